What follows belongs to an exercise in optimizing a design on an open flow for small area; a production flow would make more cautious choices.
At most, simulation tests tie the RTL to the original design; equivalence was not proved.
Order is by start time. A run may have started before the one above it ended, and the first run may already hold edits.
The series may have gaps, and a smaller design here may also do less where the tests do not look.
Function not checked in runs 6 to 8: the RTL went through the layout flow alone.
The clock cells of runs 14 to 21 come from the design's own scripts or RTL, not from TritonCTS.
The flow treats the clock pin as an ideal source. Dropping or thinning the clock tree relies on that and would not hold on a real chip.
Power figures rest on the tool's default switching activity, not on a simulated workload.

$ cat flow/design.v
module spi_mtc (
    input             clk,
    input             rst,
    input             cmd0_valid,
    input      [31:0] cmd0_word,
    output            cmd0_ready,
    output reg        rsp0_valid,
    output reg [31:0] rsp0_word,
    input             cmd1_valid,
    input      [31:0] cmd1_word,
    output            cmd1_ready,
    output reg        rsp1_valid,
    output reg [31:0] rsp1_word,
    output            cs_rtc,
    output            cs_sns,
    output            cs_lcd,
    output            lcd_rs,
    output            spi_cpol,
    output            spi_cpha,
    output     [3:0]  spi_clksel,
    output            sh_start,
    output reg [7:0]  sh_tx,
    input             sh_done,
    input      [7:0]  sh_rx,
    output            mem_en,
    output            mem_we,
    output reg [7:0]  mem_addr,
    output     [7:0]  mem_wdata,
    input      [7:0]  mem_rdata
);
    localparam [1:0] DEV_RTC = 2'd0, DEV_SNS = 2'd1, DEV_LCD = 2'd2, DEV_NONE = 2'd3;
    localparam [5:0] MODE_RTC = {4'd0, 1'b1, 1'b1};
    localparam [5:0] MODE_SNS = {4'd0, 1'b0, 1'b0};
    localparam [5:0] MODE_LCD = {4'd0, 1'b1, 1'b1};
    localparam CS_ACT_RTC = 1'b1;
    localparam CS_ACT_SNS = 1'b0;
    localparam CS_ACT_LCD = 1'b0;
    localparam RS_CMD  = 1'b0;
    localparam RS_DATA = 1'b1;
    localparam integer TUNIT         = 4;
    localparam integer T_SETUP       = 1;
    localparam integer T_HOLD        = 1;
    localparam integer T_SETTLE      = 2;
    localparam integer T_SNS_WARMUP  = 3;
    localparam integer T_LCD_POWERUP = 40;
    localparam [7:0] DLY_SETUP   = TUNIT * T_SETUP - 1;
    localparam [7:0] DLY_HOLD    = TUNIT * T_HOLD - 1;
    localparam [7:0] DLY_SETTLE  = TUNIT * T_SETTLE - 1;
    localparam [7:0] DLY_WARMUP  = TUNIT * T_SNS_WARMUP - 1;
    localparam [7:0] DLY_POWERUP = TUNIT * T_LCD_POWERUP - 1;
    localparam [7:0] DUMMY_BYTE    = 8'h00;
    localparam       RTC_WRITE_TAG = 1'b1;
    localparam [6:0] RTC_ADDR_SEC  = 7'h00;
    localparam [6:0] RTC_ADDR_MIN  = 7'h01;
    localparam [6:0] RTC_ADDR_HR   = 7'h02;
    localparam [3:0] OP_RTC_WR   = 4'h1, OP_RTC_RD   = 4'h2, OP_RTC_BWR = 4'h3,
                     OP_RTC_BRD  = 4'h4, OP_RTC_TIME = 4'h5, OP_FMT_TIME = 4'h6,
                     OP_SNS_CFG  = 4'h7, OP_SNS_RD   = 4'h8, OP_LCD_CMD = 4'h9,
                     OP_LCD_DAT  = 4'hA, OP_LCD_INIT = 4'hB, OP_LCD_DRAW = 4'hC,
                     OP_CR_RD    = 4'hD;
    localparam [3:0] ST_OK = 4'h0, ST_ILLEGAL = 4'h1, ST_BAD_OPERAND = 4'h2;
    function [7:0] lcd_init_seq(input [3:0] j);
        case (j)
            4'd0: lcd_init_seq = 8'h39;
            4'd1: lcd_init_seq = 8'h39;
            4'd2: lcd_init_seq = 8'h1E;
            4'd3: lcd_init_seq = 8'h55;
            4'd4: lcd_init_seq = 8'h6C;
            4'd5: lcd_init_seq = 8'h7F;
            4'd6: lcd_init_seq = 8'h0C;
            4'd7: lcd_init_seq = 8'h01;
            default: lcd_init_seq = 8'h06;
        endcase
    endfunction
    function [7:0] lcd_line_base(input [1:0] n);
        case (n)
            2'd0: lcd_line_base = 8'h80;
            2'd1: lcd_line_base = 8'h90;
            default: lcd_line_base = 8'hA0;
        endcase
    endfunction
    function [6:0] rtc_time_addr(input [1:0] k);
        case (k)
            2'd0: rtc_time_addr = RTC_ADDR_HR;
            2'd1: rtc_time_addr = RTC_ADDR_MIN;
            default: rtc_time_addr = RTC_ADDR_SEC;
        endcase
    endfunction
    function [7:0] tag_w(input [7:0] a);
        tag_w = {RTC_WRITE_TAG, a[6:0]};
    endfunction
    function [7:0] tag_r(input [7:0] a);
        tag_r = {~RTC_WRITE_TAG, a[6:0]};
    endfunction
    function is_legal(input [31:0] w);
        reg [7:0] c, a, b;
        begin
            c = w[23:16];
            a = w[15:8];
            b = w[7:0];
            if (w[27:24] != 4'h0)
                is_legal = 1'b0;
            else begin
                case (w[31:28])
                    OP_RTC_WR:                                  is_legal = (c == 8'h00);
                    OP_RTC_RD:                                  is_legal = (c == 8'h00) && (b == 8'h00);
                    OP_RTC_BWR, OP_RTC_BRD, OP_LCD_DRAW:        is_legal = 1'b1;
                    OP_RTC_TIME, OP_SNS_CFG, OP_SNS_RD, OP_LCD_INIT:
                                                                is_legal = (c == 8'h00) && (a == 8'h00) && (b == 8'h00);
                    OP_FMT_TIME, OP_LCD_CMD, OP_LCD_DAT, OP_CR_RD:
                                                                is_legal = (c == 8'h00) && (a == 8'h00);
                    default:                                    is_legal = 1'b0;
                endcase
            end
        end
    endfunction
    function is_bad_operand(input [31:0] w);
        reg [8:0] c, a, b;
        begin
            c = {1'b0, w[23:16]};
            a = {1'b0, w[15:8]};
            b = {1'b0, w[7:0]};
            case (w[31:28])
                OP_RTC_BWR, OP_RTC_BRD: is_bad_operand = (b == 9'd0) || (c + b > 9'd256);
                OP_LCD_DRAW:            is_bad_operand = (c > 9'd240) || (a > 9'd240) || (b > 9'd240);
                OP_CR_RD:               is_bad_operand = (b > 9'd4);
                default:                is_bad_operand = 1'b0;
            endcase
        end
    endfunction
    function is_bus_cmd(input [31:0] w);
        begin
            is_bus_cmd = is_legal(w) && !is_bad_operand(w) &&
                         (w[31:28] != OP_FMT_TIME) && (w[31:28] != OP_CR_RD);
        end
    endfunction
    reg        pend0, pend1;         
    reg [31:0] cmdw0, cmdw1;         
    reg        owned;                
    reg        owner;                
    reg [3:0]  op;                   
    reg [1:0]  sp_dev;               
    reg        sp_cpol, sp_cpha;
    reg [3:0]  sp_clksel;
    reg        done_f;               
    reg        busy_f;               
    reg [7:0]  rxhold;               
    reg        cs_rtc_r, cs_sns_r, cs_lcd_r, rs_r;
    reg [7:0]  t0, t1, t2, t3;       
    assign cmd0_ready = !pend0;
    assign cmd1_ready = !pend1;
    assign cs_rtc = cs_rtc_r;
    assign cs_sns = cs_sns_r;
    assign cs_lcd = cs_lcd_r;
    assign lcd_rs = rs_r;
    assign spi_cpol   = sp_cpol;
    assign spi_cpha   = sp_cpha;
    assign spi_clksel = sp_clksel;
    wire [9:0] cr0 = {sp_dev, sp_clksel, 2'b00, sp_cpol, sp_cpha};
    wire [1:0] cr1 = {busy_f, done_f};
    wire [7:0] cr2 = rxhold;
    wire [3:0] cr3 = {rs_r, cs_lcd_r, cs_sns_r, cs_rtc_r};
    wire [7:0] cr4 = {op, 2'b00, owner, owned};
    function [31:0] immediate_rsp(input [31:0] w);
        reg [7:0] b;
        begin
            b = w[7:0];
            if (!is_legal(w))
                immediate_rsp = {ST_ILLEGAL, 28'd0};
            else if (is_bad_operand(w))
                immediate_rsp = {ST_BAD_OPERAND, 28'd0};
            else if (w[31:28] == OP_FMT_TIME)
                immediate_rsp = {ST_OK, 20'd0, b[7:4] * 8'd10 + {4'd0, b[3:0]}};
            else begin
                case (b[2:0])
                    3'd0: immediate_rsp = {ST_OK, 18'd0, cr0};
                    3'd1: immediate_rsp = {ST_OK, 26'd0, cr1};
                    3'd2: immediate_rsp = {ST_OK, 20'd0, cr2};
                    3'd3: immediate_rsp = {ST_OK, 24'd0, cr3};
                    default: immediate_rsp = {ST_OK, 20'd0, cr4};
                endcase
            end
        end
    endfunction
    wire pend0_bus = pend0 && is_bus_cmd(cmdw0);
    wire pend1_bus = pend1 && is_bus_cmd(cmdw1);
    wire pend0_imm = pend0 && !is_bus_cmd(cmdw0);
    wire pend1_imm = pend1 && !is_bus_cmd(cmdw1);
    localparam [4:0] S_IDLE   = 5'd0,
                     S_PWRUP  = 5'd1,    
                     S_SCFG   = 5'd2,    
                     S_SDRAIN = 5'd3,    
                     S_TSTART = 5'd4,    
                     S_TMRD   = 5'd5,    
                     S_TMRDW  = 5'd6,
                     S_CFG    = 5'd7,
                     S_RSL    = 5'd8,    
                     S_SEL    = 5'd9,
                     S_SETUP  = 5'd10,
                     S_XSTART = 5'd11,   
                     S_XMRD   = 5'd12,   
                     S_XMRDW  = 5'd13,
                     S_RESEL  = 5'd14,   
                     S_DRAINB = 5'd15,
                     S_SHIFT  = 5'd16,
                     S_WAIT   = 5'd17,
                     S_TAKE   = 5'd18,
                     S_DRAINA = 5'd19,
                     S_MWR    = 5'd20,   
                     S_XEND   = 5'd21,
                     S_WARM   = 5'd22,   
                     S_XNEXT  = 5'd23,
                     S_HOLD   = 5'd24,
                     S_DESEL  = 5'd25,
                     S_SETTLE = 5'd26,
                     S_TNEXT  = 5'd27,
                     S_RESP   = 5'd28;
    reg [4:0]  st;
    reg [7:0]  dcnt;         
    reg [3:0]  tn;           
    reg [4:0]  chr;          
    reg [8:0]  xi;           
    wire [31:0] ow    = owner ? cmdw1 : cmdw0;
    wire [7:0]  opc   = ow[23:16];
    wire [7:0]  opa   = ow[15:8];
    wire [7:0]  opb   = ow[7:0];
    reg [1:0] t_dev;
    always @(*) begin
        case (op)
            OP_RTC_WR, OP_RTC_RD, OP_RTC_BWR, OP_RTC_BRD, OP_RTC_TIME: t_dev = DEV_RTC;
            OP_SNS_CFG, OP_SNS_RD:                                     t_dev = DEV_SNS;
            default:                                                   t_dev = DEV_LCD;
        endcase
    end
    wire t_is_data = (op == OP_LCD_DAT) || (op == OP_LCD_DRAW && chr != 5'd0);
    wire t_rs      = t_is_data ? RS_DATA : RS_CMD;
    reg [7:0] line_buf;
    always @(*) begin
        case (tn[1:0])
            2'd0: line_buf = opc;
            2'd1: line_buf = opa;
            default: line_buf = opb;
        endcase
    end
    wire       t_prerd   = (op == OP_LCD_DRAW) && (chr != 5'd0);
    wire [7:0] t_rd_addr = line_buf + {3'd0, chr} - 8'd1;
    reg [8:0] t_nx;          
    always @(*) begin
        case (op)
            OP_RTC_BWR, OP_RTC_BRD: t_nx = {1'b0, opb} + 9'd1;
            OP_SNS_RD:              t_nx = 9'd4;
            OP_RTC_WR, OP_RTC_RD, OP_RTC_TIME: t_nx = 9'd2;
            default:                t_nx = 9'd1;
        endcase
    end
    wire t_last = (op == OP_RTC_TIME) ? (tn == 4'd2) :
                  (op == OP_LCD_INIT) ? (tn == 4'd8) :
                  (op == OP_LCD_DRAW) ? (tn == 4'd2 && chr == 5'd16) : 1'b1;
    wire x_first  = (xi == 9'd0);
    wire x_prerd  = (op == OP_RTC_BWR) && !x_first;
    wire x_resel  = (op == OP_SNS_RD) && !x_first;
    wire x_drainb = (t_dev == DEV_LCD) && !t_is_data;
    wire x_draina = (t_dev == DEV_LCD) && t_is_data;
    wire x_take   = ((op == OP_RTC_RD || op == OP_RTC_TIME || op == OP_RTC_BRD) && !x_first) ||
                    (op == OP_SNS_RD);
    wire x_memwr  = (op == OP_RTC_BRD) && !x_first;
    wire x_warm   = (op == OP_SNS_RD) && x_first;
    wire [7:0] x_mem_addr = opc + xi[7:0] - 8'd1;
    reg [7:0] x_tx;
    always @(*) begin
        case (op)
            OP_RTC_WR:   x_tx = x_first ? tag_w(opa) : opb;
            OP_RTC_RD:   x_tx = x_first ? tag_r(opa) : DUMMY_BYTE;
            OP_RTC_BWR:  x_tx = x_first ? tag_w(opa) : t0;
            OP_RTC_BRD:  x_tx = x_first ? tag_r(opa) : DUMMY_BYTE;
            OP_RTC_TIME: x_tx = x_first ? tag_r({1'b0, rtc_time_addr(tn[1:0])}) : DUMMY_BYTE;
            OP_LCD_CMD, OP_LCD_DAT: x_tx = opb;
            OP_LCD_INIT: x_tx = lcd_init_seq(tn);
            OP_LCD_DRAW: x_tx = (chr == 5'd0) ? lcd_line_base(tn[1:0]) : t0;
            default:     x_tx = DUMMY_BYTE;
        endcase
    end
    reg [27:0] res;
    always @(*) begin
        case (op)
            OP_RTC_RD:   res = {20'd0, t0};
            OP_RTC_TIME: res = {4'd0, t1, t2, t3};
            OP_SNS_RD:   res = {t0[5:0], t1, t2, t3[7:2]};
            default:     res = 28'd0;
        endcase
    end
    assign sh_start  = (st == S_SHIFT);
    always @(*) sh_tx = (st == S_SHIFT) ? x_tx : 8'h00;
    assign mem_en    = (st == S_TMRD) || (st == S_XMRD) || (st == S_MWR);
    assign mem_we    = (st == S_MWR);
    assign mem_wdata = (st == S_MWR) ? t0 : 8'h00;
    always @(*) begin
        case (st)
            S_TMRD:         mem_addr = t_rd_addr;
            S_XMRD, S_MWR:  mem_addr = x_mem_addr;
            default:        mem_addr = 8'h00;
        endcase
    end
    task drive_cs(input [1:0] dev, input active);
        begin
            case (dev)
                DEV_RTC: cs_rtc_r <= active ? CS_ACT_RTC : ~CS_ACT_RTC;
                DEV_SNS: cs_sns_r <= active ? CS_ACT_SNS : ~CS_ACT_SNS;
                default: cs_lcd_r <= active ? CS_ACT_LCD : ~CS_ACT_LCD;
            endcase
        end
    endtask
    task load_mode(input [1:0] dev);
        begin
            sp_dev <= dev;
            case (dev)
                DEV_RTC: {sp_clksel, sp_cpol, sp_cpha} <= MODE_RTC;
                DEV_SNS: {sp_clksel, sp_cpol, sp_cpha} <= MODE_SNS;
                default: {sp_clksel, sp_cpol, sp_cpha} <= MODE_LCD;
            endcase
        end
    endtask
    always @(posedge clk) begin
        if (rst) begin
            pend0      <= 1'b0;
            pend1      <= 1'b0;
            rsp0_valid <= 1'b0;
            rsp1_valid <= 1'b0;
            rsp0_word  <= 32'd0;
            rsp1_word  <= 32'd0;
            owned      <= 1'b0;
            owner      <= 1'b0;
            op         <= 4'd0;
            sp_dev     <= DEV_NONE;
            sp_cpol    <= 1'b0;
            sp_cpha    <= 1'b0;
            sp_clksel  <= 4'd0;
            done_f     <= 1'b0;
            busy_f     <= 1'b0;
            rxhold     <= 8'h00;
            cs_rtc_r   <= ~CS_ACT_RTC;
            cs_sns_r   <= ~CS_ACT_SNS;
            cs_lcd_r   <= ~CS_ACT_LCD;
            rs_r       <= RS_CMD;
            st         <= S_IDLE;
            dcnt       <= 8'd0;
            tn         <= 4'd0;
            chr        <= 5'd0;
            xi         <= 9'd0;
        end else begin
            rsp0_valid <= 1'b0;
            rsp1_valid <= 1'b0;
            if (cmd0_valid && !pend0) begin
                pend0 <= 1'b1;
                cmdw0 <= cmd0_word;
            end else if (pend0_imm) begin
                pend0      <= 1'b0;
                rsp0_valid <= 1'b1;
                rsp0_word  <= immediate_rsp(cmdw0);
            end
            if (cmd1_valid && !pend1) begin
                pend1 <= 1'b1;
                cmdw1 <= cmd1_word;
            end else if (pend1_imm) begin
                pend1      <= 1'b0;
                rsp1_valid <= 1'b1;
                rsp1_word  <= immediate_rsp(cmdw1);
            end
            if (busy_f && sh_done) begin
                busy_f <= 1'b0;
                done_f <= 1'b1;
                rxhold <= sh_rx;
            end
            case (st)
                S_IDLE: begin
                    if (pend0_bus || pend1_bus) begin
                        owned <= 1'b1;
                        owner <= pend0_bus ? 1'b0 : 1'b1;
                        op    <= pend0_bus ? cmdw0[31:28] : cmdw1[31:28];
                        tn    <= 4'd0;
                        chr   <= 5'd0;
                        xi    <= 9'd0;
                        if ((pend0_bus ? cmdw0[31:28] : cmdw1[31:28]) == OP_LCD_INIT) begin
                            dcnt <= DLY_POWERUP;
                            st   <= S_PWRUP;
                        end else if ((pend0_bus ? cmdw0[31:28] : cmdw1[31:28]) == OP_SNS_CFG)
                            st <= S_SCFG;
                        else
                            st <= S_TSTART;
                    end
                end
                S_PWRUP: begin
                    if (dcnt == 8'd0) st <= S_TSTART;
                    else              dcnt <= dcnt - 8'd1;
                end
                S_SCFG: begin
                    load_mode(DEV_SNS);
                    st <= S_SDRAIN;
                end
                S_SDRAIN: begin
                    done_f <= 1'b0;
                    st     <= S_RESP;
                end
                S_TSTART: st <= t_prerd ? S_TMRD : S_CFG;
                S_TMRD:  st <= S_TMRDW;
                S_TMRDW: begin
                    t0 <= mem_rdata;
                    st <= S_CFG;
                end
                S_CFG: begin
                    load_mode(t_dev);
                    st <= (t_dev == DEV_LCD) ? S_RSL : S_SEL;
                end
                S_RSL: begin
                    rs_r <= t_rs;
                    st   <= S_SEL;
                end
                S_SEL: begin
                    drive_cs(t_dev, 1'b1);
                    dcnt <= DLY_SETUP;
                    st   <= S_SETUP;
                end
                S_SETUP: begin
                    if (dcnt == 8'd0) st <= S_XSTART;
                    else              dcnt <= dcnt - 8'd1;
                end
                S_XSTART: begin
                    if (x_prerd)       st <= S_XMRD;
                    else if (x_resel)  st <= S_RESEL;
                    else if (x_drainb) st <= S_DRAINB;
                    else               st <= S_SHIFT;
                end
                S_XMRD:  st <= S_XMRDW;
                S_XMRDW: begin
                    t0 <= mem_rdata;
                    st <= S_SHIFT;
                end
                S_RESEL: begin
                    drive_cs(DEV_SNS, 1'b1);
                    st <= S_SHIFT;
                end
                S_DRAINB: begin
                    done_f <= 1'b0;
                    st     <= S_SHIFT;
                end
                S_SHIFT: begin
                    busy_f <= 1'b1;
                    done_f <= 1'b0;
                    st     <= S_WAIT;
                end
                S_WAIT: begin
                    if (done_f) begin
                        if (x_take)        st <= S_TAKE;
                        else if (x_draina) st <= S_DRAINA;
                        else               st <= S_XEND;
                    end
                end
                S_TAKE: begin
                    done_f <= 1'b0;
                    case (op)
                        OP_RTC_TIME: begin
                            if (tn == 4'd0)      t1 <= rxhold;
                            else if (tn == 4'd1) t2 <= rxhold;
                            else                 t3 <= rxhold;
                        end
                        OP_SNS_RD: begin
                            case (xi[1:0])
                                2'd0: t0 <= rxhold;
                                2'd1: t1 <= rxhold;
                                2'd2: t2 <= rxhold;
                                default: t3 <= rxhold;
                            endcase
                        end
                        default: t0 <= rxhold;
                    endcase
                    st <= x_memwr ? S_MWR : S_XEND;
                end
                S_DRAINA: begin
                    done_f <= 1'b0;
                    st     <= S_XEND;
                end
                S_MWR: st <= S_XEND;
                S_XEND: begin
                    if (x_warm) begin
                        dcnt <= DLY_WARMUP;
                        st   <= S_WARM;
                    end else
                        st <= S_XNEXT;
                end
                S_WARM: begin
                    if (dcnt == 8'd0) st <= S_XNEXT;
                    else              dcnt <= dcnt - 8'd1;
                end
                S_XNEXT: begin
                    if (xi + 9'd1 < t_nx) begin
                        xi <= xi + 9'd1;
                        st <= S_XSTART;
                    end else begin
                        xi   <= 9'd0;
                        dcnt <= DLY_HOLD;
                        st   <= S_HOLD;
                    end
                end
                S_HOLD: begin
                    if (dcnt == 8'd0) st <= S_DESEL;
                    else              dcnt <= dcnt - 8'd1;
                end
                S_DESEL: begin
                    drive_cs(t_dev, 1'b0);
                    dcnt <= DLY_SETTLE;
                    st   <= S_SETTLE;
                end
                S_SETTLE: begin
                    if (dcnt == 8'd0) st <= S_TNEXT;
                    else              dcnt <= dcnt - 8'd1;
                end
                S_TNEXT: begin
                    if (t_last)
                        st <= S_RESP;
                    else begin
                        if (op == OP_LCD_DRAW) begin
                            if (chr == 5'd16) begin
                                chr <= 5'd0;
                                tn  <= tn + 4'd1;
                            end else
                                chr <= chr + 5'd1;
                        end else
                            tn <= tn + 4'd1;
                        st <= S_TSTART;
                    end
                end
                S_RESP: begin
                    if (owner) begin
                        pend1      <= 1'b0;
                        rsp1_valid <= 1'b1;
                        rsp1_word  <= {ST_OK, res};
                    end else begin
                        pend0      <= 1'b0;
                        rsp0_valid <= 1'b1;
                        rsp0_word  <= {ST_OK, res};
                    end
                    owned <= 1'b0;
                    owner <= 1'b0;
                    op    <= 4'd0;
                    st    <= S_IDLE;
                end
                default: st <= S_IDLE;
            endcase
        end
    end
endmodule
$ cat flow/run.sh
#!/bin/bash
# synth_recipe.tcl (not shown) runs the flow's synth.tcl, then flattens the netlist and writes it again
# the make line also repeats each setting of config.mk as NAME=value (left out here)
make -C /OpenROAD-flow-scripts/flow DESIGN_CONFIG=/design/flow/config.mk WORK_HOME=/design/flow/orfs CLKGATE_MAP_FILE= SYNTH_SCRIPT=/design/flow/synth_recipe.tcl finish
$ cat flow/config.mk
export PLATFORM = sky130hd
export DESIGN_NAME = spi_mtc
export DESIGN_NICKNAME = spi_mtc
export VERILOG_FILES = /design/flow/design.v
export SDC_FILE = /design/flow/constraint.sdc
export NUM_CORES = 4
export LEC_CHECK = 0
export CAP_MARGIN = 20
export CORE_MARGIN = 2
export CORE_UTILIZATION = 40
export PLACE_DENSITY = 0.6
export SLEW_MARGIN = 20
$ cat flow/constraint.sdc
create_clock -name core_clock -period 8.0 [get_ports {clk}]
set_input_delay 1.6000 -clock core_clock [delete_from_list [all_inputs] [get_ports {clk}]]
set_output_delay 1.6000 -clock core_clock [all_outputs]
set_load 0.01 [all_outputs]
==> results of run 1 <==
[state kept, by name, indices dropped and copies added, names as in the netlist, 4 cells and up, named ones only]
signal and count:
cmdw0 32, cmdw1 32, rsp0_word 32, rsp1_word 32
xi 9, dcnt 8, rxhold 8, t0 8
t1 8, t2 8, t3 8, chr 5
st 5, op 4, tn 4
[stage by stage]
stage,setup slack [ns],cells
3_3_place_gp,2.192,2157
4_1_cts,1.426,2206
5_1_grt,1.138,2207
6_report,1.376,2207
2_1_floorplan,2.397,1601
3_5_place_dp,2.018,2157
[metal layers]
| metal | vias up | part of all wire | global-route usage |
|---|---|---|---|
| li1 | 6184 | - | - |
| met5 | - | 0 | 0 |
| met1 | 6238 | 0.44 | 0.3546 |
| met3 | 106 | 0.069 | 0.03179 |
| met4 | 0 | 0.041 | 0.09527 |
| met2 | 603 | 0.45 | 0.4074 |
[path summary, 6_finish.rpt]
check                 from             to  slack (ns)
max                  tn[0]    mem_addr[7]        1.38
max reg2reg       cmdw0[0]        dcnt[7]        3.11
min reg2reg  rsp1_word[25]  rsp1_word[25]        0.47
min          rsp1_word[25]  rsp1_word[25]        0.47
[Yosys cell counts, types with 15 or more instances]
| master | count | area (um2) |
|---|---|---|
| nor2_1 | 183 | 686.9 |
| a21oi_1 | 130 | 650.6 |
| dfxtp_1 | 129 | 2582 |
| nand2_1 | 112 | 420.4 |
| edfxtp_1 | 96 | 2883 |
| ha_1 | 77 | 963.4 |
| clkbuf_1 | 70 | 262.8 |
| inv_1 | 66 | 247.7 |
| o21ai_0 | 61 | 305.3 |
| nand3_1 | 50 | 250.2 |
| nor3_1 | 50 | 250.2 |
| a31oi_1 | 43 | 269.0 |
| mux2i_1 | 37 | 370.4 |
| a22oi_1 | 35 | 262.8 |
| nand2b_1 | 30 | 187.7 |
| xnor2_1 | 27 | 236.5 |
| a211oi_1 | 24 | 180.2 |
| nor2b_1 | 23 | 143.9 |
| a21o_1 | 22 | 165.2 |
| mux2_2 | 19 | 214.0 |
| nor4_1 | 19 | 118.9 |
| o22ai_1 | 19 | 118.9 |
| a221oi_1 | 18 | 157.7 |
| a311oi_1 | 18 | 157.7 |
| and2_1 | 17 | 106.4 |
| xor2_1 | 15 | 131.4 |
[worst max-delay path: stages, from the launching register on]
cell	delay, ns
dfxtp_1	0.59
inv_1	0.17
ha_1	0.40
nor2_1	0.39
a221oi_1	0.18
ha_1	0.33
inv_1	0.05
ha_1	0.21
fa_1	0.40
a21o_1	0.17
a21o_1	0.20
a21o_1	0.19
a21oi_1	0.17
xnor2_1	0.12
nor2b_1	0.23
a41o_1	0.13
clkdlybuf4s50_1	0.53
[power groups by stage]
stage          Sequential, uW  Combinational, uW  Clock (uW)
3_5_place_dp             1370               1200           0
6_report                 1350               1220        1260
5_1_grt                  1360               1340        1320
3_3_place_gp             1370               1190           0
4_1_cts                  1350               1210        1280
2_1_floorplan            1300                907           0
[area by class of cell]
cell class              count  area, um2
well taps                 455      569.3
clock buffers              33      729.5
repair buffers            205       1999
multi-input cells        1206       7979
clock inverters            16      176.4
inverters                  67      251.5
fillers                  3276      17460
flip-flops and latches    225       5465
[logic make-up after synthesis]
family / Yosys count
buffers and inverters: 170
DFF: 225
other: 1
muxes: 60
AOI/OAI and AO/OA: 455
xor gates and xnor gates: 42
and+or+nand+nor: 560
adders and majority gates: 85
==> impl_results.md, run 1 <==
* Post-synthesis compound-gate area fraction at 0.2141
* MaxCap Viol Count at 0
* Sequential element share of the synthesized area at 0.3881
* Clock Path Buffers at 3
* Req. time, crit path at 6.40 ns
* Diodes inserted at 0
* Die W at 191.6 um
* CTS tree: done
* Post-CTS setup buffers at 0
* Die ar. at between 30000 and 40000 um2
* Period utilization at 0.8280
* Largest net degree at the start of global routing at 65
* Endpoints failing setup at 0
* RSZ-0062 raised after global routing: false
* 1st-pass router iterations at 6
* Antenna viol nets, final at 0
* Share of power burned in registers at 0.353
* Synth cell types at 82
* Final HPWL DP at 35820 um
* Relative slew slack at 0.2970
* Post-Synthesis Cells at roughly 1600
* Worst Reg-to-Reg Cells at 16
* Hold-fix buffer count after cts at 0
* # port buffers at 185
* Final Net Count at 1902
* Hold path depth at 2
* Die Ht at 191.6 um
* Io pins at 190
* Hold WC Path Type: register to register
* Initial Utilization at 0.4067
* Leak pwr at 0.006073 uW
* Global-route wire length before repair at about 72000 um
* Vias in the first global route at ~12000
* Synthesis-stage register bit count at 225
* CP Max Fanout at 14
* Gp weighted congestion at 0.9421
* Power Density at 223.0 nW/um2
* Ys flop type: dfxtp_1
* Asr flop ratio synth at 0
* Final core occ at 0.4958
* Layout Skew at 0.01767 ns
* Number of synthesized flops with an enable pin at 96
* Peak supply drop at 189.9 uV
* Adder-cell share of the synthesized area at 0.07979
* Initial antenna violation count at 0
* Final Cell Area at between 15000 and 20000 um2
* Slew Viols, Final at 0
* Setup TNS at 0 ns
* Fin Hold WS at about 0.47 ns
* Avg Inst Size Synth at 8.812 um2
* Power share of the clock group at 0.328
* Ys Warns at 1
* Area grow syn2layout at 21.93%
* Status: timing/DRC/antenna clean
* Rows at 68
* Final wirelength at 47870 um
* CTS Buf Count at 27
* CP Launch Type: register
* Ratio of cells with drive above 1 in the final layout at 0.06450
* Area after DPL at between 15000 and 20000 um2
* Clk latency of the worst-skew pair at 0.56 ns
* Net load switching power at 1351 uW
* Internal power at roughly 2500 uW
* Tot Pwr at ~3800 uW
* Drt drc at 0
* Global route overflow at 0
* Switching share of power at 0.3529
* Mapped cell area at about 14000 um2
* Fin. Hold Viols at 0
* Critical path class: register to output port
* Gr usage total at 0.2556
* # clock sinks at 225
* Arrival time worst endpoint at 5.02 ns
* Number of H-tree levels at 1
* Largest family of logic cells by synthesized area: compound AO/OA/AOI/OAI gates
* Clk slew on worst S/H paths at 0.06 ns
* Comb pwr share at 0.319
* Crit. End Element: output port
* Multiplexer area fraction after synthesis at 0.04789
* Fmax at ~150 MHz
* Initial DRC count at 1235
* Simple-Gate Fraction of Synth Area at 0.1953
* DR WL/cell at 21.69 um
* Via count at ~13000
* Core area at 34630 um2
* Via density at 5.950
* Measured slew at the worst slew-check pin at 1.051 ns
* Clk root buf: clkbuf_16
* Commonest non-fill, non-tap cell in the layout: clkdlybuf4s50_1
* PostCTS Resize Cnt at 0
* Xor and xnor area share after synthesis at 0.02612
* Tmin final at 6.624 ns
* Most frequent cells in the layout: clkdlybuf4s50_1 (184), nor2_1 (182), a21oi_1 (130)
==> run 2: changes to the inputs <==
==> flow/design.v (replaced) <==
module spi_mtc (
    input             clk,
    input             rst,
    input             cmd0_valid,
    input      [31:0] cmd0_word,
    output            cmd0_ready,
    output            rsp0_valid,
    output     [31:0] rsp0_word,
    input             cmd1_valid,
    input      [31:0] cmd1_word,
    output            cmd1_ready,
    output            rsp1_valid,
    output     [31:0] rsp1_word,
    output            cs_rtc,
    output            cs_sns,
    output            cs_lcd,
    output            lcd_rs,
    output            spi_cpol,
    output            spi_cpha,
    output     [3:0]  spi_clksel,
    output            sh_start,
    output     [7:0]  sh_tx,
    input             sh_done,
    input      [7:0]  sh_rx,
    output            mem_en,
    output            mem_we,
    output     [7:0]  mem_addr,
    output     [7:0]  mem_wdata,
    input      [7:0]  mem_rdata
);
    localparam [3:0] S_IDLE  = 4'd0,  S_PWR   = 4'd1,  S_TCFG  = 4'd2,  S_TSEL  = 4'd3,
                     S_SETUP = 4'd4,  S_XPRE  = 4'd5,  S_XMEM  = 4'd6,  S_WAIT  = 4'd7,
                     S_XPOST = 4'd8,  S_WARM  = 4'd9,  S_HOLD  = 4'd10, S_DESEL = 4'd11,
                     S_SETTLE= 4'd12, S_RESP  = 4'd13;
    reg        pend0, pend1;
    reg [27:0] s0, s1;
    reg        sel, owner;
    reg [3:0]  st;
    reg [3:0]  dly;
    reg [6:0]  idx;
    reg        xf;
    reg [1:0]  dev;
    reg        csel;
    reg        rs;
    reg        done;
    reg [7:0]  rxh;
    wire [27:0] w  = sel ? s1 : s0;
    wire [3:0]  op = w[27:24];
    wire [7:0]  c  = w[23:16];
    wire [7:0]  a  = w[15:8];
    wire [7:0]  b  = w[7:0];
    wire        pend_w = sel ? pend1 : pend0;
    wire cz = (c == 8'd0), az = (a == 8'd0), bz = (b == 8'd0);
    reg legal;
    always @(*) begin
        case (op)
            4'd1:                   legal = cz;
            4'd2:                   legal = cz & bz;
            4'd3, 4'd4, 4'd12:      legal = 1'b1;
            4'd5, 4'd7, 4'd8, 4'd11: legal = cz & az & bz;
            4'd6, 4'd9, 4'd10, 4'd13: legal = cz & az;
            default:                legal = 1'b0;
        endcase
    end
    wire [8:0] cpb = {1'b0, c} + {1'b0, b};
    reg bad;
    always @(*) begin
        case (op)
            4'd3, 4'd4: bad = bz | (cpb > 9'd256);
            4'd12:      bad = (c > 8'd240) | (a > 8'd240) | (b > 8'd240);
            4'd13:      bad = (b > 8'd4);
            default:    bad = 1'b0;
        endcase
    end
    wire is_imm_op = (op == 4'd6) | (op == 4'd13);
    wire bus       = legal & ~bad & ~is_imm_op;
    wire owned = (st != S_IDLE);
    wire act   = owned & (sel == owner);
    wire op_wr   = (op == 4'd1);
    wire op_rd   = (op == 4'd2);
    wire op_bwr  = (op == 4'd3);
    wire op_brd  = (op == 4'd4);
    wire op_time = (op == 4'd5);
    wire op_scfg = (op == 4'd7);
    wire op_sns  = (op == 4'd8);
    wire op_lcmd = (op == 4'd9);
    wire op_ldat = (op == 4'd10);
    wire op_init = (op == 4'd11);
    wire op_draw = (op == 4'd12);
    wire op_blk  = op_bwr | op_brd;
    wire is_rtc  = (op <= 4'd5);
    wire is_sns  = op_scfg | op_sns;
    wire [1:0] t_dev    = is_rtc ? 2'd0 : is_sns ? 2'd1 : 2'd2;
    wire       draw_dat = op_draw & (idx[4:0] != 5'd0);
    wire       t_rs     = op_ldat | draw_dat;
    wire       need_mem = (op_bwr & xf) | draw_dat;
    function [7:0] init_seq(input [3:0] j);
        case (j)
            4'd0: init_seq = 8'h39;
            4'd1: init_seq = 8'h39;
            4'd2: init_seq = 8'h1E;
            4'd3: init_seq = 8'h55;
            4'd4: init_seq = 8'h6C;
            4'd5: init_seq = 8'h7F;
            4'd6: init_seq = 8'h0C;
            4'd7: init_seq = 8'h01;
            default: init_seq = 8'h06;
        endcase
    endfunction
    reg [7:0] tx_w;
    always @(*) begin
        case (op)
            4'd1:        tx_w = xf ? b : {1'b1, a[6:0]};
            4'd2, 4'd4:  tx_w = xf ? 8'h00 : {1'b0, a[6:0]};
            4'd3:        tx_w = {1'b1, a[6:0]};
            4'd5:        tx_w = xf ? 8'h00 : {6'd0, idx[1:0] == 2'd0, idx[1:0] == 2'd1};
            4'd9, 4'd10: tx_w = b;
            4'd11:       tx_w = init_seq(idx[3:0]);
            4'd12:       tx_w = {2'b10, idx[6:5], 4'h0};
            default:     tx_w = 8'h00;
        endcase
    end
    wire in_xpre   = act & (st == S_XPRE);
    wire in_xpost  = act & (st == S_XPOST);
    wire settle_ok = act & (st == S_SETTLE) & dly[3];
    wire in_resp   = act & (st == S_RESP);
    wire sns_last  = (idx[1:0] == 2'd3);
    wire b_one     = (b == 8'd1);
    wire more_x    = ((op_wr | op_rd | op_time) & ~xf) |
                     (op_blk & (~xf | ~b_one)) |
                     (op_sns & ~sns_last);
    wire line_end  = (idx[4:0] == 5'd16);
    wire more_t    = (op_time & (idx[1:0] != 2'd2)) |
                     (op_init & (idx[3:0] != 4'd8)) |
                     (op_draw & ~(line_end & idx[6:5] == 2'd2));
    wire sh_mem    = (st == S_XMEM);
    assign sh_start = (in_xpre & ~need_mem) | sh_mem;
    assign sh_tx    = sh_mem ? mem_rdata : tx_w;
    wire mem_wr    = in_xpost & op_brd & xf;
    assign mem_en    = (in_xpre & need_mem) | mem_wr;
    assign mem_we    = (st == S_XPOST);
    assign mem_addr  = c;
    assign mem_wdata = rxh;
    wire shift = (in_xpost & ((op_time & xf) | (op_sns & ~sns_last))) |
                 (settle_ok & op_draw & line_end);
    wire incc  = in_xpost & ((op_blk & xf) | draw_dat);
    wire decb  = in_xpost & op_blk & xf;
    wire upd   = shift | incc;
    wire [23:0] w_next = shift ? {a, b, rxh} : {incc ? c + 8'd1 : c, a, decb ? b - 8'd1 : b};
    wire imm_rsp  = pend_w & ~bus & ~act;
    wire rsp_any  = imm_rsp | in_resp;
    assign rsp0_valid = rsp_any & ~sel;
    assign rsp1_valid = rsp_any & sel;
    assign cmd0_ready = ~pend0 | rsp0_valid;
    assign cmd1_ready = ~pend1 | rsp1_valid;
    wire acc0 = cmd0_valid & cmd0_ready;
    wire acc1 = cmd1_valid & cmd1_ready;
    assign cs_rtc = csel & (dev == 2'd0);
    assign cs_sns = ~(csel & (dev == 2'd1));
    assign cs_lcd = ~(csel & (dev == 2'd2));
    assign lcd_rs = rs;
    assign spi_cpol   = ~dev[0];
    assign spi_cpha   = ~dev[0];
    assign spi_clksel = 4'd0;
    wire [3:0] op_other = sel ? s0[27:24] : s1[27:24];
    reg [9:0] cr;
    always @(*) begin
        case (b[2:0])
            3'd0:    cr = {dev, 6'd0, ~dev[0], ~dev[0]};
            3'd1:    cr = {8'd0, st == S_WAIT, done};
            3'd2:    cr = {2'd0, rxh};
            3'd3:    cr = {6'd0, lcd_rs, cs_lcd, cs_sns, cs_rtc};
            default: cr = owned ? {2'd0, op_other, 2'b00, owner, 1'b1} : 10'd0;
        endcase
    end
    wire [7:0] fmt = {1'b0, b[7:4], 3'b000} + {3'b000, b[7:4], 1'b0} + {4'd0, b[3:0]};
    reg [27:0] bus_data;
    always @(*) begin
        case (op)
            4'd2:    bus_data = {20'd0, rxh};
            4'd5:    bus_data = {4'd0, c, a, b};
            4'd8:    bus_data = {c[5:0], a, b, rxh[7:2]};
            default: bus_data = 28'd0;
        endcase
    end
    wire        ok_imm   = legal & ~bad;
    wire [27:0] imm_data = ~ok_imm ? 28'd0 : op[3] ? {18'd0, cr} : {20'd0, fmt};
    wire [31:0] rsp_word = act ? {4'd0, bus_data}
                               : {2'b00, legal & bad, ~legal, imm_data};
    assign rsp0_word = rsp_word;
    assign rsp1_word = rsp_word;
    wire [3:0] op_in0 = (cmd0_word[27:24] == 4'd0) ? cmd0_word[31:28] : 4'd0;
    wire [3:0] op_in1 = (cmd1_word[27:24] == 4'd0) ? cmd1_word[31:28] : 4'd0;
    always @(posedge clk) begin
        if (acc0)
            s0 <= {op_in0, cmd0_word[23:0]};
        else if (upd & ~sel)
            s0[23:0] <= w_next;
        if (acc1)
            s1 <= {op_in1, cmd1_word[23:0]};
        else if (upd & sel)
            s1[23:0] <= w_next;
    end
    always @(posedge clk) begin
        if (rst) begin
            pend0 <= 1'b0;
            pend1 <= 1'b0;
        end else begin
            if (acc0) pend0 <= 1'b1;
            else if (rsp0_valid) pend0 <= 1'b0;
            if (acc1) pend1 <= 1'b1;
            else if (rsp1_valid) pend1 <= 1'b0;
        end
    end
    always @(posedge clk) begin
        dly <= dly + 4'd1;
        if (rst) begin
            st   <= S_IDLE;
            sel  <= 1'b0;
            dev  <= 2'd3;
            csel <= 1'b0;
            rs   <= 1'b0;
            done <= 1'b0;
            rxh  <= 8'h00;
        end else begin
            sel <= ~sel;
            case (st)
                S_IDLE: begin
                    if (pend_w & bus) begin
                        owner <= sel;
                        idx   <= 7'd0;
                        dly   <= 4'd0;
                        xf    <= 1'b0;
                        if (op_init)
                            st <= S_PWR;
                        else if (op_scfg) begin
                            dev  <= 2'd1;
                            done <= 1'b0;
                            st   <= S_RESP;
                        end else
                            st <= S_TCFG;
                    end
                end
                S_PWR: begin
                    if (dly == 4'd15) idx <= idx + 7'd1;
                    if (act & (idx[3:0] == 4'd10)) begin
                        idx <= 7'd0;
                        st  <= S_TCFG;
                    end
                end
                S_TCFG: if (act) begin
                    dev <= t_dev;
                    if (t_dev == 2'd2) rs <= t_rs;
                    xf  <= 1'b0;
                    st  <= S_TSEL;
                end
                S_TSEL: begin
                    csel <= 1'b1;
                    dly  <= 4'd0;
                    st   <= S_SETUP;
                end
                S_SETUP: if (dly[2]) st <= S_XPRE;
                S_XPRE: if (act) begin
                    if (need_mem)
                        st <= S_XMEM;
                    else begin
                        done <= 1'b0;
                        st   <= S_WAIT;
                    end
                end
                S_XMEM: begin
                    done <= 1'b0;
                    st   <= S_WAIT;
                end
                S_WAIT: if (sh_done) begin
                    rxh  <= sh_rx;
                    done <= 1'b1;
                    st   <= S_XPOST;
                end
                S_XPOST: if (act) begin
                    if (op_rd | op_brd | op_time | op_sns | op_ldat | op_draw)
                        done <= 1'b0;
                    xf  <= 1'b1;
                    dly <= 4'd0;
                    if (op_sns) idx <= idx + 7'd1;
                    if (more_x)
                        st <= (op_sns & (idx[1:0] == 2'd0)) ? S_WARM : S_XPRE;
                    else
                        st <= S_HOLD;
                end
                S_WARM: if (dly[3] & dly[2]) st <= S_XPRE;
                S_HOLD: if (dly[2]) st <= S_DESEL;
                S_DESEL: begin
                    csel <= 1'b0;
                    dly  <= 4'd0;
                    st   <= S_SETTLE;
                end
                S_SETTLE: if (settle_ok) begin
                    if (more_t) begin
                        if (op_draw & line_end)
                            idx <= {idx[6:5] + 2'd1, 5'd0};
                        else
                            idx <= idx + 7'd1;
                        st <= S_TCFG;
                    end else
                        st <= S_RESP;
                end
                S_RESP: if (act) begin
                    sel <= 1'b0;
                    st  <= S_IDLE;
                end
                default: st <= S_IDLE;
            endcase
        end
    end
endmodule
--- a/flow/config.mk
+++ b/flow/config.mk
@@ -5,6 +5,7 @@
 export SDC_FILE = /design/flow/constraint.sdc
 export NUM_CORES = 4
 export LEC_CHECK = 0
+export ABC_AREA = 1
 export CAP_MARGIN = 20
 export CORE_MARGIN = 2
 export CORE_UTILIZATION = 40
==> impl_results.md, run 2 <==
* Final Net Count at 1458
* Gp weighted congestion at 0.9218
* Final wirelength at 28430 um
* Global-route wire length before repair at 44220 um
* Layout Skew at 0.01888 ns
* Global route overflow at 0
* CP Launch Type: register
* Number of synthesized flops with an enable pin at between 60 and 70
* Slew Viols, Final at 0
* Sequential element share of the synthesized area at 0.3146
* Synth area leader: edfxtp_1
* Period utilization at 0.8355
* Post-Synthesis Cells at 1214
* Diodes inserted at 0
* R2r setup slk at roughly 3 ns
* Fmax at 149.6 MHz
* DR WL/cell at around 18 um
* Arrival time worst endpoint at slightly above 5 ns
* Worst Reg-to-Reg Cells at 24
* Largest registers: s0 (28), s1 (28), rxh (8)
* Initial antenna violation count at 0
* Synth cell types at 57
* Number of H-tree levels at 3
* Power share of the clock group at 0.220
* Peak supply drop at 134.8 uV
* Net load switching power at 964.2 uW
* Measured slew at the worst slew-check pin at 0.9761 ns
* Post-CTS setup buffers at 0
* Relative slew slack at 0.3472
* CTS Buf Count at 9
* Clk latency of the worst-skew pair at 0.36 ns
* Initial DRC count at 757
* Critical path class: register to output port
* Io pins at 190
* Power Density at 221.6 nW/um2
* Endpoints failing setup at 0
* Status: timing/DRC/antenna clean
* Fin. Hold Viols at 0
* Asr flop ratio synth at 0
* Synthesis-stage register bit count at 96
* Internal power at 1302 uW
* Area grow syn2layout at 25.07%
* Hold WC Path Type: register to register
* Share of the synthesized area in the top cell type at 0.2387
* Gr usage total at 0.2591
* Largest net degree at the start of global routing at 49
* Clk slew on worst S/H paths at 0.07 ns
* CP Max Fanout at 48
* # port buffers at 181
* Req. time, crit path at 6.40 ns
* Clk root buf: clkbuf_16
* Core area at 20170 um2
* MaxCap Viol Count at 0
* Grt met2 use at 0.4146
* Tmin final at roughly 6.7 ns
* Top cells by area, synth: edfxtp_1 (24%), nand2_1 (16%), dfxtp_1 (7.6%), inv_1 (6.4%), nand3_1 (5.4%)
* RSZ-0062 raised after global routing: false
* Setup TNS at 0 ns
* Mapped cell area at 8177 um2
* Commonest non-fill, non-tap cell in the layout: nand2_1
* Drt drc at 0
* Antenna viol nets, final at 0
* Ys flop type: edfxtp_1
* 1st-pass router iterations at 5
* Die ar. at ~22000 um2
* Grt peak-use layer: met2
* Fin Hold WS at approximately 0.48 ns
* Synth top cells by count: nand2_1 (356), inv_1 (139), nor2_1 (101)
* Ys Warns at 1
* Initial Utilization at 0.4054
* Avg Inst Size Synth at 6.735 um2
* Leak pwr at 0.004434 uW
* # clock sinks at 96
* Rows at 52
* Clock Path Buffers at 2
* M3 GR Usage at 0.03509
* Via density at 5.306
* CTS tree: done
* PostCTS Resize Cnt at 0
* M1 GR Usage at 0.3605
* Crit. End Element: output port
* Comb pwr share at 0.470
* Switching share of power at 0.4254
* Hold path depth at 2
* Vias in the first global route at 8045
* Die Ht at 147.0 um
* Most frequent cell after synthesis: nand2_1
* Ratio of cells with drive above 1 in the final layout at 0.06315
* Final HPWL DP at about 21000 um
* Most frequent cells in the layout: nand2_1 (356), clkdlybuf4s50_1 (181), inv_1 (139)
* Via count at 8575
* Hold-fix buffer count after cts at 0
* Die W at 147.0 um
* Share of power burned in registers at 0.309
[run 2: layout make-up]
cell class	count	area [um2]
clock buffer	9	225.2
clock inverter	7	106.4
fill	2043	9943
inverter	150	563.0
multi-input combinational	894	4542
sequential	96	2572
tap	270	337.8
timing repair buffer	190	1879
[run 2: power by group through the flow]
stage | Clock (uW) | Combinational, uW | Sequential, uW
global route | 520 | 1180 | 712
CTS | 501 | 1060 | 700
global placement | 0 | 1050 | 710
finish | 500 | 1070 | 701
detailed placement | 0 | 1050 | 712
floorplan | 0 | 714 | 693
[run 2: worst paths after layout]
check / startpoint / to
worst max-delay path: sel / rsp0_word[7]
worst min-delay path: done / done
worst max register to register: sel / s1[2]
worst min register to register: done / done
[run 2: stage by stage]
stage                 util  power (uW)  setup slack, ns  cell area, um2  cells
detailed placement  0.4906        1761            1.789            9894   1600
floorplan                -        1406            2.546            8203   1221
global route        0.5070        2415            1.003           10230   1616
finish              0.5070        2267            1.316           10230   1616
CTS                 0.5070        2259            1.399           10230   1616
global placement    0.4906        1762            1.791            9894   1600
[run 2: logic make-up after synthesis]
kind of cell             synth area share
other                           0.0004586
XOR/XNOR                          0.01591
adder cells (fa/ha/maj)           0.05172
buffers and inverters              0.1340
AO/OA/AOI/OAI                      0.1578
AND/OR/NAND/NOR                    0.3255
flip-flops                         0.3146
[run 2: routing by layer]
layer	vias up	wire length (um)
met4	0	816
met2	382	12640
met5	-	0
li1	4216	-
met3	50	2024
met1	3927	12940
[run 2: critical path: stages, from the launching register on]
cell,delay [ns]
dfxtp_1,0.35
buf_4,0.48
o21ai_0,0.23
inv_1,0.25
ha_1,0.23
fa_1,0.41
or2_2,0.27
nor2_1,0.10
nand2_1,0.06
nor2_1,0.07
nand2_1,0.05
nor2_1,0.08
nand2_1,0.06
nand2_1,0.09
nand2_1,0.07
a21oi_2,0.16
and2_4,0.20
inv_1,0.06
nor2_1,0.50
nand2_1,0.09
o21ai_0,0.21
clkdlybuf4s50_1,0.67
==> run 3: changes to the inputs <==
==> flow/flow/run.sh (new file) <==
#!/bin/bash
# Standard ORFS layout, with two changes: ports are buffered with the smallest
# buffer (buf_1) instead of the default pick, and CTS inserts no dummy loads.
set -euo pipefail
bash standard.sh \
  "BUFFER_PORTS_ARGS=-buffer_cell sky130_fd_sc_hd__buf_1" \
  "CTS_ARGS=-sink_clustering_enable -repair_clock_nets -dont_use_dummy_load" \
  finish > orfs_make.log 2>&1
==> flow/standard.sh (new file) <==
#!/bin/bash
# synth_recipe.tcl (not shown) runs the flow's synth.tcl, then flattens the netlist and writes it again
# the make line also repeats each setting of config.mk as NAME=value (left out here)
make -C /OpenROAD-flow-scripts/flow DESIGN_CONFIG=/design/flow/config.mk WORK_HOME=/design/flow/orfs CLKGATE_MAP_FILE= SYNTH_SCRIPT=/design/flow/synth_recipe.tcl "${@:-finish}"
removed: flow/run.sh
==> impl_results.md, run 3 <==
* Req. time, crit path at 6.40 ns
* CP Launch Type: register
* Die W at 147.0 um
* Gr usage total at 0.2520
* Cell Count Post-Placement at around 1600
* 1st-pass router iterations at 6
* Clk root buf: clkbuf_16
* Measured slew at the worst slew-check pin at 0.9081 ns
* Via density at 5.333
* Number of synthesized flops with an enable pin at 65
* Via count at 8586
* Power Density at 227.9 nW/um2
* Leak pwr at 0.003929 uW
* # clock sinks at 96
* Global-route wire length before repair at 42800 um
* Area grow syn2layout at 10.02%
* Initial DRC count at roughly 740
* Setup TNS at 0 ns
* Share of the synthesized area in the top cell type at 0.2387
* Largest net degree at the start of global routing at about 50
* Avg Inst Size Synth at 6.735 um2
* Asr flop ratio synth at 0
* CTS tree: done
* CP max stage cell: nor2_1
* Final HPWL DP at about 21000 um
* Slew Viols, Final at 0
* Peak supply drop at 117.2 uV
* Tmin final at 6.179 ns
* Ratio of cells with drive above 1 in the final layout at 0.06045
* Layout Skew at between 0.02 and 0.03 ns
* Top cells by area, synth: edfxtp_1 (24%), nand2_1 (16%), dfxtp_1 (7.6%), inv_1 (6.4%), nand3_1 (5.4%)
* Ys Warns at 1
* Clk latency of the worst-skew pair at 0.37 ns
* Hold WC Path Type: register to register
* Global route overflow at 0
* Vias in the first global route at around 7900
* Ys flop type: edfxtp_1
* Synthesis-stage register bit count at 96
* CTS Buf Count at 9
* Clock Path Buffers at 2
* DR WL/cell at 17.09 um
* Rows at 52
* Die ar. at 21600 um2
* Number of H-tree levels at 3
* CP Max Fanout at 48
* Mapped cell area at 8177 um2
* Fin. Hold Viols at 0
* Worst path max stage delay at roughly 0.5 ns
* Crit. End Element: output port
* Worst path bufs/invs at 4
* PostCTS Resize Cnt at 0
* Post-CTS setup buffers at 0
* Filler Cell Count at roughly 2200
* Critical path class: register to output port
* Core area at 20170 um2
* Initial Utilization at 0.4054
* Hold-fix buffer count after cts at 0
* Non-filler cells, final at roughly 1600
* Final wirelength at 27510 um
* Clk slew on worst S/H paths at 0.06 ns
* Io pins at 190
* # port buffers at 181
* Period utilization at 0.7724
* Diodes inserted at 0
* Endpoints failing setup at 0
* Arrival time worst endpoint at around 4.6 ns
* Multi-input gate area at 4542 um2
* CP most frequent cell: nand2_1
* Critical path's top delay family: simple AND/OR/NAND/NOR gates
* Most frequent cell after synthesis: nand2_1
* Largest registers: s0 (28), s1 (28), rxh (8)
* Initial antenna violation count at 0
* Final Net Count at 1459
* Relative slew slack at 0.3869
* RSZ-0062 raised after global routing: false
* Die Ht at 147.0 um
* Gp weighted congestion at between 0.9 and 1
* Status: timing/DRC/antenna clean
* Commonest non-fill, non-tap cell in the layout: nand2_1
* Antenna viol nets, final at 0
* Post-Synthesis Cells at about 1200
* MaxCap Viol Count at 0
* Fmax at ~160 MHz
* Most frequent cells in the layout: nand2_1 (356), buf_1 (181), inv_1 (139)
* Synth area leader: edfxtp_1
* Synth cell types at 57
* Drt drc at 0
* Fin Hold WS at 0.4690 ns
* CP cell instances: buf_4 > o21ai_0 > inv_1 > ha_1 > fa_1 > or2_2 > nor2_1 > nand2_1 > nor2_1 > nand2_1 > nor2_1 > nand2_1 > nand2_1 > nand2_1 > a21oi_2 > and2_4 > inv_1 > nor2_1 > o211ai_1 > o21ai_0 > buf_1
* Synth top cells by count: nand2_1 (356), inv_1 (139), nor2_1 (101)
* Register area at 2574 um2
* Sequential element share of the synthesized area at 0.3146
[run 3: changes by cell type in the layout (fill, tap and decap cells not counted), moves of 2 or more]
cell	delta
buf_1	+181
bufinv_16	-2
clkdlybuf4s50_1	-181
inv_8	-3
[run 3: worst register-to-register path, stage by stage, from the launching register on]
cell and delay [ns]:
dfxtp_2 0.33, buf_4 0.43, o21ai_0 0.28, inv_1 0.26
ha_1 0.24, fa_1 0.41, or2_2 0.28, nor2_1 0.12
nand2_1 0.06, nor2_1 0.08, nand2_1 0.05, nor2_1 0.08
nand2_1 0.06, nand2_1 0.07, nand2_1 0.07, a21oi_2 0.16
and2_4 0.18, nand2_1 0.05, nand2_1 0.07, nand2_2 0.08
nand2_2 0.11, nand2_4 0.20, nand2_4 0.38, o21ai_2 0.20
buf_4 0.28
[run 3: power by group]
group / internal (uW) / leakage (uW) / switching (uW)
registers: 643 / 0.000887 / 60.3
logic: 286 / 0.00293 / 683
clock network: 199 / 0.000111 / 179
total: 1130 / 0.00393 / 923
[run 3: cells by family after synthesis]
logic type,count (synthesis),synth area share
other,1,0.0004586
adder cells (fa/ha/maj),32,0.05172
AO/OA/AOI/OAI,219,0.1578
flip-flops,96,0.3146
AND/OR/NAND/NOR,621,0.3255
XOR/XNOR,14,0.01591
buffers and inverters,231,0.1340
[run 3: area by class of cell]
class                      count  area share
multi-input combinational    894      0.5049
sequential                    96      0.2861
timing repair buffer         191     0.08387
inverter                     150     0.06259
tap                          270     0.03755
clock buffer                   9     0.02503
[run 3: worst paths after layout]
| path | to | cells after the start | slack, ns | startpoint |
|---|---|---|---|---|
| max | rsp0_word[6] | 21 | 1.82 | sel |
| min reg2reg | done | 2 | 0.47 | done |
| max reg2reg | s0[3] | 24 | 3.19 | sel |
| min | done | 2 | 0.47 | done |
[run 3: per-layer routing]
metal | share of wire | track usage
met1 | 0.44 | 0.3437
met2 | 0.45 | 0.4000
met3 | 0.081 | 0.04814
met4 | 0.031 | 0.09183
met5 | 0 | 0
[run 3: per-stage QoR]
step | cell area (um2) | power [uW] | utilization | worst slack (ns)
final | 8996 | 2051 | 0.4460 | 1.821
after global routing | 8996 | 2203 | 0.4460 | 1.402
after CTS | 8996 | 2045 | 0.4460 | 1.854
after detailed placement | 8771 | 1669 | 0.4349 | 2.237
after floorplan | 8203 | 1406 | - | 2.546
after global placement | 8771 | 1667 | 0.4349 | 2.279
==> run 4: changes to the inputs <==
==> flow/design.v (replaced) <==
module spi_mtc (
    input             clk,
    input             rst,
    input             cmd0_valid,
    input      [31:0] cmd0_word,
    output            cmd0_ready,
    output            rsp0_valid,
    output     [31:0] rsp0_word,
    input             cmd1_valid,
    input      [31:0] cmd1_word,
    output            cmd1_ready,
    output            rsp1_valid,
    output     [31:0] rsp1_word,
    output            cs_rtc,
    output            cs_sns,
    output            cs_lcd,
    output            lcd_rs,
    output            spi_cpol,
    output            spi_cpha,
    output     [3:0]  spi_clksel,
    output            sh_start,
    output     [7:0]  sh_tx,
    input             sh_done,
    input      [7:0]  sh_rx,
    output            mem_en,
    output            mem_we,
    output     [7:0]  mem_addr,
    output     [7:0]  mem_wdata,
    input      [7:0]  mem_rdata
);
    localparam [3:0] S_IDLE  = 4'd0,  S_PWR   = 4'd1,  S_TCFG  = 4'd2,  S_TSEL  = 4'd3,
                     S_SETUP = 4'd4,  S_XPRE  = 4'd5,  S_XMEM  = 4'd6,  S_WAIT  = 4'd7,
                     S_XPOST = 4'd8,  S_WARM  = 4'd9,  S_HOLD  = 4'd10, S_DESEL = 4'd11,
                     S_SETTLE= 4'd12, S_RESP  = 4'd13;
    reg        pend0, pend1;
    reg [27:0] X, Y;
    reg        sel, owner;
    reg [3:0]  st;
    reg [3:0]  dly;
    reg [5:0]  idx;
    reg        xf;
    reg [1:0]  dev;
    reg        csel;
    reg        rs;
    reg        done;
    reg [7:0]  rxh;
    wire [3:0]  op = X[27:24];
    wire [7:0]  c  = X[23:16];
    wire [7:0]  a  = X[15:8];
    wire [7:0]  b  = X[7:0];
    wire        pend_x = sel ? pend1 : pend0;
    wire cz = ~|c, az = ~|a, bz = ~|b;
    wire op1  = (op == 4'd1);
    wire op2  = (op == 4'd2);
    wire op3  = (op == 4'd3);
    wire op4  = (op == 4'd4);
    wire op5  = (op == 4'd5);
    wire op6  = (op == 4'd6);
    wire op7  = (op == 4'd7);
    wire op8  = (op == 4'd8);
    wire op9  = (op == 4'd9);
    wire op10 = (op == 4'd10);
    wire op11 = (op == 4'd11);
    wire op12 = (op == 4'd12);
    wire op13 = (op == 4'd13);
    wire opblk = op3 | op4;
    wire legal = (op1 & cz) | (op2 & cz & bz) | opblk | op12 |
                 ((op5 | op7 | op8 | op11) & cz & az & bz) |
                 ((op6 | op9 | op10 | op13) & cz & az);
    wire [7:0] bdec;
    wire [8:0] bw;
    assign bw[0] = 1'b1;
    wire [7:0] cinc;
    wire [8:0] cw;
    assign cw[0] = 1'b1;
    wire [8:0] cq;
    assign cq[0] = 1'b0;
    genvar gi;
    generate
        for (gi = 0; gi < 8; gi = gi + 1) begin : g_ar
            assign bdec[gi]  = b[gi] ^ bw[gi];
            assign bw[gi+1]  = ~b[gi] & bw[gi];
            assign cinc[gi]  = c[gi] ^ cw[gi];
            assign cw[gi+1]  = c[gi] & cw[gi];
            assign cq[gi+1]  = (c[gi] & bdec[gi]) | ((c[gi] | bdec[gi]) & cq[gi]);
        end
    endgenerate
    wire c_gt240 = (&c[7:4]) & (|c[3:0]);
    wire a_gt240 = (&a[7:4]) & (|a[3:0]);
    wire b_gt240 = (&b[7:4]) & (|b[3:0]);
    wire b_gt4   = (|b[7:3]) | (b[2] & (b[1] | b[0]));
    wire bad = (opblk & (bz | cq[8])) |
               (op12 & (c_gt240 | a_gt240 | b_gt240)) |
               (op13 & b_gt4);
    wire ok  = legal & ~bad;
    wire bus = ok & ~op6 & ~op13;
    wire owned = (st != S_IDLE);
    wire act   = owned & (sel == owner);
    wire is_rtc = op1 | op2 | opblk | op5;
    wire is_sns = op7 | op8;
    wire [1:0] t_dev = is_rtc ? 2'd0 : is_sns ? 2'd1 : 2'd2;
    wire draw_dat = op12 & xf;
    wire t_rs     = op10 | draw_dat;
    wire need_mem = (op3 & xf) | draw_dat;
    reg [7:0] init_b;
    always @(*) begin
        case (idx[3:0])
            4'd0:    init_b = 8'h39;
            4'd1:    init_b = 8'h39;
            4'd2:    init_b = 8'h1E;
            4'd3:    init_b = 8'h55;
            4'd4:    init_b = 8'h6C;
            4'd5:    init_b = 8'h7F;
            4'd6:    init_b = 8'h0C;
            4'd7:    init_b = 8'h01;
            default: init_b = 8'h06;
        endcase
    end
    wire [7:0] tx_w =
        ({8{(op1 | op2 | opblk) & ~xf}} & {op[0], a[6:0]}) |
        ({8{op5 & ~xf}} & {6'd0, idx[1:0] == 2'd0, idx[1:0] == 2'd1}) |
        ({8{(op1 & xf) | op9 | op10}} & b) |
        ({8{op11}} & init_b) |
        ({8{op12}} & {2'b10, idx[5:4], 4'h0});
    wire in_xpre   = act & (st == S_XPRE);
    wire in_xpost  = act & (st == S_XPOST);
    wire settle_ok = act & (st == S_SETTLE) & dly[3];
    wire in_resp   = act & (st == S_RESP);
    wire sns_last  = (idx[1:0] == 2'd3);
    wire b_one     = (b == 8'd1);
    wire more_x    = ((op1 | op2 | op5) & ~xf) |
                     (opblk & (~xf | ~b_one)) |
                     (op8 & ~sns_last);
    wire line_end  = op12 & rs & (idx[3:0] == 4'd15);
    wire more_t    = (op5 & (idx[1:0] != 2'd2)) |
                     (op11 & (idx[3:0] != 4'd8)) |
                     (op12 & ~(line_end & idx[5:4] == 2'd2));
    wire sh_mem    = (st == S_XMEM);
    assign sh_start = (in_xpre & ~need_mem) | sh_mem;
    assign sh_tx    = sh_mem ? mem_rdata : tx_w;
    assign mem_en    = (in_xpre & need_mem) | (in_xpost & op4 & xf);
    assign mem_we    = (st == S_XPOST);
    assign mem_addr  = c;
    assign mem_wdata = rxh;
    wire shift = (in_xpost & ((op5 & xf & (idx[1:0] != 2'd2)) | (op8 & ~sns_last))) |
                 (settle_ok & line_end);
    wire incc  = in_xpost & ((opblk & xf) | draw_dat);
    wire decb  = in_xpost & opblk & xf;
    wire [23:0] x_next = shift ? {a, b, rxh}
                               : {incc ? cinc : c, a, decb ? bdec : b};
    wire [5:0] iinc;
    wire [6:0] iw;
    assign iw[0] = 1'b1;
    generate
        for (gi = 0; gi < 6; gi = gi + 1) begin : g_ii
            assign iinc[gi] = idx[gi] ^ iw[gi];
            assign iw[gi+1] = idx[gi] & iw[gi];
        end
    endgenerate
    wire [3:0] dinc = {dly[3] ^ (&dly[2:0]), dly[2] ^ (&dly[1:0]), dly[1] ^ dly[0], ~dly[0]};
    wire imm_rsp  = pend_x & ~bus & ~act;
    wire rsp_any  = imm_rsp | in_resp;
    assign rsp0_valid = rsp_any & ~sel;
    assign rsp1_valid = rsp_any & sel;
    assign cmd0_ready = ~pend0 | rsp0_valid;
    assign cmd1_ready = ~pend1 | rsp1_valid;
    wire acc0 = cmd0_valid & cmd0_ready;
    wire acc1 = cmd1_valid & cmd1_ready;
    assign cs_rtc = csel & (dev == 2'd0);
    assign cs_sns = ~(csel & (dev == 2'd1));
    assign cs_lcd = ~(csel & (dev == 2'd2));
    assign lcd_rs = rs;
    assign spi_cpol   = ~dev[0];
    assign spi_cpha   = ~dev[0];
    assign spi_clksel = 4'd0;
    reg [9:0] cr;
    always @(*) begin
        case (b[2:0])
            3'd0:    cr = {dev, 6'd0, ~dev[0], ~dev[0]};
            3'd1:    cr = {8'd0, st == S_WAIT, done};
            3'd2:    cr = {2'd0, rxh};
            3'd3:    cr = {6'd0, lcd_rs, cs_lcd, cs_sns, cs_rtc};
            default: cr = owned ? {2'd0, Y[27:24], 2'b00, owner, 1'b1} : 10'd0;
        endcase
    end
    wire [3:0] fh = b[7:4];
    wire [4:0] f1;
    wire [4:0] f2;
    wire [3:0] k1, k2;
    assign f1[0] = fh[0] ^ b[1];
    assign k1[0] = fh[0] & b[1];
    assign f1[1] = fh[1] ^ b[2] ^ k1[0];
    assign k1[1] = (fh[1] & b[2]) | ((fh[1] | b[2]) & k1[0]);
    assign f1[2] = fh[2] ^ b[3] ^ k1[1];
    assign k1[2] = (fh[2] & b[3]) | ((fh[2] | b[3]) & k1[1]);
    assign f1[3] = fh[3] ^ k1[2];
    assign f1[4] = fh[3] & k1[2];
    assign f2[0] = fh[0] ^ f1[2];
    assign k2[0] = fh[0] & f1[2];
    assign f2[1] = fh[1] ^ f1[3] ^ k2[0];
    assign k2[1] = (fh[1] & f1[3]) | ((fh[1] | f1[3]) & k2[0]);
    assign f2[2] = fh[2] ^ f1[4] ^ k2[1];
    assign k2[2] = (fh[2] & f1[4]) | ((fh[2] | f1[4]) & k2[1]);
    assign f2[3] = fh[3] ^ k2[2];
    assign f2[4] = fh[3] & k2[2];
    wire [7:0] fmt = {f2, f1[1:0], b[0]};
    wire [27:0] data =
        ({28{op2 & act}} & {20'd0, rxh}) |
        ({28{op5 & act}} & {4'd0, a, b, rxh}) |
        ({28{op8 & act}} & {c[5:0], a, b, rxh[7:2]}) |
        ({28{op6 & ok}}  & {20'd0, fmt}) |
        ({28{op13 & ok}} & {18'd0, cr});
    wire [31:0] rsp_word = {2'b00, ~act & legal & bad, ~act & ~legal, data};
    assign rsp0_word = rsp_word;
    assign rsp1_word = rsp_word;
    wire [31:0] in_x = sel ? cmd0_word : cmd1_word;
    wire [31:0] in_y = sel ? cmd1_word : cmd0_word;
    wire        acc_x = sel ? acc0 : acc1;
    wire        acc_y = sel ? acc1 : acc0;
    wire [3:0]  op_in_x = (in_x[27:24] == 4'd0) ? in_x[31:28] : 4'd0;
    wire [3:0]  op_in_y = (in_y[27:24] == 4'd0) ? in_y[31:28] : 4'd0;
    always @(posedge clk) begin
        X <= acc_x ? {op_in_x, in_x[23:0]} : Y;
        Y <= acc_y ? {op_in_y, in_y[23:0]} : {op, x_next};
    end
    always @(posedge clk) begin
        if (rst) begin
            pend0 <= 1'b0;
            pend1 <= 1'b0;
        end else begin
            if (acc0) pend0 <= 1'b1;
            else if (rsp0_valid) pend0 <= 1'b0;
            if (acc1) pend1 <= 1'b1;
            else if (rsp1_valid) pend1 <= 1'b0;
        end
    end
    always @(posedge clk) begin
        dly <= dinc;
        if (rst) begin
            st   <= S_IDLE;
            sel  <= 1'b0;
            dev  <= 2'd3;
            csel <= 1'b0;
            rs   <= 1'b0;
            done <= 1'b0;
            rxh  <= 8'h00;
        end else begin
            sel <= ~sel;
            case (st)
                S_IDLE: begin
                    if (pend_x & bus) begin
                        owner <= sel;
                        idx   <= 6'd0;
                        dly   <= 4'd0;
                        xf    <= 1'b0;
                        if (op11)
                            st <= S_PWR;
                        else if (op7) begin
                            dev  <= 2'd1;
                            done <= 1'b0;
                            st   <= S_RESP;
                        end else
                            st <= S_TCFG;
                    end
                end
                S_PWR: begin
                    if (dly == 4'd15) idx <= iinc;
                    if (act & (idx[3:0] == 4'd10)) begin
                        idx <= 6'd0;
                        st  <= S_TCFG;
                    end
                end
                S_TCFG: if (act) begin
                    dev <= t_dev;
                    if (t_dev == 2'd2) rs <= t_rs;
                    if (~op12) xf <= 1'b0;
                    st  <= S_TSEL;
                end
                S_TSEL: begin
                    csel <= 1'b1;
                    dly  <= 4'd0;
                    st   <= S_SETUP;
                end
                S_SETUP: if (dly[2]) st <= S_XPRE;
                S_XPRE: if (act) begin
                    if (need_mem)
                        st <= S_XMEM;
                    else begin
                        done <= 1'b0;
                        st   <= S_WAIT;
                    end
                end
                S_XMEM: begin
                    done <= 1'b0;
                    st   <= S_WAIT;
                end
                S_WAIT: if (sh_done) begin
                    rxh  <= sh_rx;
                    done <= 1'b1;
                    st   <= S_XPOST;
                end
                S_XPOST: if (act) begin
                    if (op2 | op4 | op5 | op8 | op10 | op12)
                        done <= 1'b0;
                    xf  <= 1'b1;
                    dly <= 4'd0;
                    if (op8) idx <= iinc;
                    if (more_x)
                        st <= (op8 & (idx[1:0] == 2'd0)) ? S_WARM : S_XPRE;
                    else
                        st <= S_HOLD;
                end
                S_WARM: if (dly[3] & dly[2]) st <= S_XPRE;
                S_HOLD: if (dly[2]) st <= S_DESEL;
                S_DESEL: begin
                    csel <= 1'b0;
                    dly  <= 4'd0;
                    st   <= S_SETTLE;
                end
                S_SETTLE: if (settle_ok) begin
                    if (more_t) begin
                        if (~op12 | rs) idx <= iinc;
                        if (line_end) xf <= 1'b0;
                        st <= S_TCFG;
                    end else
                        st <= S_RESP;
                end
                S_RESP: if (act) st <= S_IDLE;
                default: st <= S_IDLE;
            endcase
        end
    end
endmodule
==> impl_results.md, run 4 <==
* Status: timing/DRC/antenna clean
* Relative slew slack at 0.3942
* Post-synthesis compound-gate area fraction at 0.1824
* Drt drc at 0
* Adder-cell share of the synthesized area at 0.06360
* CTS Buf Count at 9
* Xor and xnor area share after synthesis at 0.007339
* Hold WC Path Type: register to register
* Period utilization at 0.6952
* Asr flop ratio synth at 0
* Crit. End Element: output port
* Initial DRC count at 656
* Multiplexer area fraction after synthesis at 0
* Commonest non-fill, non-tap cell in the layout: nand2_1
* Hold-fix buffer count after cts at 0
* Setup TNS at 0 ns
* Sequential element share of the synthesized area at 0.2768
* Io pins at 190
* Post-Synthesis Cells at ~1100
* Non-filler cells, final at 1451
* Synthesis-stage register bit count at 95
* Gr usage total at 0.2597
* Final Cell Area at 7856 um2
* Simple-Gate Fraction of Synth Area at 0.3219
* Ys Warns at 1
* Initial antenna violation count at 0
* Fmax at 179.8 MHz
* Fin Hold WS at approximately 0.42 ns
* Critical path class: register to output port
* Largest registers: X (28), Y (28), rxh (8)
* Register area at 1983 um2
* Fin. Hold Viols at 0
* Share of the synthesized area in the top cell type at 0.2432
* Cell Count Post-Placement at about 1400
* Global route overflow at 0
* Tmin final at 5.561 ns
* Clk latency of the worst-skew pair at approximately 0.36 ns
* CP Launch Type: register
* Area after DPL at 7622 um2
* Synth top cells by count: nand2_1 (304), nor2_1 (110), inv_1 (109)
* 1st-pass router iterations at 8
* Power Density at 256.3 nW/um2
* Pre-CTS setup slack at 2.907 ns
* DR WL/cell at 16.84 um
* RSZ-0062 raised after global routing: false
* Setup ws final at 2.439 ns
* MaxCap Viol Count at 0
* Die W at 137.8 um
* Die Ht at 137.8 um
* Req. time, crit path at 6.40 ns
* Top cells by area, synth: dfxtp_1 (24%), nand2_1 (16%), nor2_1 (5.8%), inv_1 (5.7%), ha_1 (5.2%)
* Diodes inserted at 0
* Peak supply drop at 114.6 uV
* Via density at 5.383
* Number of H-tree levels at 3
* Avg Inst Size Synth at 6.445 um2
* Global-route wire length before repair at 37850 um
* Measured slew at the worst slew-check pin at 0.9053 ns
* Area grow syn2layout at 9.715%
* # port buffers at 181
* Clk slew on worst S/H paths at about 0.070 ns
* Ys flop type: dfxtp_1
* Layout Skew at 0.02095 ns
* Largest net degree at the start of global routing at 67
* Mapped cell area at a little over 7000 um2
* Final wirelength at 24430 um
* Slew Viols, Final at 0
* Synth area leader: dfxtp_1
* CTS tree: done
* Endpoints failing setup at 0
* PostCTS Resize Cnt at 0
* Rows at 48
* Clk root buf: clkbuf_16
* Arrival time worst endpoint at 3.96 ns
* Core area at approximately 17000 um2
* Ratio of cells with drive above 1 in the final layout at 0.05546
* Leak pwr at 0.003542 uW
* Vias in the first global route at a little under 7000
* Antenna viol nets, final at 0
* Synth cell types at 50
* Gp weighted congestion at roughly 0.99
* Filler Cell Count at between 1500 and 2000
* Multi-input gate area at 4150 um2
* Largest family of logic cells by synthesized area: simple AND/OR/NAND/NOR gates
* CP Max Fanout at 7
* Via count at 7811
* Initial Utilization at 0.4111
* Most frequent cells in the layout: nand2_1 (304), buf_1 (181), nor2_1 (110)
* Final HPWL DP at 18880 um
* Number of synthesized flops with an enable pin at 8
* Final Net Count at ~1300
* Clock Path Buffers at 2
* Die ar. at 18990 um2
* Post-CTS setup buffers at 0
* # clock sinks at between 90 and 100
* Most frequent cell after synthesis: nand2_1
-- run 4: cell types whose count changed in the layout (fill, tap and decap cells not counted), moves of 10 or more --
cell | before | now
edfxtp_1 | 65 | 8
dfxtp_1 | 30 | 86
nand2_1 | 356 | 304
inv_1 | 139 | 109
a31oi_1 | 3 | 30
a21oi_1 | 62 | 37
nand3_1 | 88 | 69
o211ai_1 | 5 | 20
inv_2 | 10 | 23
o22ai_1 | 16 | 26
-- run 4: layer usage --
layer | global-route usage | part of all wire | vias to the layer above
li1 | - | - | 3849
met1 | 0.3883 | 0.47 | 3553
met2 | 0.3839 | 0.42 | 379
met3 | 0.04709 | 0.095 | 30
met4 | 0.06236 | 0.015 | 0
met5 | 0 | 0 | -
-- run 4: power by group --
| group | switching (uW) | total, uW | internal (uW) |
|---|---|---|---|
| clock | 173 | 371 | 199 |
| sequential | 98.7 | 707 | 608 |
| combinational | 638 | 936 | 298 |
-- run 4: final timing paths --
check / startpoint / endpoint / slack, ns / cells past startpoint
worst max-delay path: X[0] / rsp1_word[5] / 2.44 / 19
worst min-delay path: dly[0] / dly[0] / 0.42 / 1
worst max register to register: X[0] / Y[24] / 3.48 / 24
worst min register to register: dly[0] / dly[0] / 0.42 / 1
-- run 4: metrics by stage --
step	util	total power (uW)
2_1_floorplan	-	1379
3_3_place_gp	0.4376	1641
3_5_place_dp	0.4376	1636
4_1_cts	0.4506	2011
5_1_grt	0.4511	2169
6_report	0.4511	2014
-- run 4: cells by family (layout without fill, tap and decap cells) --
family / count (synthesis) / in the layout
AOI/OAI and AO/OA: 216 / 216
other: 1 / 8
adders and majority gates: 34 / 34
DFF: 95 / 95
buffers and inverters: 220 / 328
xor gates and xnor gates: 6 / 6
and+or+nand+nor: 539 / 539
-- run 4: cell type report --
| type | instances | share of cell area |
|---|---|---|
| flip-flops and latches | 95 | 0.2524 |
| multi-input cells | 803 | 0.5283 |
| clock buffers | 9 | 0.02867 |
| inverters | 133 | 0.06355 |
| well taps | 225 | 0.03583 |
| repair buffers | 186 | 0.09126 |
-- run 4: critical path, cell delays in order, from the launching register on --
cell and delay, ns:
dfxtp_1 0.54, inv_2 0.14, ha_1 0.27, ha_1 0.26
ha_1 0.21, ha_1 0.18, ha_1 0.18, ha_1 0.18
xor2_1 0.17, or2_2 0.29, nand2_1 0.10, nand2_1 0.06
nand2_1 0.08, nand2_1 0.08, nor2_1 0.13, nand2_1 0.14
inv_1 0.19, a21oi_1 0.08, o21ai_0 0.15, buf_1 0.19
==> run 5: changes to the inputs <==
--- a/flow/design.v
+++ b/flow/design.v
@@ -28,17 +28,15 @@
     output     [7:0]  mem_wdata,
     input      [7:0]  mem_rdata
 );
-    localparam [3:0] S_IDLE  = 4'd0,  S_PWR   = 4'd1,  S_TCFG  = 4'd2,  S_TSEL  = 4'd3,
-                     S_SETUP = 4'd4,  S_XPRE  = 4'd5,  S_XMEM  = 4'd6,  S_WAIT  = 4'd7,
-                     S_XPOST = 4'd8,  S_WARM  = 4'd9,  S_HOLD  = 4'd10, S_DESEL = 4'd11,
-                     S_SETTLE= 4'd12, S_RESP  = 4'd13;
+    localparam [2:0] S_IDLE = 3'd0, S_PRE  = 3'd1, S_XMEM = 3'd2, S_WAIT = 3'd3,
+                     S_XPOST = 3'd4, S_POST = 3'd5, S_RESP = 3'd6;
     reg        pend0, pend1;
     reg [27:0] X, Y;
     reg        sel, owner;
-    reg [3:0]  st;
+    reg [2:0]  st;
     reg [3:0]  dly;
     reg [5:0]  idx;
-    reg        xf;
+    reg        xf;       
     reg [1:0]  dev;
     reg        csel;
     reg        rs;
@@ -67,12 +65,36 @@
     wire legal = (op1 & cz) | (op2 & cz & bz) | opblk | op12 |
                  ((op5 | op7 | op8 | op11) & cz & az & bz) |
                  ((op6 | op9 | op10 | op13) & cz & az);
+    wire owned = (st != S_IDLE);
+    wire act   = owned & (sel == owner);
+    wire in_pre   = act & (st == S_PRE);
+    wire in_xpost = act & (st == S_XPOST);
+    wire in_post  = act & (st == S_POST);
+    wire in_resp  = act & (st == S_RESP);
+    wire sns_last = (idx[1:0] == 2'd3);
+    wire b_one    = (b == 8'd1);
+    wire draw_dat = op12 & rs;
+    wire need_mem = (op3 & xf) | draw_dat;
+    wire line_end = draw_dat & (idx[3:0] == 4'd15);
+    wire more_x   = ((op1 | op2 | op5) & ~xf) |
+                    (opblk & (~xf | ~b_one)) |
+                    (op8 & ~sns_last);
+    wire more_t   = (op5 & (idx[1:0] != 2'd2)) |
+                    (op11 & (idx[3:0] != 4'd8)) |
+                    (op12 & ~(line_end & idx[5:4] == 2'd2));
+    wire powering = op11 & ~xf;
+    wire warm     = op8 & (idx[1:0] == 2'd1);
+    wire go_x     = in_pre & csel & dly[2] & (~warm | dly[3]);
+    wire shift    = (in_xpost & ((op5 & xf & (idx[1:0] != 2'd2)) | (op8 & ~sns_last))) |
+                    (in_post & ~csel & dly[3] & line_end);
+    wire incc     = in_xpost & ((opblk & xf) | draw_dat);
+    wire decb     = in_xpost & opblk & xf;
     wire [7:0] bdec;
     wire [8:0] bw;
     assign bw[0] = 1'b1;
     wire [7:0] cinc;
     wire [8:0] cw;
-    assign cw[0] = 1'b1;
+    assign cw[0] = incc;
     wire [8:0] cq;
     assign cq[0] = 1'b0;
     genvar gi;
@@ -94,60 +116,35 @@
                (op13 & b_gt4);
     wire ok  = legal & ~bad;
     wire bus = ok & ~op6 & ~op13;
-    wire owned = (st != S_IDLE);
-    wire act   = owned & (sel == owner);
     wire is_rtc = op1 | op2 | opblk | op5;
     wire is_sns = op7 | op8;
-    wire [1:0] t_dev = is_rtc ? 2'd0 : is_sns ? 2'd1 : 2'd2;
-    wire draw_dat = op12 & xf;
-    wire t_rs     = op10 | draw_dat;
-    wire need_mem = (op3 & xf) | draw_dat;
-    reg [7:0] init_b;
-    always @(*) begin
-        case (idx[3:0])
-            4'd0:    init_b = 8'h39;
-            4'd1:    init_b = 8'h39;
-            4'd2:    init_b = 8'h1E;
-            4'd3:    init_b = 8'h55;
-            4'd4:    init_b = 8'h6C;
-            4'd5:    init_b = 8'h7F;
-            4'd6:    init_b = 8'h0C;
-            4'd7:    init_b = 8'h01;
-            default: init_b = 8'h06;
-        endcase
-    end
+    wire is_lcd = op9 | op10 | op11 | op12;
+    wire [2:0] jl = idx[2:0];
+    wire [7:0] jd = {jl == 3'd7, jl == 3'd6, jl == 3'd5, jl == 3'd4,
+                     jl == 3'd3, jl == 3'd2, jl == 3'd1, jl == 3'd0};
+    wire [7:0] init_b = idx[3] ? 8'h06 :
+        {1'b0,
+         jd[3] | jd[4] | jd[5],
+         jd[0] | jd[1] | jd[4] | jd[5],
+         jd[0] | jd[1] | jd[2] | jd[3] | jd[5],
+         jd[0] | jd[1] | jd[2] | jd[4] | jd[5] | jd[6],
+         jd[2] | jd[3] | jd[4] | jd[5] | jd[6],
+         jd[2] | jd[5],
+         jd[0] | jd[1] | jd[3] | jd[5] | jd[7]};
     wire [7:0] tx_w =
         ({8{(op1 | op2 | opblk) & ~xf}} & {op[0], a[6:0]}) |
         ({8{op5 & ~xf}} & {6'd0, idx[1:0] == 2'd0, idx[1:0] == 2'd1}) |
         ({8{(op1 & xf) | op9 | op10}} & b) |
         ({8{op11}} & init_b) |
         ({8{op12}} & {2'b10, idx[5:4], 4'h0});
-    wire in_xpre   = act & (st == S_XPRE);
-    wire in_xpost  = act & (st == S_XPOST);
-    wire settle_ok = act & (st == S_SETTLE) & dly[3];
-    wire in_resp   = act & (st == S_RESP);
-    wire sns_last  = (idx[1:0] == 2'd3);
-    wire b_one     = (b == 8'd1);
-    wire more_x    = ((op1 | op2 | op5) & ~xf) |
-                     (opblk & (~xf | ~b_one)) |
-                     (op8 & ~sns_last);
-    wire line_end  = op12 & rs & (idx[3:0] == 4'd15);
-    wire more_t    = (op5 & (idx[1:0] != 2'd2)) |
-                     (op11 & (idx[3:0] != 4'd8)) |
-                     (op12 & ~(line_end & idx[5:4] == 2'd2));
     wire sh_mem    = (st == S_XMEM);
-    assign sh_start = (in_xpre & ~need_mem) | sh_mem;
+    assign sh_start = (go_x & ~need_mem) | sh_mem;
     assign sh_tx    = sh_mem ? mem_rdata : tx_w;
-    assign mem_en    = (in_xpre & need_mem) | (in_xpost & op4 & xf);
+    assign mem_en    = (go_x & need_mem) | (in_xpost & op4 & xf);
     assign mem_we    = (st == S_XPOST);
     assign mem_addr  = c;
     assign mem_wdata = rxh;
-    wire shift = (in_xpost & ((op5 & xf & (idx[1:0] != 2'd2)) | (op8 & ~sns_last))) |
-                 (settle_ok & line_end);
-    wire incc  = in_xpost & ((opblk & xf) | draw_dat);
-    wire decb  = in_xpost & opblk & xf;
-    wire [23:0] x_next = shift ? {a, b, rxh}
-                               : {incc ? cinc : c, a, decb ? bdec : b};
+    wire [23:0] x_next = shift ? {a, b, rxh} : {cinc, a, decb ? bdec : b};
     wire [5:0] iinc;
     wire [6:0] iw;
     assign iw[0] = 1'b1;
@@ -173,11 +170,12 @@
     assign spi_cpol   = ~dev[0];
     assign spi_cpha   = ~dev[0];
     assign spi_clksel = 4'd0;
+    wire busy = (st == S_WAIT);
     reg [9:0] cr;
     always @(*) begin
         case (b[2:0])
             3'd0:    cr = {dev, 6'd0, ~dev[0], ~dev[0]};
-            3'd1:    cr = {8'd0, st == S_WAIT, done};
+            3'd1:    cr = {8'd0, busy, done & ~busy};
             3'd2:    cr = {2'd0, rxh};
             3'd3:    cr = {6'd0, lcd_rs, cs_lcd, cs_sns, cs_rtc};
             default: cr = owned ? {2'd0, Y[27:24], 2'b00, owner, 1'b1} : 10'd0;
@@ -251,81 +249,59 @@
                     if (pend_x & bus) begin
                         owner <= sel;
                         idx   <= 6'd0;
-                        dly   <= 4'd0;
                         xf    <= 1'b0;
-                        if (op11)
-                            st <= S_PWR;
-                        else if (op7) begin
-                            dev  <= 2'd1;
-                            done <= 1'b0;
-                            st   <= S_RESP;
-                        end else
-                            st <= S_TCFG;
-                    end
-                end
-                S_PWR: begin
-                    if (dly == 4'd15) idx <= iinc;
-                    if (act & (idx[3:0] == 4'd10)) begin
-                        idx <= 6'd0;
-                        st  <= S_TCFG;
-                    end
-                end
-                S_TCFG: if (act) begin
-                    dev <= t_dev;
-                    if (t_dev == 2'd2) rs <= t_rs;
-                    if (~op12) xf <= 1'b0;
-                    st  <= S_TSEL;
-                end
-                S_TSEL: begin
-                    csel <= 1'b1;
-                    dly  <= 4'd0;
-                    st   <= S_SETUP;
-                end
-                S_SETUP: if (dly[2]) st <= S_XPRE;
-                S_XPRE: if (act) begin
-                    if (need_mem)
-                        st <= S_XMEM;
-                    else begin
-                        done <= 1'b0;
-                        st   <= S_WAIT;
+                        dly   <= 4'd0;
+                        dev   <= is_rtc ? 2'd0 : is_sns ? 2'd1 : 2'd2;
+                        if (is_lcd) rs <= op10;
+                        st    <= op7 ? S_RESP : S_PRE;
                     end
                 end
-                S_XMEM: begin
-                    done <= 1'b0;
-                    st   <= S_WAIT;
+                S_PRE: if (act) begin
+                    if (~csel) begin
+                        if (powering) begin
+                            if (dly[3:1] == 3'b111) idx <= iinc;
+                            if (idx[3:0] == 4'd10) begin
+                                idx <= 6'd0;
+                                xf  <= 1'b1;
+                            end
+                        end else begin
+                            csel <= 1'b1;
+                            dly  <= 4'd0;
+                        end
+                    end else if (go_x)
+                        st <= need_mem ? S_XMEM : S_WAIT;
                 end
+                S_XMEM: st <= S_WAIT;
                 S_WAIT: if (sh_done) begin
-                    rxh  <= sh_rx;
-                    done <= 1'b1;
-                    st   <= S_XPOST;
+                    rxh <= sh_rx;
+                    st  <= S_XPOST;
                 end
                 S_XPOST: if (act) begin
-                    if (op2 | op4 | op5 | op8 | op10 | op12)
-                        done <= 1'b0;
                     xf  <= 1'b1;
                     dly <= 4'd0;
                     if (op8) idx <= iinc;
-                    if (more_x)
-                        st <= (op8 & (idx[1:0] == 2'd0)) ? S_WARM : S_XPRE;
-                    else
-                        st <= S_HOLD;
+                    st  <= more_x ? S_PRE : S_POST;
                 end
-                S_WARM: if (dly[3] & dly[2]) st <= S_XPRE;
-                S_HOLD: if (dly[2]) st <= S_DESEL;
-                S_DESEL: begin
-                    csel <= 1'b0;
-                    dly  <= 4'd0;
-                    st   <= S_SETTLE;
+                S_POST: if (act) begin
+                    if (csel) begin
+                        if (dly[2]) begin
+                            csel <= 1'b0;
+                            dly  <= 4'd0;
+                        end
+                    end else if (dly[3]) begin
+                        if (more_t) begin
+                            if (~op12 | rs) idx <= iinc;
+                            if (op12) rs <= ~line_end;
+                            xf <= op11;
+                            st <= S_PRE;
+                        end else
+                            st <= S_RESP;
+                    end
                 end
-                S_SETTLE: if (settle_ok) begin
-                    if (more_t) begin
-                        if (~op12 | rs) idx <= iinc;
-                        if (line_end) xf <= 1'b0;
-                        st <= S_TCFG;
-                    end else
-                        st <= S_RESP;
+                S_RESP: if (act) begin
+                    done <= op1 | op3 | op9 | op11;
+                    st   <= S_IDLE;
                 end
-                S_RESP: if (act) st <= S_IDLE;
                 default: st <= S_IDLE;
             endcase
         end
==> impl_results.md, run 5 <==
* Setup TNS at 0 ns
* Fin Hold WS at approximately 0.46 ns
* Antenna viol nets, final at 0
* Drt drc at 0
* Comb pwr share at 0.436
* Period utilization at 0.6981
* Area after DPL at 7187 um2
* Ratio of cells with drive above 1 in the final layout at 0.03675
* Peak supply drop at 117.9 uV
* Worst Reg-to-Reg Cells at 24
* Req. time, crit path at about 6.4 ns
* CP Max Fanout at 8
* Die Ht at 133.8 um
* Post-Synthesis Cells at 1057
* MaxCap Viol Count at 0
* Share of the synthesized area in the top cell type at 0.2346
* RSZ-0062 raised after global routing: false
* Endpoints failing setup at 0
* Die ar. at 17910 um2
* Fmax at approximately 180 MHz
* CP Launch Type: register
* Switching share of power at 0.4350
* Vias in the first global route at 6544
* Clock Path Buffers at 2
* Largest registers: X (28), Y (28), rxh (8)
* Arrival time worst endpoint at 3.99 ns
* Die W at 133.8 um
* Most frequent cell after synthesis: nand2_1
* Area grow syn2layout at 9.928%
* Critical R2R Capture: Y[27]
* Filler Cell Count at 1873
* Synth cell types at 53
* Clk latency of the worst-skew pair at 0.35 ns
* Worst path max stage delay at about 0.55 ns
* Fin. Hold Viols at 0
* Crit. End Element: output port
* Initial DRC count at 551
* Tmin final at between 5 and 6 ns
* Ys Warns at 1
* Synthesis-stage register bit count at between 80 and 90
* Hold path start: Y[12]
* Critical path class: register to output port
* Internal power at 1002 uW
* Initial Utilization at 0.4080
* Status: timing/DRC/antenna clean
* Measured slew at the worst slew-check pin at 0.8569 ns
* Leak pwr at 0.003409 uW
* Hold WC Path Type: register to register
* # clock sinks at between 80 and 90
* Rows at between 40 and 50
* Final HPWL DP at roughly 18000 um
* Power share of the clock group at 0.203
* Synth top cells by count: nand2_1 (310), inv_1 (114), nor2_1 (97)
* Reg-to-reg startpoint: X[0]
* Commonest non-fill, non-tap cell in the layout: nand2_1
* Top cells by area, synth: dfxtp_1 (23%), nand2_1 (17%), inv_1 (6.3%), ha_1 (5.8%), nor2_1 (5.4%)
* Relative slew slack at 0.4252
* Via count at 7358
* Worst path bufs/invs at 4
* CTS tree: done
* Io pins at 190
* Number of synthesized flops with an enable pin at 8
* Slew Viols, Final at 0
* Via density at 5.294
* Gp weighted congestion at 0.9595
* Avg Inst Size Synth at 6.379 um2
* R2r setup slk at 3.67 ns
* Largest net degree at the start of global routing at 67
* Global-route wire length before repair at ~35000 um
* Clk slew on worst S/H paths at 0.07 ns
* Gr usage total at 0.2505
* # port buffers at about 180
* Hold path depth at 2
* PostCTS Resize Cnt at 0
* Diodes inserted at 0
* 1st-pass router iterations at 5
* Net load switching power at 771.5 uW
* CP cell instances: inv_1 > ha_1 > nand2_4 > inv_1 > ha_1 > ha_1 > ha_1 > ha_1 > xnor2_1 > nand2_1 > o21ai_0 > inv_1 > nand2_1 > nand2_1 > nand2_1 > nand2_1 > nor2_1 > nand2_1 > o21ai_0 > buf_1
* Mapped cell area at roughly 6700 um2
* CP most frequent cell: nand2_1
* Layout Skew at 0.01941 ns
* Min-Delay Endpoint: X[12]
* Asr flop ratio synth at 0
* CP max stage cell: dfxtp_1
* Hold-fix buffer count after cts at 0
* Global route overflow at 0
* Number of H-tree levels at 3
* Final Net Count at 1292
* Synth area leader: dfxtp_1
* Critical path's top delay family: adder cells
* Core area at 16520 um2
* Sequential element share of the synthesized area at 0.2702
* Initial antenna violation count at 0
* Share of power burned in registers at 0.362
* Post-CTS setup buffers at 0
* Clk root buf: clkbuf_16
* Ys flop type: dfxtp_1
* Most frequent cells in the layout: nand2_1 (310), buf_1 (181), inv_1 (113)
* Power Density at between 200 and 250 nW/um2
* Final wirelength at 22540 um
* Final Cell Area at 7412 um2
* DR WL/cell at 16.22 um
* CTS Buf Count at 9
-- run 5: changes by cell type after synthesis, sizes merged, moves of 4 or more --
cell | before | now
clkbuf | 20 | 29
dfxtp | 87 | 79
buf | 67 | 59
nor2 | 116 | 105
o211ai | 20 | 8
a21oi | 37 | 41
o21ai | 77 | 71
nand3 | 72 | 62
inv | 132 | 118
a211oi | 1 | 5
-- run 5: cell families (layout without fill, tap and decap cells) --
kind of cell | count (synthesis) | after routing | share of synthesized area
muxes | 1 | 1 | 0.001670
other | 1 | 8 | 0.0005562
xor gates and xnor gates | 6 | 6 | 0.007794
DFF | 87 | 87 | 0.2702
AOI/OAI and AO/OA | 205 | 205 | 0.1806
adders and majority gates | 35 | 35 | 0.06940
buffers and inverters | 207 | 313 | 0.1505
and+or+nand+nor | 515 | 515 | 0.3194
-- run 5: cell type report --
type | instances | area [um2] | area share
Multi-Input combinational cell | 770 | 3933 | 0.5306
Inverter | 119 | 446.7 | 0.06026
Timing Repair Buffer | 185 | 709.4 | 0.09571
Sequential cell | 87 | 1823 | 0.2459
Clock buffer | 9 | 225.2 | 0.03038
Tap cell | 220 | 275.3 | 0.03714
-- run 5: worst max path at each step --
| stage | from | endpoint | slack [ns] | cells after the start |
|---|---|---|---|---|
| 4_1_cts | X[0] | rsp0_word[6] | 2.45 | 20 |
| 2_1_floorplan | X[1] | rsp1_word[6] | 3.28 | 14 |
| 3_3_place_gp | X[0] | rsp1_word[8] | 2.91 | 22 |
| 3_5_place_dp | X[0] | rsp0_word[6] | 2.85 | 20 |
| 6_report | X[0] | rsp0_word[6] | 2.41 | 20 |
| 5_1_grt | X[0] | rsp0_word[6] | 1.99 | 20 |
-- run 5: power by group through the flow --
stage	registers, uW	logic, uW	clock network [uW]
2_1_floorplan	615	570	0
3_3_place_gp	648	767	0
3_5_place_dp	649	760	0
4_1_cts	640	765	368
5_1_grt	654	874	385
6_report	641	773	360
-- run 5: stage by stage --
step                      setup slack [ns]    util  std cells  power [uW]
after floorplan                      3.279       -       1064        1184
after global placement               2.906  0.4349       1381        1415
after detailed placement             2.847  0.4349       1381        1409
after CTS                            2.448  0.4486       1390        1772
after global routing                 1.994  0.4486       1390        1914
final                                2.415  0.4486       1390        1774
-- run 5: per-layer routing --
layer	global-route usage	share of wire	wire length, um	up-vias
li1	-	-	-	3652
met1	0.3551	0.46	10370	3368
met2	0.3897	0.45	10150	298
met3	0.04157	0.068	1539	40
met4	0.07742	0.021	472	0
met5	0	0	0	-
-- run 5: worst register-to-register path, cell delays in order (launching register included) --
cell	delay [ns]
dfxtp_1	0.55
inv_1	0.21
ha_1	0.30
nand2_4	0.10
inv_1	0.09
ha_1	0.19
ha_1	0.18
ha_1	0.18
ha_1	0.19
xnor2_1	0.15
nand2_1	0.07
o21ai_0	0.07
inv_1	0.06
nand2_1	0.05
nand2_1	0.06
nand2_1	0.07
nand4_1	0.11
nand2_1	0.06
nand2_1	0.12
nand2_1	0.10
nand2_2	0.12
nand3_2	0.49
nand2_4	0.56
nand2_1	0.12
nand2_1	0.07
==> run 6: changes to the inputs <==
--- a/flow/design.v
+++ b/flow/design.v
@@ -144,7 +144,7 @@
     assign mem_we    = (st == S_XPOST);
     assign mem_addr  = c;
     assign mem_wdata = rxh;
-    wire [23:0] x_next = shift ? {a, b, rxh} : {cinc, a, decb ? bdec : b};
+    wire [7:0]  bmod   = b ^ ({8{decb}} & bw[7:0]);
     wire [5:0] iinc;
     wire [6:0] iw;
     assign iw[0] = 1'b1;
@@ -211,15 +211,20 @@
     wire [31:0] rsp_word = {2'b00, ~act & legal & bad, ~act & ~legal, data};
     assign rsp0_word = rsp_word;
     assign rsp1_word = rsp_word;
-    wire [31:0] in_x = sel ? cmd0_word : cmd1_word;
-    wire [31:0] in_y = sel ? cmd1_word : cmd0_word;
-    wire        acc_x = sel ? acc0 : acc1;
-    wire        acc_y = sel ? acc1 : acc0;
-    wire [3:0]  op_in_x = (in_x[27:24] == 4'd0) ? in_x[31:28] : 4'd0;
-    wire [3:0]  op_in_y = (in_y[27:24] == 4'd0) ? in_y[31:28] : 4'd0;
+    wire [27:0] w0 = {cmd0_word[31:28] & {4{cmd0_word[27:24] == 4'd0}}, cmd0_word[23:0]};
+    wire [27:0] w1 = {cmd1_word[31:28] & {4{cmd1_word[27:24] == 4'd0}}, cmd1_word[23:0]};
+    wire xs0 = sel & acc0;
+    wire xs1 = ~sel & acc1;
+    wire xh  = ~(xs0 | xs1);
+    wire ys0 = ~sel & acc0;
+    wire ys1 = sel & acc1;
+    wire yh  = ~(ys0 | ys1);
+    wire ysh = yh & shift;
+    wire ym  = yh & ~shift;
     always @(posedge clk) begin
-        X <= acc_x ? {op_in_x, in_x[23:0]} : Y;
-        Y <= acc_y ? {op_in_y, in_y[23:0]} : {op, x_next};
+        X <= ({28{xs0}} & w0) | ({28{xs1}} & w1) | ({28{xh}} & Y);
+        Y <= ({28{ys0}} & w0) | ({28{ys1}} & w1) |
+             {{4{yh}} & op, ({24{ysh}} & {a, b, rxh}) | ({24{ym}} & {cinc, a, bmod})};
     end
     always @(posedge clk) begin
         if (rst) begin
==> flow/flow/run.sh (replaced) <==
#!/bin/bash
# Standard ORFS layout, with three changes: ports are buffered with the
# smallest buffer (buf_1) instead of the default pick, CTS inserts no dummy
# loads, and after placement resizing, cells on paths with slack are sized
# down (repair_timing -recover_power).
set -euo pipefail
bash standard.sh \
  "BUFFER_PORTS_ARGS=-buffer_cell sky130_fd_sc_hd__buf_1" \
  "CTS_ARGS=-sink_clustering_enable -repair_clock_nets -dont_use_dummy_load" \
  "POST_RESIZE_TCL=$PWD/flow/recover.tcl" \
  finish > orfs_make.log 2>&1
==> flow/flow/recover.tcl (new file) <==
# Downsize cells on paths with positive slack (area recovery).
repair_timing -recover_power 100
--- a/flow/config.mk
+++ b/flow/config.mk
@@ -5,7 +5,7 @@
 export SDC_FILE = /design/flow/constraint.sdc
 export NUM_CORES = 4
 export LEC_CHECK = 0
-export ABC_AREA = 1
+export ABC_AREA = 0
 export CAP_MARGIN = 20
 export CORE_MARGIN = 2
 export CORE_UTILIZATION = 40
==> impl_results.md, run 6 <==
* 1st-pass router iterations at 6
* Period utilization at 0.8084
* CP Max Fanout at 10
* R2r setup slk at 3.01 ns
* Sequential element share of the synthesized area at 0.2819
* CP Launch Type: register
* Reg-to-reg startpoint: X[0]
* Fin. Hold Viols at 0
* Hold path start: Y[15]
* Asr flop ratio synth at 0
* CTS Buf Count at 9
* DR WL/cell at 19.05 um
* Filler Cell Count at 1687
* Vias in the first global route at between 6000 and 7000
* Die ar. at 17190 um2
* Synth cell types at 79
* Status: timing/DRC/antenna clean
* Tot Pwr at 1627 uW
* Initial DRC count at 647
* Peak supply drop at 108.0 uV
* Area grow syn2layout at 10.63%
* Gp weighted congestion at around 0.96
* Req. time, crit path at 6.40 ns
* Post-Synthesis Cells at 829
* Final core occ at 0.4517
* CTS tree: done
* Top cells by area, synth: dfxtp_1 (24%), nand2_1 (7.2%), ha_1 (6.2%), buf_4 (5.6%), a21oi_1 (3.8%)
* Hold-fix buffer count after cts at 0
* Most frequent cells in the layout: buf_1 (181), nand2_1 (124), dfxtp_1 (79)
* Synth area leader: dfxtp_1
* Commonest non-fill, non-tap cell in the layout: buf_1
* Pre-CTS setup slack at 2.020 ns
* Most frequent cell after synthesis: nand2_1
* Register area at between 1500 and 2000 um2
* Ys Warns at 1
* Synth top cells by count: nand2_1 (124), dfxtp_1 (79), nor2_1 (56)
* Largest net degree at the start of global routing at 34
* Die Ht at 131.1 um
* Core area at roughly 16000 um2
* Crit. End Element: output port
* Avg Inst Size Synth at between 7 and 8 um2
* Slew Viols, Final at 0
* Setup ws final at 1.532 ns
* Initial Utilization at 0.4083
* Via count at 6611
* Multi-input gate area at between 3000 and 4000 um2
* Io pins at 190
* Endpoints failing setup at 0
* # clock sinks at 87
* Synthesis-stage register bit count at 87
* Antenna viol nets, final at 0
* Worst Reg-to-Reg Cells at 17
* Mapped cell area at around 6500 um2
* Arrival time worst endpoint at 4.87 ns
* Non-filler cells, final at approximately 1200
* Cell Count Post-Placement at 1150
* Via density at 5.699
* Clk latency of the worst-skew pair at roughly 0.36 ns
* Die W at 131.1 um
* Fmax at about 150 MHz
* RSZ-0062 raised after global routing: false
* Hold path depth at 2
* Tmin final at 6.468 ns
* Power Density at between 200 and 250 nW/um2
* Critical path class: register to output port
* Min-Delay Endpoint: X[15]
* MaxCap Viol Count at 0
* Drt drc at 0
* PostCTS Resize Cnt at 0
* Final wirelength at 22100 um
* Rows at 46
* Clk root buf: clkbuf_16
* Final HPWL DP at 16970 um
* Measured slew at the worst slew-check pin at roughly 1.1 ns
* Global route overflow at 0
* Number of H-tree levels at 3
* Clk slew on worst S/H paths at around 0.060 ns
* Ratio of cells with drive above 1 in the final layout at 0.03606
* Clock Path Buffers at 2
* Number of synthesized flops with an enable pin at 8
* Relative slew slack at 0.2593
* Share of the synthesized area in the top cell type at 0.2447
* Ys flop type: dfxtp_1
* Setup TNS at 0 ns
* Leak pwr at 0.002764 uW
* Global-route wire length before repair at 34800 um
* Post-CTS setup buffers at 0
* # port buffers at 181
* Layout Skew at 0.02044 ns
* Largest registers: X (28), Y (28), rxh (8)
* Final Net Count at 1066
* Hold WC Path Type: register to register
* Gr usage total at 0.2541
* Initial antenna violation count at 1
* Critical R2R Capture: Y[20]
[run 6: critical path, stage by stage, from the launching register on]
cell      delay (ns)
dfxtp_1         0.53
inv_1           0.17
ha_1            0.24
inv_1           0.14
nor2_1          0.08
ha_1            0.20
ha_1            0.21
ha_1            0.21
ha_1            0.21
xor2_1          0.17
a222oi_1        0.31
nand2_1         0.09
o21bai_1        0.18
a211oi_1        0.48
nand4_1         0.46
o41ai_1         0.62
buf_1           0.20
[run 6: final cells by class]
type / count / area share
inverters: 52 / 0.02730
multi-input cells: 605 / 0.5453
diodes: 1 / 0.0003500
well taps: 216 / 0.03780
flip-flops and latches: 87 / 0.2548
clock buffers: 9 / 0.03150
repair buffers: 190 / 0.1029
[run 6: logic make-up after synthesis]
family | synth area share
adder cells (fa/ha/maj) | 0.07764
other | 0.0005803
AND/OR/NAND/NOR | 0.2178
XOR/XNOR | 0.02033
buffers and inverters | 0.1144
flip-flops | 0.2819
AO/OA/AOI/OAI | 0.2625
multiplexers | 0.02478
[run 6: worst max path at each step]
stage,startpoint,to,slack (ns),cells after the start
5_1_grt,X[0],rsp0_word[9],1.15,16
4_1_cts,X[0],rsp0_word[8],1.63,16
3_3_place_gp,X[0],rsp1_word[8],2.45,16
6_report,X[0],rsp0_word[9],1.53,16
3_5_place_dp,X[0],rsp0_word[9],2.02,16
2_1_floorplan,X[0],rsp1_word[9],2.70,16
[run 6: stage by stage]
step	hold slack (ns)	area, um2
floorplan	0.3952	6489
global placement	0.4041	6962
detailed placement	0.4073	6913
CTS	0.4119	7138
global route	0.4433	7147
finish	0.4133	7149
[run 6: power by group]
part,switching [uW],internal [uW],leakage [uW]
clock,166,198,0.000111
sequential,125,534,0.000732
combinational,377,228,0.00192
[run 6: layer usage]
| layer | wire [um] | GRT usage | up-vias |
|---|---|---|---|
| li1 | - | - | 3179 |
| met1 | 10400 | 0.3677 | 3059 |
| met2 | 9495 | 0.3798 | 341 |
| met3 | 1779 | 0.05710 | 32 |
| met4 | 420 | 0.06884 | 0 |
| met5 | 0 | 0 | - |
==> run 7: changes to the inputs <==
--- a/flow/config.mk
+++ b/flow/config.mk
@@ -9,5 +9,8 @@
 export CAP_MARGIN = 20
 export CORE_MARGIN = 2
 export CORE_UTILIZATION = 40
+export CTS_BUF_LIST = sky130_fd_sc_hd__clkbuf_8
+export CTS_CLUSTER_DIAMETER = 200
+export CTS_CLUSTER_SIZE = 50
 export PLACE_DENSITY = 0.6
 export SLEW_MARGIN = 20
==> impl_results.md, run 7 <==
* CP Launch Type: register
* # clock sinks at between 80 and 90
* Most frequent cell after synthesis: nand2_1
* Initial Utilization at 0.4083
* Clk latency of the worst-skew pair at 0.36 ns
* Relative slew slack at 0.2593
* Tot Pwr at 1627 uW
* Hold WC Path Type: register to register
* Peak supply drop at 108.0 uV
* Fmax at 154.6 MHz
* MaxCap Viol Count at 0
* Req. time, crit path at 6.40 ns
* Post-Synthesis Cells at 829
* Via density at 5.699
* Post-CTS setup buffers at 0
* Final wirelength at 22100 um
* Clock Path Buffers at 2
* Core area at 15830 um2
* Clk root buf: clkbuf_16
* Gr usage total at 0.2541
* Power Density at 227.5 nW/um2
* Slew Viols, Final at 0
* Ys Warns at 1
* Wire length on met3 at 1779 um
* Largest registers: X (28), Y (28), rxh (8)
* Die ar. at 17190 um2
* Measured slew at the worst slew-check pin at 1.111 ns
* Io pins at 190
* Leak pwr at 0.002764 uW
* Crit. End Element: output port
* R2r setup slk at roughly 3.0 ns
* Setup TNS at 0 ns
* Crit path from: X[0]
* Rows at 46
* Status: timing/DRC/antenna clean
* Synth area leader: dfxtp_1
* RSZ-0062 raised after global routing: false
* Critical path class: register to output port
* Arrival time worst endpoint at 4.87 ns
* CTS tree: done
* Die W at 131.1 um
* Vias in the first global route at slightly above 6000
* PostCTS Resize Cnt at 0
* 1st-pass router iterations at 6
* CTS Buf Count at 9
* Ratio of cells with drive above 1 in the final layout at 0.03606
* Antenna viol nets, final at 0
* Met2 wire length at between 9000 and 10000 um
* Hold path start: Y[15]
* Synthesis-stage register bit count at 87
* Initial antenna violation count at 1
* Largest net degree at the start of global routing at 34
* Reg-to-reg startpoint: X[0]
* Via count at 6611
* CP Max Fanout at 10
* Final HPWL DP at ~17000 um
* Global-route wire length before repair at 34800 um
* # port buffers at about 180
* Top Metal Used: met4
* Filler Cell Count at 1687
* Share of the synthesized area in the top cell type at 0.2447
* Layout Skew at 0.02044 ns
* Clk slew on worst S/H paths at 0.06 ns
* Mapped cell area at 6462 um2
* Number of H-tree levels at 3
* Most frequent cells in the layout: buf_1 (181), nand2_1 (124), dfxtp_1 (79)
* Number of synthesized flops with an enable pin at 8
* Avg Inst Size Synth at 7.795 um2
* Sequential element share of the synthesized area at 0.2819
* Area grow syn2layout at 10.63%
* DR WL/cell at 19.05 um
* Synth top cells by count: nand2_1 (124), dfxtp_1 (79), nor2_1 (56)
* Period utilization at 0.8084
* Tmin final at 6.468 ns
* Length of routed wiring on met1 at between 10000 and 15000 um
* Gp weighted congestion at between 0.9 and 1
* Asr flop ratio synth at 0
* Endpoints failing setup at 0
* Ys flop type: dfxtp_1
* Drt drc at 0
* Initial DRC count at 647
* Global route overflow at 0
* Synth cell types at about 80
* Commonest non-fill, non-tap cell in the layout: buf_1
* Hold-fix buffer count after cts at 0
* Top cells by area, synth: dfxtp_1 (24%), nand2_1 (7.2%), ha_1 (6.2%), buf_4 (5.6%), a21oi_1 (3.8%)
* Die Ht at 131.1 um
* Fin. Hold Viols at 0
* Final Net Count at about 1100
==> run 7: cell counts in the layout (fill, tap and decap cells not counted) <==
Identical to the previous run, type by type.
==> run 7: path summary, 6_finish.rpt <==
path | endpoint | cells after the start
max reg2reg | Y[20] | 17
min reg2reg | X[15] | 2
max | rsp0_word[9] | 16
min | X[15] | 2
==> run 7: area by class of cell <==
class	count	area, um2	share of cell area
timing repair buffer	190	735.7	0.1029
tap	216	270.3	0.03780
antenna	1	2.502	0.0003500
sequential	87	1822	0.2548
multi-input combinational	605	3899	0.5453
inverter	52	195.2	0.02730
clock buffer	9	225.2	0.03150
==> run 7: worst max-delay path, stage by stage, from the launching register on <==
cell and delay, ns:
dfxtp_1 0.53, inv_1 0.17, ha_1 0.24, inv_1 0.14
nor2_1 0.08, ha_1 0.20, ha_1 0.21, ha_1 0.21
ha_1 0.21, xor2_1 0.17, a222oi_1 0.31, nand2_1 0.09
o21bai_1 0.18, a211oi_1 0.48, nand4_1 0.46, o41ai_1 0.62
buf_1 0.20
==> run 7: logic make-up (layout without fill, tap and decap cells) <==
family	after synthesis	after routing	share of synthesized area
multiplexers	16	16	0.02478
AND/OR/NAND/NOR	289	289	0.2178
flip-flops	87	87	0.2819
adder cells (fa/ha/maj)	38	38	0.07764
other	1	9	0.0005803
XOR/XNOR	15	15	0.02033
buffers and inverters	144	251	0.1144
AO/OA/AOI/OAI	239	239	0.2625
==> run 7: metal layers <==
metal	global-route usage	vias up
met2	0.3798	341
met3	0.05710	32
met5	0	-
met1	0.3677	3059
li1	-	3179
met4	0.06884	0
==> run 7: stage by stage <==
| step | util | cell area, um2 | hold slack [ns] | setup slack (ns) | std cells |
|---|---|---|---|---|---|
| 2_1_floorplan | - | 6489 | 0.3952 | 2.704 | 836 |
| 3_3_place_gp | 0.4398 | 6962 | 0.4041 | 2.452 | 1150 |
| 3_5_place_dp | 0.4368 | 6913 | 0.4073 | 2.020 | 1150 |
| 4_1_cts | 0.4510 | 7138 | 0.4119 | 1.630 | 1159 |
| 5_1_grt | 0.4515 | 7147 | 0.4433 | 1.153 | 1159 |
| 6_report | 0.4517 | 7149 | 0.4133 | 1.532 | 1160 |
==> run 7: power by group <==
group / internal [uW] / leakage (uW) / switching, uW
Clock: 198 / 0.000111 / 166
Combinational: 228 / 0.00192 / 377
Sequential: 534 / 0.000732 / 125
==> run 8: changes to the inputs <==
--- a/flow/config.mk
+++ b/flow/config.mk
@@ -9,8 +9,7 @@
 export CAP_MARGIN = 20
 export CORE_MARGIN = 2
 export CORE_UTILIZATION = 40
-export CTS_BUF_LIST = sky130_fd_sc_hd__clkbuf_8
-export CTS_CLUSTER_DIAMETER = 200
-export CTS_CLUSTER_SIZE = 50
+export CTS_BUF_LIST = sky130_fd_sc_hd__clkbuf_4
+export CTS_CLUSTER_SIZE = 30
 export PLACE_DENSITY = 0.6
 export SLEW_MARGIN = 20
==> impl_results.md, run 8 <==
* CTS tree: done
* Clk root buf: clkbuf_16
* Number of synthesized flops with an enable pin at 8
* MaxCap Viol Count at 0
* CP cell instances: inv_1 > ha_1 > inv_1 > nor2_1 > ha_1 > ha_1 > ha_1 > ha_1 > xor2_1 > a222oi_1 > nand2_1 > o21bai_1 > a211oi_1 > nand4_1 > o41ai_1 > buf_1
* Top cells by area, synth: dfxtp_1 (24%), nand2_1 (7.2%), ha_1 (6.2%), buf_4 (5.6%), a21oi_1 (3.8%)
* Synthesis-stage register bit count at 87
* Fmax at approximately 150 MHz
* Clk slew on worst S/H paths at 0.06 ns
* Avg Inst Size Synth at 7.795 um2
* Measured slew at the worst slew-check pin at 1.111 ns
* Asr flop ratio synth at 0
* Hold WC Path Type: register to register
* Relative slew slack at 0.2593
* Clk latency of the worst-skew pair at 0.36 ns
* Initial antenna violation count at 1
* Synth cell types at 79
* Post-Synthesis Cells at 829
* Area grow syn2layout at 10.63%
* Gp weighted congestion at 0.9628
* Tot Pwr at about 1600 uW
* Crit. End Element: output port
* Share of power burned in registers at 0.405
* Global-route wire length before repair at 34800 um
* Mapped cell area at 6462 um2
* RSZ-0062 raised after global routing: false
* Initial DRC count at between 600 and 700
* Cell Count Post-Placement at between 1000 and 1500
* Die Ht at 131.1 um
* Layout Skew at 0.02044 ns
* Die ar. at 17190 um2
* 1st-pass router iterations at 6
* Ys flop type: dfxtp_1
* Most frequent cell after synthesis: nand2_1
* Arrival time worst endpoint at 4.87 ns
* PostCTS Resize Cnt at 0
* Synth area leader: dfxtp_1
* Initial Utilization at 0.4083
* CP Max Fanout at 10
* Critical path class: register to output port
* Period utilization at 0.8084
* Ratio of cells with drive above 1 in the final layout at 0.03606
* Largest net degree at the start of global routing at 34
* Post-CTS setup buffers at 0
* Die W at approximately 130 um
* Final core occ at 0.4517
* Status: timing/DRC/antenna clean
* Comb pwr share at 0.372
* Switching share of power at 0.4102
* Tmin final at 6.468 ns
* CP most frequent cell: ha_1
* CP Launch Type: register
* # port buffers at 181
* Endpoints failing setup at 0
* Vias in the first global route at 6169
* Core area at 15830 um2
* Synth top cells by count: nand2_1 (124), dfxtp_1 (79), nor2_1 (56)
* Req. time, crit path at 6.40 ns
* Largest registers: X (28), Y (28), rxh (8)
* # clock sinks at 87
* DR WL/cell at 19.05 um
* Via density at 5.699
* Antenna viol nets, final at 0
* Peak supply drop at 108.0 uV
* Ys Warns at 1
* Hold-fix buffer count after cts at 0
* Leak pwr at about 0.0028 uW
* Sequential element share of the synthesized area at 0.2819
* Internal power at between 900 and 1000 uW
* Io pins at between 150 and 200
* Clock Path Buffers at 2
* Filler Cell Count at 1687
* Power Density at 227.5 nW/um2
* Commonest non-fill, non-tap cell in the layout: buf_1
* Non-filler cells, final at 1160
* Most frequent cells in the layout: buf_1 (181), nand2_1 (124), dfxtp_1 (79)
* Final Net Count at roughly 1100
* Number of H-tree levels at 3
* Multi-input gate area at 3899 um2
* Worst path max stage delay at 0.62 ns
* Net load switching power at 667.3 uW
* CP max stage cell: o41ai_1
* Fin. Hold Viols at 0
* Global route overflow at 0
* Final wirelength at 22100 um
* Final HPWL DP at roughly 17000 um
* Fin Hold WS at around 0.41 ns
* Drt drc at 0
* Power share of the clock group at 0.224
* CTS Buf Count at 9
* Rows at between 40 and 50
* Via count at 6611
* Setup TNS at 0 ns
* Gr usage total at 0.2541
* Register area at 1822 um2
* Slew Viols, Final at 0
* Share of the synthesized area in the top cell type at 0.2447
## run 8: cell counts in the layout (fill, tap and decap cells not counted)
No cell type changed its count.
## run 8: cell type report
| cell class | count | share of cell area |
|---|---|---|
| inverter | 52 | 0.02730 |
| timing repair buffer | 190 | 0.1029 |
| sequential | 87 | 0.2548 |
| antenna | 1 | 0.0003500 |
| multi-input combinational | 605 | 0.5453 |
| tap | 216 | 0.03780 |
| clock buffer | 9 | 0.03150 |
## run 8: through the flow
stage	worst slack, ns	cell area (um2)
after floorplan	2.704	6489
after global placement	2.452	6962
after detailed placement	2.020	6913
after CTS	1.630	7138
after global routing	1.153	7147
final	1.532	7149
## run 8: logic make-up (layout without fill, tap and decap cells)
kind of cell               count (synthesis)  count (layout)  share of synthesized area
adders and majority gates                 38              38                    0.07764
buffers and inverters                    144             251                     0.1144
and+or+nand+nor                          289             289                     0.2178
DFF                                       87              87                     0.2819
xor gates and xnor gates                  15              15                    0.02033
other                                      1               9                  0.0005803
AOI/OAI and AO/OA                        239             239                     0.2625
muxes                                     16              16                    0.02478
## run 8: metal layers
layer	GRT usage	part of all wire	wire length (um)	up-vias
met5	0	0	0	-
li1	-	-	-	3179
met1	0.3677	0.47	10400	3059
met3	0.05710	0.081	1779	32
met2	0.3798	0.43	9495	341
met4	0.06884	0.019	420	0
## run 8: power groups by stage
stage               clock [uW]  combinational [uW]  sequential, uW
floorplan                    0                 469             604
global placement             0                 598             662
detailed placement           0                 594             664
CTS                        369                 598             655
global route               389                 674             671
finish                     364                 605             658
## run 8: final timing paths
kind         start           end  slack [ns]  cells past startpoint
max           X[0]  rsp0_word[9]        1.53                     16
min          Y[15]         X[15]        0.41                      2
max reg2reg   X[0]         Y[20]        3.01                     17
min reg2reg  Y[15]         X[15]        0.41                      2
## run 8: worst max-delay path: cells and delay by family, from the launching register on
| kind | cells | cell delay [ns] |
|---|---|---|
| fa+ha+maj | 5 | 1.07 |
| compound gates | 4 | 1.59 |
| simple gates | 3 | 0.63 |
| flops | 1 | 0.53 |
| xor+xnor | 1 | 0.17 |
| buf+inv | 3 | 0.51 |
==> run 9: changes to the inputs <==
--- a/flow/design.v
+++ b/flow/design.v
@@ -31,7 +31,8 @@
     localparam [2:0] S_IDLE = 3'd0, S_PRE  = 3'd1, S_XMEM = 3'd2, S_WAIT = 3'd3,
                      S_XPOST = 3'd4, S_POST = 3'd5, S_RESP = 3'd6;
     reg        pend0, pend1;
-    reg [27:0] X, Y;
+    reg [27:0] Xn, Y;    
+    wire [27:0] X = ~Xn;
     reg        sel, owner;
     reg [2:0]  st;
     reg [3:0]  dly;
@@ -222,7 +223,7 @@
     wire ysh = yh & shift;
     wire ym  = yh & ~shift;
     always @(posedge clk) begin
-        X <= ({28{xs0}} & w0) | ({28{xs1}} & w1) | ({28{xh}} & Y);
+        Xn <= ~(({28{xs0}} & w0) | ({28{xs1}} & w1) | ({28{xh}} & Y));
         Y <= ({28{ys0}} & w0) | ({28{ys1}} & w1) |
              {{4{yh}} & op, ({24{ysh}} & {a, b, rxh}) | ({24{ym}} & {cinc, a, bmod})};
     end
==> flow/flow/run.sh (replaced) <==
#!/bin/bash
# Standard ORFS layout with these changes:
#  - ports are buffered with the smallest buffer (buf_1)
#  - CTS inserts no dummy loads; extra CTS options come from flow/cts_extra
#  - after placement resizing, cells on paths with slack are sized down
#    (flow/recover.tcl)
# Each ORFS step keeps its own log under orfs/logs; make's output goes to
# orfs_make.log.
set -euo pipefail
W=$PWD
rm -rf "$W/scripts_abc"
cp -r "$FLOW_HOME/scripts" "$W/scripts_abc"
cp "$W/flow/abc.script" "$W/scripts_abc/abc_speed.script"
CTS="-sink_clustering_enable -repair_clock_nets -dont_use_dummy_load"
if [[ -f "$W/flow/cts_extra" ]]; then CTS="$CTS $(cat "$W/flow/cts_extra")"; fi
bash standard.sh \
  "SCRIPTS_DIR=$W/scripts_abc" \
  "BUFFER_PORTS_ARGS=-buffer_cell sky130_fd_sc_hd__buf_1" \
  "CTS_ARGS=$CTS" \
  "POST_RESIZE_TCL=$W/flow/recover.tcl" \
  finish > orfs_make.log 2>&1
==> flow/flow/abc.script (new file) <==
strash
&get -n
&st
&syn2
&dch -f
&nf -R 1000 -p -a
&put
topo
==> flow/flow/cts_extra (new file) <==
-buf_list sky130_fd_sc_hd__clkbuf_8 -sink_clustering_size 50 -sink_clustering_max_diameter 200
--- a/flow/config.mk
+++ b/flow/config.mk
@@ -9,7 +9,5 @@
 export CAP_MARGIN = 20
 export CORE_MARGIN = 2
 export CORE_UTILIZATION = 40
-export CTS_BUF_LIST = sky130_fd_sc_hd__clkbuf_4
-export CTS_CLUSTER_SIZE = 30
 export PLACE_DENSITY = 0.6
 export SLEW_MARGIN = 20
==> impl_results.md, run 9 <==
* Worst path max stage delay at 0.97 ns
* Top cells by area, synth: dfxtp_1 (28%), ha_1 (7.0%), nand2_1 (6.3%), a21oi_1 (5.3%), buf_4 (5.1%)
* CP most frequent cell: ha_1
* Clock Path Buffers at 2
* Ys Warns at 1
* Synth top cells by count: nand2_1 (96), dfxtp_1 (79), nor2_1 (66)
* DR WL/cell at 19.62 um
* Synthesis-stage register bit count at 87
* Via density at 5.975
* CP cell instances: nand2_1 > clkinv_1 > ha_1 > ha_1 > ha_1 > ha_1 > xor2_1 > a22oi_1 > o21ai_0 > o211ai_1 > a21oi_1 > nand2_1 > nor3_1 > nor3_1 > or2_0 > nor2b_1 > nand2b_1 > and3_1 > clkbuf_2 > nor2_1 > clkbuf_1 > a21oi_1
* Initial DRC count at approximately 640
* Fmax at 158.5 MHz
* Filler Cell Count at 1455
* Initial antenna violation count at 0
* # clock sinks at slightly below 90
* Avg Inst Size Synth at 8.042 um2
* Area grow syn2layout at 14.32%
* Number of synthesized flops with an enable pin at 8
* Final Cell Area at 6564 um2
* Post-synthesis compound-gate area fraction at 0.2970
* Hold path depth at 1
* Die Ht at 123.8 um
* Multiplexer area fraction after synthesis at 0.005230
* Tmin final at 6.309 ns
* Via count at between 6000 and 7000
* Commonest non-fill, non-tap cell in the layout: buf_1
* CTS tree: done
* Most frequent cell after synthesis: nand2_1
* Ratio of cells with drive above 1 in the final layout at 0.02162
* Most frequent cells in the layout: buf_1 (181), nand2_1 (96), dfxtp_1 (79)
* Layout Skew at around 0.041 ns
* Gp weighted congestion at 0.9185
* Largest family of logic cells by synthesized area: compound AO/OA/AOI/OAI gates
* Global-route wire length before repair at roughly 32000 um
* Critical path's top delay family: simple AND/OR/NAND/NOR gates
* CP Launch Type: register
* Sequential element share of the synthesized area at 0.3173
* MaxCap Viol Count at 0
* 1st-pass router iterations at 9
* Die W at around 120 um
* Synth area leader: dfxtp_1
* # port buffers at 181
* CP Max Fanout at 29
* Hold-fix buffer count after cts at 0
* Vias in the first global route at 5803
* Die ar. at between 15000 and 20000 um2
* Clk latency of the worst-skew pair at roughly 0.40 ns
* WP depth at 22
* Req. time, crit path at 8.22 ns
* Worst path bufs/invs at 3
* Final core occ at 0.4710
* Crit. End Element: register
* CP max stage cell: nor2_1
* Power Density at 200.1 nW/um2
* RSZ-0062 raised after global routing: false
* Clk slew on worst S/H paths at 0.10 ns
* Simple-Gate Fraction of Synth Area at 0.2051
* Share of the synthesized area in the top cell type at 0.2754
* Worst Reg-to-Reg Cells at 22
* Rows at 43
* PostCTS Resize Cnt at 0
* Setup TNS at 0 ns
* Area after DPL at 6422 um2
* Arrival time worst endpoint at roughly 6.5 ns
* Largest net degree at the start of global routing at 31
* Period utilization at 0.7886
* Relative slew slack at 0.2855
* Hold WC Path Type: register to register
* Drt drc at 0
* Slew Viols, Final at 0
* Endpoints failing setup at 0
* Diodes inserted at 0
* Largest registers: Xn (28), Y (28), rxh (8)
* Adder-cell share of the synthesized area at 0.08368
* Final HPWL DP at 15470 um
* Global route overflow at 0
* Xor and xnor area share after synthesis at 0.01983
* Initial Utilization at 0.4120
* Peak supply drop at roughly 100 uV
* Leak pwr at 0.002326 uW
* Measured slew at the worst slew-check pin at 1.072 ns
* Fin. Hold Viols at 0
* Critical path class: register to register
* Asr flop ratio synth at 0
* Synth cell types at 51
* Post-Synthesis Cells at 714
* Mapped cell area at 5742 um2
* Ys flop type: dfxtp_1
* Io pins at 190
* Final Net Count at 1002
* Post-CTS setup buffers at 0
* Final wirelength at a little over 20000 um
* Core area at 13930 um2
* Antenna viol nets, final at 0
* Status: timing/DRC/antenna clean
* CTS Buf Count at 9
* Clk root buf: clkbuf_8
* Number of H-tree levels at 3
* Gr usage total at 0.2712
## run 9: cell count changes in the layout (fill, tap and decap cells not counted), moves of 7 or more
cell | previous run | this run
mux2i_1 | 16 | 3
nand2_1 | 124 | 96
a222oi_1 | 12 | 21
a21o_1 | 13 | 1
clkbuf_8 | 0 | 9
a22o_1 | 14 | 24
nor2_1 | 56 | 63
o221ai_1 | 17 | 6
clkinv_1 | 0 | 31
a22oi_1 | 20 | 4
clkbuf_16 | 9 | 0
inv_1 | 52 | 0
a21oi_1 | 49 | 61
o21ai_0 | 35 | 45
## run 9: power by group
group          switching (uW)  leakage (uW)  total (uW)  internal (uW)
registers                 108      0.000731         626            519
logic                     262       0.00153         436            174
clock network             150     0.0000647         251            101
## run 9: kinds of logic after synthesis
kind of cell               after synthesis
and+or+nand+nor                        258
AOI/OAI and AO/OA                      246
DFF                                     87
buffers and inverters                   70
adders and majority gates               36
xor gates and xnor gates                13
muxes                                    3
other                                    1
## run 9: cell type report
cell class                 count  area [um2]  share of cell area
clock buffer                   9       123.9             0.01887
inverter                      31       116.4             0.01773
multi-input combinational    564        3557              0.5419
sequential                    87        1822              0.2775
tap                          180       225.2             0.03431
timing repair buffer         188       719.4              0.1096
## run 9: worst register-to-register path: cells and delay by family (launching register included)
family                     cells  cell delay, ns
and+or+nand+nor                9            2.34
buffers and inverters          3            1.24
AOI/OAI and AO/OA              5            0.89
DFF                            1            0.76
adders and majority gates      4            0.71
xor gates and xnor gates       1            0.20
## run 9: metal layers
| layer | routed length, um | track usage | vias up |
|---|---|---|---|
| met1 | 8819 | 0.3576 | 2996 |
| met5 | 0 | 0 | - |
| met2 | 9890 | 0.4402 | 281 |
| met3 | 1523 | 0.05266 | 41 |
| met4 | 546 | 0.09943 | 0 |
| li1 | - | - | 3010 |
## run 9: stage by stage
step                std cells  worst slack (ns)  hold WS [ns]  total power [uW]
floorplan                 721             2.930        0.3804             900.3
global placement         1050             2.675        0.3822              1063
detailed placement       1050             1.571        0.3870              1065
CTS                      1059             1.503        0.3906              1314
global route             1059             1.202        0.3964              1405
finish                   1059             1.691        0.3912              1313
## run 9: worst paths after layout
check	startpoint	to	slack (ns)
max	Xn[2]	Xn[1]	1.69
min	Y[19]	Xn[19]	0.39
max reg2reg	Xn[2]	Xn[1]	1.69
min reg2reg	Y[19]	Xn[19]	0.39
==> run 10: changes to the inputs <==
==> flow/flow/abc.script (replaced) <==
strash
&get -n
&st
&syn2
&dch -f
&nf -R 1000 -p -a -F 8 -C 32
&put
topo
==> flow/flow/cts_extra (replaced) <==
-buf_list {sky130_fd_sc_hd__clkbuf_4 sky130_fd_sc_hd__clkbuf_8} -sink_clustering_size 20
==> impl_results.md, run 10 <==
* Initial antenna violation count at 0
* Post-Synthesis Cells at ~690
* Initial Utilization at 0.4103
* Via density at 6.216
* PostCTS Resize Cnt at 0
* Hold path start: Y[4]
* Ys Warns at 1
* Number of synthesized flops with an enable pin at 8
* Sequential element share of the synthesized area at 0.3187
* Diodes inserted at 0
* Die W at about 120 um
* DR WL/cell at 20.30 um
* Measured slew at the worst slew-check pin at 1.051 ns
* Critical R2R Capture: Y[14]
* Final wirelength at 21030 um
* Gr usage total at 0.2745
* Global route overflow at 0
* Clk root buf: clkbuf_8
* Worst Reg-to-Reg Cells at 21
* Leak pwr at 0.002284 uW
* Antenna viol nets, final at 0
* Reg-to-reg startpoint: Xn[2]
* Arrival time worst endpoint at a little over 6 ns
* Final HPWL DP at 15900 um
* Commonest non-fill, non-tap cell in the layout: buf_1
* Via count at approximately 6400
* Share of the synthesized area in the top cell type at 0.2766
* Layout Skew at about 0.029 ns
* Synth cell types at 51
* Asr flop ratio synth at 0
* Fmax at 170.3 MHz
* CP Launch Type: register
* Ys flop type: dfxtp_1
* Core area at 13930 um2
* Rows at 43
* Clock Path Buffers at 2
* CP most frequent cell: ha_1
* Most frequent cell after synthesis: dfxtp_1
* Setup TNS at 0 ns
* Clk latency of the worst-skew pair at 0.39 ns
* Critical path class: register to register
* Slew Viols, Final at 0
* Largest net degree at the start of global routing at 31
* Number of H-tree levels at 3
* Final core occ at 0.4703
* Final Net Count at about 980
* CP Max Fanout at 30
* 1st-pass router iterations at 6
* Hold path depth at 1
* Worst path max stage delay at 0.72 ns
* Tmin final at 5.874 ns
* Req. time, crit path at 8.27 ns
* Relative slew slack at 0.2992
* Period utilization at 0.7342
* CP max stage cell: dfxtp_1
* Ratio of cells with drive above 1 in the final layout at 0.02687
* Crit. End Element: register
* CTS tree: done
* Die Ht at ~120 um
* Hold-fix buffer count after cts at 0
* Status: timing/DRC/antenna clean
* Largest registers: Xn (28), Y (28), rxh (8)
* Top cells by area, synth: dfxtp_1 (28%), ha_1 (7.0%), buf_4 (5.1%), nor2_1 (4.7%), a21oi_1 (4.6%)
* Synthesis-stage register bit count at 87
* Synth area leader: dfxtp_1
* Mapped cell area at 5717 um2
* CP cell instances: and2_0 > ha_1 > ha_1 > ha_1 > ha_1 > xor2_1 > a22oi_1 > a21oi_1 > o21ai_0 > a21oi_1 > nand2_1 > nor3_1 > nor3_1 > nor2_1 > o21ai_0 > nand2_1 > nor2_2 > clkbuf_2 > or2_0 > nand2b_1 > o221ai_1
* Clk slew on worst S/H paths at roughly 0.1 ns
* # port buffers at between 150 and 200
* Area grow syn2layout at 14.64%
* Initial DRC count at 782
* Io pins at 190
* Hold WC Path Type: register to register
* Global-route wire length before repair at 31920 um
* Post-CTS setup buffers at 0
* Gp weighted congestion at 0.9398
* Synth top cells by count: dfxtp_1 (79), nor2_1 (71), nand2_1 (54)
* RSZ-0062 raised after global routing: false
* Peak supply drop at 102.2 uV
* R2r setup slk at 2.13 ns
* Die ar. at around 15000 um2
* CTS Buf Count at 9
* MaxCap Viol Count at 0
* Endpoints failing setup at 0
* Min-Delay Endpoint: Xn[4]
* Drt drc at 0
* Power Density at 199.0 nW/um2
* Vias in the first global route at 5908
* # clock sinks at 87
* Most frequent cells in the layout: buf_1 (181), dfxtp_1 (79), nor2_1 (68)
* Fin. Hold Viols at 0
* Avg Inst Size Synth at 8.273 um2
## run 10: cell types whose count changed after synthesis, moves of 4 or more
cell / delta
a211oi_1: +10
a21oi_1: -8
a221oi_1: -9
a22oi_1: +9
clkinv_1: +8
nand2_1: -42
nand4_1: -4
nor2_1: +5
o221ai_1: +10
## run 10: worst max path at each step
stage	cells past startpoint	startpoint	end
floorplan	21	Xn[0]	Xn[24]
detailed placement	22	Xn[2]	Xn[27]
global route	21	Xn[2]	Y[11]
global placement	23	Xn[1]	Y[7]
CTS	22	Xn[2]	Xn[27]
finish	21	Xn[2]	Y[14]
## run 10: routing by layer
layer,GRT usage,share of wire,vias to the layer above
li1,-,-,2967
met1,0.3604,0.43,3034
met2,0.4433,0.45,399
met3,0.05581,0.096,40
met4,0.1037,0.025,0
met5,0,0,-
## run 10: stage by stage
| stage | total power [uW] | worst slack (ns) | cells | area [um2] | hold slack, ns |
|---|---|---|---|---|---|
| after floorplan | 886.9 | 2.800 | 698 | 5743 | 0.3804 |
| after global placement | 1038 | 2.739 | 1027 | 6420 | 0.3862 |
| after detailed placement | 1048 | 1.742 | 1027 | 6402 | 0.3847 |
| after CTS | 1298 | 1.709 | 1036 | 6526 | 0.3812 |
| after global routing | 1386 | 1.635 | 1036 | 6554 | 0.4038 |
| final | 1304 | 2.126 | 1036 | 6554 | 0.3899 |
## run 10: layout make-up
| class | instances | area, um2 |
|---|---|---|
| Timing Repair Buffer | 188 | 721.9 |
| Sequential cell | 87 | 1822 |
| Clock buffer | 9 | 123.9 |
| Fill cell | 1446 | 7381 |
| Multi-Input combinational cell | 533 | 3515 |
| Tap cell | 180 | 225.2 |
| Inverter | 39 | 146.4 |
## run 10: cell families after synthesis
logic type               Yosys count  share of synthesized area
XOR/XNOR                          13                    0.01992
multiplexers                       4                   0.007004
buffers and inverters             78                    0.07682
AO/OA/AOI/OAI                    258                     0.3191
adder cells (fa/ha/maj)           36                    0.08404
AND/OR/NAND/NOR                  214                     0.1738
other                              1                  0.0006560
flip-flops                        87                     0.3187
## run 10: critical path, delay by kind of cell (launching register included)
kind / cells / cell delay [ns]
AOI/OAI and AO/OA: 6 / 1.30
adders and majority gates: 4 / 0.74
xor gates and xnor gates: 1 / 0.18
DFF: 1 / 0.72
buffers and inverters: 1 / 0.43
and+or+nand+nor: 9 / 2.36
## run 10: report_power, final
part | switching (uW) | internal [uW]
Sequential | 104 | 518
Clock | 152 | 101
Combinational | 260 | 170
==> run 11: changes to the inputs <==
==> flow/flow/cts_extra (replaced) <==
-buf_list sky130_fd_sc_hd__clkbuf_8
==> impl_results.md, run 11 <==
* Status: timing/DRC/antenna clean
* Rows at 43
* Via density at 6.216
* Core area at about 14000 um2
* CP max stage cell: dfxtp_1
* Gp weighted congestion at roughly 0.94
* Peak supply drop at 102.2 uV
* Synth top cells by count: dfxtp_1 (79), nor2_1 (71), nand2_1 (54)
* CP Max Fanout at 30
* Die W at 123.6 um
* Antenna viol nets, final at 0
* CTS Buf Count at 9
* Fin. Hold Viols at 0
* Top Metal Used: met4
* Fin Hold WS at between 0.3 and 0.4 ns
* Largest net degree at the start of global routing at 31
* Worst path bufs/invs at 1
* Final core occ at 0.4703
* Sequential element share of the synthesized area at 0.3187
* Comb pwr share at 0.330
* Ys flop type: dfxtp_1
* # clock sinks at 87
* Global-route wire length before repair at 31920 um
* Initial Utilization at 0.4103
* Clk slew on worst S/H paths at 0.10 ns
* Clk latency of the worst-skew pair at 0.39 ns
* Initial DRC count at 782
* Wire length on met3 at 2028 um
* PostCTS Resize Cnt at 0
* Net load switching power at 515.8 uW
* # port buffers at 181
* Fmax at around 170 MHz
* Diodes inserted at 0
* Vias in the first global route at 5908
* Mapped cell area at 5717 um2
* Top cells by area, synth: dfxtp_1 (28%), ha_1 (7.0%), buf_4 (5.1%), nor2_1 (4.7%), a21oi_1 (4.6%)
* Largest registers: Xn (28), Y (28), rxh (8)
* Post-CTS setup buffers at 0
* Endpoints failing setup at 0
* Share of power burned in registers at 0.476
* Length of routed wiring on met1 at approximately 8900 um
* Power share of the clock group at 0.194
* CP Launch Type: register
* Area grow syn2layout at 14.64%
* 1st-pass router iterations at 6
* Number of synthesized flops with an enable pin at 8
* Die ar. at 15260 um2
* Final Net Count at roughly 980
* Power Density at 199.0 nW/um2
* Switching share of power at 0.3954
* Worst path max stage delay at 0.72 ns
* Relative slew slack at 0.2992
* Number of H-tree levels at 3
* Internal power at between 700 and 800 uW
* Post-Synthesis Cells at 691
* Tmin final at 5.874 ns
* Share of the synthesized area in the top cell type at 0.2766
* CTS tree: done
* Gr usage total at 0.2745
* Period utilization at 0.7342
* Avg Inst Size Synth at approximately 8.3 um2
* Synth area leader: dfxtp_1
* Arrival time worst endpoint at between 6 and 7 ns
* Synth cell types at 51
* Layout Skew at approximately 0.029 ns
* DR WL/cell at 20.30 um
* Met2 wire length at 9542 um
* RSZ-0062 raised after global routing: false
* Global route overflow at 0
* Leak pwr at around 0.0023 uW
* Critical path class: register to register
* Most frequent cell after synthesis: dfxtp_1
* Synthesis-stage register bit count at 87
* Clock Path Buffers at 2
* Setup TNS at 0 ns
* Slew Viols, Final at 0
* Critical path's top delay family: simple AND/OR/NAND/NOR gates
* Commonest non-fill, non-tap cell in the layout: buf_1
* Final HPWL DP at about 16000 um
* CP cell instances: and2_0 > ha_1 > ha_1 > ha_1 > ha_1 > xor2_1 > a22oi_1 > a21oi_1 > o21ai_0 > a21oi_1 > nand2_1 > nor3_1 > nor3_1 > nor2_1 > o21ai_0 > nand2_1 > nor2_2 > clkbuf_2 > or2_0 > nand2b_1 > o221ai_1
* Hold WC Path Type: register to register
* Final wirelength at 21030 um
* Hold-fix buffer count after cts at 0
* Initial antenna violation count at 0
* Ys Warns at 1
* Clk root buf: clkbuf_8
* MaxCap Viol Count at 0
* Req. time, crit path at approximately 8.3 ns
* Die Ht at about 120 um
* Asr flop ratio synth at 0
* Io pins at 190
* Ratio of cells with drive above 1 in the final layout at 0.02687
* Most frequent cells in the layout: buf_1 (181), dfxtp_1 (79), nor2_1 (68)
* Measured slew at the worst slew-check pin at 1.051 ns
* CP most frequent cell: ha_1
* Drt drc at 0
* Crit. End Element: register
* Via count at 6440
* Filler Cell Count at 1446
-- run 11: through the flow --
| stage | cell area [um2] | worst slack [ns] | std cells | power [uW] |
|---|---|---|---|---|
| after floorplan | 5743 | 2.800 | 698 | 886.9 |
| after global placement | 6420 | 2.739 | 1027 | 1038 |
| after detailed placement | 6402 | 1.742 | 1027 | 1048 |
| after CTS | 6526 | 1.709 | 1036 | 1298 |
| after global routing | 6554 | 1.635 | 1036 | 1386 |
| final | 6554 | 2.126 | 1036 | 1304 |
-- run 11: cell families after synthesis --
kind of cell,Yosys count,share of synthesized area
AO/OA/AOI/OAI,258,0.3191
AND/OR/NAND/NOR,214,0.1738
flip-flops,87,0.3187
buffers and inverters,78,0.07682
adder cells (fa/ha/maj),36,0.08404
XOR/XNOR,13,0.01992
multiplexers,4,0.007004
other,1,0.0006560
-- run 11: layout make-up --
| cell class | count | area (um2) | area share |
|---|---|---|---|
| multi-input cells | 533 | 3515 | 0.5363 |
| flip-flops and latches | 87 | 1822 | 0.2780 |
| repair buffers | 188 | 721.9 | 0.1102 |
| well taps | 180 | 225.2 | 0.03436 |
| inverters | 39 | 146.4 | 0.02234 |
| clock buffers | 9 | 123.9 | 0.01890 |
-- run 11: path summary, 6_finish.rpt --
path,start,endpoint,cells past startpoint,slack (ns)
max,Xn[2],Y[14],21,2.13
min,Y[4],Xn[4],1,0.39
max reg2reg,Xn[2],Y[14],21,2.13
min reg2reg,Y[4],Xn[4],1,0.39
-- run 11: per-layer routing --
metal | GRT usage | vias up
met3 | 0.05581 | 40
met1 | 0.3604 | 3034
met4 | 0.1037 | 0
li1 | - | 2967
met2 | 0.4433 | 399
met5 | 0 | -
-- run 11: power groups by stage --
stage / combinational (uW) / clock [uW] / sequential, uW
floorplan: 299 / 0 / 588
global placement: 410 / 0 / 628
detailed placement: 418 / 0 / 629
CTS: 423 / 256 / 619
global route: 482 / 271 / 633
finish: 430 / 253 / 621
==> run 12: changes to the inputs <==
--- a/flow/design.v
+++ b/flow/design.v
@@ -29,7 +29,7 @@
     input      [7:0]  mem_rdata
 );
     localparam [2:0] S_IDLE = 3'd0, S_PRE  = 3'd1, S_XMEM = 3'd2, S_WAIT = 3'd3,
-                     S_XPOST = 3'd4, S_POST = 3'd5, S_RESP = 3'd6;
+                     S_XPOST = 3'd4, S_POST = 3'd5;
     reg        pend0, pend1;
     reg [27:0] Xn, Y;    
     wire [27:0] X = ~Xn;
@@ -71,7 +71,6 @@
     wire in_pre   = act & (st == S_PRE);
     wire in_xpost = act & (st == S_XPOST);
     wire in_post  = act & (st == S_POST);
-    wire in_resp  = act & (st == S_RESP);
     wire sns_last = (idx[1:0] == 2'd3);
     wire b_one    = (b == 8'd1);
     wire draw_dat = op12 & rs;
@@ -86,6 +85,10 @@
     wire powering = op11 & ~xf;
     wire warm     = op8 & (idx[1:0] == 2'd1);
     wire go_x     = in_pre & csel & dly[2] & (~warm | dly[3]);
+    wire sel_evt  = in_pre & ~csel & ~powering;
+    wire desel_evt = in_post & csel & dly[2];
+    wire post_end = in_post & ~csel & dly[3];
+    wire in_resp  = post_end & ~more_t;
     wire shift    = (in_xpost & ((op5 & xf & (idx[1:0] != 2'd2)) | (op8 & ~sns_last))) |
                     (in_post & ~csel & dly[3] & line_end);
     wire incc     = in_xpost & ((opblk & xf) | draw_dat);
@@ -239,7 +242,7 @@
         end
     end
     always @(posedge clk) begin
-        dly <= dinc;
+        dly <= (st == S_IDLE || st == S_WAIT || sel_evt || desel_evt) ? 4'd0 : dinc;
         if (rst) begin
             st   <= S_IDLE;
             sel  <= 1'b0;
@@ -252,30 +255,25 @@
             sel <= ~sel;
             case (st)
                 S_IDLE: begin
+                    idx <= 6'd0;
+                    xf  <= 1'b0;
                     if (pend_x & bus) begin
                         owner <= sel;
-                        idx   <= 6'd0;
-                        xf    <= 1'b0;
-                        dly   <= 4'd0;
                         dev   <= is_rtc ? 2'd0 : is_sns ? 2'd1 : 2'd2;
                         if (is_lcd) rs <= op10;
-                        st    <= op7 ? S_RESP : S_PRE;
+                        st    <= op7 ? S_POST : S_PRE;
                     end
                 end
-                S_PRE: if (act) begin
-                    if (~csel) begin
-                        if (powering) begin
-                            if (dly[3:1] == 3'b111) idx <= iinc;
-                            if (idx[3:0] == 4'd10) begin
-                                idx <= 6'd0;
-                                xf  <= 1'b1;
-                            end
-                        end else begin
-                            csel <= 1'b1;
-                            dly  <= 4'd0;
+                S_PRE: begin
+                    if (act & ~csel & powering) begin
+                        if (dly[3:1] == 3'b111) idx <= iinc;
+                        if (idx[3:0] == 4'd10) begin
+                            idx <= 6'd0;
+                            xf  <= 1'b1;
                         end
-                    end else if (go_x)
-                        st <= need_mem ? S_XMEM : S_WAIT;
+                    end
+                    if (sel_evt) csel <= 1'b1;
+                    if (go_x) st <= need_mem ? S_XMEM : S_WAIT;
                 end
                 S_XMEM: st <= S_WAIT;
                 S_WAIT: if (sh_done) begin
@@ -284,30 +282,23 @@
                 end
                 S_XPOST: if (act) begin
                     xf  <= 1'b1;
-                    dly <= 4'd0;
                     if (op8) idx <= iinc;
                     st  <= more_x ? S_PRE : S_POST;
                 end
-                S_POST: if (act) begin
-                    if (csel) begin
-                        if (dly[2]) begin
-                            csel <= 1'b0;
-                            dly  <= 4'd0;
-                        end
-                    end else if (dly[3]) begin
+                S_POST: begin
+                    if (desel_evt) csel <= 1'b0;
+                    if (post_end) begin
                         if (more_t) begin
                             if (~op12 | rs) idx <= iinc;
                             if (op12) rs <= ~line_end;
                             xf <= op11;
                             st <= S_PRE;
-                        end else
-                            st <= S_RESP;
+                        end else begin
+                            done <= op1 | op3 | op9 | op11;
+                            st   <= S_IDLE;
+                        end
                     end
                 end
-                S_RESP: if (act) begin
-                    done <= op1 | op3 | op9 | op11;
-                    st   <= S_IDLE;
-                end
                 default: st <= S_IDLE;
             endcase
         end
==> impl_results.md, run 12 <==
* Clock Path Buffers at 2
* CP max stage cell: dfxtp_1
* Post-Synthesis Cells at ~680
* Endpoints failing setup at 0
* Synth area leader: dfxtp_1
* # clock sinks at between 80 and 90
* Critical path's top delay family: adder cells
* Final HPWL DP at between 15000 and 20000 um
* CTS tree: done
* Most frequent cell after synthesis: dfxtp_1
* Measured slew at the worst slew-check pin at 1.105 ns
* Slew Viols, Final at 0
* Initial Utilization at 0.4053
* Clk root buf: clkbuf_8
* CP Launch Type: register
* Mapped cell area at between 5000 and 6000 um2
* Commonest non-fill, non-tap cell in the layout: buf_1
* Req. time, crit path at 6.40 ns
* Arrival time worst endpoint at 4.44 ns
* Hold WC Path Type: register to register
* Tot Pwr at roughly 1200 uW
* Crit path from: Xn[2]
* Die ar. at 14920 um2
* RSZ-0062 raised after global routing: false
* Worst path bufs/invs at 1
* Setup TNS at 0 ns
* Reg-to-reg startpoint: Xn[2]
* Area grow syn2layout at 14.72%
* Most frequent cells in the layout: buf_1 (181), dfxtp_1 (79), nor2_1 (64)
* Gr usage total at 0.2723
* Avg Inst Size Synth at 8.259 um2
* Via density at approximately 6.1
* Post-CTS setup buffers at 0
* Layout Skew at 0.04019 ns
* CP Max Fanout at 19
* CP cell instances: and2_0 > ha_1 > ha_1 > o22ai_1 > o21ai_0 > maj3_1 > maj3_1 > a21oi_1 > o21ai_0 > nand2_1 > a21oi_1 > and3_1 > and2_0 > nand2_1 > o221ai_1 > buf_1
* Largest net degree at the start of global routing at 31
* Synth top cells by count: dfxtp_1 (79), nor2_1 (65), nand2_1 (62)
* Fmax at between 150 and 200 MHz
* Period utilization at 0.7550
* Antenna viol nets, final at 0
* Ys Warns at 1
* Rows at 43
* Gp weighted congestion at 0.9425
* Ratio of cells with drive above 1 in the final layout at 0.02019
* Leak pwr at about 0.0022 uW
* Number of synthesized flops with an enable pin at 8
* Global route overflow at 0
* Status: timing/DRC/antenna clean
* CTS Buf Count at 9
* Synth cell types at 54
* Io pins at 190
* Filler Cell Count at around 1400
* PostCTS Resize Cnt at 0
* Clk slew on worst S/H paths at 0.08 ns
* Drt drc at 0
* Die Ht at between 100 and 150 um
* # port buffers at 181
* Asr flop ratio synth at 0
* DR WL/cell at 20.33 um
* Final wirelength at 20770 um
* Largest registers: Xn (28), Y (28), rxh (8)
* Hold-fix buffer count after cts at 0
* Fin. Hold Viols at 0
* Via count at between 6000 and 7000
* Clk latency of the worst-skew pair at 0.40 ns
* Power Density at 183.3 nW/um2
* Critical path class: register to output port
* Crit. End Element: output port
* Synthesis-stage register bit count at 87
* Ys flop type: dfxtp_1
* Initial antenna violation count at 0
* Core area at ~14000 um2
* Initial DRC count at about 750
* Tmin final at slightly above 6 ns
* Number of H-tree levels at 3
* Hold path start: Y[6]
* 1st-pass router iterations at 7
* Diodes inserted at 0
* Global-route wire length before repair at 31130 um
* Sequential element share of the synthesized area at 0.3263
* Relative slew slack at 0.2634
* Vias in the first global route at 5756
* MaxCap Viol Count at 0
* Share of the synthesized area in the top cell type at 0.2833
* Top cells by area, synth: dfxtp_1 (28%), ha_1 (6.9%), buf_4 (5.2%), a21oi_1 (5.2%), nor2_1 (4.4%)
* Worst path max stage delay at roughly 0.75 ns
* Final Net Count at 964
* Peak supply drop at 83.51 uV
* Die W at 122.1 um
## run 12: cell types whose count changed after synthesis, sizes merged, moves of 5 or more
cell	change
clkinv	-9
nand3	+9
a211oi	-8
nand2	+8
nand2b	-6
nor2	-6
nor3	+6
a21oi	+5
## run 12: final timing paths
path | to | slack [ns] | cells after the start
worst max-delay path | rsp1_word[9] | 1.96 | 16
worst min-delay path | Xn[6] | 0.38 | 1
worst max register to register | Y[4] | 2.02 | 22
worst min register to register | Xn[6] | 0.38 | 1
## run 12: worst register-to-register path, stage by stage (launching register included)
cell and delay [ns]:
dfxtp_1 0.75, and2_0 0.36, ha_1 0.22, ha_1 0.24, o22ai_1 0.16, o21ai_0 0.12, maj3_1 0.37, maj3_1 0.36
a21oi_1 0.13, o21ai_0 0.11, nand2_1 0.08, a21oi_1 0.09, nand2_1 0.15, nor3_1 0.06, nor3_1 0.21, nor2_1 0.12
o21ai_0 0.29, and3_1 0.21, clkbuf_2 0.57, or2_0 0.48, nor2_1 0.29, a222oi_1 0.28, o21ai_0 0.16
## run 12: routing by layer
metal / part of all wire / wire, um / vias up / global-route usage
li1: - / - / 2902 / -
met1: 0.42 / 8796 / 2980 / 0.3572
met2: 0.47 / 9856 / 311 / 0.4438
met3: 0.081 / 1681 / 39 / 0.05899
met4: 0.021 / 438 / 0 / 0.09195
met5: 0 / 0 / - / 0
## run 12: area by class of cell
class,instances,area [um2],area share
inverters,30,112.6,0.01758
well taps,180,225.2,0.03516
multi-input cells,527,3402,0.5312
repair buffers,189,719.4,0.1123
clock buffers,9,123.9,0.01934
flip-flops and latches,87,1822,0.2844
## run 12: cell families (layout without fill, tap and decap cells)
group                      count (synthesis)  in the layout  synth area share
DFF                                       87             87            0.3263
adders and majority gates                 37             37           0.08741
buffers and inverters                     69            228           0.07261
and+or+nand+nor                          230            230            0.1918
AOI/OAI and AO/OA                        237            237            0.2972
muxes                                      2              2          0.003586
other                                      1              8         0.0006717
xor gates and xnor gates                  13             13           0.02039
## run 12: report_power, final
group	internal [uW]	switching, uW
registers	507	94.1
logic	131	194
clock network	101	147
total	739	435
## run 12: per-stage QoR
step             util  worst slack (ns)  std cells  hold slack (ns)  instance area (um2)
5_1_grt        0.4650             1.578       1022           0.3898                 6405
2_1_floorplan       -             2.949        683           0.3804                 5609
4_1_cts        0.4638             1.545       1022           0.3817                 6387
3_3_place_gp   0.4569             2.488       1013           0.3829                 6294
3_5_place_dp   0.4548             1.571       1013           0.3855                 6264
6_report       0.4650             1.960       1022           0.3801                 6405
==> run 13: changes to the inputs <==
--- a/flow/flow/run.sh
+++ b/flow/flow/run.sh
@@ -13,9 +13,12 @@
 cp "$W/flow/abc.script" "$W/scripts_abc/abc_speed.script"
 CTS="-sink_clustering_enable -repair_clock_nets -dont_use_dummy_load"
 if [[ -f "$W/flow/cts_extra" ]]; then CTS="$CTS $(cat "$W/flow/cts_extra")"; fi
+EXTRA=()
+if [[ -f "$W/flow/make_extra" ]]; then read -r -a EXTRA < "$W/flow/make_extra"; fi
 bash standard.sh \
   "SCRIPTS_DIR=$W/scripts_abc" \
   "BUFFER_PORTS_ARGS=-buffer_cell sky130_fd_sc_hd__buf_1" \
   "CTS_ARGS=$CTS" \
   "POST_RESIZE_TCL=$W/flow/recover.tcl" \
+  "${EXTRA[@]}" \
   finish > orfs_make.log 2>&1
==> flow/flow/make_extra (new file) <==
SKIP_REPAIR_TIE_FANOUT=1
--- a/flow/config.mk
+++ b/flow/config.mk
@@ -8,6 +8,6 @@
 export ABC_AREA = 0
 export CAP_MARGIN = 20
 export CORE_MARGIN = 2
-export CORE_UTILIZATION = 40
-export PLACE_DENSITY = 0.6
+export CORE_UTILIZATION = 65
+export PLACE_DENSITY = 0.8
 export SLEW_MARGIN = 20
==> impl_results.md, run 13 <==
* Die Ht at 96.68 um
* Share of the synthesized area in the top cell type at 0.2833
* CTS tree: done
* Largest net degree at the start of global routing at 31
* Clock Path Buffers at 2
* Antenna viol nets, final at 0
* Status: timing/DRC/antenna clean
* Critical path class: register to register
* Number of H-tree levels at 3
* Initial DRC count at 764
* Rows at 33
* Tmin final at 6.080 ns
* Slew Viols, Final at 0
* Setup TNS at 0 ns
* Die ar. at between 9000 and 10000 um2
* Period utilization at 0.7600
* Hold WC Path Type: register to register
* Most frequent cells in the layout: buf_1 (181), dfxtp_1 (79), nor2_1 (65)
* Fmax at roughly 160 MHz
* Post-Synthesis Cells at 676
* Worst path bufs/invs at 1
* CP cell instances: and2_0 > ha_1 > ha_1 > o22ai_1 > o21ai_0 > maj3_1 > maj3_1 > a21oi_1 > o21ai_0 > nand2_1 > a21oi_1 > nand2_1 > nor3_1 > nor3_1 > nor2_1 > o21ai_0 > and3_1 > clkbuf_2 > or2_0 > nor2_1 > a222oi_1 > o21ai_0
* Largest registers: Xn (28), Y (28), rxh (8)
* Sequential element share of the synthesized area at 0.3263
* Relative slew slack at 0.2316
* Mapped cell area at roughly 5600 um2
* Hold-fix buffer count after cts at 0
* Worst path max stage delay at 0.75 ns
* Commonest non-fill, non-tap cell in the layout: buf_1
* Drt drc at 0
* Diodes inserted at 0
* RSZ-0062 raised after global routing: false
* Gp weighted congestion at 0.9602
* CP Max Fanout at 30
* Tot Pwr at 1169 uW
* Final HPWL DP at between 10000 and 15000 um
* Most frequent cell after synthesis: dfxtp_1
* Clk slew on worst S/H paths at 0.10 ns
* 1st-pass router iterations at 9
* CP max stage cell: dfxtp_1
* Hold path depth at 1
* Core area at just over 8000 um2
* Io pins at 190
* Final wirelength at 19360 um
* Gr usage total at 0.3978
* Via density at 6.881
* Measured slew at the worst slew-check pin at 1.144 ns
* Synth area leader: dfxtp_1
* Clk root buf: clkbuf_8
* Area grow syn2layout at 12.64%
* WP depth at 22
* Synth top cells by count: dfxtp_1 (79), nor2_1 (65), nand2_1 (62)
* Global-route wire length before repair at 30550 um
* Global route overflow at 0
* Peak supply drop at 103.3 uV
* DR WL/cell at 20.62 um
* Number of synthesized flops with an enable pin at 8
* PostCTS Resize Cnt at 0
* CP most frequent cell: o21ai_0
* Worst Reg-to-Reg Cells at 22
* Layout Skew at 0.02779 ns
* # port buffers at 181
* Crit. End Element: register
* Req. time, crit path at 8.20 ns
* Critical path's top delay family: simple AND/OR/NAND/NOR gates
* Endpoints failing setup at 0
* # clock sinks at 87
* Fin. Hold Viols at 0
* Top cells by area, synth: dfxtp_1 (28%), ha_1 (6.9%), buf_4 (5.2%), a21oi_1 (5.2%), nor2_1 (4.4%)
* Non-filler cells, final at 939
* Avg Inst Size Synth at 8.259 um2
* Leak pwr at 0.002224 uW
* Ratio of cells with drive above 1 in the final layout at 0.02278
* CTS Buf Count at 9
* Initial Utilization at 0.6761
* Ys flop type: dfxtp_1
* Synthesis-stage register bit count at 87
* Initial antenna violation count at 0
* CP Launch Type: register
* Die W at 96.68 um
* Synth cell types at 54
* Final Net Count at ~960
* Power Density at 186.0 nW/um2
* Filler Cell Count at 658
* MaxCap Viol Count at 0
* Clk latency of the worst-skew pair at around 0.36 ns
* Vias in the first global route at 6108
* Asr flop ratio synth at 0
* Cell Count Post-Placement at 930
* Post-CTS setup buffers at 0
* Arrival time worst endpoint at approximately 6.3 ns
* Via count at 6461
* Ys Warns at 1
-- run 13: power by group --
part | internal [uW] | total [uW] | leakage (uW) | switching, uW
combinational | 133 | 329 | 0.00142 | 196
clock | 101 | 240 | 0.0000647 | 139
sequential | 507 | 600 | 0.000735 | 93.7
-- run 13: through the flow --
stage | hold slack, ns | util | area, um2 | worst slack (ns)
3_3_place_gp | 0.3831 | 0.7464 | 6163 | 2.618
6_report | 0.3753 | 0.7615 | 6289 | 1.920
2_1_floorplan | 0.3804 | - | 5583 | 2.949
3_5_place_dp | 0.3875 | 0.7445 | 6148 | 1.647
5_1_grt | 0.3938 | 0.7615 | 6289 | 1.591
4_1_cts | 0.3745 | 0.7595 | 6272 | 1.597
-- run 13: final cells by class --
cell class / count / area, um2 / area share
Tap cell: 105 / 131.4 / 0.02089
Inverter: 30 / 112.6 / 0.01791
Multi-Input combinational cell: 520 / 3378 / 0.5372
Clock buffer: 9 / 123.9 / 0.01970
Timing Repair Buffer: 188 / 720.7 / 0.1146
Sequential cell: 87 / 1822 / 0.2897
-- run 13: path summary, 6_finish.rpt --
path | start | to | slack (ns)
min | Y[20] | Xn[20] | 0.38
min reg2reg | Y[20] | Xn[20] | 0.38
max reg2reg | Xn[2] | Y[16] | 1.92
max | Xn[2] | Y[16] | 1.92
-- run 13: metal layers --
layer / GRT usage / vias to the layer above / part of all wire
met4: 0.1744 / 0 / 0.032
met1: 0.5005 / 3011 / 0.36
met3: 0.07225 / 75 / 0.12
met5: 0 / - / 0
li1: - / 2895 / -
met2: 0.6677 / 480 / 0.48
-- run 13: kinds of logic (layout without fill, tap and decap cells) --
family / count (synthesis) / after routing / synth area share
DFF: 87 / 87 / 0.3263
buffers and inverters: 69 / 227 / 0.07261
muxes: 2 / 2 / 0.003586
AOI/OAI and AO/OA: 237 / 237 / 0.2972
adders and majority gates: 37 / 37 / 0.08741
other: 1 / 1 / 0.0006717
xor gates and xnor gates: 13 / 13 / 0.02039
and+or+nand+nor: 230 / 230 / 0.1918
==> run 14: changes to the inputs <==
--- a/flow/flow/run.sh
+++ b/flow/flow/run.sh
@@ -1,7 +1,10 @@
 #!/bin/bash
 # Standard ORFS layout with these changes:
 #  - ports are buffered with the smallest buffer (buf_1)
-#  - CTS inserts no dummy loads; extra CTS options come from flow/cts_extra
+#  - CTS inserts no dummy loads; extra CTS options come from flow/cts_extra;
+#    with flow/clocktree.env present, flow/clocktree.tcl builds a small
+#    balanced clock tree instead of TritonCTS
+#  - extra make variables come from flow/make_extra
 #  - after placement resizing, cells on paths with slack are sized down
 #    (flow/recover.tcl)
 # Each ORFS step keeps its own log under orfs/logs; make's output goes to
@@ -11,6 +14,12 @@
 rm -rf "$W/scripts_abc"
 cp -r "$FLOW_HOME/scripts" "$W/scripts_abc"
 cp "$W/flow/abc.script" "$W/scripts_abc/abc_speed.script"
+if [[ -f "$W/flow/clocktree.env" ]]; then
+  # build the clock tree with flow/clocktree.tcl instead of TritonCTS
+  set -a; source "$W/flow/clocktree.env"; set +a
+  sed -i "s|^log_cmd clock_tree_synthesis {\*}\$cts_args|source $W/flow/clocktree.tcl|" "$W/scripts_abc/cts.tcl"
+  grep -q "flow/clocktree.tcl" "$W/scripts_abc/cts.tcl"
+fi
 CTS="-sink_clustering_enable -repair_clock_nets -dont_use_dummy_load"
 if [[ -f "$W/flow/cts_extra" ]]; then CTS="$CTS $(cat "$W/flow/cts_extra")"; fi
 EXTRA=()
==> flow/flow/clocktree.env (new file) <==
CT_GROUPS=6
CT_BUF=sky130_fd_sc_hd__clkbuf_8
CT_ROOT=sky130_fd_sc_hd__clkbuf_4
==> flow/flow/clocktree.tcl (new file) <==
# A small balanced clock tree in place of TritonCTS: the flip-flops are split
# into CT_GROUPS groups by recursive bisection of their placement, and each
# group's clock pins are driven by one clock buffer (CT_BUF) placed at the
# group's centre; the clock port drives the group buffers' inputs.
set ct_groups [expr {[info exists ::env(CT_GROUPS)] ? $::env(CT_GROUPS) : 3}]
set ct_buf [expr {[info exists ::env(CT_BUF)] ? $::env(CT_BUF) : "sky130_fd_sc_hd__clkbuf_8"}]
set block [ord::get_db_block]
set db [ord::get_db]
set clk_src [lindex [get_property [lindex [all_clocks] 0] sources] 0]
set clknet [[$block findBTerm [get_name $clk_src]] getNet]
set sinks {}
foreach it [$clknet getITerms] {
  set inst [$it getInst]
  lassign [$inst getLocation] x y
  set m [$inst getMaster]
  lappend sinks [list $it [expr {$x + [$m getWidth] / 2}] [expr {$y + [$m getHeight] / 2}]]
}
puts "clocktree: [llength $sinks] sinks, $ct_groups groups of $ct_buf"
proc ct_split {items n} {
  if {$n <= 1} { return [list $items] }
  set xs [lmap s $items {lindex $s 1}]
  set ys [lmap s $items {lindex $s 2}]
  set dx [expr {[tcl::mathfunc::max {*}$xs] - [tcl::mathfunc::min {*}$xs]}]
  set dy [expr {[tcl::mathfunc::max {*}$ys] - [tcl::mathfunc::min {*}$ys]}]
  set k [expr {$dx >= $dy ? 1 : 2}]
  set sorted [lsort -integer -index $k $items]
  set n1 [expr {$n / 2}]
  set cut [expr {[llength $items] * $n1 / $n}]
  return [concat [ct_split [lrange $sorted 0 [expr {$cut - 1}]] $n1] \
                 [ct_split [lrange $sorted $cut end] [expr {$n - $n1}]]]
}
set master [$db findMaster $ct_buf]
set src_net $clknet
if {[info exists ::env(CT_ROOT)] && $::env(CT_ROOT) ne ""} {
  # one root buffer at the sinks' centre drives the group buffers
  set rmaster [$db findMaster $::env(CT_ROOT)]
  set sx 0; set sy 0
  foreach s $sinks { set sx [expr {$sx + [lindex $s 1]}]; set sy [expr {$sy + [lindex $s 2]}] }
  set rinst [odb::dbInst_create $block $rmaster "clkbuf_ct_root"]
  set src_net [odb::dbNet_create $block "clknet_ct_root"]
  $src_net setSigType CLOCK
  [$rinst findITerm A] connect $clknet
  [$rinst findITerm X] connect $src_net
  $rinst setLocation [expr {$sx / [llength $sinks] - [$rmaster getWidth] / 2}] [expr {$sy / [llength $sinks] - [$rmaster getHeight] / 2}]
  $rinst setPlacementStatus PLACED
}
set g 0
foreach grp [ct_split $sinks $ct_groups] {
  set sx 0; set sy 0
  foreach s $grp { set sx [expr {$sx + [lindex $s 1]}]; set sy [expr {$sy + [lindex $s 2]}] }
  set cx [expr {$sx / [llength $grp]}]
  set cy [expr {$sy / [llength $grp]}]
  set inst [odb::dbInst_create $block $master "clkbuf_ct_$g"]
  set net [odb::dbNet_create $block "clknet_ct_$g"]
  $net setSigType CLOCK
  foreach s $grp {
    set it [lindex $s 0]
    $it disconnect
    $it connect $net
  }
  [$inst findITerm A] connect $src_net
  [$inst findITerm X] connect $net
  $inst setLocation [expr {$cx - [$master getWidth] / 2}] [expr {$cy - [$master getHeight] / 2}]
  $inst setPlacementStatus PLACED
  puts "clocktree: group $g: [llength $grp] sinks, buffer at ($cx, $cy)"
  incr g
}
$clknet setSigType CLOCK
set_propagated_clock [all_clocks]
--- a/flow/config.mk
+++ b/flow/config.mk
@@ -8,6 +8,6 @@
 export ABC_AREA = 0
 export CAP_MARGIN = 20
 export CORE_MARGIN = 2
-export CORE_UTILIZATION = 65
-export PLACE_DENSITY = 0.8
+export CORE_UTILIZATION = 55
+export PLACE_DENSITY = 0.7
 export SLEW_MARGIN = 20
==> impl_results.md, run 14 <==
* Setup ws final at around 1.9 ns
* Final HPWL DP at 14350 um
* Req. time, crit path at 6.40 ns
* Global-route wire length before repair at roughly 30000 um
* Measured slew at the worst slew-check pin at approximately 1.1 ns
* Slew Viols, Final at 0
* Top cells by area, synth: dfxtp_1 (28%), ha_1 (6.9%), buf_4 (5.2%), a21oi_1 (5.2%), nor2_1 (4.4%)
* Tmin final at 6.109 ns
* Fin Hold WS at 0.3945 ns
* Initial Utilization at 0.5686
* Hold path start: Y[16]
* Gp weighted congestion at 0.9944
* Initial antenna violation count at 0
* # port buffers at 181
* CP cell instances: and2_0 > ha_1 > ha_1 > o22ai_1 > o21ai_0 > maj3_1 > maj3_1 > a21oi_1 > o21ai_0 > nand2_1 > a21oi_1 > and3_1 > and2_0 > nand2_1 > o221ai_1 > buf_1
* CP Launch Type: register
* 1st-pass router iterations at 6
* Crit path from: Xn[2]
* Share of the synthesized area in the top cell type at 0.2833
* Setup TNS at 0 ns
* Clk slew on worst S/H paths at around 0.11 ns
* MaxCap Viol Count at 0
* Synth area leader: dfxtp_1
* Global route overflow at 0
* R2r setup slk at between 2 and 2.5 ns
* Commonest non-fill, non-tap cell in the layout: buf_1
* Sequential element share of the synthesized area at 0.3263
* Endpoints failing setup at 0
* Synth cell types at 54
* Peak supply drop at 144.3 uV
* Via density at 6.579
* Mapped cell area at between 5000 and 6000 um2
* Arrival time worst endpoint at 4.51 ns
* Core area at ~9800 um2
* Layout Skew at 0.01910 ns
* DR WL/cell at 20.67 um
* Gr usage total at 0.3399
* Status: timing/DRC/antenna clean
* Hold WC Path Type: register to register
* Largest net degree at the start of global routing at 31
* Hold-fix buffer count after cts at 0
* Number of synthesized flops with an enable pin at 8
* Relative slew slack at 0.2762
* Period utilization at 0.7636
* Final Cell Area at about 6300 um2
* Fin. Hold Viols at 0
* Ys flop type: dfxtp_1
* Via count at 6349
* Area after DPL at approximately 6200 um2
* Asr flop ratio synth at 0
* Non-filler cells, final at 965
* Largest registers: Xn (28), Y (28), rxh (8)
* PostCTS Resize Cnt at 0
* Most frequent cell after synthesis: dfxtp_1
* Die ar. at 10970 um2
* Fmax at 163.7 MHz
* Area grow syn2layout at 12.71%
* Post-Synthesis Cells at 676
* Ys Warns at 1
* Reg-to-reg startpoint: Xn[2]
* Ratio of cells with drive above 1 in the final layout at 0.02163
* Critical R2R Capture: Y[23]
* Most frequent cells in the layout: buf_1 (181), dfxtp_1 (79), nor2_1 (64)
* Io pins at 190
* Clk latency of the worst-skew pair at 0.48 ns
* Crit. End Element: output port
* CP max stage cell: dfxtp_1
* Worst Reg-to-Reg Cells at 22
* Multi-input gate area at 3381 um2
* Critical path class: register to output port
* CP Max Fanout at 19
* Filler Cell Count at about 970
* Power Density at 182.7 nW/um2
* Min-Delay Endpoint: Xn[16]
* Rows at 36
* Final Net Count at 954
* Die W at around 100 um
* Pre-CTS setup slack at 1.636 ns
* Cell Count Post-Placement at 958
* Hold path depth at 1
* Worst path max stage delay at 0.77 ns
* RSZ-0062 raised after global routing: false
* Initial DRC count at 731
* Post-CTS setup buffers at 0
* Synth top cells by count: dfxtp_1 (79), nor2_1 (65), nand2_1 (62)
* Diodes inserted at 0
* Drt drc at 0
* Final wirelength at 19940 um
* Register area at 1822 um2
* Leak pwr at 0.002207 uW
* Die Ht at about 100 um
* Avg Inst Size Synth at 8.259 um2
* Vias in the first global route at between 5000 and 6000
* Antenna viol nets, final at 0
* Synthesis-stage register bit count at 87
## run 14: cell types whose count changed in the layout (fill, tap and decap cells not counted), sizes merged
cell,previous run,this run
clkbuf,13,11
## run 14: stage by stage
stage                       util  total power (uW)
after floorplan                -             793.2
after global placement    0.6315             916.2
after detailed placement  0.6300             926.6
after CTS                 0.6391              1137
after global routing      0.6408              1210
final                     0.6408              1149
## run 14: where the power goes
group / internal, uW / switching [uW] / total (uW)
logic: 133 / 196 / 329
clock network: 72.8 / 146 / 219
registers: 506 / 95.1 / 602
## run 14: critical path: cells and delay by family (launching register included)
family | cells | cell delay (ns)
and+or+nand+nor | 5 | 1.18
AOI/OAI and AO/OA | 6 | 0.68
buffers and inverters | 1 | 0.19
DFF | 1 | 0.77
adders and majority gates | 4 | 1.22
## run 14: layout make-up
cell class	count	area share
sequential	87	0.2895
multi-input combinational	520	0.5373
buffer	7	0.01432
tap	133	0.02645
timing repair buffer	188	0.1145
inverter	30	0.01790
## run 14: kinds of logic (layout without fill, tap and decap cells)
logic type                 count (synthesis)  in the layout  synth area share
xor gates and xnor gates                  13             13           0.02039
buffers and inverters                     69            225           0.07261
other                                      1              1         0.0006717
and+or+nand+nor                          230            230            0.1918
AOI/OAI and AO/OA                        237            237            0.2972
muxes                                      2              2          0.003586
adders and majority gates                 37             37           0.08741
DFF                                       87             87            0.3263
## run 14: worst max-delay path by stage
stage,to,slack [ns],cells after the start
after floorplan,rsp1_word[2],2.95,14
after global placement,Y[23],2.61,21
after detailed placement,Y[23],1.64,22
after CTS,Y[23],1.58,22
after global routing,cmd1_ready,1.44,17
final,rsp0_word[9],1.89,16
## run 14: routing by layer
metal  up-vias  wire [um]  global-route usage
met2       391       9624              0.5830
met1      3017       7919              0.4589
met3        59       1915             0.03369
met4         0        484             0.08476
li1       2882          -                   -
met5         -          0                   0
==> run 15: changes to the inputs <==
--- a/flow/config.mk
+++ b/flow/config.mk
@@ -8,6 +8,6 @@
 export ABC_AREA = 0
 export CAP_MARGIN = 20
 export CORE_MARGIN = 2
-export CORE_UTILIZATION = 55
-export PLACE_DENSITY = 0.7
+export CORE_UTILIZATION = 40
+export PLACE_DENSITY = 0.6
 export SLEW_MARGIN = 20
==> impl_results.md, run 15 <==
* Status: timing/DRC/antenna clean
* Period utilization at 0.7692
* Clk latency of the worst-skew pair at 0.46 ns
* Largest registers: Xn (28), Y (28), rxh (8)
* Multi-input gate area at 3373 um2
* Rows at 43
* Share of the synthesized area in the top cell type at 0.2833
* Mapped cell area at 5583 um2
* Worst Reg-to-Reg Cells at 21
* Clk slew on worst S/H paths at 0.09 ns
* Crit path from: Xn[2]
* Gp weighted congestion at roughly 0.89
* DR WL/cell at 20.19 um
* Global-route wire length before repair at 31280 um
* Power Density at 179.5 nW/um2
* Arrival time worst endpoint at 4.55 ns
* Pre-CTS setup slack at 1.621 ns
* Leak pwr at 0.002208 uW
* Largest family of logic cells by synthesized area: compound AO/OA/AOI/OAI gates
* Asr flop ratio synth at 0
* Min-Delay Endpoint: Xn[16]
* Top cells by area, synth: dfxtp_1 (28%), ha_1 (6.9%), buf_4 (5.2%), a21oi_1 (5.2%), nor2_1 (4.4%)
* Tmin final at 6.153 ns
* Io pins at 190
* Setup TNS at 0 ns
* Worst path max stage delay at 0.79 ns
* Simple-Gate Fraction of Synth Area at 0.1918
* CP cell instances: and2_0 > ha_1 > a221oi_1 > o21ai_0 > maj3_1 > maj3_1 > a21oi_1 > o21ai_0 > nand2_1 > a21oi_1 > and3_1 > a222oi_1 > o21ai_0 > buf_1
* Layout Skew at ~0.018 ns
* Final Net Count at 955
* Final wirelength at 20480 um
* Post-CTS setup buffers at 0
* Share of power burned in registers at 0.528
* Comb pwr share at 0.287
* Commonest non-fill, non-tap cell in the layout: buf_1
* Avg Inst Size Synth at 8.259 um2
* Hold WC Path Type: register to register
* Adder-cell share of the synthesized area at 0.08740
* Sequential element share of the synthesized area at 0.3263
* MaxCap Viol Count at 0
* RSZ-0062 raised after global routing: false
* Antenna viol nets, final at 0
* Internal power at 711.4 uW
* Fin Hold WS at 0.4023 ns
* CP Launch Type: register
* Ys flop type: dfxtp_1
* Relative slew slack at 0.2843
* Ys Warns at 1
* Initial antenna violation count at 1
* Final core occ at 0.4612
* Fmax at 162.5 MHz
* Setup ws final at 1.847 ns
* Filler Cell Count at 1449
* Post-synthesis compound-gate area fraction at 0.2972
* Measured slew at the worst slew-check pin at about 1.1 ns
* Fin. Hold Viols at 0
* Initial DRC count at 811
* Die ar. at 14920 um2
* Non-filler cells, final at 1014
* Most frequent cells in the layout: buf_1 (181), dfxtp_1 (79), nor2_1 (65)
* Synth cell types at 54
* Post-Synthesis Cells at ~680
* Hold path depth at 1
* Multiplexer area fraction after synthesis at 0.003586
* Register area at 1822 um2
* 1st-pass router iterations at 6
* CP Max Fanout at 19
* Critical R2R Capture: Y[23]
* Global route overflow at 0
* Req. time, crit path at about 6.4 ns
* Cell Count Post-Placement at 1006
* # port buffers at 181
* Via count at 6174
* R2r setup slk at 2.02 ns
* CP max stage cell: dfxtp_1
* Critical path class: register to output port
* Reg-to-reg startpoint: Xn[2]
* Hold path start: Y[16]
* Ratio of cells with drive above 1 in the final layout at 0.01921
* Area grow syn2layout at 13.78%
* Largest net degree at the start of global routing at 31
* Power share of the clock group at 0.185
* Number of synthesized flops with an enable pin at 8
* Drt drc at 0
* Most frequent cell after synthesis: dfxtp_1
* Xor and xnor area share after synthesis at 0.02039
* Crit. End Element: output port
* Core area at 13770 um2
* Peak supply drop at between 80 and 90 uV
* Endpoints failing setup at 0
* Final HPWL DP at 15140 um
* Hold-fix buffer count after cts at 0
* Slew Viols, Final at 0
* Vias in the first global route at 5842
* Initial Utilization at 0.4053
* Die W at 122.1 um
* Via density at 6.089
* Die Ht at 122.1 um
* CP most frequent cell: o21ai_0
* PostCTS Resize Cnt at 0
* Net load switching power at 428.7 uW
* Synth area leader: dfxtp_1
* Gr usage total at 0.2619
* Synth top cells by count: dfxtp_1 (79), nor2_1 (65), nand2_1 (62)
* Switching share of power at 0.3760
* Synthesis-stage register bit count at 87
run 15: metrics by stage:
step / total power, uW / area [um2]
floorplan: 793.2 / 5583
global placement: 920.1 / 6267
detailed placement: 927.7 / 6245
CTS: 1141 / 6335
global route: 1207 / 6350
finish: 1140 / 6352
run 15: power by group through the flow:
stage	sequential, uW	clock, uW	combinational [uW]
6_report	602	211	327
5_1_grt	610	234	363
4_1_cts	599	219	323
3_5_place_dp	608	0	319
3_3_place_gp	607	0	313
2_1_floorplan	571	0	222
run 15: how the worst max path moves through the flow:
stage                    to  slack, ns
6_report       rsp1_word[2]       1.85
5_1_grt        rsp1_word[2]       1.56
4_1_cts               Y[23]       1.57
3_5_place_dp          Y[23]       1.62
3_3_place_gp          Y[16]       2.58
2_1_floorplan  rsp1_word[2]       2.95
run 15: critical path: cells and delay by family, from the launching register on:
kind                       cells  cell delay (ns)
AOI/OAI and AO/OA              7             1.33
buffers and inverters          1             0.20
adders and majority gates      3             1.04
and+or+nand+nor                3             0.73
DFF                            1             0.79
run 15: per-layer routing:
layer,track usage,vias up,share of wire
li1,-,2884,-
met1,0.3554,2976,0.43
met2,0.4508,287,0.48
met3,0.02949,27,0.076
met4,0.05172,0,0.018
met5,0,-,0
run 15: kinds of logic after synthesis:
group,Yosys count
mux,2
fa+ha+maj,37
flops,87
simple gates,230
xor+xnor,13
compound gates,237
other cells,1
buf+inv,69
run 15: layout make-up:
type                            count  share of cell area
Antenna cell                        1           0.0003939
Buffer                              7             0.01418
Inverter                           30             0.01773
Multi-Input combinational cell    520              0.5310
Sequential cell                    87              0.2868
Tap cell                          180             0.03545
Timing Repair Buffer              189              0.1144
==> run 16: changes to the inputs <==
--- a/flow/design.v
+++ b/flow/design.v
@@ -36,7 +36,7 @@
     reg        sel, owner;
     reg [2:0]  st;
     reg [3:0]  dly;
-    reg [5:0]  idx;
+    reg [3:0]  idx;
     reg        xf;       
     reg [1:0]  dev;
     reg        csel;
@@ -79,9 +79,11 @@
     wire more_x   = ((op1 | op2 | op5) & ~xf) |
                     (opblk & (~xf | ~b_one)) |
                     (op8 & ~sns_last);
+    wire a_ff     = &a;
+    wire b_ff     = &b;
     wire more_t   = (op5 & (idx[1:0] != 2'd2)) |
                     (op11 & (idx[3:0] != 4'd8)) |
-                    (op12 & ~(line_end & idx[5:4] == 2'd2));
+                    (op12 & ~(line_end & a_ff));
     wire powering = op11 & ~xf;
     wire warm     = op8 & (idx[1:0] == 2'd1);
     wire go_x     = in_pre & csel & dly[2] & (~warm | dly[3]);
@@ -91,7 +93,8 @@
     wire in_resp  = post_end & ~more_t;
     wire shift    = (in_xpost & ((op5 & xf & (idx[1:0] != 2'd2)) | (op8 & ~sns_last))) |
                     (in_post & ~csel & dly[3] & line_end);
-    wire incc     = in_xpost & ((opblk & xf) | draw_dat);
+    wire incc     = (in_xpost & ((opblk & xf) | draw_dat)) |
+                    (in_pre & ~csel & powering);    
     wire decb     = in_xpost & opblk & xf;
     wire [7:0] bdec;
     wire [8:0] bw;
@@ -140,7 +143,7 @@
         ({8{op5 & ~xf}} & {6'd0, idx[1:0] == 2'd0, idx[1:0] == 2'd1}) |
         ({8{(op1 & xf) | op9 | op10}} & b) |
         ({8{op11}} & init_b) |
-        ({8{op12}} & {2'b10, idx[5:4], 4'h0});
+        ({8{op12}} & {2'b10, a_ff, b_ff & ~a_ff, 4'h0});
     wire sh_mem    = (st == S_XMEM);
     assign sh_start = (go_x & ~need_mem) | sh_mem;
     assign sh_tx    = sh_mem ? mem_rdata : tx_w;
@@ -149,11 +152,11 @@
     assign mem_addr  = c;
     assign mem_wdata = rxh;
     wire [7:0]  bmod   = b ^ ({8{decb}} & bw[7:0]);
-    wire [5:0] iinc;
-    wire [6:0] iw;
+    wire [3:0] iinc;
+    wire [4:0] iw;
     assign iw[0] = 1'b1;
     generate
-        for (gi = 0; gi < 6; gi = gi + 1) begin : g_ii
+        for (gi = 0; gi < 4; gi = gi + 1) begin : g_ii
             assign iinc[gi] = idx[gi] ^ iw[gi];
             assign iw[gi+1] = idx[gi] & iw[gi];
         end
@@ -228,7 +231,7 @@
     always @(posedge clk) begin
         Xn <= ~(({28{xs0}} & w0) | ({28{xs1}} & w1) | ({28{xh}} & Y));
         Y <= ({28{ys0}} & w0) | ({28{ys1}} & w1) |
-             {{4{yh}} & op, ({24{ysh}} & {a, b, rxh}) | ({24{ym}} & {cinc, a, bmod})};
+             {{4{yh}} & op, ({24{ysh}} & {a, b, rxh | {8{op12}}}) | ({24{ym}} & {cinc, a, bmod})};
     end
     always @(posedge clk) begin
         if (rst) begin
@@ -255,7 +258,7 @@
             sel <= ~sel;
             case (st)
                 S_IDLE: begin
-                    idx <= 6'd0;
+                    idx <= 4'd0;
                     xf  <= 1'b0;
                     if (pend_x & bus) begin
                         owner <= sel;
@@ -265,13 +268,7 @@
                     end
                 end
                 S_PRE: begin
-                    if (act & ~csel & powering) begin
-                        if (dly[3:1] == 3'b111) idx <= iinc;
-                        if (idx[3:0] == 4'd10) begin
-                            idx <= 6'd0;
-                            xf  <= 1'b1;
-                        end
-                    end
+                    if (act & ~csel & powering & c[6] & c[4]) xf <= 1'b1;
                     if (sel_evt) csel <= 1'b1;
                     if (go_x) st <= need_mem ? S_XMEM : S_WAIT;
                 end
==> impl_results.md, run 16 <==
* Critical path class: register to register
* CP Launch Type: register
* Global-route wire length before repair at roughly 32000 um
* Area grow syn2layout at 13.93%
* 1st-pass router iterations at 6
* Final wirelength at 20690 um
* Synth cell types at 53
* Worst path bufs/invs at 1
* Avg Inst Size Synth at 8.159 um2
* Via density at 6.163
* Number of synthesized flops with an enable pin at 6
* Via count at around 6200
* # port buffers at 181
* Slew Viols, Final at 0
* Fin. Hold Viols at 0
* Asr flop ratio synth at 0
* Leak pwr at 0.002157 uW
* Die ar. at 14790 um2
* Post-CTS setup buffers at 0
* Period utilization at 0.7662
* Io pins at 190
* Ratio of cells with drive above 1 in the final layout at 0.02151
* PostCTS Resize Cnt at 0
* Crit. End Element: register
* CP Max Fanout at 30
* Most frequent cell after synthesis: dfxtp_1
* Initial Utilization at 0.4144
* Top cells by area, synth: dfxtp_1 (29%), ha_1 (6.6%), a21oi_1 (5.3%), buf_4 (5.3%), nand2_1 (5.0%)
* Share of the synthesized area in the top cell type at 0.2859
* Tmin final at 6.129 ns
* Fmax at 163.1 MHz
* Clk slew on worst S/H paths at 0.10 ns
* Measured slew at the worst slew-check pin at 1.113 ns
* Hold-fix buffer count after cts at 0
* Antenna viol nets, final at 0
* Die Ht at 121.6 um
* Wire length on met3 at 1824 um
* CP most frequent cell: o21ai_0
* Fin Hold WS at 0.4000 ns
* Critical path's top delay family: simple AND/OR/NAND/NOR gates
* Hold WC Path Type: register to register
* CP max stage cell: nand2b_1
* Sequential element share of the synthesized area at 0.3185
* Largest registers: Xn (28), Y (28), rxh (8)
* Initial antenna violation count at 1
* Worst path max stage delay at 0.83 ns
* Gp weighted congestion at 0.9495
* Mapped cell area at 5532 um2
* Ys flop type: dfxtp_1
* Post-Synthesis Cells at 678
* Power Density at 173.9 nW/um2
* Commonest non-fill, non-tap cell in the layout: buf_1
* Rows at between 40 and 50
* Length of routed wiring on met1 at 8933 um
* Endpoints failing setup at 0
* CP cell instances: and2_0 > ha_1 > ha_1 > o22ai_1 > o21ai_0 > maj3_1 > maj3_1 > a21oi_1 > o21ai_0 > nand4_1 > nand2b_1 > a31oi_1 > o21ai_0 > and3_1 > clkbuf_2 > or2_0 > nand2b_1 > o221ai_1
* Die W at 121.6 um
* Layout Skew at between 0.01 and 0.015 ns
* MaxCap Viol Count at 0
* Final HPWL DP at 15450 um
* Vias in the first global route at approximately 6000
* RSZ-0062 raised after global routing: false
* Most frequent cells in the layout: buf_1 (180), dfxtp_1 (79), nand2_1 (74)
* Filler Cell Count at around 1400
* Top Metal Used: met4
* Gr usage total at 0.2684
* Met2 wire length at 9499 um
* Req. time, crit path at 8.29 ns
* Drt drc at 0
* Synth top cells by count: dfxtp_1 (79), nand2_1 (74), a21oi_1 (59)
* Synthesis-stage register bit count at 85
* Ys Warns at 1
* Clk latency of the worst-skew pair at 0.46 ns
* Largest net degree at the start of global routing at 31
* Core area at 13350 um2
* Initial DRC count at 648
* Final Net Count at roughly 960
* Relative slew slack at 0.2515
* Synth area leader: dfxtp_1
* Peak supply drop at 128.4 uV
* DR WL/cell at 20.40 um
* Setup TNS at 0 ns
* Arrival time worst endpoint at 6.42 ns
* Global route overflow at 0
* Status: timing/DRC/antenna clean
## run 16: cell types whose count changed after synthesis, sizes merged, moves of 4 or more
cell / before / now
a32o: 4 / 10
nand2b: 3 / 9
nor2b: 10 / 15
a31oi: 6 / 10
nand2: 62 / 74
nor2: 65 / 56
nand3: 32 / 23
## run 16: kinds of logic (layout without fill, tap and decap cells)
logic type / Yosys count / in the layout / share of synthesized area
AOI/OAI and AO/OA: 241 / 241 / 0.3038
and+or+nand+nor: 231 / 231 / 0.1945
DFF: 85 / 85 / 0.3185
buffers and inverters: 70 / 229 / 0.07396
adders and majority gates: 35 / 35 / 0.08369
xor gates and xnor gates: 12 / 12 / 0.01900
muxes: 3 / 3 / 0.005881
other: 1 / 2 / 0.0006779
## run 16: path summary, 6_finish.rpt
| path | from | endpoint | slack (ns) | cells past startpoint |
|---|---|---|---|---|
| setup / recovery | Xn[2] | Y[8] | 1.87 | 18 |
| hold / removal | Y[18] | Xn[18] | 0.40 | 1 |
| setup reg to reg | Xn[2] | Y[8] | 1.87 | 18 |
| hold reg to reg | Y[18] | Xn[18] | 0.40 | 1 |
## run 16: cell type report
| type | count | area, um2 | area share |
|---|---|---|---|
| multi-input cells | 523 | 3368 | 0.5344 |
| flip-flops and latches | 85 | 1762 | 0.2795 |
| repair buffers | 191 | 743.2 | 0.1179 |
| well taps | 176 | 220.2 | 0.03494 |
| inverters | 31 | 116.4 | 0.01846 |
| plain buffers | 7 | 90.09 | 0.01429 |
| diodes | 1 | 2.502 | 0.0003971 |
## run 16: routing by layer
metal	vias to the layer above	track usage
met5	-	0
met4	0	0.05316
met3	36	0.03511
met2	351	0.4572
met1	2962	0.3669
li1	2900	-
## run 16: metrics by stage
stage | instances | cell area (um2) | worst slack (ns) | utilization | power, uW
finish | 1014 | 6302 | 1.871 | 0.4722 | 1096
global route | 1013 | 6300 | 1.470 | 0.4720 | 1157
CTS | 1013 | 6296 | 1.468 | 0.4717 | 1096
global placement | 1006 | 6223 | 2.495 | 0.4663 | 883.0
floorplan | 678 | 5532 | 2.987 | - | 759.4
detailed placement | 1006 | 6206 | 1.502 | 0.4649 | 887.9
## run 16: where the power goes
group,switching (uW),total (uW),internal [uW]
clock network,137,210,72.7
registers,89.1,577,488
logic,183,309,126
total,409,1100,687
## run 16: worst register-to-register path, delay by kind of cell, from the launching register on
family          cells  cell delay, ns
simple gates        6            2.15
compound gates      7            1.30
fa+ha+maj           4            1.20
flops               1            0.76
buf+inv             1            0.56
==> run 17: changes to the inputs <==
==> flow/flow/abc.script (replaced) <==
strash
&get -n
&st
&b
&dc2
&dch -f
&nf -R 1000 -p -a -F 8 -C 32
&put
topo
==> impl_results.md, run 17 <==
* RSZ-0062 raised after global routing: false
* Final wirelength at 20140 um
* # port buffers at approximately 180
* Asr flop ratio synth at 0
* CP Launch Type: register
* Via count at 6164
* Post-CTS setup buffers at 0
* Setup TNS at 0 ns
* Cell Count Post-Placement at 977
* Io pins at 190
* Number of synthesized flops with an enable pin at 6
* Ratio of cells with drive above 1 in the final layout at 0.02228
* MaxCap Viol Count at 0
* Largest registers: Xn (28), Y (28), rxh (8)
* Ys Warns at 1
* Endpoints failing setup at 0
* Die ar. at approximately 15000 um2
* Synth area leader: dfxtp_1
* Clk slew on worst S/H paths at 0.10 ns
* Avg Inst Size Synth at ~8.4 um2
* Peak supply drop at about 140 uV
* Global-route wire length before repair at 30530 um
* Power Density at between 200 and 250 nW/um2
* Period utilization at 0.7502
* Hold WC Path Type: register to register
* Diodes inserted at 0
* DR WL/cell at 20.46 um
* Initial antenna violation count at 0
* Most frequent cells in the layout: buf_1 (181), dfxtp_1 (79), nor2_1 (60)
* Clk latency of the worst-skew pair at 0.46 ns
* Tmin final at around 6.0 ns
* Filler Cell Count at 1355
* Core area at 13300 um2
* Vias in the first global route at about 5600
* Die W at around 120 um
* Initial Utilization at 0.4102
* Mapped cell area at 5454 um2
* Synth top cells by count: dfxtp_1 (79), nor2_1 (61), a21oi_1 (49), nand2_1 (49), buf_4 (39)
* Non-filler cells, final at 984
* Critical path class: register to output port
* Measured slew at the worst slew-check pin at 1.021 ns
* Relative slew slack at 0.3191
* Leak pwr at 0.002106 uW
* Share of the synthesized area in the top cell type at 0.2900
* Synth cell types at 54
* Final HPWL DP at 14850 um
* Antenna viol nets, final at 0
* Initial DRC count at just over 600
* Layout Skew at 0.01590 ns
* Gp weighted congestion at ~0.94
* Post-Synthesis Cells at roughly 650
* Rows at 42
* Synthesis-stage register bit count at 85
* 1st-pass router iterations at 6
* Crit. End Element: output port
* Sequential element share of the synthesized area at 0.3230
* Fmax at between 150 and 200 MHz
* Gr usage total at 0.2621
* Most frequent cell after synthesis: dfxtp_1
* Drt drc at 0
* CP Max Fanout at 19
* Final Net Count at roughly 930
* Req. time, crit path at 6.40 ns
* Via density at 6.264
* Slew Viols, Final at 0
* Arrival time worst endpoint at 4.40 ns
* Top cells by area, synth: dfxtp_1 (29%), ha_1 (6.7%), buf_4 (5.4%), a21oi_1 (4.5%), a222oi_1 (4.2%)
* PostCTS Resize Cnt at 0
* Largest net degree at the start of global routing at 31
* Die Ht at 120.8 um
* Fin. Hold Viols at 0
* Commonest non-fill, non-tap cell in the layout: buf_1
* Global route overflow at 0
* Ys flop type: dfxtp_1
* Status: timing/DRC/antenna clean
* Area grow syn2layout at 14.02%
* Hold-fix buffer count after cts at 0
run 17: cell types whose count changed in the layout (fill, tap and decap cells not counted), sizes merged, moves of 4 or more:
cell / before / now
nor2: 56 / 61
nand3: 23 / 27
o22a: 0 / 5
o211ai: 6 / 10
a32o: 10 / 5
nor3: 17 / 13
clkinv: 31 / 27
nor2b: 15 / 7
a21oi: 59 / 49
nand2: 74 / 49
run 17: layout make-up:
class	instances	area, um2	area share
Multi-Input combinational cell	501	3324	0.5346
Inverter	27	101.3	0.01630
Buffer	7	90.09	0.01449
Timing Repair Buffer	188	720.7	0.1159
Tap cell	176	220.2	0.03541
Sequential cell	85	1762	0.2833
run 17: worst max-delay path, cell delays in order, from the launching register on:
cell and delay, ns:
dfxtp_1 0.77, and2_0 0.34, ha_1 0.22, ha_1 0.17, ha_1 0.19, ha_1 0.19, xor2_1 0.19, a22oi_1 0.09
a21oi_1 0.17, o221ai_1 0.21, nor4_2 0.81, a222oi_1 0.21, o21ai_0 0.18, buf_1 0.19
run 17: logic make-up (layout without fill, tap and decap cells):
logic type               count (synthesis)  in the layout  share of synthesized area
AO/OA/AOI/OAI                          239            239                     0.3120
XOR/XNOR                                12             12                    0.01927
adder cells (fa/ha/maj)                 33             33                    0.08121
buffers and inverters                   66            222                    0.07226
flip-flops                              85             85                     0.3230
multiplexers                             1              1                   0.002065
other                                    1              1                  0.0006876
AND/OR/NAND/NOR                        215            215                     0.1895
run 17: layer usage:
metal | vias to the layer above | GRT usage | wire length (um) | share of wire
met5 | - | 0 | 0 | 0
met4 | 0 | 0.05741 | 416 | 0.021
met3 | 36 | 0.02783 | 1614 | 0.080
met2 | 331 | 0.4269 | 9370 | 0.47
met1 | 2967 | 0.3741 | 8735 | 0.43
li1 | 2830 | - | - | -
run 17: worst paths after layout:
kind | startpoint | endpoint | slack, ns | depth (start not counted)
min | Y[2] | Xn[2] | 0.38 | 1
max reg2reg | Xn[2] | Y[8] | 2.18 | 18
min reg2reg | Y[2] | Xn[2] | 0.38 | 1
max | Xn[2] | rsp0_word[3] | 2.00 | 13
run 17: report_power, final:
| part | internal [uW] | switching [uW] | leakage (uW) | total [uW] |
|---|---|---|---|---|
| clock | 72.8 | 141 | 0.0000477 | 214 |
| sequential | 504 | 110 | 0.000715 | 614 |
| combinational | 182 | 286 | 0.00134 | 468 |
| total | 759 | 536 | 0.00211 | 1300 |
run 17: through the flow:
stage | instance area (um2) | hold WS (ns) | power (uW) | util | setup WS, ns
floorplan | 5454 | 0.3804 | 900.7 | - | 2.943
global placement | 6123 | 0.3841 | 1073 | 0.4606 | 2.483
finish | 6218 | 0.3849 | 1296 | 0.4677 | 1.998
global route | 6218 | 0.4104 | 1379 | 0.4677 | 1.699
CTS | 6196 | 0.3908 | 1290 | 0.4660 | 1.687
detailed placement | 6106 | 0.3870 | 1078 | 0.4593 | 1.968
==> run 18: changes to the inputs <==
--- a/flow/flow/run.sh
+++ b/flow/flow/run.sh
@@ -29,5 +29,6 @@
   "BUFFER_PORTS_ARGS=-buffer_cell sky130_fd_sc_hd__buf_1" \
   "CTS_ARGS=$CTS" \
   "POST_RESIZE_TCL=$W/flow/recover.tcl" \
+  "POST_CTS_TCL=$W/flow/recover.tcl" \
   "${EXTRA[@]}" \
   finish > orfs_make.log 2>&1
--- a/flow/config.mk
+++ b/flow/config.mk
@@ -9,5 +9,6 @@
 export CAP_MARGIN = 20
 export CORE_MARGIN = 2
 export CORE_UTILIZATION = 40
+export GPL_TIMING_DRIVEN = 0
 export PLACE_DENSITY = 0.6
 export SLEW_MARGIN = 20
==> impl_results.md, run 18 <==
* Arrival time worst endpoint at 4.72 ns
* Drt drc at 0
* Ys flop type: dfxtp_1
* Leak pwr at 0.002320 uW
* Share of the synthesized area in the top cell type at 0.2900
* Hold WC Path Type: register to register
* Gp weighted congestion at 0.9251
* Setup ws final at 1.679 ns
* Mapped cell area at roughly 5500 um2
* Rows at 42
* RSZ-0062 raised after global routing: false
* # port buffers at 181
* Clk slew on worst S/H paths at 0.11 ns
* Via count at 6279
* Number of synthesized flops with an enable pin at 6
* Endpoints failing setup at 0
* MaxCap Viol Count at 0
* Top cells by area, synth: dfxtp_1 (29%), ha_1 (6.7%), buf_4 (5.4%), a21oi_1 (4.5%), a222oi_1 (4.2%)
* CP Launch Type: register
* Avg Inst Size Synth at about 8.4 um2
* Global-route wire length before repair at 31680 um
* Die ar. at 14590 um2
* Synthesis-stage register bit count at between 80 and 90
* Synth cell types at 54
* Power Density at 200.1 nW/um2
* Final wirelength at a little over 20000 um
* Ys Warns at 1
* Crit. End Element: output port
* Period utilization at 0.7902
* Sequential element share of the synthesized area at 0.3230
* Synth top cells by count: dfxtp_1 (79), nor2_1 (61), a21oi_1 (49), nand2_1 (49), buf_4 (39)
* Tmin final at around 6.3 ns
* Filler Cell Count at 1340
* DR WL/cell at 20.12 um
* Pre-CTS setup slack at 1.811 ns
* Most frequent cells in the layout: buf_1 (180), dfxtp_1 (79), nor2_1 (59)
* Relative slew slack at 0.3487
* Status: timing/DRC/antenna clean
* Post-Synthesis Cells at 652
* Core area at around 13000 um2
* Slew Viols, Final at 0
* Ratio of cells with drive above 1 in the final layout at 0.07075
* Layout Skew at 0.02427 ns
* CP Max Fanout at 19
* Io pins at between 150 and 200
* Initial DRC count at between 700 and 800
* Clk latency of the worst-skew pair at 0.47 ns
* Req. time, crit path at approximately 6.4 ns
* Final Net Count at 968
* Critical path class: register to output port
* Fmax at 158.2 MHz
* Vias in the first global route at 5920
* Fin. Hold Viols at 0
* Global route overflow at 0
* Largest registers: Xn (28), Y (28), rxh (8)
* Commonest non-fill, non-tap cell in the layout: buf_1
* Measured slew at the worst slew-check pin at 0.9769 ns
* Largest net degree at the start of global routing at 31
* Antenna viol nets, final at 0
* Diodes inserted at 0
* Initial Utilization at 0.4102
* Final HPWL DP at approximately 15000 um
* Synth area leader: dfxtp_1
* Via density at 6.132
* Die Ht at 120.8 um
* Area grow syn2layout at 19.71%
* Peak supply drop at 124.5 uV
* Initial antenna violation count at 0
* Most frequent cell after synthesis: dfxtp_1
* Setup TNS at 0 ns
* Die W at 120.8 um
* 1st-pass router iterations at 9
* Asr flop ratio synth at 0
* Gr usage total at 0.2689
-- run 18: cell count changes in the layout (fill, tap and decap cells not counted), sizes merged --
cell | before | now
buf | 184 | 217
clkbuf | 11 | 18
-- run 18: power by group --
group / leakage (uW) / internal [uW] / switching [uW]
clock network: 0.0000477 / 72.9 / 144
registers: 0.000715 / 504 / 112
logic: 0.00156 / 188 / 285
-- run 18: routing by layer --
layer  global-route usage  share of wire
met1               0.3758           0.43
met2               0.4566           0.48
met3              0.03066          0.083
met4              0.03706          0.010
met5                    0              0
-- run 18: stage by stage --
step / hold WS [ns] / std cells / utilization / total power (uW) / instance area, um2
3_5_place_dp: 0.3862 / 1016 / 0.4821 / 1086 / 6410
5_1_grt: 0.3972 / 1024 / 0.4911 / 1389 / 6529
3_3_place_gp: 0.3824 / 1009 / 0.4779 / 1071 / 6354
6_report: 0.3861 / 1024 / 0.4911 / 1306 / 6529
2_1_floorplan: 0.3804 / 652 / - / 900.7 / 5454
-- run 18: area by class of cell --
cell class / count / area [um2] / share of cell area
Buffer: 46 / 382.9 / 0.05864
Inverter: 27 / 101.3 / 0.01552
Multi-Input combinational cell: 501 / 3333 / 0.5105
Sequential cell: 85 / 1762 / 0.2698
Tap cell: 176 / 220.2 / 0.03373
Timing Repair Buffer: 189 / 729.5 / 0.1117
-- run 18: kinds of logic (layout without fill, tap and decap cells) --
family                     Yosys count  in the layout  synth area share
buffers and inverters               66            262           0.07226
other                                1              1         0.0006876
and+or+nand+nor                    215            215            0.1895
adders and majority gates           33             33           0.08121
DFF                                 85             85            0.3230
AOI/OAI and AO/OA                  239            239            0.3120
muxes                                1              1          0.002065
xor gates and xnor gates            12             12           0.01927
-- run 18: critical path: stages (launching register included) --
cell and delay, ns:
dfxtp_1 0.85, and2_0 0.39, ha_1 0.24, ha_1 0.19, ha_1 0.19, ha_1 0.22, xor2_1 0.19, a22oi_1 0.09
a21oi_1 0.17, o221ai_1 0.23, nor2_1 0.30, and2_0 0.40, nand2_1 0.15, o21ai_0 0.34, buf_4 0.17, buf_1 0.14
-- run 18: worst paths after layout --
kind                            start      endpoint  depth (start not counted)  slack (ns)
worst max-delay path            Xn[2]  rsp1_word[2]                         15        1.68
worst min-delay path             Y[1]         Xn[1]                          1        0.39
worst max register to register  Xn[2]          Y[4]                         17        2.05
worst min register to register   Y[1]         Xn[1]                          1        0.39
==> run 19: changes to the inputs <==
--- a/flow/config.mk
+++ b/flow/config.mk
@@ -9,6 +9,5 @@
 export CAP_MARGIN = 20
 export CORE_MARGIN = 2
 export CORE_UTILIZATION = 40
-export GPL_TIMING_DRIVEN = 0
 export PLACE_DENSITY = 0.6
 export SLEW_MARGIN = 20
==> impl_results.md, run 19 <==
* Antenna viol nets, final at 0
* Die W at between 100 and 150 um
* Area grow syn2layout at 13.95%
* Die Ht at 120.8 um
* Gr usage total at 0.2623
* Number of synthesized flops with an enable pin at 6
* MaxCap Viol Count at 0
* CP Max Fanout at 19
* Largest registers: Xn (28), Y (28), rxh (8)
* Final HPWL DP at 14850 um
* Hold path depth at 1
* Endpoints failing setup at 0
* Measured slew at the worst slew-check pin at 1.039 ns
* Vias in the first global route at 5638
* Largest net degree at the start of global routing at 31
* Largest family of logic cells by synthesized area: compound AO/OA/AOI/OAI gates
* Crit. End Element: output port
* Share of the synthesized area in the top cell type at 0.2900
* Post-synthesis compound-gate area fraction at 0.3120
* DR WL/cell at just over 20 um
* Initial antenna violation count at 0
* Adder-cell share of the synthesized area at 0.08121
* Commonest non-fill, non-tap cell in the layout: buf_1
* Diodes inserted at 0
* Core area at approximately 13000 um2
* Synthesis-stage register bit count at 85
* Die ar. at ~15000 um2
* Leak pwr at 0.002102 uW
* Initial DRC count at 703
* Layout Skew at about 0.014 ns
* Most frequent cells in the layout: buf_1 (181), dfxtp_1 (79), nor2_1 (60)
* Req. time, crit path at 6.40 ns
* Fmax at ~170 MHz
* Slew Viols, Final at 0
* # port buffers at 181
* Cell Count Post-Placement at 977
* Hold WC Path Type: register to register
* Top cells by area, synth: dfxtp_1 (29%), ha_1 (6.7%), buf_4 (5.4%), a21oi_1 (4.5%), a222oi_1 (4.2%)
* Register area at 1762 um2
* Worst Reg-to-Reg Cells at 18
* Simple-Gate Fraction of Synth Area at 0.1895
* Global route overflow at 0
* Critical path class: register to output port
* Tmin final at 6.014 ns
* CP Launch Type: register
* R2r setup slk at 2.22 ns
* Clk latency of the worst-skew pair at 0.46 ns
* Ratio of cells with drive above 1 in the final layout at 0.02104
* Multiplexer area fraction after synthesis at 0.002065
* Final wirelength at 20180 um
* 1st-pass router iterations at 9
* Peak supply drop at around 140 uV
* Fin Hold WS at around 0.39 ns
* Drt drc at 0
* Arrival time worst endpoint at ~4.4 ns
* Avg Inst Size Synth at ~8.4 um2
* Io pins at 190
* Global-route wire length before repair at 30560 um
* Setup TNS at 0 ns
* Sequential element share of the synthesized area at 0.3230
* Post-Synthesis Cells at around 650
* Rows at 42
* Via density at 6.258
* Power Density at 208.4 nW/um2
* Fin. Hold Viols at 0
* Most frequent cell after synthesis: dfxtp_1
* Period utilization at 0.7517
* Xor and xnor area share after synthesis at 0.01927
* Ys Warns at 1
* Gp weighted congestion at ~0.94
* Ys flop type: dfxtp_1
* Initial Utilization at 0.4102
* Clk slew on worst S/H paths at 0.10 ns
* Via count at 6158
* Synth top cells by count: dfxtp_1 (79), nor2_1 (61), a21oi_1 (49), nand2_1 (49), buf_4 (39)
* Multi-input gate area at 3324 um2
* Filler Cell Count at 1356
* Synth area leader: dfxtp_1
* Final Net Count at slightly above 900
* Mapped cell area at 5454 um2
* Status: timing/DRC/antenna clean
* Asr flop ratio synth at 0
* Relative slew slack at 0.3073
* RSZ-0062 raised after global routing: false
* Synth cell types at 54
* Non-filler cells, final at 984
run 19: logic make-up after synthesis:
| group | after synthesis |
|---|---|
| buffers and inverters | 66 |
| multiplexers | 1 |
| adder cells (fa/ha/maj) | 33 |
| AND/OR/NAND/NOR | 215 |
| XOR/XNOR | 12 |
| other | 1 |
| AO/OA/AOI/OAI | 239 |
| flip-flops | 85 |
run 19: worst max-delay path, stage by stage (launching register included):
cell,delay [ns]
dfxtp_1,0.78
and2_0,0.33
ha_1,0.22
ha_1,0.17
ha_1,0.19
ha_1,0.20
xor2_1,0.19
a22oi_1,0.09
a21oi_1,0.16
o221ai_1,0.20
nor4_2,0.80
a222oi_1,0.23
o21ai_0,0.18
buf_1,0.21
run 19: worst paths after layout:
kind / start / end
max: Xn[2] / rsp0_word[3]
min: Y[2] / Xn[2]
max reg2reg: Xn[2] / Y[15]
min reg2reg: Y[2] / Xn[2]
run 19: final cells by class:
type | count | share of cell area
multi-input cells | 501 | 0.5349
flip-flops and latches | 85 | 0.2835
repair buffers | 188 | 0.1154
well taps | 176 | 0.03543
inverters | 27 | 0.01631
plain buffers | 7 | 0.01450
run 19: per-stage QoR:
stage,setup WS [ns],utilization,cell area [um2],power [uW]
after floorplan,2.943,-,5454,900.7
after global placement,2.483,0.4606,6123,1073
after detailed placement,1.968,0.4593,6106,1078
after global routing,1.699,0.4674,6215,1379
final,1.986,0.4674,6215,1295
run 19: layer usage:
metal  GRT usage  wire length [um]  up-vias
met2      0.4269              9410      310
met3     0.02783              1615       35
met1      0.3746              8744     2982
li1            -                 -     2831
met5           0                 0        -
met4     0.05741               413        0
run 19: where the power goes:
| part | leakage [uW] | switching [uW] | internal (uW) |
|---|---|---|---|
| sequential | 0.000715 | 110 | 504 |
| clock | 0.0000477 | 141 | 72.8 |
| combinational | 0.00134 | 286 | 182 |
==> run 20: changes to the inputs <==
--- a/flow/flow/run.sh
+++ b/flow/flow/run.sh
@@ -29,6 +29,5 @@
   "BUFFER_PORTS_ARGS=-buffer_cell sky130_fd_sc_hd__buf_1" \
   "CTS_ARGS=$CTS" \
   "POST_RESIZE_TCL=$W/flow/recover.tcl" \
-  "POST_CTS_TCL=$W/flow/recover.tcl" \
   "${EXTRA[@]}" \
   finish > orfs_make.log 2>&1
--- a/flow/config.mk
+++ b/flow/config.mk
@@ -9,5 +9,5 @@
 export CAP_MARGIN = 20
 export CORE_MARGIN = 2
 export CORE_UTILIZATION = 40
-export PLACE_DENSITY = 0.6
+export PLACE_DENSITY = 0.9
 export SLEW_MARGIN = 20
==> impl_results.md, run 20 <==
* Status: timing/DRC/antenna clean
* Tmin final at 5.892 ns
* Layout Skew at between 0.015 and 0.02 ns
* Ys Warns at 1
* Synth top cells by count: dfxtp_1 (79), nor2_1 (61), a21oi_1 (49), nand2_1 (49), buf_4 (39)
* Clk latency of the worst-skew pair at 0.45 ns
* MaxCap Viol Count at 0
* Asr flop ratio synth at 0
* Power Density at about 210 nW/um2
* Final HPWL DP at 14480 um
* Diodes inserted at 0
* Commonest non-fill, non-tap cell in the layout: buf_1
* Hold path depth at 1
* Setup TNS at 0 ns
* Crit. End Element: output port
* Antenna viol nets, final at 0
* Global route overflow at 0
* Endpoints failing setup at 0
* Critical path class: register to output port
* Die W at 120.8 um
* CP Max Fanout at 19
* Gr usage total at 0.2452
* Largest net degree at the start of global routing at 31
* Arrival time worst endpoint at 4.29 ns
* Via count at 6258
* Worst Reg-to-Reg Cells at 18
* Ratio of cells with drive above 1 in the final layout at 0.02228
* Most frequent cell after synthesis: dfxtp_1
* Most frequent cells in the layout: buf_1 (181), dfxtp_1 (79), nor2_1 (60)
* Final Cell Area at 6218 um2
* Synth area leader: dfxtp_1
* Area after DPL at around 6100 um2
* Via density at 6.360
* Post-CTS setup buffers at 0
* Req. time, crit path at 6.40 ns
* Leak pwr at 0.002106 uW
* Share of the synthesized area in the top cell type at 0.2900
* Final wirelength at 19320 um
* Ys flop type: dfxtp_1
* Mapped cell area at around 5500 um2
* Top cells by area, synth: dfxtp_1 (29%), ha_1 (6.7%), buf_4 (5.4%), a21oi_1 (4.5%), a222oi_1 (4.2%)
* Peak supply drop at 83.57 uV
* Initial Utilization at 0.4102
* Synthesis-stage register bit count at 85
* Measured slew at the worst slew-check pin at about 1.0 ns
* Io pins at 190
* Largest registers: Xn (28), Y (28), rxh (8)
* CP Launch Type: register
* Drt drc at 0
* Initial antenna violation count at 0
* 1st-pass router iterations at 9
* Initial DRC count at 799
* Core area at roughly 13000 um2
* # port buffers at 181
* Final Net Count at 928
* Relative slew slack at 0.3229
* Fmax at 169.7 MHz
* PostCTS Resize Cnt at 0
* Hold WC Path Type: register to register
* Vias in the first global route at 5608
* Gp weighted congestion at about 0.98
* Sequential element share of the synthesized area at 0.3230
* Hold-fix buffer count after cts at 0
* Area grow syn2layout at 14.02%
* Avg Inst Size Synth at 8.365 um2
* Rows at 42
* Synth cell types at 54
* Fin. Hold Viols at 0
* Filler Cell Count at 1334
* Period utilization at 0.7365
* Die Ht at 120.8 um
* Global-route wire length before repair at just under 30000 um
* Clk slew on worst S/H paths at 0.10 ns
* Die ar. at roughly 15000 um2
* DR WL/cell at 19.63 um
* Post-Synthesis Cells at 652
* RSZ-0062 raised after global routing: false
* Number of synthesized flops with an enable pin at 6
* Slew Viols, Final at 0
run 20: cell counts after synthesis:
Identical to the previous run, type by type.
run 20: path summary, 6_finish.rpt:
check	end	startpoint	slack [ns]
worst max-delay path	rsp0_word[1]	Xn[2]	2.11
worst min-delay path	Xn[1]	Y[1]	0.39
worst max register to register	Y[13]	Xn[2]	2.19
worst min register to register	Xn[1]	Y[1]	0.39
run 20: through the flow:
stage               utilization  setup WS (ns)  total power, uW  instances  hold slack, ns
floorplan                     -          2.943            900.7        652          0.3804
global placement         0.4606          2.664             1066        977          0.3821
detailed placement       0.4591          1.910             1078        977          0.3883
CTS                      0.4658          1.885             1281        984          0.4011
global route             0.4677          1.762             1367        984          0.4100
finish                   0.4677          2.108             1297        984          0.3910
run 20: layout make-up:
type                            count  area, um2  share of cell area
Timing Repair Buffer              188      720.7              0.1159
Multi-Input combinational cell    501       3324              0.5346
Tap cell                          176      220.2             0.03541
Sequential cell                    85       1762              0.2833
Inverter                           27      101.3             0.01630
Buffer                              7      90.09             0.01449
run 20: power by group:
group | internal, uW | switching [uW]
clock | 72.9 | 136
combinational | 184 | 292
sequential | 504 | 108
total | 761 | 536
run 20: kinds of logic after synthesis:
group           after synthesis  share of synthesized area
simple gates                215                     0.1895
buf+inv                      66                    0.07226
flops                        85                     0.3230
mux                           1                   0.002065
compound gates              239                     0.3120
other cells                   1                  0.0006876
fa+ha+maj                    33                    0.08121
xor+xnor                     12                    0.01927
run 20: critical path: stages (launching register included):
cell,delay [ns]
dfxtp_1,0.75
and2_0,0.32
ha_1,0.21
ha_1,0.18
ha_1,0.19
ha_1,0.19
xor2_1,0.19
a22oi_1,0.09
a21oi_1,0.15
o221ai_1,0.24
nor2_1,0.39
and2_0,0.36
nand2_1,0.16
o211ai_1,0.24
buf_1,0.18
run 20: metal layers:
metal	vias up	global-route usage	routed length (um)
met2	424	0.4057	8937
met3	62	0.03113	2000
met4	0	0.06904	613
met1	2945	0.3354	7768
li1	2827	-	-
met5	-	0	0
==> run 21: changes to the inputs <==
==> flow/flow/clocktree.env (replaced) <==
CT_GROUPS=5
CT_BUF=sky130_fd_sc_hd__clkbuf_8
CT_ROOT=sky130_fd_sc_hd__clkbuf_4
==> impl_results.md, run 21 <==
* Status: timing/DRC/antenna clean
* Fmax at 170.0 MHz
* Xor and xnor area share after synthesis at 0.01927
* Global-route wire length before repair at 29400 um
* CP Max Fanout at 19
* Die Ht at 120.8 um
* Gr usage total at 0.2454
* Synth top cells by count: dfxtp_1 (79), nor2_1 (61), a21oi_1 (49), nand2_1 (49), buf_4 (39)
* Clk slew on worst S/H paths at 0.12 ns
* Initial DRC count at 938
* Worst Reg-to-Reg Cells at 18
* R2r setup slk at 2.24 ns
* Crit. End Element: output port
* Internal power at 750.5 uW
* Critical path class: register to output port
* Critical R2R Capture: Y[17]
* Via count at 6239
* Synth area leader: dfxtp_1
* Switching share of power at 0.4154
* Diodes inserted at 0
* Comb pwr share at 0.369
* Clk latency of the worst-skew pair at 0.44 ns
* Global route overflow at 0
* Multiplexer area fraction after synthesis at 0.002065
* Largest net degree at the start of global routing at 31
* Gp weighted congestion at 0.9796
* Share of the synthesized area in the top cell type at 0.2900
* Sequential element share of the synthesized area at 0.3230
* Ratio of cells with drive above 1 in the final layout at 0.02107
* Power Density at 206.9 nW/um2
* Relative slew slack at 0.3460
* Area grow syn2layout at 13.76%
* Layout Skew at 0.01661 ns
* Synth cell types at 54
* Via density at 6.347
* Post-CTS setup buffers at 0
* Number of synthesized flops with an enable pin at 6
* Endpoints failing setup at 0
* Hold WC Path Type: register to register
* Tmin final at 5.883 ns
* MaxCap Viol Count at 0
* Initial Utilization at 0.4102
* Slew Viols, Final at 0
* Core area at 13300 um2
* Final wirelength at 19260 um
* Vias in the first global route at 5587
* CP Capture Point: rsp1_word[6]
* CP Launch Type: register
* Io pins at 190
* Most frequent cells in the layout: buf_1 (181), dfxtp_1 (79), nor2_1 (60)
* Share of power burned in registers at 0.477
* Simple-Gate Fraction of Synth Area at 0.1895
* # port buffers at 181
* Synthesis-stage register bit count at 85
* Largest registers: Xn (28), Y (28), rxh (8)
* Final HPWL DP at 14480 um
* 1st-pass router iterations at 9
* Ys Warns at 1
* Setup TNS at 0 ns
* Antenna viol nets, final at 0
* Crit path from: Xn[2]
* Hold-fix buffer count after cts at 0
* Leak pwr at approximately 0.0021 uW
* Peak supply drop at 90.87 uV
* Most frequent cell after synthesis: dfxtp_1
* Die ar. at 14590 um2
* Period utilization at 0.7354
* Largest family of logic cells by synthesized area: compound AO/OA/AOI/OAI gates
* Rows at 42
* Avg Inst Size Synth at 8.365 um2
* Ys flop type: dfxtp_1
* Commonest non-fill, non-tap cell in the layout: buf_1
* Power share of the clock group at 0.154
* Die W at 120.8 um
* Fin. Hold Viols at 0
* Top cells by area, synth: dfxtp_1 (29%), ha_1 (6.7%), buf_4 (5.4%), a21oi_1 (4.5%), a222oi_1 (4.2%)
* Arrival time worst endpoint at 4.28 ns
* Post-Synthesis Cells at 652
* RSZ-0062 raised after global routing: false
* Net load switching power at approximately 530 uW
* Req. time, crit path at 6.40 ns
* Measured slew at the worst slew-check pin at 0.9810 ns
* Initial antenna violation count at 0
* Fin Hold WS at 0.3944 ns
* DR WL/cell at 19.60 um
* Asr flop ratio synth at 0
* Final Net Count at 927
* Post-synthesis compound-gate area fraction at 0.3120
* Mapped cell area at between 5000 and 6000 um2
* Reg-to-reg startpoint: Xn[2]
* Tot Pwr at approximately 1300 uW
* PostCTS Resize Cnt at 0
* Drt drc at 0
* Adder-cell share of the synthesized area at 0.08121
==> run 21: cell counts after synthesis <==
No cell type changed its count.
==> run 21: per-layer routing <==
| metal | up-vias | global-route usage | routed length [um] |
|---|---|---|---|
| met1 | 2892 | 0.3351 | 7626 |
| met4 | 0 | 0.07340 | 690 |
| met5 | - | 0 | 0 |
| met2 | 456 | 0.4078 | 8880 |
| met3 | 66 | 0.02689 | 2064 |
| li1 | 2825 | - | - |
==> run 21: worst min path at each step <==
stage | cells after the start | startpoint | slack, ns | end
floorplan | 1 | Y[0] | 0.38 | Xn[0]
global placement | 1 | Y[21] | 0.38 | Xn[21]
detailed placement | 1 | Y[15] | 0.39 | Xn[15]
CTS | 1 | Y[1] | 0.40 | Xn[1]
finish | 1 | Y[1] | 0.39 | Xn[1]
global route | 1 | Y[15] | 0.41 | Xn[15]
==> run 21: kinds of logic (layout without fill, tap and decap cells) <==
family                     Yosys count  count (layout)
AOI/OAI and AO/OA                  239             239
and+or+nand+nor                    215             215
DFF                                 85              85
buffers and inverters               66             221
adders and majority gates           33              33
xor gates and xnor gates            12              12
other                                1               1
muxes                                1               1
==> run 21: final cells by class <==
| cell class | count | area, um2 |
|---|---|---|
| Buffer | 6 | 76.32 |
| Multi-Input combinational cell | 501 | 3324 |
| Tap cell | 176 | 220.2 |
| Timing Repair Buffer | 188 | 720.7 |
| Sequential cell | 85 | 1762 |
| Fill cell | 1331 | 7091 |
| Inverter | 27 | 101.3 |
==> run 21: worst max-delay path, stage by stage (launching register included) <==
cell and delay [ns]:
dfxtp_1 0.77, clkinv_1 0.29, fa_1 0.47, clkinv_1 0.06, fa_1 0.17, clkinv_1 0.06
ha_1 0.29, fa_1 0.40, fa_1 0.41, ha_1 0.29, a222oi_1 0.30, nand3_1 0.17
buf_1 0.16
==> run 21: power groups by stage <==
stage	combinational [uW]	clock (uW)	sequential [uW]
after floorplan	322	0	579
after global placement	452	0	614
after detailed placement	461	0	618
after CTS	464	199	608
after global routing	523	210	622
final	473	198	612
==> run 21: through the flow <==
step	std cells	setup WS, ns	area, um2	utilization
CTS	983	1.874	6180	0.4648
detailed placement	977	1.910	6103	0.4591
global placement	977	2.664	6123	0.4606
finish	983	2.117	6205	0.4667
global route	983	1.769	6205	0.4667
floorplan	652	2.943	5454	-

## static timing again, ports no longer ideal
The flow's constraints put no driver on any port. The routed layouts listed below were extracted and timed again, unchanged, in two steps. Step 1 (the two cells are an assumption about what drives the block):
set clk [get_ports {clk}]
set_driving_cell -lib_cell sky130_fd_sc_hd__clkbuf_16 $clk
set_driving_cell -lib_cell sky130_fd_sc_hd__buf_2 [delete_from_list [all_inputs] $clk]
Step 2 also shifts input and output timing later by t, the mid clock arrival at the registers, as if the neighbouring blocks saw the same clock. a / b / c = no drivers / after step 1 / after step 2; a / b = the first two.
| run | shift t [ns] | slack for setup (ns) | hold slack, ns | latest minus earliest clock arrival (ns) |
|---|---|---|---|---|
| run 1 | 0.604 | 1.376 / 1.324 / 1.928 | 0.467 / 0.467 / 0.467 | 0.017 / 0.018 |
| run 2 | 0.398 | 1.316 / 1.273 / 1.671 | 0.475 / 0.475 / 0.475 | 0.019 / 0.019 |
| run 3 | 0.398 | 1.821 / 1.778 / 2.177 | 0.469 / 0.469 / 0.469 | 0.027 / 0.027 |
| run 4 | 0.389 | 2.439 / 2.396 / 2.785 | 0.421 / 0.421 / 0.421 | 0.021 / 0.021 |
| run 5 | 0.384 | 2.415 / 2.374 / 2.758 | 0.456 / 0.456 / 0.456 | 0.019 / 0.020 |
| run 6 | 0.390 | 1.532 / 1.491 / 1.880 | 0.413 / 0.413 / 0.413 | 0.021 / 0.021 |
| run 7 | 0.390 | 1.532 / 1.491 / 1.880 | 0.413 / 0.413 / 0.413 | 0.021 / 0.021 |
| run 8 | 0.390 | 1.532 / 1.491 / 1.880 | 0.413 / 0.413 / 0.413 | 0.021 / 0.021 |
| run 9 | 0.414 | 1.691 / 1.691 / 1.691 | 0.391 / 0.391 / 0.391 | 0.041 / 0.041 |
| run 10 | 0.419 | 2.126 / 2.126 / 2.126 | 0.390 / 0.390 / 0.390 | 0.029 / 0.030 |
| run 11 | 0.419 | 2.126 / 2.126 / 2.126 | 0.390 / 0.390 / 0.390 | 0.029 / 0.030 |
| run 12 | 0.416 | 1.960 / 1.923 / 2.022 | 0.380 / 0.380 / 0.380 | 0.040 / 0.040 |
| run 13 | 0.385 | 1.920 / 1.920 / 1.920 | 0.375 / 0.375 / 0.375 | 0.028 / 0.027 |
| run 14 | 0.497 | 1.891 / 1.860 / 2.037 | 0.395 / 0.395 / 0.395 | 0.019 / 0.019 |
| run 15 | 0.491 | 1.847 / 1.808 / 2.024 | 0.402 / 0.402 / 0.402 | 0.018 / 0.018 |
| run 16 | 0.494 | 1.871 / 1.871 / 1.871 | 0.400 / 0.400 / 0.400 | 0.010 / 0.011 |
| run 17 | 0.490 | 1.998 / 1.964 / 2.183 | 0.385 / 0.385 / 0.385 | 0.016 / 0.016 |
| run 18 | 0.495 | 1.679 / 1.643 / 2.049 | 0.386 / 0.386 / 0.386 | 0.025 / 0.024 |
| run 19 | 0.490 | 1.986 / 1.952 / 2.219 | 0.386 / 0.386 / 0.386 | 0.014 / 0.014 |
| run 20 | 0.469 | 2.108 / 2.076 / 2.190 | 0.391 / 0.391 / 0.391 | 0.019 / 0.019 |
| run 21 | 0.467 | 2.117 / 2.085 / 2.238 | 0.394 / 0.394 / 0.394 | 0.016 / 0.017 |
After both steps setup and hold are still met in every run listed.
